Source: an optimization exercise on an open RTL-to-GDS flow (aim: small area, a short achievable clock period and few clock cycles). Production flows keep margins and buffers that such runs may drop. Where RTL was checked, it was by simulation tests only, not by an equivalence proof against the original. The runs stand in the order in which they began. Some may have run side by side, so a run need not build on the results above it, and the first need not be the original design. Not every run is shown, and edits may drop behaviour that the tests do not exercise. Function not checked in runs 2, 3 and 5: the RTL went through the layout flow alone.

[design/flow/run.sh]
#!/bin/bash
# synth_recipe.tcl (not shown) runs the flow's synth.tcl, then flattens the netlist and writes it again
# the make line also repeats each setting of config.mk as NAME=value (left out here)
make -C /OpenROAD-flow-scripts/flow DESIGN_CONFIG=/design/flow/config.mk WORK_HOME=/design/flow/orfs CLKGATE_MAP_FILE= SYNTH_SCRIPT=/design/flow/synth_recipe.tcl finish
[design/flow/config.mk]
export PLATFORM = sky130hd
export DESIGN_NAME = strv2_vlc_enc
export DESIGN_NICKNAME = strv2_vlc_enc
export VERILOG_FILES = /design/flow/design.v
export SDC_FILE = /design/flow/constraint.sdc
export NUM_CORES = 4
export LEC_CHECK = 0
export CAP_MARGIN = 20
export CORE_MARGIN = 2
export CORE_UTILIZATION = 40
export PLACE_DENSITY = 0.6
export SLEW_MARGIN = 20
[design/flow/constraint.sdc]
create_clock -name core_clock -period 10.0 [get_ports {clk}]
set_input_delay 2.0000 -clock core_clock [delete_from_list [all_inputs] [get_ports {clk}]]
set_output_delay 2.0000 -clock core_clock [all_outputs]
set_load 0.01 [all_outputs]
[design/flow/design.v]
module strv2_ac_lookup (
    input  wire [5:0]  run,
    input  wire [9:0]  mag,       
    output reg         hit,
    output reg  [15:0] prefix,    
    output reg  [4:0]  plen       
);
    always @(*) begin
        hit = 1'b1; prefix = 16'd0; plen = 5'd0;
        case ({run, mag})
            {6'd0, 10'd1}: begin prefix = 16'b0000000000000011; plen = 5'd2; end
            {6'd1, 10'd1}: begin prefix = 16'b0000000000000011; plen = 5'd3; end
            {6'd0, 10'd2}: begin prefix = 16'b0000000000000100; plen = 5'd4; end
            {6'd2, 10'd1}: begin prefix = 16'b0000000000000101; plen = 5'd4; end
            {6'd0, 10'd3}: begin prefix = 16'b0000000000000101; plen = 5'd5; end
            {6'd4, 10'd1}: begin prefix = 16'b0000000000000110; plen = 5'd5; end
            {6'd3, 10'd1}: begin prefix = 16'b0000000000000111; plen = 5'd5; end
            {6'd7, 10'd1}: begin prefix = 16'b0000000000000100; plen = 5'd6; end
            {6'd6, 10'd1}: begin prefix = 16'b0000000000000101; plen = 5'd6; end
            {6'd1, 10'd2}: begin prefix = 16'b0000000000000110; plen = 5'd6; end
            {6'd5, 10'd1}: begin prefix = 16'b0000000000000111; plen = 5'd6; end
            {6'd2, 10'd2}: begin prefix = 16'b0000000000000100; plen = 5'd7; end
            {6'd9, 10'd1}: begin prefix = 16'b0000000000000101; plen = 5'd7; end
            {6'd0, 10'd4}: begin prefix = 16'b0000000000000110; plen = 5'd7; end
            {6'd8, 10'd1}: begin prefix = 16'b0000000000000111; plen = 5'd7; end
            {6'd13, 10'd1}: begin prefix = 16'b0000000000100000; plen = 5'd8; end
            {6'd0, 10'd6}: begin prefix = 16'b0000000000100001; plen = 5'd8; end
            {6'd12, 10'd1}: begin prefix = 16'b0000000000100010; plen = 5'd8; end
            {6'd11, 10'd1}: begin prefix = 16'b0000000000100011; plen = 5'd8; end
            {6'd3, 10'd2}: begin prefix = 16'b0000000000100100; plen = 5'd8; end
            {6'd1, 10'd3}: begin prefix = 16'b0000000000100101; plen = 5'd8; end
            {6'd0, 10'd5}: begin prefix = 16'b0000000000100110; plen = 5'd8; end
            {6'd10, 10'd1}: begin prefix = 16'b0000000000100111; plen = 5'd8; end
            {6'd16, 10'd1}: begin prefix = 16'b0000000000001000; plen = 5'd10; end
            {6'd5, 10'd2}: begin prefix = 16'b0000000000001001; plen = 5'd10; end
            {6'd0, 10'd7}: begin prefix = 16'b0000000000001010; plen = 5'd10; end
            {6'd2, 10'd3}: begin prefix = 16'b0000000000001011; plen = 5'd10; end
            {6'd1, 10'd4}: begin prefix = 16'b0000000000001100; plen = 5'd10; end
            {6'd15, 10'd1}: begin prefix = 16'b0000000000001101; plen = 5'd10; end
            {6'd14, 10'd1}: begin prefix = 16'b0000000000001110; plen = 5'd10; end
            {6'd4, 10'd2}: begin prefix = 16'b0000000000001111; plen = 5'd10; end
            {6'd0, 10'd11}: begin prefix = 16'b0000000000010000; plen = 5'd12; end
            {6'd8, 10'd2}: begin prefix = 16'b0000000000010001; plen = 5'd12; end
            {6'd4, 10'd3}: begin prefix = 16'b0000000000010010; plen = 5'd12; end
            {6'd0, 10'd10}: begin prefix = 16'b0000000000010011; plen = 5'd12; end
            {6'd2, 10'd4}: begin prefix = 16'b0000000000010100; plen = 5'd12; end
            {6'd7, 10'd2}: begin prefix = 16'b0000000000010101; plen = 5'd12; end
            {6'd21, 10'd1}: begin prefix = 16'b0000000000010110; plen = 5'd12; end
            {6'd20, 10'd1}: begin prefix = 16'b0000000000010111; plen = 5'd12; end
            {6'd0, 10'd9}: begin prefix = 16'b0000000000011000; plen = 5'd12; end
            {6'd19, 10'd1}: begin prefix = 16'b0000000000011001; plen = 5'd12; end
            {6'd18, 10'd1}: begin prefix = 16'b0000000000011010; plen = 5'd12; end
            {6'd1, 10'd5}: begin prefix = 16'b0000000000011011; plen = 5'd12; end
            {6'd3, 10'd3}: begin prefix = 16'b0000000000011100; plen = 5'd12; end
            {6'd0, 10'd8}: begin prefix = 16'b0000000000011101; plen = 5'd12; end
            {6'd6, 10'd2}: begin prefix = 16'b0000000000011110; plen = 5'd12; end
            {6'd17, 10'd1}: begin prefix = 16'b0000000000011111; plen = 5'd12; end
            {6'd10, 10'd2}: begin prefix = 16'b0000000000010000; plen = 5'd13; end
            {6'd9, 10'd2}: begin prefix = 16'b0000000000010001; plen = 5'd13; end
            {6'd5, 10'd3}: begin prefix = 16'b0000000000010010; plen = 5'd13; end
            {6'd3, 10'd4}: begin prefix = 16'b0000000000010011; plen = 5'd13; end
            {6'd2, 10'd5}: begin prefix = 16'b0000000000010100; plen = 5'd13; end
            {6'd1, 10'd7}: begin prefix = 16'b0000000000010101; plen = 5'd13; end
            {6'd1, 10'd6}: begin prefix = 16'b0000000000010110; plen = 5'd13; end
            {6'd0, 10'd15}: begin prefix = 16'b0000000000010111; plen = 5'd13; end
            {6'd0, 10'd14}: begin prefix = 16'b0000000000011000; plen = 5'd13; end
            {6'd0, 10'd13}: begin prefix = 16'b0000000000011001; plen = 5'd13; end
            {6'd0, 10'd12}: begin prefix = 16'b0000000000011010; plen = 5'd13; end
            {6'd26, 10'd1}: begin prefix = 16'b0000000000011011; plen = 5'd13; end
            {6'd25, 10'd1}: begin prefix = 16'b0000000000011100; plen = 5'd13; end
            {6'd24, 10'd1}: begin prefix = 16'b0000000000011101; plen = 5'd13; end
            {6'd23, 10'd1}: begin prefix = 16'b0000000000011110; plen = 5'd13; end
            {6'd22, 10'd1}: begin prefix = 16'b0000000000011111; plen = 5'd13; end
            {6'd0, 10'd31}: begin prefix = 16'b0000000000010000; plen = 5'd14; end
            {6'd0, 10'd30}: begin prefix = 16'b0000000000010001; plen = 5'd14; end
            {6'd0, 10'd29}: begin prefix = 16'b0000000000010010; plen = 5'd14; end
            {6'd0, 10'd28}: begin prefix = 16'b0000000000010011; plen = 5'd14; end
            {6'd0, 10'd27}: begin prefix = 16'b0000000000010100; plen = 5'd14; end
            {6'd0, 10'd26}: begin prefix = 16'b0000000000010101; plen = 5'd14; end
            {6'd0, 10'd25}: begin prefix = 16'b0000000000010110; plen = 5'd14; end
            {6'd0, 10'd24}: begin prefix = 16'b0000000000010111; plen = 5'd14; end
            {6'd0, 10'd23}: begin prefix = 16'b0000000000011000; plen = 5'd14; end
            {6'd0, 10'd22}: begin prefix = 16'b0000000000011001; plen = 5'd14; end
            {6'd0, 10'd21}: begin prefix = 16'b0000000000011010; plen = 5'd14; end
            {6'd0, 10'd20}: begin prefix = 16'b0000000000011011; plen = 5'd14; end
            {6'd0, 10'd19}: begin prefix = 16'b0000000000011100; plen = 5'd14; end
            {6'd0, 10'd18}: begin prefix = 16'b0000000000011101; plen = 5'd14; end
            {6'd0, 10'd17}: begin prefix = 16'b0000000000011110; plen = 5'd14; end
            {6'd0, 10'd16}: begin prefix = 16'b0000000000011111; plen = 5'd14; end
            {6'd0, 10'd40}: begin prefix = 16'b0000000000010000; plen = 5'd15; end
            {6'd0, 10'd39}: begin prefix = 16'b0000000000010001; plen = 5'd15; end
            {6'd0, 10'd38}: begin prefix = 16'b0000000000010010; plen = 5'd15; end
            {6'd0, 10'd37}: begin prefix = 16'b0000000000010011; plen = 5'd15; end
            {6'd0, 10'd36}: begin prefix = 16'b0000000000010100; plen = 5'd15; end
            {6'd0, 10'd35}: begin prefix = 16'b0000000000010101; plen = 5'd15; end
            {6'd0, 10'd34}: begin prefix = 16'b0000000000010110; plen = 5'd15; end
            {6'd0, 10'd33}: begin prefix = 16'b0000000000010111; plen = 5'd15; end
            {6'd0, 10'd32}: begin prefix = 16'b0000000000011000; plen = 5'd15; end
            {6'd1, 10'd14}: begin prefix = 16'b0000000000011001; plen = 5'd15; end
            {6'd1, 10'd13}: begin prefix = 16'b0000000000011010; plen = 5'd15; end
            {6'd1, 10'd12}: begin prefix = 16'b0000000000011011; plen = 5'd15; end
            {6'd1, 10'd11}: begin prefix = 16'b0000000000011100; plen = 5'd15; end
            {6'd1, 10'd10}: begin prefix = 16'b0000000000011101; plen = 5'd15; end
            {6'd1, 10'd9}: begin prefix = 16'b0000000000011110; plen = 5'd15; end
            {6'd1, 10'd8}: begin prefix = 16'b0000000000011111; plen = 5'd15; end
            {6'd1, 10'd18}: begin prefix = 16'b0000000000010000; plen = 5'd16; end
            {6'd1, 10'd17}: begin prefix = 16'b0000000000010001; plen = 5'd16; end
            {6'd1, 10'd16}: begin prefix = 16'b0000000000010010; plen = 5'd16; end
            {6'd1, 10'd15}: begin prefix = 16'b0000000000010011; plen = 5'd16; end
            {6'd6, 10'd3}: begin prefix = 16'b0000000000010100; plen = 5'd16; end
            {6'd16, 10'd2}: begin prefix = 16'b0000000000010101; plen = 5'd16; end
            {6'd15, 10'd2}: begin prefix = 16'b0000000000010110; plen = 5'd16; end
            {6'd14, 10'd2}: begin prefix = 16'b0000000000010111; plen = 5'd16; end
            {6'd13, 10'd2}: begin prefix = 16'b0000000000011000; plen = 5'd16; end
            {6'd12, 10'd2}: begin prefix = 16'b0000000000011001; plen = 5'd16; end
            {6'd11, 10'd2}: begin prefix = 16'b0000000000011010; plen = 5'd16; end
            {6'd31, 10'd1}: begin prefix = 16'b0000000000011011; plen = 5'd16; end
            {6'd30, 10'd1}: begin prefix = 16'b0000000000011100; plen = 5'd16; end
            {6'd29, 10'd1}: begin prefix = 16'b0000000000011101; plen = 5'd16; end
            {6'd28, 10'd1}: begin prefix = 16'b0000000000011110; plen = 5'd16; end
            {6'd27, 10'd1}: begin prefix = 16'b0000000000011111; plen = 5'd16; end
            default: hit = 1'b0;
        endcase
    end
endmodule
module strv2_vlc_enc (
    input  wire        clk,
    input  wire        rst,             
    input  wire        start,
    input  wire [15:0] cfg_mbtotal,     
    input  wire        in_valid,
    output wire        in_ready,
    input  wire [15:0] in_data,
    output reg         out_valid,
    input  wire        out_ready,
    output reg  [15:0] out_data,
    output wire        done,            
    output wire        fault,           
    output reg  [1:0]  err_code,        
    output reg  [31:0] code_count,      
    output wire [15:0] hdr_count,       
    output reg  [5:0]  qscale           
);
    localparam [15:0] EOD_WORD = 16'hFE00;
    localparam [10:0] TRAILER  = 11'b01111111110;
    localparam [2:0] S_IDLE        = 3'd0,
                     S_BLOCK_START = 3'd1,
                     S_IN_BLOCK    = 3'd2,
                     S_TRAILER     = 3'd3,
                     S_PAD         = 3'd4,
                     S_FRAME_DONE  = 3'd5,
                     S_FAULT       = 3'd6;
    reg  [2:0]  state;
    reg  [15:0] mbtotal;
    reg  [15:0] mb;
    reg  [2:0]  blk;
    reg         qvalid;
    reg  [39:0] bitbuf;
    reg  [5:0]  bitcnt;
    wire idle      = (state == S_IDLE) || (state == S_FRAME_DONE) || (state == S_FAULT);
    wire accepting = (state == S_BLOCK_START) || (state == S_IN_BLOCK);
    assign in_ready = accepting && (bitcnt <= 6'd18);
    assign done     = (state == S_FRAME_DONE) && (bitcnt == 6'd0) && !out_valid;
    assign fault    = (state == S_FAULT) && (bitcnt < 6'd16) && !out_valid;
    wire [31:0] half_count = (code_count >> 1) + {31'd0, code_count[0]};
    wire [31:0] hdr_full  = (half_count + 32'd31) & ~32'd31;
    assign hdr_count = hdr_full[15:0];
    wire [5:0] in_run   = in_data[15:10];
    wire [9:0] in_level = in_data[9:0];
    wire       in_neg   = in_level[9];
    wire [9:0] in_mag   = in_neg ? (10'd0 - in_level) : in_level;
    wire        lk_hit;
    wire [15:0] lk_prefix;
    wire [4:0]  lk_plen;
    strv2_ac_lookup u_lookup (
        .run    (in_run),
        .mag    (in_mag),
        .hit    (lk_hit),
        .prefix (lk_prefix),
        .plen   (lk_plen)
    );
    wire last_blk = (blk == 3'd5) && (mb + 16'd1 == mbtotal);
    wire        out_take = (bitcnt >= 6'd16) && (!out_valid || out_ready);
    wire [39:0] buf_sent = out_take ? {bitbuf[23:0], 16'd0} : bitbuf;
    wire [5:0]  cnt_sent = out_take ? (bitcnt - 6'd16) : bitcnt;
    wire        in_fire = in_valid && in_ready;
    reg  [21:0] app_bits;      
    reg  [4:0]  app_len;
    reg         app;
    reg         err_incompat;
    reg         err_prog;
    reg  [2:0]  next_state;
    always @(*) begin
        app_bits     = 22'd0;
        app_len      = 5'd0;
        app          = 1'b0;
        err_incompat = 1'b0;
        err_prog     = 1'b0;
        next_state   = state;
        case (state)
            S_BLOCK_START: begin
                if (in_fire) begin
                    if (in_data == EOD_WORD) begin
                        err_prog   = 1'b1;
                        next_state = S_FAULT;
                    end else if (in_run == 6'd0 || (qvalid && in_run != qscale)) begin
                        err_incompat = 1'b1;
                        next_state   = S_FAULT;
                    end else begin
                        app        = 1'b1;
                        app_bits   = {12'd0, in_level};
                        app_len    = 5'd10;
                        next_state = S_IN_BLOCK;
                    end
                end
            end
            S_IN_BLOCK: begin
                if (in_fire) begin
                    app = 1'b1;
                    if (in_data == EOD_WORD) begin
                        app_bits   = 22'b10;
                        app_len    = 5'd2;
                        next_state = last_blk ? S_TRAILER : S_BLOCK_START;
                    end else if (lk_hit) begin
                        app_bits   = {5'd0, lk_prefix, in_neg};
                        app_len    = lk_plen + 5'd1;
                    end else begin
                        app_bits   = {6'b000001, in_data};
                        app_len    = 5'd22;
                    end
                end
            end
            S_TRAILER: begin
                if (hdr_full > 32'd32767) begin
                    err_incompat = 1'b1;
                    next_state   = S_FAULT;
                end else if (bitcnt <= 6'd29) begin
                    app        = 1'b1;
                    app_bits   = {11'd0, TRAILER};
                    app_len    = 5'd11;
                    next_state = S_PAD;
                end
            end
            S_PAD: begin
                next_state = S_FRAME_DONE;
            end
            default: ;
        endcase
    end
    wire [39:0] app_left = {app_bits, 18'd0} << (5'd22 - app_len);
    wire [39:0] buf_next = app ? (buf_sent | (app_left >> cnt_sent)) : buf_sent;
    wire [5:0]  cnt_next = app ? (cnt_sent + {1'b0, app_len}) : cnt_sent;
    wire [5:0]  cnt_pad  = (cnt_sent + 6'd15) & 6'b110000;
    always @(posedge clk) begin
        if (rst) begin
            state     <= S_IDLE;
            out_valid <= 1'b0;
            bitcnt    <= 6'd0;
            err_code  <= 2'd0;
        end else begin
            if (out_valid && out_ready)
                out_valid <= 1'b0;
            if (out_take) begin
                out_valid <= 1'b1;
                out_data  <= bitbuf[39:24];
            end
            if (idle && start) begin
                if (cfg_mbtotal == 16'd0) begin
                    state    <= S_FAULT;
                    err_code <= 2'd2;
                end else begin
                    state    <= S_BLOCK_START;
                    err_code <= 2'd0;
                end
                mbtotal    <= cfg_mbtotal;
                mb         <= 16'd0;
                blk        <= 3'd0;
                qvalid     <= 1'b0;
                qscale     <= 6'd0;
                code_count <= 32'd0;
                bitbuf     <= 40'd0;
                bitcnt     <= 6'd0;
            end else begin
                state  <= next_state;
                bitbuf <= buf_next;
                bitcnt <= (state == S_PAD) ? cnt_pad : cnt_next;
                if (err_incompat)
                    err_code <= 2'd1;
                if (err_prog)
                    err_code <= 2'd2;
                if (app && (state == S_BLOCK_START || state == S_IN_BLOCK))
                    code_count <= code_count + 32'd1;
                if (app && state == S_BLOCK_START) begin
                    qvalid <= 1'b1;
                    qscale <= in_run;
                end
                if (app && state == S_IN_BLOCK && in_data == EOD_WORD) begin
                    if (blk == 3'd5) begin
                        blk <= 3'd0;
                        mb  <= mb + 16'd1;
                    end else begin
                        blk <= blk + 3'd1;
                    end
                end
            end
        end
    end
endmodule
==> impl_results.md, run 1 <==
- DRT Pass-1 Iters: 6
- Total Neg Setup Slack: 0 ns
- Slew Limit Headroom: 28.2%
- # hold bufs at CTS: 0
- Tightest Pin Transition: 1.07 ns
- Number of synthesized flops with an enable pin: 130
- Clock buffer count from CTS: 17
- Max Cap Viol: 0
- Area of the core: between 0.03 and 0.04 sq mm
- Yosys top cell by area: edfxtp_1
- DR iter-0 viols: 1765
- R2R Setup Slk: ~2.7 ns
- Worst-Skew Late Latency: around 0.43 ns
- RSZ-0062 raised after global routing: false
- Worst Reg2Reg Path Length in Cells: 21
- Routed vias: 15200
- Vias per Instance: 6.65
- Clock skew: 0.0131 ns
- Final nets: about 1900
- Hold Violations, Final: 0
- Critical Path RT: 10.14 ns
- Gr ovfl total: 0
- Yosys reg bits: 142
- First-pass GRT wire length: 86600 microns
- Antenna Violating Nets Remaining: 0
- # fillers: 3461
- Critical Path Fanout Max: 14
- Critical path launch point type: primary input
- Worst Path Arrival: between 9 and 10 ns
- Clock-pin slew on the worst setup and hold paths: 0.06 ns
- Post-synthesis sequential area ratio: 29.4%
- Final Max Slew Viols: 0
- GPL Wtd Cong: 1.02
- Drt wl/cell: 24.8 microns
- Initial antenna violation count: 0
- Starting Density: 40.7%
- IO Pins: 113
- FF-to-FF End: bitbuf[28]$_SDFFCE_PP0N_
- Unique masters post-synth: 114
- Final WL: 56800 microns
- Clk root buf: clkbuf_16
- Worst setup startpoint: in_data[0]
- Avg Cell Area, Syn: 8.05 sq um
- Synth warn: 2
- Mapped Cells: 1750
- Crit Path Class: in -> reg
- Kind of end point of the critical path: register
- Largest net degree at the start of global routing: 59
- Post-Syn Area: 0.0141 sq mm
- Vias in the first global route: 14100
- Clk sink count: ~140
- Chip width: about 190 microns
- Worst min-delay path class: reg -> reg
- Chip height: 192 microns
- Post-DP HPWL: 42400 microns
- IO Port Bufs: 107
- Antenna cells: 0
- Yosys top cell area share: 27.7%
- Status: timing/DRC/antenna clean
- Die Footprint: 0.0367 sq mm
- DR DRC count: 0
- Final worst path period need: 9.52 ns
- CTS tree: built
- Max Freq: 105 MHz
- H-tree levels: 4
- Num rows: 68
- Tot GR Track Use: 30.5%
- Synth Flop Type: edfxtp_1
- Critical Path Sink: bitbuf[28]$_SDFFCE_PP0N_
- Fin crit share: 95.2%
- Area Overhead vs Synth: 16.5%
- Maximum root-to-sink buffer count: 2
- Main area contributors after synthesis: edfxtp_1, nor2_1, nand2_1
- Layout cell share with drive strength beyond 1: 9.54%
- Async S/R FF share, synth: 0%
- Reg-to-Reg Start: code_count[0]$_SDFFCE_PP0P_
- Final setup violating endpoints: 0
state kept, by name, summed over array words and instances (netlist names), named ones only:
register and flops:
bitcnt 2, state 3, qvalid 1, mbtotal 16, err_code 2, code_count 32, out_data 16, out_valid 1
mb 16, blk 3, qscale 6, bitbuf 40
final cells by class:
| type | instances | area (sq um) | share of cell area, % |
|---|---|---|---|
| Clock inverter | 10 | 188 | 1.14 |
| Tap cell | 455 | 569 | 3.47 |
| Clock buffer | 22 | 454 | 2.77 |
| Timing Repair Buffer | 175 | 1590 | 9.71 |
| Inverter | 37 | 139 | 0.846 |
| Multi-Input combinational cell | 1448 | 9330 | 56.8 |
| Sequential cell | 142 | 4140 | 25.2 |
per-layer routing:
layer  share of wire (%)  GRT usage [%]
met5                   0              0
met4                 3.6           11.9
met3                 9.2           5.83
met2                  43           45.6
met1                  44           43.2
worst min-delay path by stage:
stage | slack (ns) | to | cells after the start | start
2_1_floorplan | 0.43 | out_data[0]$_DFFE_PP_ | 0 | bitbuf[24]$_SDFFCE_PP0N_
4_1_cts | 0.46 | out_data[0]$_DFFE_PP_ | 0 | bitbuf[24]$_SDFFCE_PP0N_
3_5_place_dp | 0.44 | out_data[0]$_DFFE_PP_ | 0 | bitbuf[24]$_SDFFCE_PP0N_
5_1_grt | 0.47 | out_data[0]$_DFFE_PP_ | 0 | bitbuf[24]$_SDFFCE_PP0N_
6_report | 0.46 | out_data[1]$_DFFE_PP_ | 0 | bitbuf[25]$_SDFFCE_PP0N_
3_3_place_gp | 0.43 | out_data[8]$_DFFE_PP_ | 0 | bitbuf[32]$_SDFFCE_PP0N_
kinds of logic after synthesis:
family                   share of synthesized area, %
AND/OR/NAND/NOR                                  27.1
AO/OA/AOI/OAI                                    28.5
adder cells (fa/ha/maj)                          1.65
other                                          0.0266
XOR/XNOR                                         4.91
flip-flops                                       29.4
multiplexers                                     3.53
buffers and inverters                            4.87
repair_timing:
action                     CTS  global route
setup buffers                0             0
setup endpoints to repair    0             1
gates resized for setup      0             1
stage by stage:
stage	cells	hold WS [ns]	instance area [sq um]	worst slack, ns	utilization, %
after floorplan	1754	0.426	14100	1.82	-
after detailed placement	2257	0.441	15800	0.258	45.5
after global routing	2289	0.472	16400	0.0669	47.4
after global placement	2257	0.435	15800	0.481	45.5
after CTS	2289	0.461	16400	0.680	47.4
final	2289	0.461	16400	0.480	47.4
critical path, stage by stage:
cell,delay (ns)
clkdlybuf4s50_1,0.43
clkinv_1,0.18
ha_1,0.44
or3b_1,0.43
a32oi_1,0.20
o21ai_0,0.19
a32oi_1,0.45
o41ai_1,0.16
buf_4,0.17
o31ai_1,0.55
o21ai_0,0.27
ha_1,0.33
o21ai_0,0.23
nand3_1,0.23
ha_1,0.54
inv_1,0.29
a2111oi_0,0.44
a311oi_1,0.12
mux2i_1,0.39
a21oi_1,0.14
nor3_1,0.53
o31ai_1,0.12
o211ai_1,0.11
a21boi_0,0.54
o32ai_1,0.17
synth_stat cells (12+ instances only):
cell type	instances
o31ai_1	14
a211o_1	13
nor2b_1	18
ha_1	17
nor2_1	202
o22ai_1	25
a31oi_1	38
and2_1	24
xor2_1	38
a21o_1	13
a22oi_1	22
nand2_1	167
mux2i_1	25
nor4_1	25
o211ai_1	28
a211oi_1	27
dfxtp_1	12
buf_2	26
inv_1	32
a32oi_1	19
or3_1	20
nor3_1	54
clkbuf_1	88
edfxtp_1	130
o21a_1	13
o2111ai_1	16
nand3_1	82
nand2b_1	13
and3_1	24
o21ai_0	78
xnor2_1	41
nand4_1	43
a21oi_1	88
cells in the final DEF, fill, tap and decap left out, types with 10 or more instances in the layout:
| cell type | synthesis | final |
|---|---|---|
| nor2_1 | 202 | 201 |
| ha_1 | 17 | 17 |
| nand2_1 | 167 | 167 |
| nand4_1 | 43 | 43 |
| o31ai_1 | 14 | 14 |
| and3_1 | 24 | 24 |
| or3_1 | 20 | 20 |
| mux2i_1 | 25 | 25 |
| nand2b_1 | 13 | 13 |
| o2111ai_1 | 16 | 16 |
| o22ai_1 | 25 | 25 |
| a22oi_1 | 22 | 22 |
| xor2_1 | 38 | 38 |
| nor3_1 | 54 | 54 |
| o21a_1 | 13 | 12 |
| a211o_1 | 13 | 13 |
| a21o_1 | 13 | 13 |
| nor4_1 | 25 | 24 |
| nor2b_1 | 18 | 17 |
| a31oi_1 | 38 | 38 |
| a211oi_1 | 27 | 27 |
| clkdlybuf4s50_1 | 0 | 107 |
| o211a_1 | 10 | 10 |
| o211ai_1 | 28 | 28 |
| and2_1 | 24 | 24 |
| dfxtp_1 | 12 | 12 |
| xnor2_1 | 41 | 41 |
| inv_1 | 32 | 32 |
| clkbuf_16 | 0 | 17 |
| nand3_1 | 82 | 82 |
| a32oi_1 | 19 | 19 |
| o21ai_0 | 78 | 78 |
| a21oi_1 | 88 | 87 |
| buf_4 | 6 | 67 |
| edfxtp_1 | 130 | 130 |
| or4_1 | 10 | 10 |
Testbench counts, summed over its fixed seeds: cycles 17,190.
Power of run 1 is not shown: the default activity estimate is doubtful for this run.
==> inputs of run 2 (changes only) <==
==> design/flow/design.v (replaced) <==
module strv2_ac_lookup (
    input  wire [5:0]  run,
    input  wire [9:0]  level,
    output reg         hit,
    output reg  [16:0] code,
    output reg  [4:0]  len
);
    always @(*) begin
        hit = 1'b1; code = 17'd0; len = 5'd0;
        case ({run, level})
            {6'd0, 10'd1}: begin code = 17'b11000000000000000; len = 5'd3; end
            {6'd0, 10'd1023}: begin code = 17'b11100000000000000; len = 5'd3; end
            {6'd1, 10'd1}: begin code = 17'b01100000000000000; len = 5'd4; end
            {6'd1, 10'd1023}: begin code = 17'b01110000000000000; len = 5'd4; end
            {6'd0, 10'd2}: begin code = 17'b01000000000000000; len = 5'd5; end
            {6'd0, 10'd1022}: begin code = 17'b01001000000000000; len = 5'd5; end
            {6'd2, 10'd1}: begin code = 17'b01010000000000000; len = 5'd5; end
            {6'd2, 10'd1023}: begin code = 17'b01011000000000000; len = 5'd5; end
            {6'd0, 10'd3}: begin code = 17'b00101000000000000; len = 5'd6; end
            {6'd0, 10'd1021}: begin code = 17'b00101100000000000; len = 5'd6; end
            {6'd4, 10'd1}: begin code = 17'b00110000000000000; len = 5'd6; end
            {6'd4, 10'd1023}: begin code = 17'b00110100000000000; len = 5'd6; end
            {6'd3, 10'd1}: begin code = 17'b00111000000000000; len = 5'd6; end
            {6'd3, 10'd1023}: begin code = 17'b00111100000000000; len = 5'd6; end
            {6'd7, 10'd1}: begin code = 17'b00010000000000000; len = 5'd7; end
            {6'd7, 10'd1023}: begin code = 17'b00010010000000000; len = 5'd7; end
            {6'd6, 10'd1}: begin code = 17'b00010100000000000; len = 5'd7; end
            {6'd6, 10'd1023}: begin code = 17'b00010110000000000; len = 5'd7; end
            {6'd1, 10'd2}: begin code = 17'b00011000000000000; len = 5'd7; end
            {6'd1, 10'd1022}: begin code = 17'b00011010000000000; len = 5'd7; end
            {6'd5, 10'd1}: begin code = 17'b00011100000000000; len = 5'd7; end
            {6'd5, 10'd1023}: begin code = 17'b00011110000000000; len = 5'd7; end
            {6'd2, 10'd2}: begin code = 17'b00001000000000000; len = 5'd8; end
            {6'd2, 10'd1022}: begin code = 17'b00001001000000000; len = 5'd8; end
            {6'd9, 10'd1}: begin code = 17'b00001010000000000; len = 5'd8; end
            {6'd9, 10'd1023}: begin code = 17'b00001011000000000; len = 5'd8; end
            {6'd0, 10'd4}: begin code = 17'b00001100000000000; len = 5'd8; end
            {6'd0, 10'd1020}: begin code = 17'b00001101000000000; len = 5'd8; end
            {6'd8, 10'd1}: begin code = 17'b00001110000000000; len = 5'd8; end
            {6'd8, 10'd1023}: begin code = 17'b00001111000000000; len = 5'd8; end
            {6'd13, 10'd1}: begin code = 17'b00100000000000000; len = 5'd9; end
            {6'd13, 10'd1023}: begin code = 17'b00100000100000000; len = 5'd9; end
            {6'd0, 10'd6}: begin code = 17'b00100001000000000; len = 5'd9; end
            {6'd0, 10'd1018}: begin code = 17'b00100001100000000; len = 5'd9; end
            {6'd12, 10'd1}: begin code = 17'b00100010000000000; len = 5'd9; end
            {6'd12, 10'd1023}: begin code = 17'b00100010100000000; len = 5'd9; end
            {6'd11, 10'd1}: begin code = 17'b00100011000000000; len = 5'd9; end
            {6'd11, 10'd1023}: begin code = 17'b00100011100000000; len = 5'd9; end
            {6'd3, 10'd2}: begin code = 17'b00100100000000000; len = 5'd9; end
            {6'd3, 10'd1022}: begin code = 17'b00100100100000000; len = 5'd9; end
            {6'd1, 10'd3}: begin code = 17'b00100101000000000; len = 5'd9; end
            {6'd1, 10'd1021}: begin code = 17'b00100101100000000; len = 5'd9; end
            {6'd0, 10'd5}: begin code = 17'b00100110000000000; len = 5'd9; end
            {6'd0, 10'd1019}: begin code = 17'b00100110100000000; len = 5'd9; end
            {6'd10, 10'd1}: begin code = 17'b00100111000000000; len = 5'd9; end
            {6'd10, 10'd1023}: begin code = 17'b00100111100000000; len = 5'd9; end
            {6'd16, 10'd1}: begin code = 17'b00000010000000000; len = 5'd11; end
            {6'd16, 10'd1023}: begin code = 17'b00000010001000000; len = 5'd11; end
            {6'd5, 10'd2}: begin code = 17'b00000010010000000; len = 5'd11; end
            {6'd5, 10'd1022}: begin code = 17'b00000010011000000; len = 5'd11; end
            {6'd0, 10'd7}: begin code = 17'b00000010100000000; len = 5'd11; end
            {6'd0, 10'd1017}: begin code = 17'b00000010101000000; len = 5'd11; end
            {6'd2, 10'd3}: begin code = 17'b00000010110000000; len = 5'd11; end
            {6'd2, 10'd1021}: begin code = 17'b00000010111000000; len = 5'd11; end
            {6'd1, 10'd4}: begin code = 17'b00000011000000000; len = 5'd11; end
            {6'd1, 10'd1020}: begin code = 17'b00000011001000000; len = 5'd11; end
            {6'd15, 10'd1}: begin code = 17'b00000011010000000; len = 5'd11; end
            {6'd15, 10'd1023}: begin code = 17'b00000011011000000; len = 5'd11; end
            {6'd14, 10'd1}: begin code = 17'b00000011100000000; len = 5'd11; end
            {6'd14, 10'd1023}: begin code = 17'b00000011101000000; len = 5'd11; end
            {6'd4, 10'd2}: begin code = 17'b00000011110000000; len = 5'd11; end
            {6'd4, 10'd1022}: begin code = 17'b00000011111000000; len = 5'd11; end
            {6'd0, 10'd11}: begin code = 17'b00000001000000000; len = 5'd13; end
            {6'd0, 10'd1013}: begin code = 17'b00000001000010000; len = 5'd13; end
            {6'd8, 10'd2}: begin code = 17'b00000001000100000; len = 5'd13; end
            {6'd8, 10'd1022}: begin code = 17'b00000001000110000; len = 5'd13; end
            {6'd4, 10'd3}: begin code = 17'b00000001001000000; len = 5'd13; end
            {6'd4, 10'd1021}: begin code = 17'b00000001001010000; len = 5'd13; end
            {6'd0, 10'd10}: begin code = 17'b00000001001100000; len = 5'd13; end
            {6'd0, 10'd1014}: begin code = 17'b00000001001110000; len = 5'd13; end
            {6'd2, 10'd4}: begin code = 17'b00000001010000000; len = 5'd13; end
            {6'd2, 10'd1020}: begin code = 17'b00000001010010000; len = 5'd13; end
            {6'd7, 10'd2}: begin code = 17'b00000001010100000; len = 5'd13; end
            {6'd7, 10'd1022}: begin code = 17'b00000001010110000; len = 5'd13; end
            {6'd21, 10'd1}: begin code = 17'b00000001011000000; len = 5'd13; end
            {6'd21, 10'd1023}: begin code = 17'b00000001011010000; len = 5'd13; end
            {6'd20, 10'd1}: begin code = 17'b00000001011100000; len = 5'd13; end
            {6'd20, 10'd1023}: begin code = 17'b00000001011110000; len = 5'd13; end
            {6'd0, 10'd9}: begin code = 17'b00000001100000000; len = 5'd13; end
            {6'd0, 10'd1015}: begin code = 17'b00000001100010000; len = 5'd13; end
            {6'd19, 10'd1}: begin code = 17'b00000001100100000; len = 5'd13; end
            {6'd19, 10'd1023}: begin code = 17'b00000001100110000; len = 5'd13; end
            {6'd18, 10'd1}: begin code = 17'b00000001101000000; len = 5'd13; end
            {6'd18, 10'd1023}: begin code = 17'b00000001101010000; len = 5'd13; end
            {6'd1, 10'd5}: begin code = 17'b00000001101100000; len = 5'd13; end
            {6'd1, 10'd1019}: begin code = 17'b00000001101110000; len = 5'd13; end
            {6'd3, 10'd3}: begin code = 17'b00000001110000000; len = 5'd13; end
            {6'd3, 10'd1021}: begin code = 17'b00000001110010000; len = 5'd13; end
            {6'd0, 10'd8}: begin code = 17'b00000001110100000; len = 5'd13; end
            {6'd0, 10'd1016}: begin code = 17'b00000001110110000; len = 5'd13; end
            {6'd6, 10'd2}: begin code = 17'b00000001111000000; len = 5'd13; end
            {6'd6, 10'd1022}: begin code = 17'b00000001111010000; len = 5'd13; end
            {6'd17, 10'd1}: begin code = 17'b00000001111100000; len = 5'd13; end
            {6'd17, 10'd1023}: begin code = 17'b00000001111110000; len = 5'd13; end
            {6'd10, 10'd2}: begin code = 17'b00000000100000000; len = 5'd14; end
            {6'd10, 10'd1022}: begin code = 17'b00000000100001000; len = 5'd14; end
            {6'd9, 10'd2}: begin code = 17'b00000000100010000; len = 5'd14; end
            {6'd9, 10'd1022}: begin code = 17'b00000000100011000; len = 5'd14; end
            {6'd5, 10'd3}: begin code = 17'b00000000100100000; len = 5'd14; end
            {6'd5, 10'd1021}: begin code = 17'b00000000100101000; len = 5'd14; end
            {6'd3, 10'd4}: begin code = 17'b00000000100110000; len = 5'd14; end
            {6'd3, 10'd1020}: begin code = 17'b00000000100111000; len = 5'd14; end
            {6'd2, 10'd5}: begin code = 17'b00000000101000000; len = 5'd14; end
            {6'd2, 10'd1019}: begin code = 17'b00000000101001000; len = 5'd14; end
            {6'd1, 10'd7}: begin code = 17'b00000000101010000; len = 5'd14; end
            {6'd1, 10'd1017}: begin code = 17'b00000000101011000; len = 5'd14; end
            {6'd1, 10'd6}: begin code = 17'b00000000101100000; len = 5'd14; end
            {6'd1, 10'd1018}: begin code = 17'b00000000101101000; len = 5'd14; end
            {6'd0, 10'd15}: begin code = 17'b00000000101110000; len = 5'd14; end
            {6'd0, 10'd1009}: begin code = 17'b00000000101111000; len = 5'd14; end
            {6'd0, 10'd14}: begin code = 17'b00000000110000000; len = 5'd14; end
            {6'd0, 10'd1010}: begin code = 17'b00000000110001000; len = 5'd14; end
            {6'd0, 10'd13}: begin code = 17'b00000000110010000; len = 5'd14; end
            {6'd0, 10'd1011}: begin code = 17'b00000000110011000; len = 5'd14; end
            {6'd0, 10'd12}: begin code = 17'b00000000110100000; len = 5'd14; end
            {6'd0, 10'd1012}: begin code = 17'b00000000110101000; len = 5'd14; end
            {6'd26, 10'd1}: begin code = 17'b00000000110110000; len = 5'd14; end
            {6'd26, 10'd1023}: begin code = 17'b00000000110111000; len = 5'd14; end
            {6'd25, 10'd1}: begin code = 17'b00000000111000000; len = 5'd14; end
            {6'd25, 10'd1023}: begin code = 17'b00000000111001000; len = 5'd14; end
            {6'd24, 10'd1}: begin code = 17'b00000000111010000; len = 5'd14; end
            {6'd24, 10'd1023}: begin code = 17'b00000000111011000; len = 5'd14; end
            {6'd23, 10'd1}: begin code = 17'b00000000111100000; len = 5'd14; end
            {6'd23, 10'd1023}: begin code = 17'b00000000111101000; len = 5'd14; end
            {6'd22, 10'd1}: begin code = 17'b00000000111110000; len = 5'd14; end
            {6'd22, 10'd1023}: begin code = 17'b00000000111111000; len = 5'd14; end
            {6'd0, 10'd31}: begin code = 17'b00000000010000000; len = 5'd15; end
            {6'd0, 10'd993}: begin code = 17'b00000000010000100; len = 5'd15; end
            {6'd0, 10'd30}: begin code = 17'b00000000010001000; len = 5'd15; end
            {6'd0, 10'd994}: begin code = 17'b00000000010001100; len = 5'd15; end
            {6'd0, 10'd29}: begin code = 17'b00000000010010000; len = 5'd15; end
            {6'd0, 10'd995}: begin code = 17'b00000000010010100; len = 5'd15; end
            {6'd0, 10'd28}: begin code = 17'b00000000010011000; len = 5'd15; end
            {6'd0, 10'd996}: begin code = 17'b00000000010011100; len = 5'd15; end
            {6'd0, 10'd27}: begin code = 17'b00000000010100000; len = 5'd15; end
            {6'd0, 10'd997}: begin code = 17'b00000000010100100; len = 5'd15; end
            {6'd0, 10'd26}: begin code = 17'b00000000010101000; len = 5'd15; end
            {6'd0, 10'd998}: begin code = 17'b00000000010101100; len = 5'd15; end
            {6'd0, 10'd25}: begin code = 17'b00000000010110000; len = 5'd15; end
            {6'd0, 10'd999}: begin code = 17'b00000000010110100; len = 5'd15; end
            {6'd0, 10'd24}: begin code = 17'b00000000010111000; len = 5'd15; end
            {6'd0, 10'd1000}: begin code = 17'b00000000010111100; len = 5'd15; end
            {6'd0, 10'd23}: begin code = 17'b00000000011000000; len = 5'd15; end
            {6'd0, 10'd1001}: begin code = 17'b00000000011000100; len = 5'd15; end
            {6'd0, 10'd22}: begin code = 17'b00000000011001000; len = 5'd15; end
            {6'd0, 10'd1002}: begin code = 17'b00000000011001100; len = 5'd15; end
            {6'd0, 10'd21}: begin code = 17'b00000000011010000; len = 5'd15; end
            {6'd0, 10'd1003}: begin code = 17'b00000000011010100; len = 5'd15; end
            {6'd0, 10'd20}: begin code = 17'b00000000011011000; len = 5'd15; end
            {6'd0, 10'd1004}: begin code = 17'b00000000011011100; len = 5'd15; end
            {6'd0, 10'd19}: begin code = 17'b00000000011100000; len = 5'd15; end
            {6'd0, 10'd1005}: begin code = 17'b00000000011100100; len = 5'd15; end
            {6'd0, 10'd18}: begin code = 17'b00000000011101000; len = 5'd15; end
            {6'd0, 10'd1006}: begin code = 17'b00000000011101100; len = 5'd15; end
            {6'd0, 10'd17}: begin code = 17'b00000000011110000; len = 5'd15; end
            {6'd0, 10'd1007}: begin code = 17'b00000000011110100; len = 5'd15; end
            {6'd0, 10'd16}: begin code = 17'b00000000011111000; len = 5'd15; end
            {6'd0, 10'd1008}: begin code = 17'b00000000011111100; len = 5'd15; end
            {6'd0, 10'd40}: begin code = 17'b00000000001000000; len = 5'd16; end
            {6'd0, 10'd984}: begin code = 17'b00000000001000010; len = 5'd16; end
            {6'd0, 10'd39}: begin code = 17'b00000000001000100; len = 5'd16; end
            {6'd0, 10'd985}: begin code = 17'b00000000001000110; len = 5'd16; end
            {6'd0, 10'd38}: begin code = 17'b00000000001001000; len = 5'd16; end
            {6'd0, 10'd986}: begin code = 17'b00000000001001010; len = 5'd16; end
            {6'd0, 10'd37}: begin code = 17'b00000000001001100; len = 5'd16; end
            {6'd0, 10'd987}: begin code = 17'b00000000001001110; len = 5'd16; end
            {6'd0, 10'd36}: begin code = 17'b00000000001010000; len = 5'd16; end
            {6'd0, 10'd988}: begin code = 17'b00000000001010010; len = 5'd16; end
            {6'd0, 10'd35}: begin code = 17'b00000000001010100; len = 5'd16; end
            {6'd0, 10'd989}: begin code = 17'b00000000001010110; len = 5'd16; end
            {6'd0, 10'd34}: begin code = 17'b00000000001011000; len = 5'd16; end
            {6'd0, 10'd990}: begin code = 17'b00000000001011010; len = 5'd16; end
            {6'd0, 10'd33}: begin code = 17'b00000000001011100; len = 5'd16; end
            {6'd0, 10'd991}: begin code = 17'b00000000001011110; len = 5'd16; end
            {6'd0, 10'd32}: begin code = 17'b00000000001100000; len = 5'd16; end
            {6'd0, 10'd992}: begin code = 17'b00000000001100010; len = 5'd16; end
            {6'd1, 10'd14}: begin code = 17'b00000000001100100; len = 5'd16; end
            {6'd1, 10'd1010}: begin code = 17'b00000000001100110; len = 5'd16; end
            {6'd1, 10'd13}: begin code = 17'b00000000001101000; len = 5'd16; end
            {6'd1, 10'd1011}: begin code = 17'b00000000001101010; len = 5'd16; end
            {6'd1, 10'd12}: begin code = 17'b00000000001101100; len = 5'd16; end
            {6'd1, 10'd1012}: begin code = 17'b00000000001101110; len = 5'd16; end
            {6'd1, 10'd11}: begin code = 17'b00000000001110000; len = 5'd16; end
            {6'd1, 10'd1013}: begin code = 17'b00000000001110010; len = 5'd16; end
            {6'd1, 10'd10}: begin code = 17'b00000000001110100; len = 5'd16; end
            {6'd1, 10'd1014}: begin code = 17'b00000000001110110; len = 5'd16; end
            {6'd1, 10'd9}: begin code = 17'b00000000001111000; len = 5'd16; end
            {6'd1, 10'd1015}: begin code = 17'b00000000001111010; len = 5'd16; end
            {6'd1, 10'd8}: begin code = 17'b00000000001111100; len = 5'd16; end
            {6'd1, 10'd1016}: begin code = 17'b00000000001111110; len = 5'd16; end
            {6'd1, 10'd18}: begin code = 17'b00000000000100000; len = 5'd17; end
            {6'd1, 10'd1006}: begin code = 17'b00000000000100001; len = 5'd17; end
            {6'd1, 10'd17}: begin code = 17'b00000000000100010; len = 5'd17; end
            {6'd1, 10'd1007}: begin code = 17'b00000000000100011; len = 5'd17; end
            {6'd1, 10'd16}: begin code = 17'b00000000000100100; len = 5'd17; end
            {6'd1, 10'd1008}: begin code = 17'b00000000000100101; len = 5'd17; end
            {6'd1, 10'd15}: begin code = 17'b00000000000100110; len = 5'd17; end
            {6'd1, 10'd1009}: begin code = 17'b00000000000100111; len = 5'd17; end
            {6'd6, 10'd3}: begin code = 17'b00000000000101000; len = 5'd17; end
            {6'd6, 10'd1021}: begin code = 17'b00000000000101001; len = 5'd17; end
            {6'd16, 10'd2}: begin code = 17'b00000000000101010; len = 5'd17; end
            {6'd16, 10'd1022}: begin code = 17'b00000000000101011; len = 5'd17; end
            {6'd15, 10'd2}: begin code = 17'b00000000000101100; len = 5'd17; end
            {6'd15, 10'd1022}: begin code = 17'b00000000000101101; len = 5'd17; end
            {6'd14, 10'd2}: begin code = 17'b00000000000101110; len = 5'd17; end
            {6'd14, 10'd1022}: begin code = 17'b00000000000101111; len = 5'd17; end
            {6'd13, 10'd2}: begin code = 17'b00000000000110000; len = 5'd17; end
            {6'd13, 10'd1022}: begin code = 17'b00000000000110001; len = 5'd17; end
            {6'd12, 10'd2}: begin code = 17'b00000000000110010; len = 5'd17; end
            {6'd12, 10'd1022}: begin code = 17'b00000000000110011; len = 5'd17; end
            {6'd11, 10'd2}: begin code = 17'b00000000000110100; len = 5'd17; end
            {6'd11, 10'd1022}: begin code = 17'b00000000000110101; len = 5'd17; end
            {6'd31, 10'd1}: begin code = 17'b00000000000110110; len = 5'd17; end
            {6'd31, 10'd1023}: begin code = 17'b00000000000110111; len = 5'd17; end
            {6'd30, 10'd1}: begin code = 17'b00000000000111000; len = 5'd17; end
            {6'd30, 10'd1023}: begin code = 17'b00000000000111001; len = 5'd17; end
            {6'd29, 10'd1}: begin code = 17'b00000000000111010; len = 5'd17; end
            {6'd29, 10'd1023}: begin code = 17'b00000000000111011; len = 5'd17; end
            {6'd28, 10'd1}: begin code = 17'b00000000000111100; len = 5'd17; end
            {6'd28, 10'd1023}: begin code = 17'b00000000000111101; len = 5'd17; end
            {6'd27, 10'd1}: begin code = 17'b00000000000111110; len = 5'd17; end
            {6'd27, 10'd1023}: begin code = 17'b00000000000111111; len = 5'd17; end
            default: hit = 1'b0;
        endcase
    end
endmodule
module strv2_vlc_enc (
    input  wire        clk,
    input  wire        rst,             
    input  wire        start,
    input  wire [15:0] cfg_mbtotal,     
    input  wire        in_valid,
    output wire        in_ready,
    input  wire [15:0] in_data,
    output reg         out_valid,
    input  wire        out_ready,
    output wire [15:0] out_data,
    output reg         done,            
    output reg         fault,           
    output reg  [1:0]  err_code,        
    output wire [31:0] code_count,      
    output wire [15:0] hdr_count,       
    output reg  [5:0]  qscale           
);
    localparam W = 48;                   
    localparam [15:0] EOD_WORD = 16'hFE00;
    localparam [1:0] S_IDLE = 2'd0,      
                     S_RUN  = 2'd1,      
                     S_FIN  = 2'd2,      
                     S_FLT  = 2'd3;      
    reg  [1:0]   st;
    reg          rdy;                    
    reg  [15:0]  ir;                     
    reg          ir_v;
    reg          dc_next;                
    reg  [2:0]   blk;                    
    reg  [15:0]  mb_rem;                 
    reg          last_mb;                
    reg  [15:0]  cnt;                    
    reg          cnt_hi;                 
    reg  [W-1:0] bb;                     
    reg  [5:0]   fill;                   
    assign in_ready   = rdy;
    assign out_data   = bb[W-1:W-16];
    assign code_count = {16'd0, cnt};
    assign hdr_count  = {cnt[15:6] + {9'd0, |cnt[5:0]}, 5'd0};
    wire [5:0] w_run = ir[15:10];
    wire       w_eod = (ir == EOD_WORD);
    wire       lk_hit;
    wire [16:0] lk_code;
    wire [4:0] lk_len;
    strv2_ac_lookup u_lookup (
        .run   (w_run),
        .level (ir[9:0]),
        .hit   (lk_hit),
        .code  (lk_code),
        .len   (lk_len)
    );
    wire last_blk   = (blk == 3'd5) && last_mb;
    wire dc_bad_q   = (w_run == 6'd0) || ((qscale != 6'd0) && (w_run != qscale));
    wire err_prog   = dc_next && w_eod;
    wire err_q      = dc_next && !w_eod && dc_bad_q;
    wire fin_eod    = !dc_next && w_eod && last_blk;
    wire err_cnt    = fin_eod && cnt_hi;     
    reg  [21:0] c_bits;                  
    reg  [4:0]  c_len;
    always @(*) begin
        if (dc_next) begin
            c_bits = {ir[9:0], 12'd0};
            c_len  = 5'd10;
        end else if (w_eod) begin
            if (fin_eod && !cnt_hi) begin
                c_bits = {2'b10, 11'b01111111110, 9'd0};
                c_len  = 5'd13;
            end else begin
                c_bits = {2'b10, 20'd0};
                c_len  = 5'd2;
            end
        end else if (lk_hit) begin
            c_bits = {lk_code, 5'd0};
            c_len  = lk_len;
        end else begin
            c_bits = {6'b000001, ir};
            c_len  = 5'd22;
        end
    end
    wire        room  = (fill <= W - 22);
    wire        go    = (st == S_RUN) && ir_v && room;
    wire        err   = go && (err_prog || err_q);
    wire        app   = go && !err_prog && !err_q;
    wire        drain = out_valid && out_ready;
    wire [W-1:0] ins    = {c_bits, {(W-22){1'b0}}} >> fill[4:0];
    wire [W-1:0] merged = app ? (bb | ins) : bb;
    wire [W-1:0] bb_nx  = drain ? {merged[W-17:0], 16'd0} : merged;
    wire [5:0]  fsum    = fill + (app ? {1'b0, c_len} : 6'd0);
    wire [5:0]  fill_nx = (st == S_FIN) ? (drain ? ((fill > 6'd16) ? fill - 6'd16 : 6'd0) : fill)
                                        : (drain ? fsum - 6'd16 : fsum);
    wire start_ok = start && (st != S_RUN);
    reg [1:0] st_nx;
    always @(*) begin
        st_nx = st;
        if (go && (err_prog || err_q || err_cnt))
            st_nx = S_FLT;
        else if (go && fin_eod)
            st_nx = S_FIN;
    end
    wire take  = rdy && in_valid;
    wire ir_v_nx = (st == S_RUN) ? ((take && !(go && (err_prog || err_q || fin_eod))) || (ir_v && !go))
                                 : 1'b0;
    always @(posedge clk) begin
        if (rdy)
            ir <= in_data;
        if (rst) begin
            st        <= S_IDLE;
            rdy       <= 1'b1;
            ir_v      <= 1'b0;
            out_valid <= 1'b0;
            done      <= 1'b0;
            fault     <= 1'b0;
            fill      <= 6'd0;
            err_code  <= 2'd0;
        end else if (start_ok) begin
            if (cfg_mbtotal == 16'd0) begin
                st       <= S_FLT;
                err_code <= 2'd2;
                fault    <= 1'b1;
                ir_v     <= 1'b0;
            end else begin
                st       <= S_RUN;
                err_code <= 2'd0;
                fault    <= 1'b0;
                ir_v     <= take;
            end
            rdy       <= 1'b1;
            done      <= 1'b0;
            out_valid <= 1'b0;
            fill      <= 6'd0;
            bb        <= {W{1'b0}};
            dc_next   <= 1'b1;
            blk       <= 3'd0;
            mb_rem    <= cfg_mbtotal;
            last_mb   <= (cfg_mbtotal == 16'd1);
            cnt       <= 16'd0;
            cnt_hi    <= 1'b0;
            qscale    <= 6'd0;
        end else begin
            st        <= st_nx;
            ir_v      <= ir_v_nx;
            bb        <= bb_nx;
            fill      <= fill_nx;
            rdy       <= (st_nx != S_RUN) || !ir_v_nx || (fill_nx <= W - 22);
            out_valid <= (st_nx == S_FIN) ? (fill_nx != 6'd0) : (fill_nx >= 6'd16);
            done      <= (st_nx == S_FIN) && (fill_nx == 6'd0);
            fault     <= (st_nx == S_FLT) && (fill_nx < 6'd16);
            if (err_prog && go)
                err_code <= 2'd2;
            else if ((err_q || err_cnt) && go)
                err_code <= 2'd1;
            if (app) begin
                cnt    <= cnt + 16'd1;
                if (&cnt[15:6] || (cnt == 16'hFFBF))
                    cnt_hi <= 1'b1;
                if (dc_next) begin
                    dc_next <= 1'b0;
                    qscale  <= w_run;
                end else if (w_eod) begin
                    dc_next <= 1'b1;
                    if (blk == 3'd5) begin
                        blk     <= 3'd0;
                        mb_rem  <= mb_rem - 16'd1;
                        last_mb <= (mb_rem == 16'd2);
                    end else begin
                        blk <= blk + 3'd1;
                    end
                end
            end
        end
    end
endmodule
==> run 2 against run 1 <==
Effect of this change: hold slack better by 0.092 ns; sequential share of layout area down 1.0 points; still clean on timing, DRC and antenna; non-clock buffer count down 42; critical endpoint is now done$_SDFF_PP0_; utilization down 2.4 points; critical path type is now reg -> reg; synthesized cell count down 5.6%; die area down 6.0%.
==> impl_results.md, run 2 <==
- Status: timing/DRC/antenna clean (unchanged)
- H-tree levels: 4 (unchanged)
- DR WL met3: 6420 microns (was 5240 microns)
- Post-route non-filler standard cell count: 2096 (was 2289)
- Slew Limit Headroom: 9.06% (was 28.2%)
- Final nets: 1689 (was 1876)
- Layout cell share with drive strength beyond 1: 9.75% (was 9.54%)
- Chip height: 186 microns (was 192 microns)
- Most common cell after layout, fill and taps aside: nand2_1 (was nor2_1)
- Crit-path max cell delay: 1.07 ns (was 0.55 ns)
- RSZ-0062 raised after global routing: false (unchanged)
- Cell with the most instances after synthesis: nand2_1 (was nor2_1)
- Async S/R FF share, synth: 0% (unchanged)
- Vias in the first global route: 13900 (was 14100)
- Critical path launch point type: register (was primary input)
- Unique masters post-synth: 113 (was 114)
- Most frequent cells in the layout: nand2_1, nor2_1, edfxtp_1, clkdlybuf4s50_1, o21ai_0 (was nor2_1, nand2_1, edfxtp_1, clkdlybuf4s50_1, a21oi_1)
- # hold bufs at CTS: 0 (unchanged)
- DR DRC count: 0 (unchanged)
- Slowest-stage cell, CP: edfxtp_1 (was o31ai_1)
- Max FFs per register: 48 (was 40)
- Total Neg Setup Slack: 0 ns (unchanged)
- Placed inst area: 0.0141 sq mm (was 0.0158 sq mm)
- Clock-pin slew on the worst setup and hold paths: 0.06 ns (about the same)
- Die Footprint: 0.0345 sq mm (was 0.0367 sq mm)
- Max Freq: 144 MHz (was 105 MHz)
- Clock buffer count from CTS: 17 (unchanged)
- Avg Cell Area, Syn: 8.00 sq um (was 8.05 sq um)
- Tot GR Track Use: 37.9% (was 30.5%)
- CTS tree: built (unchanged)
- Yosys top cell area share: 24.5% (was 27.7%)
- Main area contributors after synthesis: edfxtp_1, nand2_1, nor2_1 (was edfxtp_1, nor2_1, nand2_1)
- Post-synthesis sequential area ratio: 26.8% (was 29.4%)
- Final worst path period need: 6.93 ns (was 9.52 ns)
- Clk sink count: 123 (was 142)
- Vias per Instance: 7.11 (was 6.65)
- Final setup violating endpoints: 0 (unchanged)
- Yosys reg bits: 123 (was 142)
- Tightest Pin Transition: 1.33 ns (was 1.07 ns)
- Dpl cells: 2061 (was 2257)
- Synth warn: 2 (unchanged)
- Yosys top cell by area: edfxtp_1 (unchanged)
- Largest delay contributor family on the critical path: simple AND/OR/NAND/NOR gates (was compound AO/OA/AOI/OAI gates)
- Worst path buffer plus inverter count: 1 (was 4)
- Antenna Violating Nets Remaining: 0 (unchanged)
- Synth Flop Type: edfxtp_1 (unchanged)
- Area of the core: 0.0325 sq mm (was 0.0346 sq mm)
- Hold Violations, Final: 0 (unchanged)
- DR iter-0 viols: 2337 (was 1765)
- CP cell instances: nand4_1 > nor4_1 > nor4_1 > a21boi_1 > and4_1 > nand4_2 > nor2_1 > nor4b_1 > a31oi_1 > o21ai_0 > inv_1 > ha_1 > a21o_1 > a21oi_1 > o21bai_1 > a21oi_1 > mux2i_1 > a221o_1 > nand2_1 > nor4b_1
- Biggest register: bb (was bitbuf)
- Final Cell Area: 0.0146 sq mm (was 0.0164 sq mm)
- WL met2: 28500 microns (was 24700 microns)
- Maximum root-to-sink buffer count: 2 (unchanged)
- Num rows: 66 (was 68)
- Mapped Cells: 1652 (was 1750)
- Final WL: 64900 microns (was 56800 microns)
- Chip width: 186 microns (was 192 microns)
- Kind of end point of the critical path: register (unchanged)
- Met1 WL: 25200 microns (was 24800 microns)
- Post-Syn Area: 0.0132 sq mm (was 0.0141 sq mm)
- Critical Path RT: 10.33 ns (was 10.14 ns)
- Initial antenna violation count: 5 (was 0)
- Cts repair resizes: 0 (unchanged)
- Clk root buf: clkbuf_16 (unchanged)
- Gr ovfl total: 0 (unchanged)
- Fin crit share: 69.3% (was 95.2%)
- Worst Path Arrival: 7.26 ns (was 9.66 ns)
- DR top layer: met5 (was met4)
- First-pass GRT wire length: 95700 microns (was 86600 microns)
- IO Port Bufs: 90 (was 107)
- Final core occ: 45.0% (was 47.4%)
- Number of synthesized flops with an enable pin: 108 (was 130)
- Max Cap Viol: 0 (unchanged)
- GPL Wtd Cong: 1.04 (was 1.02)
- R2R Setup Slk: 3.07 ns (was 2.66 ns)
- Crit Path Class: reg -> reg (was in -> reg)
- Synth cell count leaders: nand2_1, nor2_1, edfxtp_1 (was nor2_1, nand2_1, edfxtp_1)
- Worst min-delay path class: reg -> reg (unchanged)
- Area Overhead vs Synth: 10.8% (was 16.5%)
- Critical Path Fanout Max: 26 (was 14)
- Routed vias: 14900 (was 15200)
- Worst-Skew Late Latency: 0.44 ns (was 0.43 ns)
- Final Max Slew Viols: 0 (unchanged)
- DRT Pass-1 Iters: 9 (was 6)
- IO Pins: 113 (unchanged)
- Starting Density: 40.6% (was 40.7%)
- Largest net degree at the start of global routing: 57 (was 59)
- Clock skew: 0.0105 ns (was 0.0131 ns)
- Post-DP HPWL: 46700 microns (was 42400 microns)
- Drt wl/cell: 31.0 microns (was 24.8 microns)
- Post-CTS setup buffers: 0 (unchanged)
[run 2: cell count changes after synthesis, moves of 22 or more]
cell      before  now
a21oi_1       88   66
o22ai_1       25   51
nor2_1       202  165
nor4_1        25   59
buf_4          6   52
edfxtp_1     130  108
[run 2: logic make-up after synthesis]
group | synth area share [%]
DFF | 26.8
AOI/OAI and AO/OA | 27.0
other | 0.0284
adders and majority gates | 1.38
muxes | 2.82
xor gates and xnor gates | 2.85
buffers and inverters | 8.64
and+or+nand+nor | 30.4
[run 2: layer usage]
| metal | track usage, % | vias up |
|---|---|---|
| li1 | - | 6374 |
| met2 | 57.3 | 1076 |
| met4 | 24.8 | 4 |
| met5 | 0 | - |
| met3 | 8.86 | 272 |
| met1 | 48.4 | 7168 |
[run 2: area by class of cell]
class                           instances  area (sq um)
Fill cell                            3300         17900
Multi-Input combinational cell       1332          8680
Sequential cell                       123          3540
Timing Repair Buffer                  133          1220
Tap cell                              442           553
Clock buffer                           20           437
Inverter                               31           116
Clock inverter                         12          76.3
Antenna cell                            3          7.51
[run 2: stage by stage]
step / hold slack [ns] / setup WS (ns)
finish: 0.553 / 3.07
global route: 0.574 / 2.64
CTS: 0.538 / 3.30
detailed placement: 0.527 / 3.32
global placement: 0.521 / 3.52
floorplan: 0.494 / 4.97
[run 2: final timing paths]
path / to / depth (start not counted) / startpoint
max: done$_SDFF_PP0_ / 20 / ir[9]$_DFFE_PP_
min: err_code[1]$_SDFFE_PP0P_ / 2 / err_code[1]$_SDFFE_PP0P_
max reg2reg: done$_SDFF_PP0_ / 20 / ir[9]$_DFFE_PP_
min reg2reg: err_code[1]$_SDFFE_PP0P_ / 2 / err_code[1]$_SDFFE_PP0P_
[run 2: worst register-to-register path, cell delays in order, from the launching register on]
cell	delay (ns)
edfxtp_1	1.07
nand4_1	0.92
nor4_1	0.66
nor4_1	0.13
a21boi_1	0.16
and4_1	0.31
nand4_2	0.38
nor2_1	0.19
nor4b_1	0.48
a31oi_1	0.19
o21ai_0	0.33
inv_1	0.09
ha_1	0.28
a21o_1	0.17
a21oi_1	0.22
o21bai_1	0.09
a21oi_1	0.27
mux2i_1	0.26
a221o_1	0.22
nand2_1	0.10
nor4b_1	0.32
Power of run 2 is not shown: the default activity estimate is doubtful for this run.
==> inputs of run 3 (changes only) <==
--- a/design/flow/config.mk
+++ b/design/flow/config.mk
@@ -7,2 +7,3 @@
 export LEC_CHECK = 0
+export ABC_CLOCK_PERIOD_IN_PS = 4000
 export CAP_MARGIN = 20
@@ -11,2 +12,3 @@
 export PLACE_DENSITY = 0.6
+export SETUP_SLACK_MARGIN = 5
 export SLEW_MARGIN = 20
==> run 3 against run 2 <==
Effect of this change: critical path type unchanged; design area rose by 14%; die area did not move; synthesized area did not move; still clean on timing, DRC and antenna; non-clock buffer count grew 138; hold slack lost 0.048 ns; clock-buffer cell count is 3 lower; wire length increased by 5.4%; critical endpoint is now out_valid$_SDFF_PP0_.
==> impl_results.md, run 3 <==
- Tot GR Track Use: 38.1% (was 37.9%)
- Vias in the first global route: 14500 (was 13900)
- Reg-to-Reg Start: ir[10]$_DFFE_PP_ (was ir[9]$_DFFE_PP_)
- Simple-Gate Fraction of Synth Area: 30.4% (unchanged)
- Vias per Instance: 7.18 (was 7.11)
- DR iter-0 viols: 2863 (was 2337)
- H-tree levels: 4 (unchanged)
- Main area contributors after synthesis: edfxtp_1, nand2_1, nor2_1 (unchanged)
- Clock buffer count from CTS: 17 (unchanged)
- CTS tree: built (unchanged)
- Area Overhead vs Synth: 26.7% (was 10.8%)
- Starting Density: 40.6% (unchanged)
- R2R Setup Slk: 4.92 ns (was 3.07 ns)
- Slowest-stage cell, CP: or4_4 (was edfxtp_1)
- Final core occ: 51.5% (was 45.0%)
- Most common cell on crit path: a21oi_2
- Area of the core: 0.0325 sq mm (unchanged)
- Clk sink count: 123 (unchanged)
- Worst hold slack: 0.505 ns (was 0.553 ns)
- Critical Path Sink: out_valid$_SDFF_PP0_ (was done$_SDFF_PP0_)
- Status: timing/DRC/antenna clean (unchanged)
- Avg Cell Area, Syn: 8.00 sq um (unchanged)
- Adder-cell share of the synthesized area: 1.38% (unchanged)
- IO Port Bufs: 90 (unchanged)
- DRT Pass-1 Iters: 7 (was 9)
- Critical path launch point type: register (unchanged)
- Hold Violations, Final: 0 (unchanged)
- Biggest register: bb (unchanged)
- Final WL: 68500 microns (was 64900 microns)
- Compound-Gate Fraction of Synth Area: 27.0% (unchanged)
- FF-to-FF End: out_valid$_SDFF_PP0_ (was done$_SDFF_PP0_)
- Worst Reg2Reg Path Length in Cells: 21 (was 20)
- IO Pins: 113 (unchanged)
- Yosys top cell area share: 24.5% (unchanged)
- Max Freq: 197 MHz (was 144 MHz)
- Synth cell count leaders: nand2_1, nor2_1, edfxtp_1 (unchanged)
- Post-synthesis sequential area ratio: 26.8% (unchanged)
- Crit Path Class: reg -> reg (unchanged)
- First-pass GRT wire length: 96900 microns (was 95700 microns)
- Chip width: 186 microns (unchanged)
- Drt wl/cell: 30.6 microns (was 31.0 microns)
- Unique masters post-synth: 113 (unchanged)
- Max FFs per register: 48 (unchanged)
- Cell with the most instances after synthesis: nand2_1 (unchanged)
- Gr ovfl total: 0 (unchanged)
- Antenna Violating Nets Remaining: 0 (unchanged)
- Final worst path period need: 5.08 ns (was 6.93 ns)
- Largest family of logic cells by synthesized area: simple AND/OR/NAND/NOR gates (unchanged)
- Worst-Skew Late Latency: 0.45 ns (was 0.44 ns)
- Worst min-delay path class: reg -> reg (unchanged)
- Max Cap Viol: 0 (unchanged)
- Worst Path Arrival: 5.39 ns (was 7.26 ns)
- Most common cell after layout, fill and taps aside: nand2_1 (unchanged)
- Yosys top cell by area: edfxtp_1 (unchanged)
- Chip height: 186 microns (unchanged)
- Slew Limit Headroom: 27.0% (was 9.06%)
- DR DRC count: 0 (unchanged)
- Final nets: 1834 (was 1689)
- Clk root buf: clkbuf_16 (unchanged)
- Tightest Pin Transition: 1.09 ns (was 1.33 ns)
- Synth warn: 2 (unchanged)
- Most frequent cells in the layout: nand2_1, nor2_1, buf_4, edfxtp_1, clkdlybuf4s50_1 (was nand2_1, nor2_1, edfxtp_1, clkdlybuf4s50_1, o21ai_0)
- Clock-pin slew on the worst setup and hold paths: 0.08 ns (was 0.06 ns)
- Maximum root-to-sink buffer count: 2 (unchanged)
- Largest net degree at the start of global routing: 57 (unchanged)
- Proportion of synthesized area in mux cells: 2.82% (unchanged)
- Yosys reg bits: 123 (unchanged)
- Clock skew: 0.0286 ns (was 0.0105 ns)
- CP cell instances: buf_12 > nand4b_4 > nor4_1 > a21o_1 > or4_4 > or4_4 > nor4b_4 > a31oi_1 > o21ai_2 > inv_1 > ha_1 > a21o_1 > a21oi_2 > o21bai_1 > a21oi_2 > a41oi_2 > nor2_1 > a221o_1 > nand2_2 > a21oi_2 > nor2_1 (was nand4_1 > nor4_1 > nor4_1 > a21boi_1 > and4_1 > nand4_2 > nor2_1 > nor4b_1 > a31oi_1 > o21ai_0 > inv_1 > ha_1 > a21o_1 > a21oi_1 > o21bai_1 > a21oi_1 > mux2i_1 > a221o_1 > nand2_1 > nor4b_1)
- Synth Flop Type: edfxtp_1 (unchanged)
- Routed vias: 16100 (was 14900)
- Final setup violating endpoints: 0 (unchanged)
- RSZ-0062 raised after global routing: true (was false)
- Antenna cells: 0 (was 3)
- Post-Syn Area: 0.0132 sq mm (unchanged)
- Fin crit share: 50.8% (was 69.3%)
- Initial antenna violation count: 3 (was 5)
- Worst setup startpoint: ir[10]$_DFFE_PP_ (was ir[9]$_DFFE_PP_)
- XOR/XNOR Fraction of Synth Area: 2.85% (unchanged)
- Critical Path RT: 10.31 ns (was 10.33 ns)
- Kind of end point of the critical path: register (unchanged)
- Critical Path Fanout Max: 33 (was 26)
- # hold bufs at CTS: 0 (unchanged)
- Num rows: 66 (unchanged)
- Number of synthesized flops with an enable pin: 108 (unchanged)
- Async S/R FF share, synth: 0% (unchanged)
- Die Footprint: 0.0345 sq mm (unchanged)
- Crit-path max cell delay: 0.62 ns (was 1.07 ns)
- GPL Wtd Cong: 1.06 (was 1.04)
- Final Max Slew Viols: 0 (unchanged)
- Post-DP HPWL: 44900 microns (was 46700 microns)
- Total Neg Setup Slack: 0 ns (unchanged)
- Layout cell share with drive strength beyond 1: 21.7% (was 9.75%)
- Mapped Cells: 1652 (unchanged)
## run 3: repair_timing
item / in CTS / in global routing
cloned: 6 / 6
resized for setup: 97 / 59
setup buffers: 68 / 56
pin swaps: 20 / 37
setup endpoints to repair: 56 / 58
## run 3: worst min path at each step
stage / depth (start not counted) / start / end / slack, ns
4_1_cts: 2 / err_code[1]$_SDFFE_PP0P_ / err_code[1]$_SDFFE_PP0P_ / 0.50
3_5_place_dp: 2 / err_code[1]$_SDFFE_PP0P_ / err_code[1]$_SDFFE_PP0P_ / 0.49
3_3_place_gp: 2 / err_code[1]$_SDFFE_PP0P_ / err_code[1]$_SDFFE_PP0P_ / 0.49
2_1_floorplan: 3 / ir_v$_SDFF_PP0_ / rdy$_SDFF_PP1_ / 0.49
6_report: 2 / err_code[1]$_SDFFE_PP0P_ / err_code[1]$_SDFFE_PP0P_ / 0.50
5_1_grt: 2 / err_code[1]$_SDFFE_PP0P_ / err_code[1]$_SDFFE_PP0P_ / 0.53
## run 3: cell type report
class,instances,area (sq um)
Fill cell,3149,15800
Timing Repair Buffer,271,2560
Inverter,31,116
Clock inverter,15,211
Clock buffer,17,425
Multi-Input combinational cell,1339,9330
Sequential cell,123,3540
Tap cell,442,553
## run 3: critical path, delay by kind of cell (launching register included)
kind                     cells  cell delay [ns]
flip-flops                   1             0.38
AND/OR/NAND/NOR              8             2.38
adder cells (fa/ha/maj)      1             0.27
AO/OA/AOI/OAI               10             1.61
buffers and inverters        2             0.27
## run 3: through the flow
stage	std cells	setup WS [ns]	cell area, sq um
finish	2238	4.92	16700
global route	2238	4.71	16700
CTS	2176	4.95	15800
detailed placement	2070	3.60	14200
global placement	2069	3.68	14200
floorplan	1673	5.05	13300
## run 3: cells by family after synthesis
logic type / Yosys count
xor gates and xnor gates: 43
adders and majority gates: 14
buffers and inverters: 218
AOI/OAI and AO/OA: 491
DFF: 123
and+or+nand+nor: 733
muxes: 29
other: 1
## run 3: layer usage
metal	up-vias	share of wire (%)	GRT usage, %
met5	-	0.11	0
met4	4	7.6	22.5
met3	385	14	12.5
met2	1377	40	54.2
met1	7619	38	50.0
li1	6685	-	-
Power of run 3 is not shown: the default activity estimate is doubtful for this run.
==> inputs of run 4 (changes only) <==
==> design/flow/design.v (replaced) <==
module strv2_ac_lookup (
    input  wire [5:0]  run,
    input  wire [9:0]  level,
    output reg         hit,
    output reg  [16:0] code,
    output reg  [4:0]  len
);
    wire       neg   = level[9];
    wire       in_rng = (level[9:6] == {4{neg}});
    wire [5:0] mag   = neg ? 6'd0 - level[5:0] : level[5:0];
    always @(*) begin
        hit = in_rng; code = 17'd0; len = 5'd0;
        case ({run, mag})
            {6'd0, 6'd1}: begin code = 17'b11000000000000000 | ({neg, 16'd0} >> 2); len = 5'd3; end
            {6'd1, 6'd1}: begin code = 17'b01100000000000000 | ({neg, 16'd0} >> 3); len = 5'd4; end
            {6'd0, 6'd2}: begin code = 17'b01000000000000000 | ({neg, 16'd0} >> 4); len = 5'd5; end
            {6'd2, 6'd1}: begin code = 17'b01010000000000000 | ({neg, 16'd0} >> 4); len = 5'd5; end
            {6'd0, 6'd3}: begin code = 17'b00101000000000000 | ({neg, 16'd0} >> 5); len = 5'd6; end
            {6'd4, 6'd1}: begin code = 17'b00110000000000000 | ({neg, 16'd0} >> 5); len = 5'd6; end
            {6'd3, 6'd1}: begin code = 17'b00111000000000000 | ({neg, 16'd0} >> 5); len = 5'd6; end
            {6'd7, 6'd1}: begin code = 17'b00010000000000000 | ({neg, 16'd0} >> 6); len = 5'd7; end
            {6'd6, 6'd1}: begin code = 17'b00010100000000000 | ({neg, 16'd0} >> 6); len = 5'd7; end
            {6'd1, 6'd2}: begin code = 17'b00011000000000000 | ({neg, 16'd0} >> 6); len = 5'd7; end
            {6'd5, 6'd1}: begin code = 17'b00011100000000000 | ({neg, 16'd0} >> 6); len = 5'd7; end
            {6'd2, 6'd2}: begin code = 17'b00001000000000000 | ({neg, 16'd0} >> 7); len = 5'd8; end
            {6'd9, 6'd1}: begin code = 17'b00001010000000000 | ({neg, 16'd0} >> 7); len = 5'd8; end
            {6'd0, 6'd4}: begin code = 17'b00001100000000000 | ({neg, 16'd0} >> 7); len = 5'd8; end
            {6'd8, 6'd1}: begin code = 17'b00001110000000000 | ({neg, 16'd0} >> 7); len = 5'd8; end
            {6'd13, 6'd1}: begin code = 17'b00100000000000000 | ({neg, 16'd0} >> 8); len = 5'd9; end
            {6'd0, 6'd6}: begin code = 17'b00100001000000000 | ({neg, 16'd0} >> 8); len = 5'd9; end
            {6'd12, 6'd1}: begin code = 17'b00100010000000000 | ({neg, 16'd0} >> 8); len = 5'd9; end
            {6'd11, 6'd1}: begin code = 17'b00100011000000000 | ({neg, 16'd0} >> 8); len = 5'd9; end
            {6'd3, 6'd2}: begin code = 17'b00100100000000000 | ({neg, 16'd0} >> 8); len = 5'd9; end
            {6'd1, 6'd3}: begin code = 17'b00100101000000000 | ({neg, 16'd0} >> 8); len = 5'd9; end
            {6'd0, 6'd5}: begin code = 17'b00100110000000000 | ({neg, 16'd0} >> 8); len = 5'd9; end
            {6'd10, 6'd1}: begin code = 17'b00100111000000000 | ({neg, 16'd0} >> 8); len = 5'd9; end
            {6'd16, 6'd1}: begin code = 17'b00000010000000000 | ({neg, 16'd0} >> 10); len = 5'd11; end
            {6'd5, 6'd2}: begin code = 17'b00000010010000000 | ({neg, 16'd0} >> 10); len = 5'd11; end
            {6'd0, 6'd7}: begin code = 17'b00000010100000000 | ({neg, 16'd0} >> 10); len = 5'd11; end
            {6'd2, 6'd3}: begin code = 17'b00000010110000000 | ({neg, 16'd0} >> 10); len = 5'd11; end
            {6'd1, 6'd4}: begin code = 17'b00000011000000000 | ({neg, 16'd0} >> 10); len = 5'd11; end
            {6'd15, 6'd1}: begin code = 17'b00000011010000000 | ({neg, 16'd0} >> 10); len = 5'd11; end
            {6'd14, 6'd1}: begin code = 17'b00000011100000000 | ({neg, 16'd0} >> 10); len = 5'd11; end
            {6'd4, 6'd2}: begin code = 17'b00000011110000000 | ({neg, 16'd0} >> 10); len = 5'd11; end
            {6'd0, 6'd11}: begin code = 17'b00000001000000000 | ({neg, 16'd0} >> 12); len = 5'd13; end
            {6'd8, 6'd2}: begin code = 17'b00000001000100000 | ({neg, 16'd0} >> 12); len = 5'd13; end
            {6'd4, 6'd3}: begin code = 17'b00000001001000000 | ({neg, 16'd0} >> 12); len = 5'd13; end
            {6'd0, 6'd10}: begin code = 17'b00000001001100000 | ({neg, 16'd0} >> 12); len = 5'd13; end
            {6'd2, 6'd4}: begin code = 17'b00000001010000000 | ({neg, 16'd0} >> 12); len = 5'd13; end
            {6'd7, 6'd2}: begin code = 17'b00000001010100000 | ({neg, 16'd0} >> 12); len = 5'd13; end
            {6'd21, 6'd1}: begin code = 17'b00000001011000000 | ({neg, 16'd0} >> 12); len = 5'd13; end
            {6'd20, 6'd1}: begin code = 17'b00000001011100000 | ({neg, 16'd0} >> 12); len = 5'd13; end
            {6'd0, 6'd9}: begin code = 17'b00000001100000000 | ({neg, 16'd0} >> 12); len = 5'd13; end
            {6'd19, 6'd1}: begin code = 17'b00000001100100000 | ({neg, 16'd0} >> 12); len = 5'd13; end
            {6'd18, 6'd1}: begin code = 17'b00000001101000000 | ({neg, 16'd0} >> 12); len = 5'd13; end
            {6'd1, 6'd5}: begin code = 17'b00000001101100000 | ({neg, 16'd0} >> 12); len = 5'd13; end
            {6'd3, 6'd3}: begin code = 17'b00000001110000000 | ({neg, 16'd0} >> 12); len = 5'd13; end
            {6'd0, 6'd8}: begin code = 17'b00000001110100000 | ({neg, 16'd0} >> 12); len = 5'd13; end
            {6'd6, 6'd2}: begin code = 17'b00000001111000000 | ({neg, 16'd0} >> 12); len = 5'd13; end
            {6'd17, 6'd1}: begin code = 17'b00000001111100000 | ({neg, 16'd0} >> 12); len = 5'd13; end
            {6'd10, 6'd2}: begin code = 17'b00000000100000000 | ({neg, 16'd0} >> 13); len = 5'd14; end
            {6'd9, 6'd2}: begin code = 17'b00000000100010000 | ({neg, 16'd0} >> 13); len = 5'd14; end
            {6'd5, 6'd3}: begin code = 17'b00000000100100000 | ({neg, 16'd0} >> 13); len = 5'd14; end
            {6'd3, 6'd4}: begin code = 17'b00000000100110000 | ({neg, 16'd0} >> 13); len = 5'd14; end
            {6'd2, 6'd5}: begin code = 17'b00000000101000000 | ({neg, 16'd0} >> 13); len = 5'd14; end
            {6'd1, 6'd7}: begin code = 17'b00000000101010000 | ({neg, 16'd0} >> 13); len = 5'd14; end
            {6'd1, 6'd6}: begin code = 17'b00000000101100000 | ({neg, 16'd0} >> 13); len = 5'd14; end
            {6'd0, 6'd15}: begin code = 17'b00000000101110000 | ({neg, 16'd0} >> 13); len = 5'd14; end
            {6'd0, 6'd14}: begin code = 17'b00000000110000000 | ({neg, 16'd0} >> 13); len = 5'd14; end
            {6'd0, 6'd13}: begin code = 17'b00000000110010000 | ({neg, 16'd0} >> 13); len = 5'd14; end
            {6'd0, 6'd12}: begin code = 17'b00000000110100000 | ({neg, 16'd0} >> 13); len = 5'd14; end
            {6'd26, 6'd1}: begin code = 17'b00000000110110000 | ({neg, 16'd0} >> 13); len = 5'd14; end
            {6'd25, 6'd1}: begin code = 17'b00000000111000000 | ({neg, 16'd0} >> 13); len = 5'd14; end
            {6'd24, 6'd1}: begin code = 17'b00000000111010000 | ({neg, 16'd0} >> 13); len = 5'd14; end
            {6'd23, 6'd1}: begin code = 17'b00000000111100000 | ({neg, 16'd0} >> 13); len = 5'd14; end
            {6'd22, 6'd1}: begin code = 17'b00000000111110000 | ({neg, 16'd0} >> 13); len = 5'd14; end
            {6'd0, 6'd31}: begin code = 17'b00000000010000000 | ({neg, 16'd0} >> 14); len = 5'd15; end
            {6'd0, 6'd30}: begin code = 17'b00000000010001000 | ({neg, 16'd0} >> 14); len = 5'd15; end
            {6'd0, 6'd29}: begin code = 17'b00000000010010000 | ({neg, 16'd0} >> 14); len = 5'd15; end
            {6'd0, 6'd28}: begin code = 17'b00000000010011000 | ({neg, 16'd0} >> 14); len = 5'd15; end
            {6'd0, 6'd27}: begin code = 17'b00000000010100000 | ({neg, 16'd0} >> 14); len = 5'd15; end
            {6'd0, 6'd26}: begin code = 17'b00000000010101000 | ({neg, 16'd0} >> 14); len = 5'd15; end
            {6'd0, 6'd25}: begin code = 17'b00000000010110000 | ({neg, 16'd0} >> 14); len = 5'd15; end
            {6'd0, 6'd24}: begin code = 17'b00000000010111000 | ({neg, 16'd0} >> 14); len = 5'd15; end
            {6'd0, 6'd23}: begin code = 17'b00000000011000000 | ({neg, 16'd0} >> 14); len = 5'd15; end
            {6'd0, 6'd22}: begin code = 17'b00000000011001000 | ({neg, 16'd0} >> 14); len = 5'd15; end
            {6'd0, 6'd21}: begin code = 17'b00000000011010000 | ({neg, 16'd0} >> 14); len = 5'd15; end
            {6'd0, 6'd20}: begin code = 17'b00000000011011000 | ({neg, 16'd0} >> 14); len = 5'd15; end
            {6'd0, 6'd19}: begin code = 17'b00000000011100000 | ({neg, 16'd0} >> 14); len = 5'd15; end
            {6'd0, 6'd18}: begin code = 17'b00000000011101000 | ({neg, 16'd0} >> 14); len = 5'd15; end
            {6'd0, 6'd17}: begin code = 17'b00000000011110000 | ({neg, 16'd0} >> 14); len = 5'd15; end
            {6'd0, 6'd16}: begin code = 17'b00000000011111000 | ({neg, 16'd0} >> 14); len = 5'd15; end
            {6'd0, 6'd40}: begin code = 17'b00000000001000000 | ({neg, 16'd0} >> 15); len = 5'd16; end
            {6'd0, 6'd39}: begin code = 17'b00000000001000100 | ({neg, 16'd0} >> 15); len = 5'd16; end
            {6'd0, 6'd38}: begin code = 17'b00000000001001000 | ({neg, 16'd0} >> 15); len = 5'd16; end
            {6'd0, 6'd37}: begin code = 17'b00000000001001100 | ({neg, 16'd0} >> 15); len = 5'd16; end
            {6'd0, 6'd36}: begin code = 17'b00000000001010000 | ({neg, 16'd0} >> 15); len = 5'd16; end
            {6'd0, 6'd35}: begin code = 17'b00000000001010100 | ({neg, 16'd0} >> 15); len = 5'd16; end
            {6'd0, 6'd34}: begin code = 17'b00000000001011000 | ({neg, 16'd0} >> 15); len = 5'd16; end
            {6'd0, 6'd33}: begin code = 17'b00000000001011100 | ({neg, 16'd0} >> 15); len = 5'd16; end
            {6'd0, 6'd32}: begin code = 17'b00000000001100000 | ({neg, 16'd0} >> 15); len = 5'd16; end
            {6'd1, 6'd14}: begin code = 17'b00000000001100100 | ({neg, 16'd0} >> 15); len = 5'd16; end
            {6'd1, 6'd13}: begin code = 17'b00000000001101000 | ({neg, 16'd0} >> 15); len = 5'd16; end
            {6'd1, 6'd12}: begin code = 17'b00000000001101100 | ({neg, 16'd0} >> 15); len = 5'd16; end
            {6'd1, 6'd11}: begin code = 17'b00000000001110000 | ({neg, 16'd0} >> 15); len = 5'd16; end
            {6'd1, 6'd10}: begin code = 17'b00000000001110100 | ({neg, 16'd0} >> 15); len = 5'd16; end
            {6'd1, 6'd9}: begin code = 17'b00000000001111000 | ({neg, 16'd0} >> 15); len = 5'd16; end
            {6'd1, 6'd8}: begin code = 17'b00000000001111100 | ({neg, 16'd0} >> 15); len = 5'd16; end
            {6'd1, 6'd18}: begin code = 17'b00000000000100000 | ({neg, 16'd0} >> 16); len = 5'd17; end
            {6'd1, 6'd17}: begin code = 17'b00000000000100010 | ({neg, 16'd0} >> 16); len = 5'd17; end
            {6'd1, 6'd16}: begin code = 17'b00000000000100100 | ({neg, 16'd0} >> 16); len = 5'd17; end
            {6'd1, 6'd15}: begin code = 17'b00000000000100110 | ({neg, 16'd0} >> 16); len = 5'd17; end
            {6'd6, 6'd3}: begin code = 17'b00000000000101000 | ({neg, 16'd0} >> 16); len = 5'd17; end
            {6'd16, 6'd2}: begin code = 17'b00000000000101010 | ({neg, 16'd0} >> 16); len = 5'd17; end
            {6'd15, 6'd2}: begin code = 17'b00000000000101100 | ({neg, 16'd0} >> 16); len = 5'd17; end
            {6'd14, 6'd2}: begin code = 17'b00000000000101110 | ({neg, 16'd0} >> 16); len = 5'd17; end
            {6'd13, 6'd2}: begin code = 17'b00000000000110000 | ({neg, 16'd0} >> 16); len = 5'd17; end
            {6'd12, 6'd2}: begin code = 17'b00000000000110010 | ({neg, 16'd0} >> 16); len = 5'd17; end
            {6'd11, 6'd2}: begin code = 17'b00000000000110100 | ({neg, 16'd0} >> 16); len = 5'd17; end
            {6'd31, 6'd1}: begin code = 17'b00000000000110110 | ({neg, 16'd0} >> 16); len = 5'd17; end
            {6'd30, 6'd1}: begin code = 17'b00000000000111000 | ({neg, 16'd0} >> 16); len = 5'd17; end
            {6'd29, 6'd1}: begin code = 17'b00000000000111010 | ({neg, 16'd0} >> 16); len = 5'd17; end
            {6'd28, 6'd1}: begin code = 17'b00000000000111100 | ({neg, 16'd0} >> 16); len = 5'd17; end
            {6'd27, 6'd1}: begin code = 17'b00000000000111110 | ({neg, 16'd0} >> 16); len = 5'd17; end
            default: hit = 1'b0;
        endcase
    end
endmodule
module strv2_vlc_enc (
    input  wire        clk,
    input  wire        rst,             
    input  wire        start,
    input  wire [15:0] cfg_mbtotal,     
    input  wire        in_valid,
    output wire        in_ready,
    input  wire [15:0] in_data,
    output reg         out_valid,
    input  wire        out_ready,
    output wire [15:0] out_data,
    output reg         done,            
    output reg         fault,           
    output reg  [1:0]  err_code,        
    output wire [31:0] code_count,      
    output reg  [15:0] hdr_count,       
    output reg  [5:0]  qscale           
);
    localparam W = 56;                   
    localparam [15:0] EOD_WORD = 16'hFE00;
    localparam [1:0] S_IDLE = 2'd0,      
                     S_RUN  = 2'd1,      
                     S_FIN  = 2'd2,      
                     S_FLT  = 2'd3;      
    reg  [1:0]   st;
    reg          rdy;                    
    reg  [15:0]  ir;
    reg          a_v;
    reg          dc_next;                
    reg          fresh;                  
    reg  [2:0]   blk;                    
    reg  [15:0]  mb_rem;                 
    reg          last_mb;                
    reg          zero_mb;                
    reg  [15:0]  cnt;                    
    reg          cnt_hi;                 
    reg  [21:0]  b_code;                 
    reg  [4:0]   b_len;
    reg          b_v;
    reg          b_room;                 
    reg  [W-1:0] bb;
    reg  [5:0]   fill;
    assign in_ready   = rdy;
    assign out_data   = bb[W-1:W-16];
    assign code_count = {16'd0, cnt};
    wire [5:0]  w_run = ir[15:10];
    wire        w_eod = (ir == EOD_WORD);
    wire        lk_hit;
    wire [16:0] lk_code;
    wire [4:0]  lk_len;
    strv2_ac_lookup u_lookup (
        .run   (w_run),
        .level (ir[9:0]),
        .hit   (lk_hit),
        .code  (lk_code),
        .len   (lk_len)
    );
    wire last_blk = (blk == 3'd5) && last_mb;
    wire bad_q    = (w_run == 6'd0) || (!fresh && (w_run != qscale));
    wire e_prog   = dc_next && w_eod;
    wire e_q      = dc_next && !w_eod && bad_q;
    wire fin_eod  = !dc_next && w_eod && last_blk;
    reg  [21:0] c_code;
    reg  [4:0]  c_len;
    always @(*) begin
        if (dc_next) begin
            c_code = {ir[9:0], 12'd0};
            c_len  = 5'd10;
        end else if (w_eod) begin
            if (fin_eod && !cnt_hi) begin
                c_code = {2'b10, 11'b01111111110, 9'd0};    
                c_len  = 5'd13;
            end else begin
                c_code = {2'b10, 20'd0};
                c_len  = 5'd2;
            end
        end else if (lk_hit) begin
            c_code = {lk_code, 5'd0};
            c_len  = lk_len;
        end else begin
            c_code = {6'b000001, ir};
            c_len  = 5'd22;
        end
    end
    wire b_go  = b_v && b_room;                              
    wire d_go  = (st == S_RUN) && !zero_mb && a_v && (!b_v || b_room);
    wire d_err = d_go && (e_prog || e_q);
    wire d_app = d_go && !e_prog && !e_q;
    wire         drain  = out_valid && out_ready;
    wire [W-1:0] ins    = {b_code, {(W-22){1'b0}}} >> fill;
    wire [W-1:0] merged = b_go ? (bb | ins) : bb;
    wire [5:0]   fsum   = fill + (b_go ? {1'b0, b_len} : 6'd0);
    wire [5:0]   fsub   = (fsum >= 6'd16) ? fsum - 6'd16 : 6'd0;
    wire [5:0]   fill_nx = drain ? fsub : fsum;
    reg [1:0] st_nx;
    always @(*) begin
        st_nx = st;
        case (st)
            S_IDLE: if (start) st_nx = S_RUN;
            S_RUN:  if (zero_mb || d_err || (d_app && fin_eod && cnt_hi)) st_nx = S_FLT;
                    else if (d_app && fin_eod) st_nx = S_FIN;
            default: ;
        endcase
    end
    wire b_v_nx  = d_app || (b_v && !b_go);
    wire a_v_nx  = (st_nx == S_RUN) && ((rdy && in_valid) || (a_v && !d_go));
    wire [21:0] b_code_nx = d_app ? c_code : b_code;
    wire [4:0]  b_len_nx  = d_app ? c_len : b_len;
    wire flush_nx = (st_nx == S_FIN) && !b_v_nx;             
    wire room_nx  = (fill_nx <= W - 22);
    always @(posedge clk) begin
        if (rdy)
            ir <= in_data;
        if (st == S_IDLE) begin
            mb_rem  <= cfg_mbtotal;
            last_mb <= (cfg_mbtotal == 16'd1);
            zero_mb <= (cfg_mbtotal == 16'd0);
        end
        b_code <= b_code_nx;
        b_len  <= b_len_nx;
        b_room <= room_nx;
        hdr_count <= {cnt[15:6] + {9'd0, |cnt[5:0]}, 5'd0};
        bb     <= (st == S_IDLE) ? {W{1'b0}} : drain ? {merged[W-17:0], 16'd0} : merged;
        if (rst) begin
            st        <= S_IDLE;
            rdy       <= 1'b1;
            a_v       <= 1'b0;
            b_v       <= 1'b0;
            fill      <= 6'd0;
            out_valid <= 1'b0;
            done      <= 1'b0;
            fault     <= 1'b0;
        end else begin
            rdy       <= (st_nx != S_RUN) || !a_v_nx || !b_v_nx || room_nx;
            a_v       <= a_v_nx;
            b_v       <= b_v_nx;
            fill      <= (st == S_IDLE) ? 6'd0 : fill_nx;
            out_valid <= (fill_nx >= 6'd16) || (flush_nx && (fill_nx != 6'd0));
            if (st == S_IDLE && start) begin
                st    <= S_RUN;
                done  <= 1'b0;
                fault <= 1'b0;
            end else if (st == S_FIN && !b_v_nx && fill_nx == 6'd0) begin
                st   <= S_IDLE;
                done <= 1'b1;
            end else if (st == S_FLT && !b_v_nx && fill_nx < 6'd16) begin
                st    <= S_IDLE;
                fault <= 1'b1;
            end else begin
                st <= st_nx;
            end
        end
        if (st == S_RUN) begin
            if (zero_mb || (d_err && e_prog))
                err_code <= 2'd2;
            else if (d_err || (d_app && fin_eod && cnt_hi))
                err_code <= 2'd1;
        end
        if (st == S_IDLE) begin
            dc_next <= 1'b1;
            fresh   <= 1'b1;
            blk     <= 3'd0;
            cnt_hi  <= 1'b0;
        end else if (d_app) begin
            fresh <= 1'b0;
            cnt   <= fresh ? 16'd1 : cnt + 16'd1;
            if (!fresh && (&cnt[15:6] || cnt == 16'hFFBF))
                cnt_hi <= 1'b1;
            if (dc_next) begin
                dc_next <= 1'b0;
                qscale  <= w_run;
            end else if (w_eod) begin
                dc_next <= 1'b1;
                if (blk == 3'd5) begin
                    blk     <= 3'd0;
                    mb_rem  <= mb_rem - 16'd1;
                    last_mb <= (mb_rem == 16'd2);
                end else begin
                    blk <= blk + 3'd1;
                end
            end
        end
    end
endmodule
--- a/design/flow/config.mk
+++ b/design/flow/config.mk
@@ -7,3 +7,2 @@
 export LEC_CHECK = 0
-export ABC_CLOCK_PERIOD_IN_PS = 4000
 export CAP_MARGIN = 20
==> run 4 against run 3 <==
Effect of this change: still clean on timing, DRC and antenna; non-clock buffer count down 160; final cell count down 21%; synthesized area down 14%; first-iteration DRC count down 67%; setup slack better by 0.35 ns; global-route usage down 14 points; sequential share of layout area up 11 points; design area down 23%; clock-buffer cell count up 3; die area down 14%; highest routed layer is now met4.
==> impl_results.md, run 4 <==
- Status: timing/DRC/antenna clean (unchanged)
- Reg-to-Reg Start: ir[0]$_DFFE_PP_ (was ir[10]$_DFFE_PP_)
- Num rows: 61 (was 66)
- Post-Syn Area: 0.0113 sq mm (was 0.0132 sq mm)
- Starting Density: 40.7% (was 40.6%)
- Antenna cells: 0 (unchanged)
- Cell with the most instances after synthesis: nor2_1 (was nand2_1)
- Hold Violations, Final: 0 (unchanged)
- Synth Flop Type: dfxtp_1 (was edfxtp_1)
- Final Max Slew Viols: 0 (unchanged)
- # hold bufs at CTS: 0 (unchanged)
- Max Cap Viol: 0 (unchanged)
- Synth warn: 2 (unchanged)
- H-tree levels: 4 (unchanged)
- Worst hold slack: 0.454 ns (was 0.505 ns)
- Endpoint, Worst Hold: bb[11]$_SDFF_PP0_ (was err_code[1]$_SDFFE_PP0P_)
- DRT Pass-1 Iters: 5 (was 7)
- Number of synthesized flops with an enable pin: 68 (was 108)
- Biggest register: bb (unchanged)
- Area Overhead vs Synth: 13.9% (was 26.7%)
- Vias in the first global route: 9891 (was 14500)
- Synth cell count leaders: nor2_1, nand2_1, dfxtp_1 (was nand2_1, nor2_1, edfxtp_1)
- Yosys top cell area share: 18.4% (was 24.5%)
- Maximum root-to-sink buffer count: 2 (unchanged)
- Vias per Instance: 5.90 (was 7.18)
- Tightest Pin Transition: 1.11 ns (was 1.09 ns)
- Unique masters post-synth: 87 (was 113)
- Avg Cell Area, Syn: 8.29 sq um (was 8.00 sq um)
- Layout cell share with drive strength beyond 1: 7.68% (was 21.7%)
- Worst min-delay path class: reg -> reg (unchanged)
- Area of the core: 0.0278 sq mm (was 0.0325 sq mm)
- Worst Reg2Reg Path Length in Cells: 13 (was 21)
- GPL Wtd Cong: 1.00 (was 1.06)
- Final nets: 1432 (was 1834)
- Tot GR Track Use: 24.5% (was 38.1%)
- Largest net degree at the start of global routing: 55 (was 57)
- CTS tree: built (unchanged)
- Final worst path period need: 4.73 ns (was 5.08 ns)
- Post-DP HPWL: 26100 microns (was 44900 microns)
- Yosys reg bits: 172 (was 123)
- Async S/R FF share, synth: 0% (unchanged)
- Most common cell after layout, fill and taps aside: nor2_1 (was nand2_1)
- WHS Path Cells: 2 (unchanged)
- Max Freq: 212 MHz (was 197 MHz)
- Top flop regs: bb (56), b_code (22)
- R2R Setup Slk: 5.27 ns (was 4.92 ns)
- RSZ-0062 raised after global routing: false (was true)
- Worst hold start: bb[11]$_SDFF_PP0_ (was err_code[1]$_SDFFE_PP0P_)
- Main area contributors after synthesis: dfxtp_1, edfxtp_1, nor2_1 (was edfxtp_1, nand2_1, nor2_1)
- Critical path launch point type: register (unchanged)
- Final WL: 36100 microns (was 68500 microns)
- Clock skew: 0.0170 ns (was 0.0286 ns)
- Post-synthesis sequential area ratio: 36.5% (was 26.8%)
- Chip width: 172 microns (was 186 microns)
- Antenna Violating Nets Remaining: 0 (unchanged)
- DR iter-0 viols: 932 (was 2863)
- IO Port Bufs: 90 (unchanged)
- First-pass GRT wire length: 56000 microns (was 96900 microns)
- Total Neg Setup Slack: 0 ns (unchanged)
- FF-to-FF End: b_code[11]$_SDFFCE_PP0N_ (was out_valid$_SDFF_PP0_)
- Routed vias: 10500 (was 16100)
- Crit Path Class: reg -> reg (unchanged)
- Kind of end point of the critical path: register (unchanged)
- Max FFs per register: 56 (was 48)
- Initial antenna violation count: 0 (was 3)
- Drt wl/cell: 20.4 microns (was 30.6 microns)
- Most frequent cells in the layout: nor2_1, nand2_1, dfxtp_1, clkdlybuf4s50_1, a21oi_1 (was nand2_1, nor2_1, buf_4, edfxtp_1, clkdlybuf4s50_1)
- Mapped Cells: 1363 (was 1652)
- Clock buffer count from CTS: 17 (unchanged)
- Fin crit share: 47.3% (was 50.8%)
- Yosys top cell by area: dfxtp_1 (was edfxtp_1)
- Clk sink count: 172 (was 123)
- IO Pins: 113 (unchanged)
- Gr ovfl total: 0 (unchanged)
- Worst Path Arrival: 4.97 ns (was 5.39 ns)
- Clock-pin slew on the worst setup and hold paths: 0.07 ns (was 0.08 ns)
- Slew Limit Headroom: 24.8% (was 27.0%)
- Final setup violating endpoints: 0 (unchanged)
- DR DRC count: 0 (unchanged)
- Die Footprint: 0.0296 sq mm (was 0.0345 sq mm)
- Critical Path RT: 10.24 ns (was 10.31 ns)
- Critical Path Fanout Max: 28 (was 33)
- Clk root buf: clkbuf_16 (unchanged)
- Chip height: 172 microns (was 186 microns)
- Worst-Skew Late Latency: 0.43 ns (was 0.45 ns)
[run 4: cell count changes after synthesis, moves of 18 or more]
cell / previous run / this run
nand2_1: 168 / 125
nand3_1: 69 / 43
a22oi_1: 23 / 5
a21oi_1: 66 / 88
o22ai_1: 51 / 23
dfxtp_1: 15 / 104
mux2i_1: 17 / 35
buf_2: 43 / 12
a211oi_1: 17 / 55
nor4_1: 59 / 24
edfxtp_1: 108 / 68
[run 4: critical path: stages, from the launching register on]
cell and delay (ns):
edfxtp_1 0.36, buf_4 0.25, inv_1 0.18, ha_1 0.35
or3b_1 0.53, a21o_1 0.26, nor2_4 0.40, nor2_1 0.10
a221oi_1 0.43, o2111ai_1 0.25, or4_4 0.62, o21bai_4 0.38
a2111oi_0 0.14, o31ai_1 0.28
[run 4: repair_timing]
item	4_1_cts	5_1_grt
cloned	0	1
endpoints found under the setup margin	25	25
setup buffers	0	2
resized for setup	2	1
pin swaps	0	2
[run 4: metal layers]
| metal | wire (microns) | up-vias | GRT usage [%] |
|---|---|---|---|
| met5 | 0 | - | 0 |
| met4 | 1370 | 0 | 11.1 |
| met3 | 1820 | 92 | 3.98 |
| met2 | 17000 | 381 | 40.3 |
| met1 | 15900 | 4970 | 31.7 |
| li1 | - | 5010 | - |
[run 4: kinds of logic (layout without fill, tap and decap cells)]
logic type                 after synthesis  after routing  share of synthesized area [%]
AOI/OAI and AO/OA                      365            366                           21.2
xor gates and xnor gates                49             49                           3.80
adders and majority gates               14             14                           1.62
buffers and inverters                  161            169                           7.01
DFF                                    172            172                           36.5
muxes                                   56             56                           5.99
other                                    1             22                         0.0332
and+or+nand+nor                        545            545                           23.8
[run 4: worst max path at each step]
stage               startpoint                  endpoint  slack [ns]  cells past startpoint
6_report       ir[0]$_DFFE_PP_  b_code[11]$_SDFFCE_PP0N_        5.27                     13
5_1_grt        ir[0]$_DFFE_PP_  b_code[11]$_SDFFCE_PP0N_        5.12                     13
4_1_cts        ir[0]$_DFFE_PP_  b_code[11]$_SDFFCE_PP0N_        5.11                     13
3_5_place_dp   ir[0]$_DFFE_PP_  b_code[11]$_SDFFCE_PP0N_        4.70                     13
3_3_place_gp   ir[0]$_DFFE_PP_    b_len[0]$_SDFFCE_PP0N_        4.85                     13
2_1_floorplan  ir[1]$_DFFE_PP_    b_len[3]$_SDFFCE_PP1N_        6.26                     16
[run 4: stage by stage]
stage                     std cells  cell area (sq um)  util (%)  setup slack, ns
after floorplan                1384              11400         -             6.26
after global routing           1771              12900      46.3             5.12
after detailed placement       1737              12200      44.0             4.70
after global placement         1737              12200      44.0             4.85
final                          1771              12900      46.3             5.27
after CTS                      1768              12800      46.2             5.11
[run 4: cell type report]
class                           instances  area (sq um)
Multi-Input combinational cell       1052          6520
Fill cell                            2788         14900
Clock buffer                           20           478
Sequential cell                       172          4120
Tap cell                              378           473
Timing Repair Buffer                  111          1060
Clock inverter                         11           121
Inverter                               27           101
Testbench counts for the RTL of run 4, summed over its fixed seeds: cycles 12,732.
Power of run 4 is not shown: the default activity estimate is doubtful for this run.
==> inputs of run 5 (changes only) <==
--- a/design/flow/design.v
+++ b/design/flow/design.v
@@ -143,3 +143,3 @@
     output wire [31:0] code_count,      
-    output reg  [15:0] hdr_count,       
+    output wire [15:0] hdr_count,       
     output reg  [5:0]  qscale           
@@ -164,6 +164,14 @@
     reg          cnt_hi;                 
-    reg  [21:0]  b_code;                 
-    reg  [4:0]   b_len;
-    reg          b_v;
-    reg          b_room;                 
+    reg          l_v;
+    reg  [15:0]  l_raw;
+    reg          l_dc;                   
+    reg          l_eod;                  
+    reg          l_fin;                  
+    reg          l_err;                  
+    reg          l_cerr;                 
+    reg          l_prog;                 
+    reg          l_hit;                  
+    reg  [16:0]  l_tcode;                
+    reg  [4:0]   l_tlen;
+    reg          room;                   
     reg  [W-1:0] bb;
@@ -173,2 +181,3 @@
     assign code_count = {16'd0, cnt};
+    assign hdr_count  = {mb_rem[10:0], 5'd0};
     wire [5:0]  w_run = ir[15:10];
@@ -187,24 +196,19 @@
     wire bad_q    = (w_run == 6'd0) || (!fresh && (w_run != qscale));
-    wire e_prog   = dc_next && w_eod;
-    wire e_q      = dc_next && !w_eod && bad_q;
-    wire fin_eod  = !dc_next && w_eod && last_blk;
-    reg  [21:0] c_code;
+    reg  [21:0] c_code;                  
     reg  [4:0]  c_len;
     always @(*) begin
-        if (dc_next) begin
-            c_code = {ir[9:0], 12'd0};
+        if (l_dc) begin
+            c_code = {l_raw[9:0], 12'd0};
             c_len  = 5'd10;
-        end else if (w_eod) begin
-            if (fin_eod && !cnt_hi) begin
-                c_code = {2'b10, 11'b01111111110, 9'd0};    
-                c_len  = 5'd13;
-            end else begin
-                c_code = {2'b10, 20'd0};
-                c_len  = 5'd2;
-            end
-        end else if (lk_hit) begin
-            c_code = {lk_code, 5'd0};
-            c_len  = lk_len;
+        end else if (l_fin && !l_cerr) begin
+            c_code = {2'b10, 11'b01111111110, 9'd0};    
+            c_len  = 5'd13;
+        end else if (l_eod || l_fin) begin
+            c_code = {2'b10, 20'd0};
+            c_len  = 5'd2;
+        end else if (l_hit) begin
+            c_code = {l_tcode, 5'd0};
+            c_len  = l_tlen;
         end else begin
-            c_code = {6'b000001, ir};
+            c_code = {6'b000001, l_raw};
             c_len  = 5'd22;
@@ -212,12 +216,11 @@
     end
-    wire b_go  = b_v && b_room;                              
-    wire d_go  = (st == S_RUN) && !zero_mb && a_v && (!b_v || b_room);
-    wire d_err = d_go && (e_prog || e_q);
-    wire d_app = d_go && !e_prog && !e_q;
+    wire l_go  = l_v && room;                                
+    wire p_err = l_go && l_err;
+    wire p_app = l_go && !l_err;
+    wire d_go  = (st == S_RUN) && !zero_mb && a_v && (!l_v || l_go);
     wire         drain  = out_valid && out_ready;
-    wire [W-1:0] ins    = {b_code, {(W-22){1'b0}}} >> fill;
-    wire [W-1:0] merged = b_go ? (bb | ins) : bb;
-    wire [5:0]   fsum   = fill + (b_go ? {1'b0, b_len} : 6'd0);
-    wire [5:0]   fsub   = (fsum >= 6'd16) ? fsum - 6'd16 : 6'd0;
-    wire [5:0]   fill_nx = drain ? fsub : fsum;
+    wire [W-1:0] ins    = {c_code, {(W-22){1'b0}}} >> fill;
+    wire [W-1:0] merged = p_app ? (bb | ins) : bb;
+    wire [5:0]   f_nd   = fill + (p_app ? {1'b0, c_len} : 6'd0);
+    wire [5:0]   f_d    = (f_nd >= 6'd16) ? f_nd - 6'd16 : 6'd0;
     reg [1:0] st_nx;
@@ -227,4 +230,4 @@
             S_IDLE: if (start) st_nx = S_RUN;
-            S_RUN:  if (zero_mb || d_err || (d_app && fin_eod && cnt_hi)) st_nx = S_FLT;
-                    else if (d_app && fin_eod) st_nx = S_FIN;
+            S_RUN:  if (zero_mb || p_err) st_nx = S_FLT;
+                    else if (p_app && l_fin) st_nx = l_cerr ? S_FLT : S_FIN;
             default: ;
@@ -232,8 +235,15 @@
     end
-    wire b_v_nx  = d_app || (b_v && !b_go);
+    wire l_v_nx  = (st_nx == S_RUN) && (d_go || (l_v && !l_go));
     wire a_v_nx  = (st_nx == S_RUN) && ((rdy && in_valid) || (a_v && !d_go));
-    wire [21:0] b_code_nx = d_app ? c_code : b_code;
-    wire [4:0]  b_len_nx  = d_app ? c_len : b_len;
-    wire flush_nx = (st_nx == S_FIN) && !b_v_nx;             
-    wire room_nx  = (fill_nx <= W - 22);
+    wire flush   = (st_nx == S_FIN);                        
+    wire rm_nd   = (f_nd <= W - 22);
+    wire rm_d    = (f_d <= W - 22);
+    wire ov_nd   = (f_nd >= 6'd16) || (flush && (f_nd != 6'd0));
+    wire ov_d    = (f_d >= 6'd16) || (flush && (f_d != 6'd0));
+    wire dn_nd   = (st == S_FIN) && (f_nd == 6'd0);
+    wire dn_d    = (st == S_FIN) && (f_d == 6'd0);
+    wire ft_nd   = (st == S_FLT) && (f_nd < 6'd16);
+    wire ft_d    = (st == S_FLT) && (f_d < 6'd16);
+    wire to_done = drain ? dn_d : dn_nd;
+    wire to_flt_end = drain ? ft_d : ft_nd;
     always @(posedge clk) begin
@@ -241,3 +251,15 @@
             ir <= in_data;
-        if (st == S_IDLE) begin
+        if (d_go) begin
+            l_raw   <= ir;
+            l_dc    <= dc_next;
+            l_eod   <= !dc_next && w_eod && !last_blk;
+            l_fin   <= !dc_next && w_eod && last_blk;
+            l_err   <= dc_next && (w_eod || bad_q);
+            l_cerr  <= cnt_hi;
+            l_prog  <= dc_next && w_eod;
+            l_hit   <= lk_hit;
+            l_tcode <= lk_code;
+            l_tlen  <= lk_len;
+        end
+        if (st == S_IDLE && (!done || start)) begin
             mb_rem  <= cfg_mbtotal;
@@ -245,8 +267,9 @@
             zero_mb <= (cfg_mbtotal == 16'd0);
+        end else if (st == S_FIN) begin
+            mb_rem  <= {5'd0, {1'b0, cnt[15:6]} + {10'd0, |cnt[5:0]}};
+        end else if (d_go && !dc_next && w_eod && (blk == 3'd5)) begin
+            mb_rem  <= mb_rem - 16'd1;
+            last_mb <= (mb_rem == 16'd2);
         end
-        b_code <= b_code_nx;
-        b_len  <= b_len_nx;
-        b_room <= room_nx;
-        hdr_count <= {cnt[15:6] + {9'd0, |cnt[5:0]}, 5'd0};
-        bb     <= (st == S_IDLE) ? {W{1'b0}} : drain ? {merged[W-17:0], 16'd0} : merged;
+        bb <= (st == S_IDLE) ? {W{1'b0}} : drain ? {merged[W-17:0], 16'd0} : merged;
         if (rst) begin
@@ -255,4 +278,5 @@
             a_v       <= 1'b0;
-            b_v       <= 1'b0;
+            l_v       <= 1'b0;
             fill      <= 6'd0;
+            room      <= 1'b1;
             out_valid <= 1'b0;
@@ -261,7 +285,8 @@
         end else begin
-            rdy       <= (st_nx != S_RUN) || !a_v_nx || !b_v_nx || room_nx;
             a_v       <= a_v_nx;
-            b_v       <= b_v_nx;
-            fill      <= (st == S_IDLE) ? 6'd0 : fill_nx;
-            out_valid <= (fill_nx >= 6'd16) || (flush_nx && (fill_nx != 6'd0));
+            l_v       <= l_v_nx;
+            fill      <= (st == S_IDLE) ? 6'd0 : drain ? f_d : f_nd;
+            room      <= drain ? rm_d : rm_nd;
+            rdy       <= (st_nx != S_RUN) || !a_v_nx || !l_v_nx || (drain ? rm_d : rm_nd);
+            out_valid <= drain ? ov_d : ov_nd;
             if (st == S_IDLE && start) begin
@@ -270,10 +295,12 @@
                 fault <= 1'b0;
-            end else if (st == S_FIN && !b_v_nx && fill_nx == 6'd0) begin
+            end else if (to_done) begin
                 st   <= S_IDLE;
                 done <= 1'b1;
-            end else if (st == S_FLT && !b_v_nx && fill_nx < 6'd16) begin
+            end else if (to_flt_end) begin
                 st    <= S_IDLE;
                 fault <= 1'b1;
-            end else begin
-                st <= st_nx;
+            end else if (st == S_RUN && (zero_mb || p_err)) begin
+                st <= S_FLT;
+            end else if (st == S_RUN && p_app && l_fin) begin
+                st <= l_cerr ? S_FLT : S_FIN;
             end
@@ -281,5 +308,5 @@
         if (st == S_RUN) begin
-            if (zero_mb || (d_err && e_prog))
+            if (zero_mb || (p_err && l_prog))
                 err_code <= 2'd2;
-            else if (d_err || (d_app && fin_eod && cnt_hi))
+            else if (p_err || (p_app && l_fin && l_cerr))
                 err_code <= 2'd1;
@@ -291,3 +318,3 @@
             cnt_hi  <= 1'b0;
-        end else if (d_app) begin
+        end else if (d_go) begin
             fresh <= 1'b0;
@@ -301,9 +328,3 @@
                 dc_next <= 1'b1;
-                if (blk == 3'd5) begin
-                    blk     <= 3'd0;
-                    mb_rem  <= mb_rem - 16'd1;
-                    last_mb <= (mb_rem == 16'd2);
-                end else begin
-                    blk <= blk + 3'd1;
-                end
+                blk     <= (blk == 3'd5) ? 3'd0 : blk + 3'd1;
             end
==> design/flow/flow/run.sh (new file) <==
#!/bin/bash
bash standard.sh SETUP_SLACK_MARGIN=7 finish > standard.log 2>&1
==> design/flow/standard.sh (new file) <==
#!/bin/bash
# synth_recipe.tcl (not shown) runs the flow's synth.tcl, then flattens the netlist and writes it again
# the make line also repeats each setting of config.mk as NAME=value (left out here)
make -C /OpenROAD-flow-scripts/flow DESIGN_CONFIG=/design/flow/config.mk WORK_HOME=/design/flow/orfs CLKGATE_MAP_FILE= SYNTH_SCRIPT=/design/flow/synth_recipe.tcl "${@:-finish}"
removed: design/flow/run.sh
==> run 5 against run 4 <==
Effect of this change: still clean; critical path type unchanged; hold slack worse by 0.012 ns; die area grew 15%; via count grew 27%; synthesized area up 15%; sequential cell count increased by 8; design area is 28% higher; clock-buffer cell count fell by 3; maximum frequency is 45% higher; synthesized cell count grew 11%; clock skew is 0.0023 ns lower; critical path depth increased by 1.
==> impl_results.md, run 5 <==
- Status: timing/DRC/antenna clean (unchanged)
- DR WL met3: 3550 microns (was 1820 microns)
- Yosys top cell area share: 23.8% (was 18.4%)
- Final nets: 1718 (was 1432)
- Met1 WL: 19700 microns (was 15900 microns)
- Synth cell count leaders: nor2_1, nand2_1, edfxtp_1 (was nor2_1, nand2_1, dfxtp_1)
- Yosys reg bits: 180 (was 172)
- Clock buffer count from CTS: 17 (unchanged)
- Drt wl/cell: 22.3 microns (was 20.4 microns)
- Number of synthesized flops with an enable pin: 103 (was 68)
- Yosys top cell by area: edfxtp_1 (was dfxtp_1)
- Worst min-delay path class: reg -> reg (unchanged)
- DR top layer: met4 (unchanged)
- Vias in the first global route: 12400 (was 9891)
- H-tree levels: 4 (unchanged)
- Antenna Violating Nets Remaining: 0 (unchanged)
- Initial antenna violation count: 0 (unchanged)
- Final setup violating endpoints: 0 (unchanged)
- Clk sink count: 180 (was 172)
- XOR/XNOR Fraction of Synth Area: 3.03% (was 3.80%)
- DR DRC count: 0 (unchanged)
- Critical path launch point type: register (unchanged)
- Top flop regs: bb (56), l_tcode (17) (was bb (56), b_code (22))
- IO Port Bufs: 91 (was 90)
- DR iter-0 viols: 1730 (was 932)
- Largest net degree at the start of global routing: 47 (was 55)
- Post-DP HPWL: 31100 microns (was 26100 microns)
- Clk root buf: clkbuf_16 (unchanged)
- Max Cap Viol: 0 (unchanged)
- Most frequent cells in the layout: buf_4, nor2_1, nand2_1, edfxtp_1, a21oi_1 (was nor2_1, nand2_1, dfxtp_1, clkdlybuf4s50_1, a21oi_1)
- Fin crit share: 32.7% (was 47.3%)
- Adder-cell share of the synthesized area: 1.77% (was 1.62%)
- Compound-Gate Fraction of Synth Area: 24.8% (was 21.2%)
- Main area contributors after synthesis: edfxtp_1, dfxtp_1, nor2_1 (was dfxtp_1, edfxtp_1, nor2_1)
- Total Neg Setup Slack: 0 ns (unchanged)
- Max FFs per register: 56 (unchanged)
- Mapped Cells: 1509 (was 1363)
- Final WL: 47100 microns (was 36100 microns)
- Num rows: 65 (was 61)
- Gr ovfl total: 0 (unchanged)
- CTS tree: built (unchanged)
- Slew Limit Headroom: 24.4% (was 24.8%)
- # fillers: 2966 (was 2788)
- Routed vias: 13300 (was 10500)
- Final Max Slew Viols: 0 (unchanged)
- Synth warn: 2 (unchanged)
- Most common cell after layout, fill and taps aside: buf_4 (was nor2_1)
- Worst Path Arrival: 3.62 ns (was 4.97 ns)
- Antenna cells: 0 (unchanged)
- Async S/R FF share, synth: 0% (unchanged)
- Avg Cell Area, Syn: 8.61 sq um (was 8.29 sq um)
- GPL Wtd Cong: 0.980 (was 1.00)
- Maximum root-to-sink buffer count: 2 (unchanged)
- Final worst path period need: 3.27 ns (was 4.73 ns)
- Max Freq: 306 MHz (was 212 MHz)
- Unique masters post-synth: 104 (was 87)
- DRT Pass-1 Iters: 9 (was 5)
- Area of the core: 0.0318 sq mm (was 0.0278 sq mm)
- Crit Path Class: reg -> reg (unchanged)
- Cell with the most instances after synthesis: nor2_1 (unchanged)
- Clock skew: 0.0147 ns (was 0.0170 ns)
- WL met2: 21500 microns (was 17000 microns)
- Hold Violations, Final: 0 (unchanged)
- Tot GR Track Use: 27.1% (was 24.5%)
- Simple-Gate Fraction of Synth Area: 22.2% (was 23.8%)
- Kind of end point of the critical path: register (unchanged)
- Die Footprint: 0.0339 sq mm (was 0.0296 sq mm)
- First-pass GRT wire length: 71600 microns (was 56000 microns)
- Starting Density: 40.9% (was 40.7%)
- RSZ-0062 raised after global routing: true (was false)
- IO Pins: 113 (unchanged)
- Critical Path Fanout Max: 6 (was 28)
- Worst-Skew Late Latency: 0.45 ns (was 0.43 ns)
- Chip width: 184 microns (was 172 microns)
- Layout cell share with drive strength beyond 1: 27.5% (was 7.68%)
- Clock-pin slew on the worst setup and hold paths: 0.07 ns (about the same)
- Synth Flop Type: edfxtp_1 (was dfxtp_1)
- Post-Syn Area: 0.0130 sq mm (was 0.0113 sq mm)
- Area Overhead vs Synth: 26.6% (was 13.9%)
- Tightest Pin Transition: 1.13 ns (was 1.11 ns)
- Vias per Instance: 6.30 (was 5.90)
- Post-synthesis sequential area ratio: 35.7% (was 36.5%)
- Largest family of logic cells by synthesized area: compound AO/OA/AOI/OAI gates (was simple AND/OR/NAND/NOR gates)
- Biggest register: bb (unchanged)
- Chip height: 184 microns (was 172 microns)
- Proportion of synthesized area in mux cells: 4.95% (was 5.99%)
- Critical Path RT: 10.35 ns (was 10.24 ns)
run 5: cell types whose count changed in the layout (fill, tap and decap cells not counted), moves of 19 or more:
cell | previous run | this run
clkdlybuf4s50_1 | 90 | 27
buf_2 | 0 | 49
edfxtp_1 | 68 | 103
dfxtp_1 | 104 | 63
buf_4 | 21 | 157
o21ai_1 | 3 | 22
run 5: area by class of cell:
class                           instances  area, sq um  area share (%)
Timing Repair Buffer                  266         2160            13.1
Sequential cell                       180         4650            28.3
Clock inverter                         15          156           0.951
Multi-Input combinational cell       1158         8340            50.7
Inverter                               41          173            1.05
Tap cell                              435          544            3.31
Clock buffer                           17          425            2.59
run 5: final timing paths:
check / from / end / slack [ns] / depth (start not counted)
setup / recovery: l_fin$_DFFE_PP_ / fault$_SDFFE_PP0P_ / 6.73 / 14
hold / removal: cnt_hi$_SDFFE_PP0P_ / l_cerr$_DFFE_PP_ / 0.44 / 0
setup reg to reg: l_fin$_DFFE_PP_ / fault$_SDFFE_PP0P_ / 6.73 / 14
hold reg to reg: cnt_hi$_SDFFE_PP0P_ / l_cerr$_DFFE_PP_ / 0.44 / 0
run 5: metal layers:
metal | track usage (%) | vias up
met3 | 4.72 | 182
met2 | 42.9 | 739
met1 | 35.8 | 6400
met5 | 0 | -
li1 | - | 5993
met4 | 13.0 | 0
run 5: logic make-up after synthesis:
| family | after synthesis |
|---|---|
| xor gates and xnor gates | 45 |
| other | 1 |
| adders and majority gates | 18 |
| AOI/OAI and AO/OA | 454 |
| DFF | 180 |
| buffers and inverters | 195 |
| muxes | 46 |
| and+or+nand+nor | 570 |
run 5: stage by stage:
step | cells | hold WS (ns) | util, % | area, sq um | setup WS [ns]
finish | 2112 | 0.442 | 51.7 | 16400 | 6.73
global route | 2112 | 0.460 | 51.7 | 16400 | 6.57
CTS | 2050 | 0.442 | 48.9 | 15600 | 6.75
detailed placement | 1924 | 0.426 | 43.9 | 14000 | 5.63
global placement | 1924 | 0.421 | 43.9 | 14000 | 5.59
floorplan | 1529 | 0.409 | - | 13200 | 6.73
run 5: what timing repair did:
action,in CTS,in global routing
cloned,7,1
pin swaps,33,40
hold buffers,0,0
setup buffers,87,61
endpoints found under the setup margin,183,121
resized for setup,329,100
run 5: critical path, cell delays in order, from the launching register on:
cell,delay (ns)
edfxtp_1,0.50
or3b_4,0.43
o21ai_2,0.13
a21oi_2,0.08
fa_2,0.37
a21o_1,0.18
a21oi_2,0.17
xnor2_2,0.15
inv_2,0.09
buf_6,0.12
o31a_1,0.34
a211oi_2,0.25
buf_4,0.16
nor3_2,0.03
o21a_1,0.16
Power of run 5 is not shown: the default activity estimate is doubtful for this run.
==> inputs of run 6 (changes only) <==
--- a/design/flow/design.v
+++ b/design/flow/design.v
@@ -146,3 +146,3 @@
 );
-    localparam W = 56;                   
+    localparam W = 53;                   
     localparam [15:0] EOD_WORD = 16'hFE00;
@@ -221,4 +221,5 @@
     wire         drain  = out_valid && out_ready;
-    wire [W-1:0] ins    = {c_code, {(W-22){1'b0}}} >> fill;
-    wire [W-1:0] merged = p_app ? (bb | ins) : bb;
+    wire [21:0]  a_code = c_code & {22{p_app}};
+    wire [W-1:0] ins    = {a_code, {(W-22){1'b0}}} >> fill[4:0];
+    wire [W-1:0] merged = bb | ins;
     wire [5:0]   f_nd   = fill + (p_app ? {1'b0, c_len} : 6'd0);
--- a/design/flow/config.mk
+++ b/design/flow/config.mk
@@ -7,6 +7,7 @@
 export LEC_CHECK = 0
+export ABC_AREA = 1
 export CAP_MARGIN = 20
 export CORE_MARGIN = 2
-export CORE_UTILIZATION = 40
-export PLACE_DENSITY = 0.6
+export CORE_UTILIZATION = 60
+export PLACE_DENSITY = 0.75
 export SETUP_SLACK_MARGIN = 5
==> run 6 against run 5 <==
Effect of this change: highest routed layer unchanged; sequential share of layout area grew 4.9 points; design area shrank 16%; still clean on timing, DRC and antenna; via count shrank 8.0%.
==> impl_results.md, run 6 <==
- Status: timing/DRC/antenna clean (unchanged)
- RSZ-0062 raised after global routing: true (unchanged)
- FF+latch area: 0.00460 sq mm (was 0.00465 sq mm)
- Critical Path Fanout Max: 2 (was 6)
- Mapped Cells: 1710 (was 1509)
- DP Worst Slack: 5.92 ns (was 5.63 ns)
- Die Footprint: 0.0212 sq mm (was 0.0339 sq mm)
- Final setup violating endpoints: 0 (unchanged)
- Critical Path RT: 8.00 ns (was 10.35 ns)
- Max Cap Viol: 0 (unchanged)
- Hold Violations, Final: 0 (unchanged)
- Kind of end point of the critical path: primary output (was register)
- Chip width: 146 microns (was 184 microns)
- Worst path buffer plus inverter count: 1 (was 3)
- Max Freq: 329 MHz (was 306 MHz)
- Worst min-delay path class: reg -> reg (unchanged)
- Cell depth of the worst setup path: 1 (was 14)
- DR DRC count: 0 (unchanged)
- Slew Limit Headroom: 22.2% (was 24.4%)
- Synth warn: 2 (unchanged)
- Cell with the most instances after synthesis: nand2_1 (was nor2_1)
- Area of the core: 0.0196 sq mm (was 0.0318 sq mm)
- Clk root buf: clkbuf_16 (unchanged)
- Most frequent cells in the layout: nand2_1, nand3_1, inv_1, nor2_1, edfxtp_1 (was buf_4, nor2_1, nand2_1, edfxtp_1, a21oi_1)
- Synth cell count leaders: nand2_1, nand3_1, nor2_1 (was nor2_1, nand2_1, edfxtp_1)
- IO Port Bufs: 91 (unchanged)
- Clock buffer count from CTS: 17 (unchanged)
- Vias per Instance: 5.85 (was 6.30)
- Post-DP HPWL: 25100 microns (was 31100 microns)
- Layout cell share with drive strength beyond 1: 15.8% (was 27.5%)
- Most common cell after layout, fill and taps aside: nand2_1 (was buf_4)
- Initial antenna violation count: 0 (unchanged)
- Total Neg Setup Slack: 0 ns (unchanged)
- Multi-input logic area: 0.00636 sq mm (was 0.00834 sq mm)
- Worst-Skew Late Latency: 0.44 ns (was 0.45 ns)
- Area Overhead vs Synth: 15.2% (was 26.6%)
- Worst Path Arrival: 1.04 ns (was 3.62 ns)
- Worst setup margin: 6.96 ns (was 6.73 ns)
- Async S/R FF share, synth: 0% (unchanged)
- Tot GR Track Use: 33.4% (was 27.1%)
- DR iter-0 viols: 1577 (was 1730)
- GPL Wtd Cong: 1.01 (was 0.980)
- Synth Flop Type: edfxtp_1 (unchanged)
- Antenna cells: 0 (unchanged)
- Post-synthesis sequential area ratio: 38.0% (was 35.7%)
- Top flop regs: bb (53), l_tcode (17) (was bb (56), l_tcode (17))
- Main area contributors after synthesis: edfxtp_1, nand2_1, dfxtp_1 (was edfxtp_1, dfxtp_1, nor2_1)
- Vias in the first global route: 11100 (was 12400)
- IO Pins: 113 (unchanged)
- Crit-path max cell delay: 0.43 ns (was 0.50 ns)
- Post-Syn Area: 0.0120 sq mm (was 0.0130 sq mm)
- Maximum root-to-sink buffer count: 2 (unchanged)
- First-pass GRT wire length: 57300 microns (was 71600 microns)
- Slowest-stage cell, CP: edfxtp_1 (unchanged)
- # fillers: 1660 (was 2966)
- Starting Density: 61.4% (was 40.9%)
- Chip height: 146 microns (was 184 microns)
- Routed vias: 12300 (was 13300)
- Max FFs per register: 53 (was 56)
- Clock-pin slew on the worst setup and hold paths: 0.07 ns (about the same)
- H-tree levels: 4 (unchanged)
- Yosys top cell by area: edfxtp_1 (unchanged)
- Avg Cell Area, Syn: 7.03 sq um (was 8.61 sq um)
- Antenna Violating Nets Remaining: 0 (unchanged)
- Drt wl/cell: 17.2 microns (was 22.3 microns)
- Biggest register: bb (unchanged)
- DRT Pass-1 Iters: 6 (was 9)
- WHS Path Cells: 0 (unchanged)
- Final worst path period need: 3.04 ns (was 3.27 ns)
- CTS tree: built (unchanged)
- Largest delay contributor family on the critical path: flip-flops (was compound AO/OA/AOI/OAI gates)
- Num rows: 51 (was 65)
- Clock skew: 0.0146 ns (was 0.0147 ns)
- CP cell instances: buf_2 (was or3b_4 > o21ai_2 > a21oi_2 > fa_2 > a21o_1 > a21oi_2 > xnor2_2 > inv_2 > buf_6 > o31a_1 > a211oi_2 > buf_4 > nor3_2 > o21a_1)
- Final WL: 36000 microns (was 47100 microns)
- Worst Reg2Reg Path Length in Cells: 12 (was 14)
- Unique masters post-synth: 53 (was 104)
- Critical path launch point type: register (unchanged)
- Number of synthesized flops with an enable pin: 103 (unchanged)
- Final nets: 1866 (was 1718)
- Clk sink count: 177 (was 180)
- Largest net degree at the start of global routing: 51 (was 47)
- Yosys reg bits: 177 (was 180)
- Fin crit share: 30.4% (was 32.7%)
- Crit Path Class: reg -> out (was reg -> reg)
- Gr ovfl total: 0 (unchanged)
- Tightest Pin Transition: 1.16 ns (was 1.13 ns)
- Final Max Slew Viols: 0 (unchanged)
- Yosys top cell area share: 25.7% (was 23.8%)
==> run 6: per-stage QoR <==
stage	utilization (%)	cells	hold WS (ns)	instance area, sq um
5_1_grt	70.7	2093	0.442	13900
2_1_floorplan	-	1730	0.408	12100
3_3_place_gp	65.3	1985	0.415	12800
3_5_place_dp	65.3	1985	0.418	12800
6_report	70.7	2093	0.434	13900
4_1_cts	69.4	2068	0.436	13600
==> run 6: cell type report <==
| type | count | area share (%) |
|---|---|---|
| Clock buffer | 18 | 3.10 |
| Clock inverter | 14 | 1.00 |
| Inverter | 175 | 4.96 |
| Multi-Input combinational cell | 1269 | 45.9 |
| Sequential cell | 177 | 33.2 |
| Tap cell | 265 | 2.39 |
| Timing Repair Buffer | 172 | 9.29 |
| Timing Repair inverter | 3 | 0.126 |
==> run 6: repair_timing <==
| action | 4_1_cts | 5_1_grt |
|---|---|---|
| hold buffers | 0 | 0 |
| pin swaps | 5 | 6 |
| gates cloned | 5 | 2 |
| endpoints found under the setup margin | 106 | 111 |
| gates resized for setup | 249 | 33 |
| setup buffers | 46 | 23 |
==> run 6: kinds of logic (layout without fill, tap and decap cells) <==
| family | Yosys count | count (layout) | synth area share (%) |
|---|---|---|---|
| simple gates | 1010 | 1012 | 38.6 |
| buf+inv | 286 | 382 | 11.0 |
| compound gates | 204 | 204 | 9.54 |
| flops | 177 | 177 | 38.0 |
| xor+xnor | 18 | 18 | 1.31 |
| fa+ha+maj | 14 | 14 | 1.52 |
| other cells | 1 | 21 | 0.0312 |
==> run 6: per-layer routing <==
layer  routed length (microns)  share of wire, %  global-route usage [%]
met5                         0                 0                       0
met2                     16900                47                    53.5
met4                      1140               3.2                    11.5
met3                      3230               9.0                    6.36
met1                     14800                41                    45.7
==> run 6: final timing paths <==
check / startpoint / endpoint / slack, ns
worst min register to register: cnt_hi$_SDFFE_PP0P_ / l_cerr$_DFFE_PP_ / 0.43
worst min-delay path: cnt_hi$_SDFFE_PP0P_ / l_cerr$_DFFE_PP_ / 0.43
worst max-delay path: cnt[14]$_SDFFCE_PP0P_ / code_count[14] / 6.96
worst max register to register: ir[1]$_DFFE_PP_ / l_tcode[3]$_DFFE_PP_ / 7.08
Testbench counts for the RTL of run 6, summed over its fixed seeds: cycles 12,985.
Power of run 6 is not shown: the default activity estimate is doubtful for this run.
==> inputs of run 7 (changes only) <==
--- a/design/flow/design.v
+++ b/design/flow/design.v
@@ -226,2 +226,4 @@
     wire [5:0]   f_d    = (f_nd >= 6'd16) ? f_nd - 6'd16 : 6'd0;
+    wire mb_ld  = (st == S_IDLE) && (!done || start);
+    wire mb_dec = d_go && !dc_next && w_eod && (blk == 3'd5);
     reg [1:0] st_nx;
@@ -264,12 +266,15 @@
         end
-        if (st == S_IDLE && (!done || start)) begin
-            mb_rem  <= cfg_mbtotal;
+        if (mb_ld)
+            mb_rem <= cfg_mbtotal;
+        else if (st == S_FIN)
+            mb_rem <= {5'd0, {1'b0, cnt[15:6]} + {10'd0, |cnt[5:0]}};
+        else
+            mb_rem <= mb_rem - {15'd0, mb_dec};
+        if (mb_ld) begin
             last_mb <= (cfg_mbtotal == 16'd1);
             zero_mb <= (cfg_mbtotal == 16'd0);
-        end else if (st == S_FIN) begin
-            mb_rem  <= {5'd0, {1'b0, cnt[15:6]} + {10'd0, |cnt[5:0]}};
-        end else if (d_go && !dc_next && w_eod && (blk == 3'd5)) begin
-            mb_rem  <= mb_rem - 16'd1;
+        end else if (mb_dec) begin
             last_mb <= (mb_rem == 16'd2);
         end
+        cnt <= (cnt & {16{!(fresh && d_go)}}) + {15'd0, d_go};
         bb <= (st == S_IDLE) ? {W{1'b0}} : drain ? {merged[W-17:0], 16'd0} : merged;
@@ -321,3 +326,2 @@
             fresh <= 1'b0;
-            cnt   <= fresh ? 16'd1 : cnt + 16'd1;
             if (!fresh && (&cnt[15:6] || cnt == 16'hFFBF))
==> run 7 against run 6 <==
Effect of this change: sequential cell count is the same; critical endpoint is now qscale[3]; utilization grew 3.1 points; still clean on timing, DRC and antenna; synthesized area shrank 4.1%; maximum frequency shrank 0.62%; critical path depth is the same.
==> impl_results.md, run 7 <==
- Status: timing/DRC/antenna clean (unchanged)
- Max Freq: 327 MHz (was 329 MHz)
- Chip width: 143 microns (was 146 microns)
- Critical path launch point type: register (unchanged)
- Antenna Violating Nets Remaining: 0 (unchanged)
- Initial antenna violation count: 0 (unchanged)
- Final Max Slew Viols: 0 (unchanged)
- Slew Limit Headroom: 26.4% (was 22.2%)
- H-tree levels: 4 (unchanged)
- Tightest Pin Transition: 1.10 ns (was 1.16 ns)
- Clk sink count: 177 (unchanged)
- GPL Wtd Cong: 1.00 (was 1.01)
- Most common cell after layout, fill and taps aside: nand2_1 (unchanged)
- Gr ovfl total: 0 (unchanged)
- IO Port Bufs: 91 (unchanged)
- Tot GR Track Use: 36.4% (was 33.4%)
- Die Footprint: 0.0204 sq mm (was 0.0212 sq mm)
- Clk root buf: clkbuf_16 (unchanged)
- Yosys reg bits: 177 (unchanged)
- Vias per Instance: 5.99 (was 5.85)
- Worst min-delay path class: reg -> reg (unchanged)
- Drt wl/cell: 17.9 microns (was 17.2 microns)
- Maximum root-to-sink buffer count: 2 (unchanged)
- DR iter-0 viols: 1310 (was 1577)
- Routed vias: 12400 (was 12300)
- Yosys top cell area share: 18.5% (was 25.7%)
- Synth cell count leaders: nand2_1, nand3_1, nor2_1 (unchanged)
- Fin crit share: 30.6% (was 30.4%)
- Final nets: 1868 (was 1866)
- Final setup violating endpoints: 0 (unchanged)
- Largest net degree at the start of global routing: 49 (was 51)
- Slowest-stage cell, CP: edfxtp_1 (unchanged)
- Clock-pin slew on the worst setup and hold paths: 0.09 ns (was 0.07 ns)
- Largest delay contributor family on the critical path: flip-flops (unchanged)
- Critical Path RT: 8.00 ns (about the same)
- Async S/R FF share, synth: 0% (unchanged)
- # fillers: 1487 (was 1660)
- Post-synthesis sequential area ratio: 36.9% (was 38.0%)
- Total Neg Setup Slack: 0 ns (unchanged)
- DR DRC count: 0 (unchanged)
- CP cell instances: buf_2 (unchanged)
- Worst Path Arrival: 1.06 ns (was 1.04 ns)
- RSZ-0062 raised after global routing: true (unchanged)
- Chip height: 143 microns (was 146 microns)
- Biggest register: bb (unchanged)
- Area Overhead vs Synth: 20.1% (was 15.2%)
- Top flop regs: bb (53), l_tcode (17) (unchanged)
- Num rows: 50 (was 51)
- Number of synthesized flops with an enable pin: 71 (was 103)
- CTS tree: built (unchanged)
- Max FFs per register: 53 (unchanged)
- Kind of end point of the critical path: primary output (unchanged)
- Synth warn: 2 (unchanged)
- Crit Path Class: reg -> out (unchanged)
- Antenna cells: 0 (unchanged)
- IO Pins: 113 (unchanged)
- Critical Path Fanout Max: 2 (unchanged)
- Most frequent cells in the layout: nand2_1, nand3_1, nor2_1, inv_1, buf_4 (was nand2_1, nand3_1, inv_1, nor2_1, edfxtp_1)
- Final WL: 37000 microns (was 36000 microns)
- Synth Flop Type: dfxtp_1 (was edfxtp_1)
- First-pass GRT wire length: 58000 microns (was 57300 microns)
- Cell with the most instances after synthesis: nand2_1 (unchanged)
- Unique masters post-synth: 55 (was 53)
- Clock skew: 0.0257 ns (was 0.0146 ns)
- Post-DP HPWL: 24700 microns (was 25100 microns)
- Yosys top cell by area: edfxtp_1 (unchanged)
- Post-Syn Area: 0.0115 sq mm (was 0.0120 sq mm)
- Crit-path max cell delay: 0.44 ns (was 0.43 ns)
- Clock buffer count from CTS: 17 (unchanged)
- DRT Pass-1 Iters: 9 (was 6)
- Worst-Skew Late Latency: 0.45 ns (was 0.44 ns)
- Worst path buffer plus inverter count: 1 (unchanged)
- Mapped Cells: 1686 (was 1710)
- Hold Violations, Final: 0 (unchanged)
- Vias in the first global route: 11100 (about the same)
- Layout cell share with drive strength beyond 1: 20.4% (was 15.8%)
- Max Cap Viol: 0 (unchanged)
- Final worst path period need: 3.06 ns (was 3.04 ns)
- Main area contributors after synthesis: edfxtp_1, dfxtp_1, nand2_1 (was edfxtp_1, nand2_1, dfxtp_1)
- Avg Cell Area, Syn: 6.84 sq um (was 7.03 sq um)
- Area of the core: 0.0188 sq mm (was 0.0196 sq mm)
- Starting Density: 61.5% (was 61.4%)
-- run 7: cell types whose count changed after synthesis, moves of 13 or more --
cell,delta
a21oi_1,-18
dfxtp_1,+32
edfxtp_1,-32
nand2_1,+15
nand3_1,-29
nand4_1,-14
nor2_1,+30
nor3_1,-13
o21ai_0,-15
-- run 7: final timing paths --
| kind | endpoint | startpoint | cells past startpoint | slack [ns] |
|---|---|---|---|---|
| worst max-delay path | qscale[3] | qscale[3]$_DFFE_PP_ | 1 | 6.94 |
| worst min-delay path | bb[13]$_SDFF_PP0_ | bb[13]$_SDFF_PP0_ | 2 | 0.46 |
| worst max register to register | l_tlen[0]$_DFFE_PP_ | ir[0]$_DFFE_PP_ | 15 | 7.09 |
| worst min register to register | bb[13]$_SDFF_PP0_ | bb[13]$_SDFF_PP0_ | 2 | 0.46 |
-- run 7: final cells by class --
type / count / area [sq um] / share of cell area, %
Multi-Input combinational cell: 1250 / 6430 / 46.4
Clock buffer: 17 / 425 / 3.07
Timing Repair inverter: 1 / 5.00 / 0.0361
Tap cell: 234 / 293 / 2.11
Timing Repair Buffer: 195 / 1480 / 10.7
Inverter: 175 / 692 / 4.99
Clock inverter: 15 / 186 / 1.35
Sequential cell: 177 / 4340 / 31.3
-- run 7: repair_timing --
item	4_1_cts	5_1_grt
pin swaps	13	19
hold buffers	0	0
resized for setup	297	69
gates cloned	3	1
endpoints found under the hold margin	0	0
setup endpoints to repair	124	83
setup buffers	64	31
-- run 7: stage by stage --
step | utilization [%] | hold WS (ns) | cell area, sq um | cells | worst slack [ns]
2_1_floorplan | - | 0.408 | 11700 | 1706 | 6.82
3_3_place_gp | 65.7 | 0.412 | 12300 | 1933 | 6.19
3_5_place_dp | 65.7 | 0.427 | 12300 | 1933 | 6.19
4_1_cts | 71.7 | 0.447 | 13500 | 2032 | 6.92
5_1_grt | 73.8 | 0.475 | 13900 | 2064 | 6.91
6_report | 73.8 | 0.458 | 13900 | 2064 | 6.94
-- run 7: worst register-to-register path, cell delays in order (launching register included) --
cell,delay [ns]
edfxtp_1,0.47
inv_4,0.11
buf_4,0.19
nand3_1,0.17
nand3_2,0.16
nand2_4,0.13
nor2_4,0.51
nand2_1,0.18
inv_2,0.17
nand2_1,0.07
nand2_1,0.09
nor2_1,0.06
nand2_1,0.08
nor2_1,0.07
and2_4,0.16
nand3_1,0.13
-- run 7: cells by family (layout without fill, tap and decap cells) --
kind of cell | after synthesis | in the layout | synth area share, %
buf+inv | 280 | 403 | 11.1
mux | 2 | 2 | 0.174
simple gates | 1002 | 1003 | 38.7
other cells | 1 | 21 | 0.0325
fa+ha+maj | 14 | 14 | 1.58
compound gates | 177 | 177 | 9.01
flops | 177 | 177 | 36.9
xor+xnor | 33 | 33 | 2.51
-- run 7: per-layer routing --
layer,global-route usage (%),vias up,part of all wire (%)
met5,0,-,0
li1,-,5763,-
met3,8.28,90,11
met2,57.8,710,46
met4,9.38,0,2.2
met1,50.4,5791,42
Testbench counts for the RTL of run 7, summed over its fixed seeds: cycles 12,985.
Power of run 7 is not shown: the default activity estimate is doubtful for this run.
==> inputs of run 8 (changes only) <==
--- a/design/flow/design.v
+++ b/design/flow/design.v
@@ -266,12 +266,10 @@
         end
-        if (mb_ld)
-            mb_rem <= cfg_mbtotal;
-        else if (st == S_FIN)
-            mb_rem <= {5'd0, {1'b0, cnt[15:6]} + {10'd0, |cnt[5:0]}};
-        else
-            mb_rem <= mb_rem - {15'd0, mb_dec};
         if (mb_ld) begin
+            mb_rem  <= cfg_mbtotal;
             last_mb <= (cfg_mbtotal == 16'd1);
             zero_mb <= (cfg_mbtotal == 16'd0);
+        end else if (st == S_FIN) begin
+            mb_rem  <= {5'd0, {1'b0, cnt[15:6]} + {10'd0, |cnt[5:0]}};
         end else if (mb_dec) begin
+            mb_rem  <= mb_rem - 16'd1;
             last_mb <= (mb_rem == 16'd2);
--- a/design/flow/config.mk
+++ b/design/flow/config.mk
@@ -11,2 +11,3 @@
 export CORE_UTILIZATION = 60
+export CTS_BUF_LIST = sky130_fd_sc_hd__clkbuf_8
 export PLACE_DENSITY = 0.75
==> run 8 against run 7 <==
Effect of this change: die area increased by 2.7%; critical endpoint is now qscale[4]; maximum frequency down 1.5%; setup slack got worse by 0.047 ns; design area fell by 2.2%; non-clock buffer count shrank 22; critical path type unchanged; highest routed layer unchanged; clock skew rose by 0.0030 ns; utilization fell by 3.9 points; critical path depth stayed put; largest cell class unchanged; clock-buffer cell count did not move; via count shrank 4.8%; synthesized cell count shrank 1.7%; sequential share of layout area increased by 1.7 points.
==> impl_results.md, run 8 <==
- Status: timing/DRC/antenna clean (unchanged)
- Max FFs per register: 53 (unchanged)
- Starting Density: 61.1% (was 61.5%)
- # fillers: 1662 (was 1487)
- Slew Limit Headroom: 30.9% (was 26.4%)
- H-tree levels: 4 (unchanged)
- Yosys top cell by area: edfxtp_1 (unchanged)
- Clk root buf: clkbuf_8 (was clkbuf_16)
- Num rows: 51 (was 50)
- Clock buffer count from CTS: 17 (unchanged)
- Number of synthesized flops with an enable pin: 87 (was 71)
- DR iter-0 viols: 1246 (was 1310)
- Mapped Cells: 1658 (was 1686)
- Tot GR Track Use: 31.4% (was 36.4%)
- DRT Pass-1 Iters: 7 (was 9)
- Vias per Instance: 5.76 (was 5.99)
- Drt wl/cell: 16.4 microns (was 17.9 microns)
- Area of the core: 0.0194 sq mm (was 0.0188 sq mm)
- Met1 WL: 14300 microns (was 15400 microns)
- Final nets: 1814 (was 1868)
- Area Overhead vs Synth: 14.4% (was 20.1%)
- DR DRC count: 0 (unchanged)
- IO Port Bufs: 91 (unchanged)
- DR top layer: met4 (unchanged)
- CP cell instances: buf_2 (unchanged)
- Antenna Violating Nets Remaining: 0 (unchanged)
- Max Freq: 322 MHz (was 327 MHz)
- Avg Cell Area, Syn: 7.15 sq um (was 6.84 sq um)
- Layout cell share with drive strength beyond 1: 18.4% (was 20.4%)
- Worst Path Arrival: 1.11 ns (was 1.06 ns)
- Yosys top cell area share: 22.0% (was 18.5%)
- Chip height: 145 microns (was 143 microns)
- Largest net degree at the start of global routing: 49 (unchanged)
- Critical Path Fanout Max: 2 (unchanged)
- Yosys reg bits: 177 (unchanged)
- Routed vias: 11800 (was 12400)
- Biggest register: bb (unchanged)
- Synth cell count leaders: nand2_1, nand3_1, nor2_1 (unchanged)
- Vias in the first global route: 10300 (was 11100)
- Synth warn: 2 (unchanged)
- Final worst path period need: 3.11 ns (was 3.06 ns)
- Total Neg Setup Slack: 0 ns (unchanged)
- Post-Syn Area: 0.0119 sq mm (was 0.0115 sq mm)
- Crit Path Class: reg -> out (unchanged)
- Clk sink count: 177 (unchanged)
- Slowest-stage cell, CP: edfxtp_1 (unchanged)
- Async S/R FF share, synth: 0% (unchanged)
- Maximum root-to-sink buffer count: 2 (unchanged)
- Critical path launch point type: register (unchanged)
- Most frequent cells in the layout: nand2_1, nand3_1, nor2_1, inv_1, edfxtp_1 (was nand2_1, nand3_1, nor2_1, inv_1, buf_4)
- Die Footprint: 0.0209 sq mm (was 0.0204 sq mm)
- Synth Flop Type: dfxtp_1 (unchanged)
- Max Cap Viol: 0 (unchanged)
- RSZ-0062 raised after global routing: true (unchanged)
- Clock skew: 0.0286 ns (was 0.0257 ns)
- Most common cell after layout, fill and taps aside: nand2_1 (unchanged)
- Unique masters post-synth: 61 (was 55)
- Post-DP HPWL: 23300 microns (was 24700 microns)
- Gr ovfl total: 0 (unchanged)
- Top flop regs: bb (53), l_tcode (17) (unchanged)
- FF+latch area: 0.00448 sq mm (was 0.00434 sq mm)
- DR WL met3: 2740 microns (was 3950 microns)
- # hold bufs at CTS: 0 (unchanged)
- Chip width: 145 microns (was 143 microns)
- IO Pins: 113 (unchanged)
- Largest delay contributor family on the critical path: flip-flops (unchanged)
- WL met2: 15200 microns (was 16900 microns)
- Multi-input logic area: 0.00636 sq mm (was 0.00643 sq mm)
- Kind of end point of the critical path: primary output (unchanged)
- Clock-pin slew on the worst setup and hold paths: 0.12 ns (was 0.09 ns)
- Fin crit share: 31.1% (was 30.6%)
- Tightest Pin Transition: 1.03 ns (was 1.10 ns)
- GPL Wtd Cong: 0.967 (was 1.00)
- Main area contributors after synthesis: edfxtp_1, dfxtp_1, nand2_1 (unchanged)
- Critical Path RT: 8.00 ns (about the same)
- Worst min-delay path class: reg -> reg (unchanged)
- Final Max Slew Viols: 0 (unchanged)
- Antenna cells: 0 (unchanged)
- First-pass GRT wire length: 51600 microns (was 58000 microns)
- Post-synthesis sequential area ratio: 37.2% (was 36.9%)
- Cell with the most instances after synthesis: nand2_1 (unchanged)
- Crit-path max cell delay: 0.45 ns (was 0.44 ns)
- Hold Violations, Final: 0 (unchanged)
- Final WL: 33400 microns (was 37000 microns)
- Worst path buffer plus inverter count: 1 (unchanged)
- Worst-Skew Late Latency: 0.49 ns (was 0.45 ns)
- Final setup violating endpoints: 0 (unchanged)
- Final core occ: 69.9% (was 73.8%)
- CTS tree: built (unchanged)
- Initial antenna violation count: 0 (unchanged)
==> run 8: what timing repair did <==
action	in CTS	in global routing
cloned	2	4
pin swaps	4	11
endpoints found under the setup margin	141	113
setup buffers	40	35
endpoints found under the hold margin	0	0
gates resized for setup	277	33
==> run 8: path summary, 6_finish.rpt <==
kind                                           from                   to  slack [ns]  depth (start not counted)
worst max-delay path            qscale[4]$_DFFE_PP_            qscale[4]        6.89                          1
worst min-delay path            cnt_hi$_SDFFE_PP0P_     l_cerr$_DFFE_PP_        0.45                          0
worst max register to register      ir[0]$_DFFE_PP_  l_hit$_SDFFCE_PN0P_        7.03                         19
worst min register to register  cnt_hi$_SDFFE_PP0P_     l_cerr$_DFFE_PP_        0.45                          0
==> run 8: logic make-up (layout without fill, tap and decap cells) <==
logic type               Yosys count  after routing  synth area share, %
flip-flops                       177            177                 37.2
AO/OA/AOI/OAI                    188            188                 9.32
AND/OR/NAND/NOR                  972            976                 38.3
buffers and inverters            273            367                 11.1
adder cells (fa/ha/maj)           14             14                 1.54
XOR/XNOR                          32             32                 2.36
multiplexers                       1              1               0.0845
other                              1             21               0.0316
==> run 8: metrics by stage <==
stage	cell area, sq um	worst slack (ns)	hold WS [ns]	instances
2_1_floorplan	12000	7.00	0.409	1678
3_3_place_gp	12500	5.77	0.416	1928
3_5_place_dp	12500	5.72	0.422	1928
4_1_cts	13100	6.89	0.452	2002
5_1_grt	13600	6.85	0.478	2041
6_report	13600	6.89	0.453	2041
==> run 8: cell type report <==
cell class,count,share of cell area (%)
multi-input cells,1232,46.9
inverters,160,4.67
clock buffers,17,1.73
repair buffers,173,9.76
well taps,265,2.45
repair inverters,2,0.0738
flip-flops and latches,177,33.0
clock inverters,15,1.38
==> run 8: routing by layer <==
metal	vias to the layer above	global-route usage (%)
met5	-	0
met4	0	11.8
met3	101	6.09
met2	573	49.7
met1	5369	42.9
li1	5715	-
Testbench counts for the RTL of run 8, summed over its fixed seeds: cycles 12,985.
Power of run 8 is not shown: the default activity estimate is doubtful for this run.
==> inputs of run 9 (changes only) <==
--- a/design/flow/config.mk
+++ b/design/flow/config.mk
@@ -11,3 +11,2 @@
 export CORE_UTILIZATION = 60
-export CTS_BUF_LIST = sky130_fd_sc_hd__clkbuf_8
 export PLACE_DENSITY = 0.75
==> run 9 against run 8 <==
Effect of this change: first-iteration DRC count increased by 15%; largest cell class unchanged; final cell count stayed put; synthesized area did not move; wire length grew 2.8%; non-clock buffer count did not move; global-route usage increased by 0.24 points; critical path type unchanged; clock-buffer cell count unchanged; die area unchanged; synthesized cell count stayed put.
==> impl_results.md, run 9 <==
- Status: timing/DRC/antenna clean (unchanged)
- Max FFs per register: 53 (unchanged)
- Worst path buffer plus inverter count: 1 (unchanged)
- Tightest Pin Transition: 1.05 ns (was 1.03 ns)
- Tot GR Track Use: 31.7% (was 31.4%)
- Crit-path max cell delay: 0.42 ns (was 0.45 ns)
- Vias per Instance: 5.84 (was 5.76)
- Final Max Slew Viols: 0 (unchanged)
- Final setup violating endpoints: 0 (unchanged)
- Crit Path Class: reg -> out (unchanged)
- Clk sink count: 177 (unchanged)
- Synth cell count leaders: nand2_1, nand3_1, nor2_1 (unchanged)
- Chip height: 145 microns (unchanged)
- Clk root buf: clkbuf_16 (was clkbuf_8)
- Area Overhead vs Synth: 16.2% (was 14.4%)
- Yosys top cell area share: 22.0% (unchanged)
- Mapped Cells: 1658 (unchanged)
- Worst Path Arrival: 1.02 ns (was 1.11 ns)
- Most frequent cells in the layout: nand2_1, nand3_1, nor2_1, inv_1, edfxtp_1 (unchanged)
- Post-Syn Area: 0.0119 sq mm (unchanged)
- CTS tree: built (unchanged)
- Drt wl/cell: 16.8 microns (was 16.4 microns)
- Critical path launch point type: register (unchanged)
- Starting Density: 61.1% (unchanged)
- Synth warn: 2 (unchanged)
- Fin crit share: 30.2% (was 31.1%)
- Top flop regs: bb (53), l_tcode (17) (unchanged)
- Final worst path period need: 3.02 ns (was 3.11 ns)
- IO Port Bufs: 91 (unchanged)
- CP cell instances: buf_2 (unchanged)
- Largest delay contributor family on the critical path: flip-flops (unchanged)
- Chip width: 145 microns (unchanged)
- Slowest-stage cell, CP: edfxtp_1 (unchanged)
- Maximum root-to-sink buffer count: 2 (unchanged)
- RSZ-0062 raised after global routing: true (unchanged)
- Worst-Skew Late Latency: 0.44 ns (was 0.49 ns)
- Post-synthesis sequential area ratio: 37.2% (unchanged)
- Clock skew: 0.0198 ns (was 0.0286 ns)
- Largest net degree at the start of global routing: 49 (unchanged)
- Kind of end point of the critical path: primary output (unchanged)
- First-pass GRT wire length: 52000 microns (was 51600 microns)
- Avg Cell Area, Syn: 7.15 sq um (unchanged)
- Critical Path Fanout Max: 2 (unchanged)
- Max Cap Viol: 0 (unchanged)
- Vias in the first global route: 10300 (about the same)
- Async S/R FF share, synth: 0% (unchanged)
- Max Freq: 331 MHz (was 322 MHz)
- H-tree levels: 4 (unchanged)
- Hold Violations, Final: 0 (unchanged)
- DR DRC count: 0 (unchanged)
- Antenna Violating Nets Remaining: 0 (unchanged)
- Slew Limit Headroom: 29.8% (was 30.9%)
- Num rows: 51 (unchanged)
- Initial antenna violation count: 0 (unchanged)
- Most common cell after layout, fill and taps aside: nand2_1 (unchanged)
- Total Neg Setup Slack: 0 ns (unchanged)
- Main area contributors after synthesis: edfxtp_1, dfxtp_1, nand2_1 (unchanged)
- Synth Flop Type: dfxtp_1 (unchanged)
- Antenna cells: 0 (unchanged)
- Gr ovfl total: 0 (unchanged)
- DR iter-0 viols: 1430 (was 1246)
- Worst min-delay path class: reg -> reg (unchanged)
- GPL Wtd Cong: 0.967 (unchanged)
- Area of the core: 0.0194 sq mm (unchanged)
- Yosys reg bits: 177 (unchanged)
- Clock-pin slew on the worst setup and hold paths: 0.08 ns (was 0.12 ns)
- Layout cell share with drive strength beyond 1: 18.4% (about the same)
- Unique masters post-synth: 61 (unchanged)
- Cell with the most instances after synthesis: nand2_1 (unchanged)
- IO Pins: 113 (unchanged)
- Post-DP HPWL: 23300 microns (unchanged)
- Final WL: 34300 microns (was 33400 microns)
- Routed vias: 11900 (was 11800)
- Biggest register: bb (unchanged)
- Clock buffer count from CTS: 17 (unchanged)
- Yosys top cell by area: edfxtp_1 (unchanged)
- # hold bufs at CTS: 0 (unchanged)
- DRT Pass-1 Iters: 9 (was 7)
- Die Footprint: 0.0209 sq mm (unchanged)
- Number of synthesized flops with an enable pin: 87 (unchanged)
- Critical Path RT: 8.00 ns (about the same)
- Final nets: 1814 (unchanged)
run 9: cell types whose count changed in the layout (fill, tap and decap cells not counted), moves of 3 or more:
cell,before,now
buf_2,50,53
buf_6,6,2
nor2_2,25,20
clkbuf_16,0,18
dfxtp_2,30,23
dfxtp_1,53,60
nor2_1,161,164
inv_1,140,137
clkbuf_8,17,0
inv_2,11,14
run 9: metrics by stage:
step / cell area (sq um) / std cells / utilization, % / hold WS, ns / worst slack, ns
CTS: 13400 / 2002 / 69.3 / 0.443 / 6.92
finish: 13800 / 2041 / 71.0 / 0.441 / 6.98
global placement: 12500 / 1928 / 64.6 / 0.416 / 5.77
floorplan: 12000 / 1678 / - / 0.409 / 7.00
global route: 13800 / 2041 / 71.0 / 0.468 / 6.88
detailed placement: 12500 / 1928 / 64.6 / 0.422 / 5.72
run 9: cell type report:
cell class	count	area (sq um)
Timing Repair inverter	2	10.0
Clock inverter	15	186
Inverter	160	638
Multi-Input combinational cell	1232	6400
Timing Repair Buffer	173	1300
Clock buffer	17	425
Fill cell	1648	5630
Sequential cell	177	4470
Tap cell	265	332
run 9: repair_timing:
action	CTS	global route
setup buffers	40	34
setup endpoints to repair	142	128
pin swaps	4	14
gates cloned	2	5
resized for setup	245	65
run 9: cells by family (layout without fill, tap and decap cells):
kind of cell	count (synthesis)	count (layout)	share of synthesized area, %
AO/OA/AOI/OAI	188	188	9.32
XOR/XNOR	32	32	2.36
adder cells (fa/ha/maj)	14	14	1.54
buffers and inverters	273	367	11.1
flip-flops	177	177	37.2
multiplexers	1	1	0.0845
other	1	21	0.0316
AND/OR/NAND/NOR	972	976	38.3
run 9: worst paths after layout:
kind	startpoint	end	slack [ns]	cells after the start
setup / recovery	qscale[0]$_DFFE_PP_	qscale[0]	6.98	1
hold / removal	cnt_hi$_SDFFE_PP0P_	l_cerr$_DFFE_PP_	0.44	0
setup reg to reg	ir[0]$_DFFE_PP_	l_hit$_SDFFCE_PN0P_	7.06	18
hold reg to reg	cnt_hi$_SDFFE_PP0P_	l_cerr$_DFFE_PP_	0.44	0
run 9: layer usage:
| metal | GRT usage (%) | part of all wire, % | up-vias |
|---|---|---|---|
| met5 | 0 | 0 | - |
| met4 | 11.1 | 2.9 | 0 |
| met3 | 6.46 | 9.4 | 89 |
| met2 | 50.8 | 47 | 630 |
| met1 | 42.7 | 41 | 5480 |
| li1 | - | - | 5715 |
Power of run 9 is not shown: the default activity estimate is doubtful for this run.
==> inputs of run 10 (changes only) <==
==> design/flow/flow/run.sh (replaced) <==
#!/bin/bash
bash standard.sh SETUP_SLACK_MARGIN=7 "BUFFER_PORTS_ARGS=-buffer_cell sky130_fd_sc_hd__buf_1" finish > standard.log 2>&1
==> run 10 against run 9 <==
Effect of this change: hold slack hardly changed; sequential share of layout area grew 1.4 points; wire length fell by 5.5%; critical path depth is the same; maximum frequency down 0.26%; non-clock buffer count fell by 31; global-route usage fell by 1.2 points; highest routed layer unchanged.
==> impl_results.md, run 10 <==
- Status: timing/DRC/antenna clean (unchanged)
- Cell with the most instances after synthesis: nand2_1 (unchanged)
- Post-route non-filler standard cell count: 2009 (was 2041)
- CP cell instances: clkbuf_2 (was buf_2)
- Final Max Slew Viols: 0 (unchanged)
- Antenna cells: 0 (unchanged)
- Clock skew: 0.0174 ns (was 0.0198 ns)
- Final nets: 1782 (was 1814)
- Maximum root-to-sink buffer count: 2 (unchanged)
- Antenna Violating Nets Remaining: 0 (unchanged)
- Final setup violating endpoints: 0 (unchanged)
- H-tree levels: 4 (unchanged)
- Final WL: 32400 microns (was 34300 microns)
- Tightest Pin Transition: 1.14 ns (was 1.05 ns)
- Max Freq: 330 MHz (was 331 MHz)
- Top flop regs: bb (53), l_tcode (17) (unchanged)
- Synth warn: 2 (unchanged)
- Clk sink count: 177 (unchanged)
- Clock buffer count from CTS: 17 (unchanged)
- # hold bufs at CTS: 0 (unchanged)
- Vias in the first global route: 10200 (was 10300)
- Yosys top cell area share: 22.0% (unchanged)
- Synth Flop Type: dfxtp_1 (unchanged)
- Main area contributors after synthesis: edfxtp_1, dfxtp_1, nand2_1 (unchanged)
- Die Footprint: 0.0209 sq mm (unchanged)
- Clock-pin slew on the worst setup and hold paths: 0.08 ns (about the same)
- IO Port Bufs: 91 (unchanged)
- Total Neg Setup Slack: 0 ns (unchanged)
- Dpl cells: 1929 (was 1928)
- Initial antenna violation count: 0 (unchanged)
- Layout cell share with drive strength beyond 1: 13.4% (was 18.4%)
- Max FFs per register: 53 (unchanged)
- Mapped Cells: 1658 (unchanged)
- Yosys top cell by area: edfxtp_1 (unchanged)
- Area Overhead vs Synth: 10.9% (was 16.2%)
- Most frequent cells in the layout: nand2_1, nand3_1, nor2_1, inv_1, edfxtp_1 (unchanged)
- Vias per Instance: 5.81 (was 5.84)
- DR iter-0 viols: 1220 (was 1430)
- Post-synthesis sequential area ratio: 37.2% (unchanged)
- Number of synthesized flops with an enable pin: 87 (unchanged)
- Clk root buf: clkbuf_16 (unchanged)
- Kind of end point of the critical path: primary output (unchanged)
- Fin crit share: 30.3% (was 30.2%)
- CTS tree: built (unchanged)
- Chip width: 145 microns (unchanged)
- Area of the core: 0.0194 sq mm (unchanged)
- Largest net degree at the start of global routing: 51 (was 49)
- Tot GR Track Use: 30.4% (was 31.7%)
- Synth cell count leaders: nand2_1, nand3_1, nor2_1 (unchanged)
- Post-DP HPWL: 22500 microns (was 23300 microns)
- GPL Wtd Cong: 0.976 (was 0.967)
- Biggest register: bb (unchanged)
- Routed vias: 11700 (was 11900)
- Most common cell after layout, fill and taps aside: nand2_1 (unchanged)
- Worst path buffer plus inverter count: 1 (unchanged)
- Chip height: 145 microns (unchanged)
- Crit-path max cell delay: 0.43 ns (was 0.42 ns)
- Starting Density: 61.1% (unchanged)
- # fillers: 1664 (was 1648)
- Drt wl/cell: 16.1 microns (was 16.8 microns)
- Avg Cell Area, Syn: 7.15 sq um (unchanged)
- IO Pins: 113 (unchanged)
- Final worst path period need: 3.03 ns (was 3.02 ns)
- Largest delay contributor family on the critical path: flip-flops (unchanged)
- Critical Path Fanout Max: 2 (unchanged)
- Slew Limit Headroom: 23.5% (was 29.8%)
- Unique masters post-synth: 61 (unchanged)
- Worst Path Arrival: 1.03 ns (was 1.02 ns)
- Max Cap Viol: 0 (unchanged)
- Yosys reg bits: 177 (unchanged)
- DRT Pass-1 Iters: 6 (was 9)
- RSZ-0062 raised after global routing: true (unchanged)
- Async S/R FF share, synth: 0% (unchanged)
- Gr ovfl total: 0 (unchanged)
- Critical Path RT: 8.00 ns (about the same)
- Post-Syn Area: 0.0119 sq mm (unchanged)
- Crit Path Class: reg -> out (unchanged)
- Critical path launch point type: register (unchanged)
- DR DRC count: 0 (unchanged)
- Worst min-delay path class: reg -> reg (unchanged)
- Worst-Skew Late Latency: 0.45 ns (was 0.44 ns)
- Num rows: 51 (unchanged)
- Slowest-stage cell, CP: edfxtp_1 (unchanged)
- First-pass GRT wire length: 50100 microns (was 52000 microns)
- Hold Violations, Final: 0 (unchanged)
[run 10: cell types whose count changed in the layout (fill, tap and decap cells not counted), moves of 5 or more]
cell,delta
buf_1,+67
buf_2,-43
clkdlybuf4s50_1,-35
buf_4,-30
dfxtp_2,-18
dfxtp_1,+17
clkbuf_2,+14
inv_1,+5
[run 10: repair_timing]
action,4_1_cts,5_1_grt
pin swaps,3,4
gates resized for setup,27,47
setup buffers,22,20
endpoints found under the hold margin,0,0
cloned,2,4
setup endpoints to repair,98,115
[run 10: final timing paths]
| path | start | endpoint | slack [ns] | depth (start not counted) |
|---|---|---|---|---|
| setup / recovery | qscale[0]$_DFFE_PP_ | qscale[0] | 6.97 | 1 |
| setup reg to reg | ir[0]$_DFFE_PP_ | l_tcode[6]$_DFFE_PP_ | 7.12 | 17 |
| hold reg to reg | cnt_hi$_SDFFE_PP0P_ | l_cerr$_DFFE_PP_ | 0.44 | 0 |
| hold / removal | cnt_hi$_SDFFE_PP0P_ | l_cerr$_DFFE_PP_ | 0.44 | 0 |
[run 10: final cells by class]
type	count	area, sq um	share of cell area, %
Sequential cell	177	4450	33.9
Timing Repair inverter	1	5.00	0.0381
Timing Repair Buffer	142	782	5.95
Multi-Input combinational cell	1232	6340	48.2
Tap cell	265	332	2.52
Clock buffer	19	454	3.45
Clock inverter	13	164	1.25
Inverter	160	621	4.72
[run 10: cells by family (layout without fill, tap and decap cells)]
group / count (synthesis) / in the layout / synth area share, %
AO/OA/AOI/OAI: 188 / 188 / 9.32
XOR/XNOR: 32 / 32 / 2.36
adder cells (fa/ha/maj): 14 / 14 / 1.54
buffers and inverters: 273 / 335 / 11.1
flip-flops: 177 / 177 / 37.2
multiplexers: 1 / 1 / 0.0845
other: 1 / 21 / 0.0316
AND/OR/NAND/NOR: 972 / 976 / 38.3
[run 10: metal layers]
| layer | GRT usage (%) | vias up | part of all wire (%) |
|---|---|---|---|
| met5 | 0 | - | 0 |
| met3 | 5.20 | 93 | 8.3 |
| met1 | 41.8 | 5353 | 43 |
| met4 | 10.2 | 0 | 3.0 |
| li1 | - | 5649 | - |
| met2 | 49.0 | 582 | 46 |
[run 10: stage by stage]
stage	worst slack, ns	utilization, %	cell area (sq um)	hold slack [ns]
2_1_floorplan	7.00	-	12000	0.409
3_3_place_gp	6.17	61.7	12000	0.414
3_5_place_dp	6.12	61.7	12000	0.426
4_1_cts	6.96	66.2	12800	0.447
5_1_grt	6.94	67.8	13100	0.467
6_report	6.97	67.8	13100	0.441
Power of run 10 is not shown: the default activity estimate is doubtful for this run.

-- port drivers added, routing unchanged --
The flow's constraints put no driver on any port. The routed layouts listed below were extracted and timed again, unchanged, in two steps. Step 1 (the two cells are an assumption about what drives the block):
set clk [get_ports {clk}]
set_driving_cell -lib_cell sky130_fd_sc_hd__clkbuf_16 $clk
set_driving_cell -lib_cell sky130_fd_sc_hd__buf_2 [delete_from_list [all_inputs] $clk]
Step 2, shift: input delay + t, output delay - t, t = (earliest + latest rising clock arrival at the registers) / 2. This alone moves slack from input paths to output paths. a / b / c = ideal ports / drivers / drivers and shift; a / b = the first two.
run | shift t [ns] | setup slack, ns | worst slew at a driven data input, ns
run 1 | 0.465 | 0.480 / 0.504 / 0.039 | 0.07
run 2 | 0.477 | 3.065 / 3.065 / 3.065 | 0.04
run 3 | 0.490 | 4.924 / 4.924 / 4.788 | 0.06
run 4 | 0.482 | 5.273 / 5.273 / 5.273 | 0.05
run 5 | 0.498 | 6.730 / 6.730 / 6.345 | 0.07
run 6 | 0.485 | 6.958 / 6.907 / 6.632 | 0.05
run 7 | 0.490 | 6.939 / 6.889 / 6.529 | 0.07
run 8 | 0.518 | 6.892 / 6.849 / 6.579 | 0.04
run 9 | 0.481 | 6.977 / 6.929 / 6.540 | 0.05
run 10 | 0.485 | 6.969 / 6.919 / 6.719 | 0.04
After both steps setup and hold are still met in every run listed. For run 1, which loses most, drivers alone change the setup slack by +0.024 ns; drivers and shift together by -0.441 ns.
